Source: an optimization exercise on an open RTL-to-GDS flow (aim: small area, a short achievable clock period and few clock cycles per item). Production flows keep margins and buffers that such runs may drop. RTL that was checked went through simulation tests only; none was proved equivalent to the original. Runs are listed by start time; runs that overlapped did not see each other's results, and the first one shown may already differ from the original design. Not every run is shown, and edits may drop behaviour that the tests do not exercise. No functional check of the RTL was part of runs 3 to 5 and 7 to 9. Power figures rest on the tool's default switching activity, not on a simulated workload.

==> design.v <==
module fp64_add (
    input  wire [63:0] a,
    input  wire [63:0] b,
    input  wire        sub,
    output wire [63:0] y
);
    wire        sa = a[63];
    wire        sb = b[63] ^ sub;
    wire [10:0] ea = (a[62:52] == 11'd0) ? 11'd1 : a[62:52];
    wire [10:0] eb = (b[62:52] == 11'd0) ? 11'd1 : b[62:52];
    wire [52:0] ma = {a[62:52] != 11'd0, a[51:0]};
    wire [52:0] mb = {b[62:52] != 11'd0, b[51:0]};
    wire        swap = {b[62:52], b[51:0]} > {a[62:52], a[51:0]};
    wire        sx = swap ? sb : sa;
    wire        sy = swap ? sa : sb;
    wire [10:0] ex = swap ? eb : ea;
    wire [10:0] ey = swap ? ea : eb;
    wire [52:0] mx = swap ? mb : ma;
    wire [52:0] my = swap ? ma : mb;
    wire [10:0]  d    = ex - ey;
    wire [6:0]   dsh  = (d > 11'd112) ? 7'd112 : d[6:0];
    wire [111:0] ywide = {my, 3'b000, 56'd0} >> dsh;
    wire         stk  = |ywide[55:0];
    wire [55:0]  sigx = {mx, 3'b000};
    wire [55:0]  sigy = {ywide[111:57], ywide[56] | stk};
    wire         eff_sub = sx ^ sy;
    wire [56:0]  sum = eff_sub ? ({1'b0, sigx} - {1'b0, sigy})
                               : ({1'b0, sigx} + {1'b0, sigy});
    reg  [6:0] lz;
    integer i;
    always @(*) begin
        lz = 7'd56;
        for (i = 0; i < 56; i = i + 1)
            if (sum[i]) lz = 7'd55 - i[6:0];
    end
    reg  [55:0] norm;
    reg  [11:0] en;
    reg  [6:0]  lsh;
    always @(*) begin
        if (sum[56]) begin
            norm = {sum[56:2], sum[1] | sum[0]};
            en   = {1'b0, ex} + 12'd1;
            lsh  = 7'd0;
        end else begin
            lsh  = ({5'd0, lz} > {1'b0, ex} - 12'd1) ? (ex[6:0] - 7'd1) : lz;
            norm = sum[55:0] << lsh;
            en   = {1'b0, ex} - {5'd0, lsh};
        end
    end
    wire        rnd   = norm[2] & (norm[1] | norm[0] | norm[3]);
    wire [10:0] efld  = norm[55] ? en[10:0] : 11'd0;
    wire [62:0] mag   = {efld, norm[54:3]} + {62'd0, rnd};
    wire        zero  = (sum == 57'd0);
    wire        sr    = zero ? (sa & sb) : sx;
    assign y = zero ? {sr, 63'd0} : {sr, mag};
endmodule
module wm_haar (
    input  wire        clk,
    input  wire        rst,         
    input  wire        in_valid,
    output wire        in_ready,
    input  wire [63:0] in_x0,
    input  wire [63:0] in_x1,
    input  wire [63:0] in_x2,
    input  wire [63:0] in_x3,
    output wire        out_valid,
    input  wire        out_ready,
    output wire [63:0] out_y0,
    output wire [63:0] out_y1,
    output wire [63:0] out_y2,
    output wire [63:0] out_y3
);
    localparam S_IDLE = 2'd0, S_PASS1 = 2'd1, S_PASS2 = 2'd2, S_OUT = 2'd3;
    reg [1:0]  state;
    reg [63:0] r0, r1, r2, r3;
    function [63:0] half;
        input [63:0] v;
        reg   [52:0] sig;
        reg   [52:0] sh;
        reg          up;
        begin
            if (v[62:52] > 11'd1) begin
                half = {v[63], v[62:52] - 11'd1, v[51:0]};
            end else begin
                sig  = {v[62:52] == 11'd1, v[51:0]};
                sh   = sig >> 1;
                up   = sig[0] & sh[0];
                half = {v[63], 11'd0, sh[51:0]} + {63'd0, up};
            end
        end
    endfunction
    wire        p2 = (state == S_PASS2);
    wire [63:0] a01 = r0;
    wire [63:0] b01 = p2 ? r2 : r1;
    wire [63:0] a23 = p2 ? r1 : r2;
    wire [63:0] b23 = r3;
    wire [63:0] s0, s1, s2, s3;
    fp64_add u_add0 (.a(a01), .b(b01), .sub(1'b0), .y(s0));
    fp64_add u_add1 (.a(a01), .b(b01), .sub(1'b1), .y(s1));
    fp64_add u_add2 (.a(a23), .b(b23), .sub(1'b0), .y(s2));
    fp64_add u_add3 (.a(a23), .b(b23), .sub(1'b1), .y(s3));
    always @(posedge clk) begin
        if (rst) begin
            state <= S_IDLE;
        end else begin
            case (state)
                S_IDLE: if (in_valid) state <= S_PASS1;
                S_PASS1: state <= S_PASS2;
                S_PASS2: state <= S_OUT;
                S_OUT:  if (out_ready) state <= S_IDLE;
            endcase
        end
    end
    always @(posedge clk) begin
        case (state)
            S_IDLE: if (in_valid) begin
                r0 <= in_x0; r1 <= in_x1; r2 <= in_x2; r3 <= in_x3;
            end
            S_PASS1: begin
                r0 <= s0; r1 <= s1; r2 <= s2; r3 <= s3;
            end
            S_PASS2: begin
                r0 <= half(s0); r1 <= half(s1); r2 <= half(s2); r3 <= half(s3);
            end
            default: ;
        endcase
    end
    assign in_ready  = (state == S_IDLE);
    assign out_valid = (state == S_OUT);
    assign out_y0 = r0;
    assign out_y1 = r1;
    assign out_y2 = r2;
    assign out_y3 = r3;
endmodule
==> run.sh <==
#!/bin/bash
# synth_recipe.tcl (not shown) runs the flow's synth.tcl, then flattens the netlist and writes it again
# the make line also repeats each setting of config.mk as NAME=value (left out here)
make -C /OpenROAD-flow-scripts/flow DESIGN_CONFIG=/design/flow/config.mk WORK_HOME=/design/flow/orfs CLKGATE_MAP_FILE= SYNTH_SCRIPT=/design/flow/synth_recipe.tcl finish
==> config.mk <==
export PLATFORM = sky130hd
export DESIGN_NAME = wm_haar
export DESIGN_NICKNAME = wm_haar
export VERILOG_FILES = /design/flow/design.v
export SDC_FILE = /design/flow/constraint.sdc
export NUM_CORES = 8
export LEC_CHECK = 0
export CAP_MARGIN = 20
export CORE_MARGIN = 2
export CORE_UTILIZATION = 30
export SETUP_SLACK_MARGIN = 0.5
export SLEW_MARGIN = 20
==> constraint.sdc <==
create_clock -name core_clock -period 22.0 [get_ports {clk}]
set_input_delay 4.4000 -clock core_clock [delete_from_list [all_inputs] [get_ports {clk}]]
set_output_delay 4.4000 -clock core_clock [all_outputs]
set_load 0.01 [all_outputs]
==> impl_metrics.json, run 1 <==
{
  "ant_nets": 0,
  "slew_headroom_pct": 5.874,
  "netlist_top_cells_area": "edfxtp_1 7.4%, a21oi_1 6.1%, nor2_1 5.9%",
  "track_usage_pct": 54.44,
  "finalHoldViolCount": 0,
  "setup_viol_count_final": 0,
  "overflow": 0,
  "rows": 215,
  "status": "complete, no violations",
  "vias": 170691,
  "finalMaxSlewViolations": 0,
  "fmax_mhz": 46.62,
  "ios": 518,
  "antenna_found_initial": 129,
  "die_area_sq_mm": 0.3491,
  "path_class": "reg -> reg",
  "synthTopCellsByCount": "1629 x nor2_1, 1523 x nand2_1, 1259 x a21oi_1",
  "grt_pass1_wl_mm": 1319,
  "worstMarginPinSlew_ps": 1397,
  "yosys.area.top_type": "edfxtp_1",
  "hold_class": "reg -> reg",
  "syn_avg_cell_area_sq_um": 6.613,
  "crit_arrival_ps": 21850,
  "gp_congestion": 1.208,
  "cts_buffers": 39,
  "syn-cell-area_sq_mm": 0.1033,
  "ys_ff_latch": 258,
  "coreArea_sq_mm": 0.3430,
  "synth_top_area_share_pct": 7.441,
  "ys_types": 145,
  "maxCapViolCount": 0,
  "grt_max_degree": 139,
  "required_ps": 22400,
  "yosysMostFrequentCell": "nor2_1",
  "viasPerCell": 6.747,
  "clock_latency_ps": 720,
  "critical_path.max_fanout": 34,
  "drive_above_1_share_pct": 32.96,
  "synth.yosys.seq_area_share_pct": 7.480,
  "hpwlAfterDp_mm": 851.8,
  "die_h_microns": 590.8,
  "cts_buffer_depth": 3,
  "cts_root_buf": "clkbuf_16",
  "cts_tree": "done",
  "wl_per_cell_microns": 40.01,
  "finalCriticalPeriod_ps": 21450,
  "cp-start-kind": "register",
  "max_stage_delay_ps": 600,
  "drc": 0,
  "synth-edff-count": 256,
  "clock_sinks": 258,
  "path_common_cell": "buf_4",
  "fin_nets": 21267,
  "synthArstFlopShare_pct": 0,
  "fin_crit_sh_pct": 97.50,
  "synthCells": 15621,
  "setup_slack_ps": 549.4,
  "skew_ps": 63.71,
  "synthFlopType": "edfxtp_1",
  "place_worst_setup_slack_ps": -1788,
  "firstDrtPassIters": 13,
  "wl_mm": 1012,
  "clkSlewWorstSetupHoldPaths_ps": 60,
  "yosysWarningCount": 2,
  "port_buffers": 517,
  "slowest_stage": "edfxtp_1",
  "area_delta_synth_final_pct": 53.45,
  "grt_pass1_vias": 150739,
  "drt_iter0_markers": 31473,
  "htree_levels": 2,
  "start_util_pct": 30.12,
  "die_x_microns": 590.8,
  "rsz0062_at_grt": "no",
  "end_kind": "register"
}
## cell families (layout without fill, tap and decap cells)
group                    after synthesis  after routing  share of synthesized area [%]
buffers and inverters               1725           6689                          7.185
flip-flops                           258            258                          7.480
XOR/XNOR                             650            650                          5.518
adder cells (fa/ha/maj)              448            448                          5.484
AO/OA/AOI/OAI                       5698           5699                          37.81
AND/OR/NAND/NOR                     6190           6191                          29.61
multiplexers                         651            651                          6.913
other                                  1            154                       0.003630
## area by class of cell
class | count | area (sq um)
Antenna cell | 150 | 375.4
Multi-Input combinational cell | 13643 | 91720
Timing Repair Buffer | 6056 | 49480
Sequential cell | 258 | 7727
Clock buffer | 43 | 991.0
Clock inverter | 29 | 397.9
Inverter | 561 | 2132
Fill cell | 35748 | 184500
Tap cell | 4557 | 5702
## path summary, 6_finish.rpt
check | from | end | slack [ps] | depth (start not counted)
worst max-delay path | r2[51] | r3[15] | 550 | 81
worst min-delay path | state[0] | state[0] | 680 | 3
worst max register to register | r2[51] | r3[15] | 550 | 81
worst min register to register | state[0] | state[0] | 680 | 3
## routing by layer
metal / vias to the layer above / GRT usage, % / wire, microns
li1: 70056 / - / -
met1: 82415 / 69.97 / 390100
met2: 14997 / 68.35 / 359000
met3: 3145 / 28.59 / 175600
met4: 78 / 36.82 / 86400
met5: - / 0.5141 / 926
## state kept, by name, indices dropped and copies added (netlist names)
name	count
r2	64
r3	64
r0	64
state	2
r1	64
## timing repair
| action | in CTS | in global routing |
|---|---|---|
| setup buffers | 23 | 106 |
| gates cloned | 0 | 10 |
| endpoints found under the setup margin | 252 | 252 |
| resized for setup | 110 | 563 |
| pin swaps | 22 | 118 |
| hold buffers | 0 | 0 |
## placed cells by master (no fill, tap or decap), types with 189 or more instances in the layout
cell,n
o21ai_0,934
nor2_1,1596
a21oi_1,1209
mux2i_1,365
nand2_1,1510
nor3_1,589
nand4_1,296
edfxtp_1,256
buf_12,189
buf_4,5292
o211ai_1,322
a31oi_1,245
nor4_1,204
inv_1,513
clkdlybuf4s50_1,517
o22ai_1,237
a211oi_1,279
ha_1,428
xnor2_1,434
nand3_1,613
## per-stage QoR
step                setup TNS [ps]  util (%)  hold WS (ps)  cells  area, sq um
global route                     0     46.14         710.7  25184       158200
CTS                              0     45.08         663.8  25028       154600
detailed placement         -148300     44.47         655.7  24933       152500
finish                           0     46.22         676.4  25297       158500
floorplan                        0         -         521.8  15624       103500
global placement           -159300     44.47         645.9  24932       152500
## worst max-delay path, delay by kind of cell (launching register included)
| family | cells | cell delay [ps] |
|---|---|---|
| buf+inv | 19 | 3860 |
| compound gates | 28 | 6800 |
| mux | 3 | 1340 |
| fa+ha+maj | 4 | 1490 |
| flops | 1 | 600 |
| simple gates | 27 | 6970 |
Testbench counts, summed over its fixed seeds: cycles 128,000, items 32,000.
Power of run 1 is not shown: default switching activity piles up to over one toggle a cycle in this logic, so the estimate is an artifact.
==> inputs of run 2 (changes only) <==
==> design.v (replaced) <==
module fp64_add #(
    parameter HALF = 0,
    parameter [4:0] CUTS = 5'b00000
) (
    input  wire        clk,
    input  wire        en,
    input  wire [63:0] a,
    input  wire [63:0] b,
    output wire [63:0] p,
    output wire [63:0] m
);
    wire [10:0] ea = a[62:52];
    wire [10:0] eb = b[62:52];
    wire        ean = |ea;
    wire        ebn = |eb;
    wire [10:0] ea1 = {ea[10:1], ea[0] | ~ean};
    wire [10:0] eb1 = {eb[10:1], eb[0] | ~ebn};
    wire [52:0] ma  = {ean, a[51:0]};
    wire [52:0] mb  = {ebn, b[51:0]};
    wire        swap0 = b[62:0] > a[62:0];
    wire [11:0] dab = {1'b0, ea1} - {1'b0, eb1};
    wire [10:0] dba = eb1 - ea1;
    wire        eswap = dab[11];
    wire [10:0] dd  = eswap ? dba : dab[10:0];
    wire [5:0]  d0  = dd[5:0] | {6{|dd[10:6]}};
    wire [52:0] mx0 = swap0 ? mb : ma;
    wire [10:0] ex0 = eswap ? eb1 : ea1;
    wire        sa0 = a[63];
    wire        sb0 = b[63];
    wire [52:0] mx1, my1;
    wire [10:0] ex1;
    wire [5:0]  d1;
    wire        sa1, sb1, swap1;
    wire        fix1;
    wire [52:0] ma1;
    generate if (CUTS[0]) begin : c0
        reg [52:0] mx_q, my_q;
        reg [10:0] ex_q;
        reg [5:0]  d_q;
        reg        sa_q, sb_q, swap_q;
        always @(posedge clk) if (en) begin
            mx_q <= mx0; my_q <= swap0 ? ma : mb; ex_q <= ex0; d_q <= d0;
            sa_q <= sa0; sb_q <= sb0; swap_q <= swap0;
        end
        assign {mx1, my1, ex1, d1, sa1, sb1, swap1} =
               {mx_q, my_q, ex_q, d_q, sa_q, sb_q, swap_q};
        assign fix1 = 1'b0;
        assign ma1  = 53'd0;
    end else begin : n0
        assign {mx1, ex1, d1, sa1, sb1, swap1} = {mx0, ex0, d0, sa0, sb0, swap0};
        assign my1  = eswap ? ma : mb;
        assign fix1 = swap0 & ~eswap;
        assign ma1  = ma;
    end endgenerate
    wire [55:0] fy   = {my1, 3'b000};
    wire [55:0] ysh  = fy >> d1;
    wire [55:0] ymsk = ~({56{1'b1}} << d1);
    wire        stk  = |(fy & ymsk);
    wire [55:0] sigy1 = fix1 ? {ma1, 3'b000} : {ysh[55:1], ysh[0] | stk};
    wire [52:0] mx2;
    wire [55:0] sigy2;
    wire [10:0] ex2;
    wire        sa2, sb2, swap2;
    generate if (CUTS[1]) begin : c1
        reg [52:0] mx_q;
        reg [55:0] sigy_q;
        reg [10:0] ex_q;
        reg        sa_q, sb_q, swap_q;
        always @(posedge clk) if (en) begin
            mx_q <= mx1; sigy_q <= sigy1; ex_q <= ex1;
            sa_q <= sa1; sb_q <= sb1; swap_q <= swap1;
        end
        assign {mx2, sigy2, ex2, sa2, sb2, swap2} =
               {mx_q, sigy_q, ex_q, sa_q, sb_q, swap_q};
    end else begin : n1
        assign {mx2, sigy2, ex2, sa2, sb2, swap2} =
               {mx1, sigy1, ex1, sa1, sb1, swap1};
    end endgenerate
    wire [55:0] sigx2 = {mx2, 3'b000};
    wire [56:0] sum2  = {1'b0, sigx2} + {1'b0, sigy2};
    wire [55:0] dif2  = sigx2 - sigy2;
    wire [56:0] sum3;
    wire [55:0] dif3;
    wire [10:0] ex3;
    wire        sa3, sb3, swap3;
    generate if (CUTS[2]) begin : c2
        reg [56:0] sum_q;
        reg [55:0] dif_q;
        reg [10:0] ex_q;
        reg        sa_q, sb_q, swap_q;
        always @(posedge clk) if (en) begin
            sum_q <= sum2; dif_q <= dif2; ex_q <= ex2;
            sa_q <= sa2; sb_q <= sb2; swap_q <= swap2;
        end
        assign {sum3, dif3, ex3, sa3, sb3, swap3} =
               {sum_q, dif_q, ex_q, sa_q, sb_q, swap_q};
    end else begin : n2
        assign {sum3, dif3, ex3, sa3, sb3, swap3} =
               {sum2, dif2, ex2, sa2, sb2, swap2};
    end endgenerate
    wire        rsh  = sum3[56] | (HALF != 0 && ex3 == 11'd1);
    wire [55:0] nadd3 = rsh ? {sum3[56:2], sum3[1] | sum3[0]} : sum3[55:0];
    wire [10:0] eadd3 = (HALF != 0) ? ex3 - 11'd1 + {10'd0, sum3[56]}
                                    : ex3 + {10'd0, sum3[56]};
    wire        wrap3 = (HALF != 0) && (ex3 == 11'd2047) && sum3[56];
    wire [56:0] fd = (HALF != 0) ? {1'b0, dif3} : {dif3, 1'b0};
    wire [56:0] sent = (ex3 <= 11'd57) ? (57'd1 << (7'd57 - ex3[6:0])) : 57'd0;
    wire [5:0]  lz;
    lzc64 u_lzc (.x({fd | sent, 7'b1000000}), .n(lz));
    wire [56:0] dsh;
    nshl57 u_shl (.x(fd), .s(lz), .y(dsh));
    wire [55:0] nsub3 = dsh[56:1];
    wire [10:0] esub3 = ex3 - {5'd0, lz};
    wire        zsub3 = ~|dif3;
    wire [55:0] nadd4, nsub4;
    wire [10:0] eadd4, esub4;
    wire        wrap4, zsub4, sa4, sb4, swap4;
    generate if (CUTS[3]) begin : c3
        reg [55:0] nadd_q, nsub_q;
        reg [10:0] eadd_q, esub_q;
        reg        wrap_q, zsub_q, sa_q, sb_q, swap_q;
        always @(posedge clk) if (en) begin
            nadd_q <= nadd3; nsub_q <= nsub3; eadd_q <= eadd3; esub_q <= esub3;
            wrap_q <= wrap3; zsub_q <= zsub3; sa_q <= sa3; sb_q <= sb3; swap_q <= swap3;
        end
        assign {nadd4, nsub4, eadd4, esub4, wrap4, zsub4, sa4, sb4, swap4} =
               {nadd_q, nsub_q, eadd_q, esub_q, wrap_q, zsub_q, sa_q, sb_q, swap_q};
    end else begin : n3
        assign {nadd4, nsub4, eadd4, esub4, wrap4, zsub4, sa4, sb4, swap4} =
               {nadd3, nsub3, eadd3, esub3, wrap3, zsub3, sa3, sb3, swap3};
    end endgenerate
    wire        radd = nadd4[2] & (nadd4[1] | nadd4[0] | nadd4[3]);
    wire        rsub = nsub4[2] & (nsub4[1] | nsub4[0] | nsub4[3]);
    wire        w_c1 = nadd4[3] & radd;
    wire        w_up = (nadd4[3] ^ radd) & (nadd4[4] ^ w_c1);
    wire [62:0] fadd = wrap4 ? {12'd0, nadd4[54:4]}
                             : {nadd4[55] ? eadd4 : 11'd0, nadd4[54:3]};
    wire [62:0] madd0 = fadd + {62'd0, wrap4 ? (w_c1 | w_up) : radd};
    wire [62:0] msub0 = {nsub4[55] ? esub4 : 11'd0, nsub4[54:3]} + {62'd0, rsub};
    wire [62:0] madd = (HALF != 0 && madd0[62:52] == 11'h7ff) ? 63'd0 : madd0;
    wire [62:0] msub = (HALF != 0 && msub0[62:52] == 11'h7ff) ? 63'd0 : msub0;
    wire [63:0] radd4 = {sa4, madd};
    wire [63:0] rsub4 = {~zsub4 & (sa4 ^ swap4), msub};
    wire        same4 = ~(sa4 ^ sb4);
    wire [63:0] p4 = same4 ? radd4 : rsub4;
    wire [63:0] m4 = same4 ? rsub4 : radd4;
    generate if (CUTS[4]) begin : c4
        reg [63:0] p_q, m_q;
        always @(posedge clk) if (en) begin
            p_q <= p4; m_q <= m4;
        end
        assign p = p_q;
        assign m = m_q;
    end else begin : n4
        assign p = p4;
        assign m = m4;
    end endgenerate
endmodule
module lzc64 (
    input  wire [63:0] x,
    output wire [5:0]  n
);
    wire [63:0] z0 = ~x;
    wire [31:0] z1;  wire [31:0] c1;
    wire [15:0] z2;  wire [31:0] c2;
    wire [7:0]  z3;  wire [23:0] c3;
    wire [3:0]  z4;  wire [15:0] c4;
    wire [1:0]  z5;  wire [9:0]  c5;
    genvar g;
    generate
        for (g = 0; g < 32; g = g + 1) begin : l1
            assign z1[g] = z0[2*g+1] & z0[2*g];
            assign c1[g] = z0[2*g+1];
        end
        for (g = 0; g < 16; g = g + 1) begin : l2
            assign z2[g] = z1[2*g+1] & z1[2*g];
            assign c2[2*g+1 -: 2] = z1[2*g+1] ? {1'b1, c1[2*g]} : {1'b0, c1[2*g+1]};
        end
        for (g = 0; g < 8; g = g + 1) begin : l3
            assign z3[g] = z2[2*g+1] & z2[2*g];
            assign c3[3*g+2 -: 3] = z2[2*g+1] ? {1'b1, c2[4*g+1 -: 2]} : {1'b0, c2[4*g+3 -: 2]};
        end
        for (g = 0; g < 4; g = g + 1) begin : l4
            assign z4[g] = z3[2*g+1] & z3[2*g];
            assign c4[4*g+3 -: 4] = z3[2*g+1] ? {1'b1, c3[6*g+2 -: 3]} : {1'b0, c3[6*g+5 -: 3]};
        end
        for (g = 0; g < 2; g = g + 1) begin : l5
            assign z5[g] = z4[2*g+1] & z4[2*g];
            assign c5[5*g+4 -: 5] = z4[2*g+1] ? {1'b1, c4[8*g+3 -: 4]} : {1'b0, c4[8*g+7 -: 4]};
        end
    endgenerate
    assign n = z5[1] ? {1'b1, c5[4:0]} : {1'b0, c5[9:5]};
endmodule
module nshl57 (
    input  wire [56:0] x,
    input  wire [5:0]  s,
    output wire [56:0] y
);
    wire [56:0] t5 = s[5] ? {x[24:0], 32'd0}  : x;
    wire [56:0] t4 = s[4] ? {t5[40:0], 16'd0} : t5;
    wire [56:0] t3 = s[3] ? {t4[48:0], 8'd0}  : t4;
    wire [56:0] t2 = s[2] ? {t3[52:0], 4'd0}  : t3;
    wire [56:0] t1 = s[1] ? {t2[54:0], 2'd0}  : t2;
    assign y = s[0] ? {t1[55:0], 1'b0} : t1;
endmodule
module wm_haar (
    input  wire        clk,
    input  wire        rst,         
    input  wire        in_valid,
    output wire        in_ready,
    input  wire [63:0] in_x0,
    input  wire [63:0] in_x1,
    input  wire [63:0] in_x2,
    input  wire [63:0] in_x3,
    output wire        out_valid,
    input  wire        out_ready,
    output wire [63:0] out_y0,
    output wire [63:0] out_y1,
    output wire [63:0] out_y2,
    output wire [63:0] out_y3
);
    localparam [4:0] CUTS1 = 5'b11111;
    localparam [4:0] CUTS2 = 5'b01111;
    localparam integer LAT = 1 + (CUTS1[0] + CUTS1[1] + CUTS1[2] + CUTS1[3] + CUTS1[4])
                               + (CUTS2[0] + CUTS2[1] + CUTS2[2] + CUTS2[3] + CUTS2[4]);
    reg         s_valid;    
    reg         o_valid;
    wire        adv = ~s_valid;
    reg  [63:0] x0, x1, x2, x3;
    always @(posedge clk)
        if (adv) begin
            x0 <= in_x0; x1 <= in_x1; x2 <= in_x2; x3 <= in_x3;
        end
    reg  [LAT-1:0] v;
    always @(posedge clk)
        if (rst) v <= {LAT{1'b0}};
        else if (adv) v <= {v[LAT-2:0], in_valid};
    wire [63:0] s01, d01, s23, d23;
    fp64_add #(.HALF(0), .CUTS(CUTS1)) u_a01 (.clk(clk), .en(adv), .a(x0), .b(x1), .p(s01), .m(d01));
    fp64_add #(.HALF(0), .CUTS(CUTS1)) u_a23 (.clk(clk), .en(adv), .a(x2), .b(x3), .p(s23), .m(d23));
    wire [63:0] y0, y1, y2, y3;
    fp64_add #(.HALF(1), .CUTS(CUTS2)) u_b0 (.clk(clk), .en(adv), .a(s01), .b(s23), .p(y0), .m(y1));
    fp64_add #(.HALF(1), .CUTS(CUTS2)) u_b1 (.clk(clk), .en(adv), .a(d01), .b(d23), .p(y2), .m(y3));
    wire        inc_v  = v[LAT-1];
    wire        o_free = ~o_valid | out_ready;
    reg  [255:0] o_q, s_q;
    always @(posedge clk) begin
        if (o_free) o_q <= s_valid ? s_q : {y0, y1, y2, y3};
        if (~s_valid) s_q <= {y0, y1, y2, y3};
    end
    always @(posedge clk)
        if (rst) begin
            o_valid <= 1'b0;
            s_valid <= 1'b0;
        end else begin
            if (o_free) o_valid <= s_valid | inc_v;
            s_valid <= s_valid ? ~o_free : (inc_v & ~o_free);
        end
    assign in_ready  = ~s_valid;
    assign out_valid = o_valid;
    assign {out_y0, out_y1, out_y2, out_y3} = o_q;
endmodule
==> flow/run.sh (new file) <==
#!/bin/bash
# Own layout flow: the standard synthesis unchanged, then the standard
# ORFS layout steps with a larger setup slack margin for repair_timing, so
# that the resizer works towards the period the pipeline can reach rather
# than the design's much longer clock period. The SDC is not changed.
set -uo pipefail
M=$(cat flow/margin.txt)
sed -e "s/SETUP_SLACK_MARGIN=[-0-9.]*/SETUP_SLACK_MARGIN=$M/" standard.sh > standard_margin.sh
grep -q "SETUP_SLACK_MARGIN=$M" standard_margin.sh || { echo "margin not set" >&2; exit 1; }
bash standard.sh synth > synth.log 2>&1 || exit 1
bash standard_margin.sh > layout.log 2>&1 || exit 1
==> flow/margin.txt (new file) <==
16.5
==> standard.sh (new file) <==
#!/bin/bash
# synth_recipe.tcl (not shown) runs the flow's synth.tcl, then flattens the netlist and writes it again
# the make line also repeats each setting of config.mk as NAME=value (left out here)
make -C /OpenROAD-flow-scripts/flow DESIGN_CONFIG=/design/flow/config.mk WORK_HOME=/design/flow/orfs CLKGATE_MAP_FILE= SYNTH_SCRIPT=/design/flow/synth_recipe.tcl "${@:-finish}"
--- a/config.mk
+++ b/config.mk
@@ -6,7 +6,8 @@
 export NUM_CORES = 8
 export LEC_CHECK = 0
+export ABC_CLOCK_PERIOD_IN_PS = 5000
 export CAP_MARGIN = 20
 export CORE_MARGIN = 2
-export CORE_UTILIZATION = 30
+export CORE_UTILIZATION = 55
 export SETUP_SLACK_MARGIN = 0.5
 export SLEW_MARGIN = 20
removed: run.sh
==> run 2 against run 1 <==
Effect of this change:
- critical path depth fell by 79
- die area fell by 1.6%
- still clean
- critical endpoint is now in_ready
- area after synthesis rose by 80%
==> impl_metrics.json, run 2 <==
{
  "irDropWorstVdd_v": 0.00007972,
  "cts-hold-fix-buffers": 0,
  "coreArea_sq_mm": 0.3369,
  "clock_latency_ps": 990,
  "overflow": 0,
  "finalMaxSlewViolations": 0,
  "firstDrtPassIters": 9,
  "clock_sinks": 3090,
  "finalHoldViolCount": 0,
  "synth_comb_area_leader": "compound AO/OA/AOI/OAI gates",
  "setup_slack_ps": 15960,
  "ios": 518,
  "cts_tree": "done",
  "port_buffers": 517,
  "worstMarginPinSlew_ps": 1189,
  "netlist_top_cells_area": "edfxtp_1 45%, ha_1 5.2%, mux2_2 5.0%",
  "area_delta_synth_final_pct": 11.69,
  "synthTopCellsByCount": "2822 x edfxtp_1, 1597 x nand2_1, 1465 x nor2_1",
  "p_int_uw": 16600,
  "rows": 213,
  "fillers": 27768,
  "end_kind": "output pin",
  "place_inst": 21816,
  "yosysMostFrequentCell": "edfxtp_1",
  "slew_headroom_pct": 18.47,
  "synthArstFlopShare_pct": 0,
  "fmax_mhz": 165.6,
  "final_cell_mix": "2822 x edfxtp_1, 1591 x nand2_1, 1448 x nor2_1",
  "start_util_pct": 55.32,
  "die_area_sq_mm": 0.3435,
  "cp-start-kind": "register",
  "hpwlAfterDp_mm": 429.1,
  "rsz0062_at_grt": "yes",
  "hold_class": "reg -> reg",
  "reg2reg_from": "u_b1.c2.ex_q[1]",
  "track_usage_pct": 31.97,
  "synth-edff-count": 2822,
  "grt_pass1_wl_mm": 831.6,
  "synthMuxAreaShare_pct": 11.22,
  "finalCoreUtilization_pct": 61.79,
  "fin_nets": 18879,
  "place_worst_setup_slack_ps": 14500,
  "antenna_found_initial": 18,
  "syn-cell-area_sq_mm": 0.1864,
  "viasPerCell": 6.121,
  "path_class": "reg -> out",
  "synthCells": 17555,
  "maxCapViolCount": 0,
  "yosys.area_share.simple_pct": 12.60,
  "die_x_microns": 586.1,
  "p_per_area_mw_per_mm2": 131.1,
  "cts_buffers": 332,
  "synth-xor-area-share_pct": 4.956,
  "vias": 138602,
  "yosysWarningCount": 3,
  "grt_pass1_vias": 130151,
  "gp_congestion": 1.046,
  "htree_levels": 5,
  "drive_above_1_share_pct": 13.58,
  "finalCriticalPeriod_ps": 6040,
  "critical_path.max_fanout": 2,
  "setup_tns_ps": 0,
  "ys_types": 129,
  "grt_max_degree": 166,
  "fin_cells": 22644,
  "skew_ps": 48.68,
  "ys_ff_latch": 3090,
  "synth_top_area_share_pct": 45.47,
  "yosys.area.top_type": "edfxtp_1",
  "multi_input_area_sq_mm": 0.09015,
  "synth_compound_area_share_pct": 13.46,
  "drt_iter0_markers": 13488,
  "synth.yosys.seq_area_share_pct": 48.35,
  "die_h_microns": 586.1,
  "ant_nets": 0,
  "synthFlopType": "edfxtp_1",
  "cts_root_buf": "clkbuf_16",
  "status": "complete, no violations",
  "regArea_sq_mm": 0.09011,
  "required_ps": 17600,
  "setup_viol_count_final": 0,
  "wl_mm": 567.7,
  "cts_buffer_depth": 4,
  "switchingPower_uw": 10680,
  "layout_commonest_cell": "edfxtp_1",
  "drc": 0,
  "power_frac_clock_pct": 20.8,
  "syn_avg_cell_area_sq_um": 10.62,
  "hp-start": "u_a23.c1.ex_q[8]",
  "combPwrFrac_pct": 38.4,
  "fin_crit_sh_pct": 27.45,
  "finalPower_uw": 27290,
  "p_leak_uw": 0.08024,
  "synth_fa_ha_area_share_pct": 5.384,
  "crit_start": "s_valid",
  "p_sw_share_pct": 39.15,
  "wl_per_cell_microns": 25.07,
  "pwr-share-seq_pct": 40.7,
  "top_regs": "o_q x256, s_q x256",
  "clkSlewWorstSetupHoldPaths_ps": 60,
  "crit_arrival_ps": 1640
}
[run 2: cell count changes in the layout (fill, tap and decap cells not counted), moves of 206 or more]
cell	before	now
buf_2	1	250
o211ai_1	322	69
clkdlybuf4s50_1	517	259
xor2_1	187	394
inv_1	513	871
nor3_1	589	248
xnor2_1	434	640
mux2i_1	365	887
dfxtp_1	2	266
mux2_2	185	825
clkbuf_16	47	349
edfxtp_1	256	2822
buf_4	5292	325
ha_1	428	766
[run 2: power groups by stage]
stage	registers, uW	clock network [uW]	logic, uW
6_report	11100	5690	10500
2_1_floorplan	10100	0	6980
3_3_place_gp	11200	0	9940
3_5_place_dp	11200	0	9980
5_1_grt	11300	6000	11300
4_1_cts	11000	5780	10100
[run 2: logic make-up (layout without fill, tap and decap cells)]
logic type | Yosys count | in the layout
buffers and inverters | 1877 | 2420
AOI/OAI and AO/OA | 3892 | 3893
muxes | 1837 | 1837
DFF | 3090 | 3090
adders and majority gates | 793 | 793
other | 0 | 23
and+or+nand+nor | 5014 | 5020
xor gates and xnor gates | 1052 | 1053
[run 2: critical path: stages, from the launching register on]
cell and delay, ps:
dfxtp_4 430, clkinv_16 60, buf_16 170
[run 2: what timing repair did]
item / in CTS / in global routing
pin swaps: 34 / 51
resized for setup: 1230 / 137
setup buffers: 88 / 77
endpoints found under the setup margin: 1531 / 989
gates cloned: 16 / 13
hold endpoints to repair: 0 / 0
[run 2: stage by stage]
step	hold slack, ps	cell area [sq um]
global placement	400.2	194900
detailed placement	404.5	194900
finish	402.2	208100
floorplan	400.3	186400
global route	408.1	208100
CTS	405.7	206600
[run 2: worst paths after layout]
check,end,slack (ps),cells after the start
max,in_ready,15960,2
min,u_a23.c2.ex_q[8],400,0
max reg2reg,u_b1.c3.esub_q[9],16590,24
min reg2reg,u_a23.c2.ex_q[8],400,0
[run 2: layout make-up]
class	count	share of cell area (%)
flip-flops and latches	3090	43.29
well taps	4515	2.714
diodes	23	0.02765
multi-input cells	12596	43.31
inverters	904	1.667
clock buffers	406	4.244
repair inverters	3	0.01803
repair buffers	902	3.660
clock inverters	205	1.065
[run 2: per-layer routing]
layer / global-route usage (%) / vias up / part of all wire (%)
met3: 4.530 / 1381 / 6.4
li1: - / 65424 / -
met2: 52.27 / 5455 / 47
met5: 0 / - / 0.011
met4: 17.22 / 10 / 6.3
met1: 41.18 / 66332 / 41
Testbench counts for the RTL of run 2, summed over its fixed seeds: cycles 32,088, items 32,000.
==> inputs of run 3 (changes only) <==
==> design.v (replaced) <==
module fp64_add #(
    parameter HALF = 0,
    parameter [9:0] CUTS = 10'd0
) (
    input  wire        clk,
    input  wire        en,
    input  wire [63:0] a,
    input  wire [63:0] b,
    output wire [63:0] p,
    output wire [63:0] m
);
    wire        mgt_in;
    mag_gt #(.N(53)) u_gt (.a({|b[62:52], b[51:0]}), .b({|a[62:52], a[51:0]}), .gt(mgt_in));
    wire [63:0] ai, bi;
    wire        mgt_0;
    generate if (CUTS[9]) begin : c9
        pipe #(.W(129)) rin (.clk(clk), .en(en), .d({a, b, mgt_in}), .q({ai, bi, mgt_0}));
    end else begin : n9
        assign {ai, bi, mgt_0} = {a, b, mgt_in};
    end endgenerate
    wire [10:0] ea = ai[62:52];
    wire [10:0] eb = bi[62:52];
    wire        ean = |ea;
    wire        ebn = |eb;
    wire [10:0] ea1 = {ea[10:1], ea[0] | ~ean};
    wire [10:0] eb1 = {eb[10:1], eb[0] | ~ebn};
    wire [10:0] dab, dba;
    wire        eswap_0, bnb;
    sub11 u_dab (.x(ea1), .y(eb1), .d(dab), .borrow(eswap_0));
    sub11 u_dba (.x(eb1), .y(ea1), .d(dba), .borrow(bnb));
    wire [10:0] dd = eswap_0 ? dba : dab;
    wire [5:0]  d_0  = dd[5:0] | {6{|dd[10:6]}};
    wire [10:0] ex_0 = eswap_0 ? eb1 : ea1;
    wire [52:0] ma_1, mb_1;
    wire [10:0] ex_1;
    wire [5:0]  d_1;
    wire        eswap_1, sa_1, sb_1, mgt;
    generate if (CUTS[0]) begin : c0
        pipe #(.W(127)) r0 (.clk(clk), .en(en),
            .d({ean, ai[51:0], ebn, bi[51:0], ex_0, d_0, eswap_0, ai[63], bi[63], mgt_0}),
            .q({ma_1, mb_1, ex_1, d_1, eswap_1, sa_1, sb_1, mgt}));
    end else begin : n0
        assign {ma_1, mb_1, ex_1, d_1, eswap_1, sa_1, sb_1, mgt} = {ean, ai[51:0], ebn, bi[51:0], ex_0, d_0, eswap_0, ai[63], bi[63], mgt_0};
    end endgenerate
    wire        swap_1 = eswap_1 | (mgt & ~|d_1);
    wire [52:0] mx_1 = swap_1 ? mb_1 : ma_1;
    wire [52:0] my_1 = CUTS[1] ? (swap_1 ? ma_1 : mb_1) : (eswap_1 ? ma_1 : mb_1);
    wire        fix_1 = CUTS[1] ? 1'b0 : (swap_1 & ~eswap_1);
    wire [52:0] mx_2, my_2, ma_2;
    wire [10:0] ex_2;
    wire [5:0]  d_2;
    wire        fix_2, sa_2, sb_2, swap_2;
    generate if (CUTS[1]) begin : c1
        pipe #(.W(53+53+11+6+4)) r1 (.clk(clk), .en(en),
            .d({mx_1, my_1, ex_1, d_1, fix_1, sa_1, sb_1, swap_1}),
            .q({mx_2, my_2, ex_2, d_2, fix_2, sa_2, sb_2, swap_2}));
    end else begin : n1
        assign {mx_2, my_2, ex_2, d_2, fix_2, sa_2, sb_2, swap_2} = {mx_1, my_1, ex_1, d_1, fix_1, sa_1, sb_1, swap_1};
    end endgenerate
    assign ma_2 = ma_1;
    wire [55:0] fy_2  = {my_2, 3'b000};
    wire [55:0] t_2   = fix_2 ? {ma_2, 3'b000} : (fy_2 >> {d_2[5:3], 3'b000});
    wire [55:0] msk_2 = ~({56{1'b1}} << d_2);
    wire        stk_2 = |(fy_2 & msk_2);
    wire [52:0] mx_3;
    wire [55:0] t_3;
    wire [10:0] ex_3;
    wire [2:0]  d_3;
    wire        stk_3, sa_3, sb_3, swap_3;
    generate if (CUTS[2]) begin : c2
        pipe #(.W(53+56+11+3+4)) r2 (.clk(clk), .en(en),
            .d({mx_2, t_2, ex_2, d_2[2:0], stk_2, sa_2, sb_2, swap_2}),
            .q({mx_3, t_3, ex_3, d_3, stk_3, sa_3, sb_3, swap_3}));
    end else begin : n2
        assign {mx_3, t_3, ex_3, d_3, stk_3, sa_3, sb_3, swap_3} = {mx_2, t_2, ex_2, d_2[2:0], stk_2, sa_2, sb_2, swap_2};
    end endgenerate
    wire [55:0] ysh_3  = t_3 >> d_3;
    wire [55:0] sigy_3 = {ysh_3[55:1], ysh_3[0] | stk_3};
    wire [52:0] mx_4;
    wire [55:0] sigy_4;
    wire [10:0] ex_4;
    wire        sa_4, sb_4, swap_4;
    generate if (CUTS[3]) begin : c3
        pipe #(.W(53+56+11+3)) r3 (.clk(clk), .en(en),
            .d({mx_3, sigy_3, ex_3, sa_3, sb_3, swap_3}),
            .q({mx_4, sigy_4, ex_4, sa_4, sb_4, swap_4}));
    end else begin : n3
        assign {mx_4, sigy_4, ex_4, sa_4, sb_4, swap_4} = {mx_3, sigy_3, ex_3, sa_3, sb_3, swap_3};
    end endgenerate
    wire [55:0] sigx_4 = {mx_4, 3'b000};
    wire [56:0] sum_4;
    wire [55:0] dif_4;
    add56 u_add (.x(sigx_4), .y(sigy_4), .s(sum_4));
    sub56 u_sub (.x(sigx_4), .y(sigy_4), .d(dif_4));
    wire [56:0] sum_5;
    wire [55:0] dif_5;
    wire [10:0] ex_5;
    wire        sa_5, sb_5, swap_5;
    generate if (CUTS[4]) begin : c4
        pipe #(.W(57+56+11+3)) r4 (.clk(clk), .en(en),
            .d({sum_4, dif_4, ex_4, sa_4, sb_4, swap_4}),
            .q({sum_5, dif_5, ex_5, sa_5, sb_5, swap_5}));
    end else begin : n4
        assign {sum_5, dif_5, ex_5, sa_5, sb_5, swap_5} = {sum_4, dif_4, ex_4, sa_4, sb_4, swap_4};
    end endgenerate
    wire        rsh_5  = sum_5[56] | (HALF != 0 && ex_5 == 11'd1);
    wire [55:0] nadd_5 = rsh_5 ? {sum_5[56:2], sum_5[1] | sum_5[0]} : sum_5[55:0];
    wire [10:0] eadd_5 = (HALF != 0) ? ex_5 - 11'd1 + {10'd0, sum_5[56]}
                                     : ex_5 + {10'd0, sum_5[56]};
    wire        wrap_5 = (HALF != 0) && (ex_5 == 11'd2047) && sum_5[56];
    wire [56:0] fd_5   = (HALF != 0) ? {1'b0, dif_5} : {dif_5, 1'b0};
    wire [56:0] sent_5 = (ex_5 <= 11'd57) ? (57'd1 << (7'd57 - ex_5[6:0])) : 57'd0;
    wire [5:0]  lz_5;
    lzc64 u_lzc (.x({fd_5 | sent_5, 7'b1000000}), .n(lz_5));
    wire        zsub_5 = ~|dif_5;
    wire [55:0] nadd_6, dif_6;
    wire [10:0] eadd_6, ex_6;
    wire [5:0]  lz_6;
    wire        wrap_6, zsub_6, sa_6, sb_6, swap_6;
    generate if (CUTS[5]) begin : c5
        pipe #(.W(56+56+11+11+6+5)) r5 (.clk(clk), .en(en),
            .d({nadd_5, dif_5, eadd_5, ex_5, lz_5, wrap_5, zsub_5, sa_5, sb_5, swap_5}),
            .q({nadd_6, dif_6, eadd_6, ex_6, lz_6, wrap_6, zsub_6, sa_6, sb_6, swap_6}));
    end else begin : n5
        assign {nadd_6, dif_6, eadd_6, ex_6, lz_6, wrap_6, zsub_6, sa_6, sb_6, swap_6} = {nadd_5, dif_5, eadd_5, ex_5, lz_5, wrap_5, zsub_5, sa_5, sb_5, swap_5};
    end endgenerate
    wire [56:0] fd_6 = (HALF != 0) ? {1'b0, dif_6} : {dif_6, 1'b0};
    wire [56:0] dsh_6;
    nshl57 u_shl (.x(fd_6), .s(lz_6), .y(dsh_6));
    wire [55:0] nsub_6 = dsh_6[56:1];
    wire [55:0] nadd_7, nsub_7;
    wire [10:0] eadd_7, ex_7;
    wire [5:0]  lz_7;
    wire        wrap_7, zsub_7, sa_7, sb_7, swap_7;
    generate if (CUTS[6]) begin : c6
        pipe #(.W(56+56+11+11+6+5)) r6 (.clk(clk), .en(en),
            .d({nadd_6, nsub_6, eadd_6, ex_6, lz_6, wrap_6, zsub_6, sa_6, sb_6, swap_6}),
            .q({nadd_7, nsub_7, eadd_7, ex_7, lz_7, wrap_7, zsub_7, sa_7, sb_7, swap_7}));
    end else begin : n6
        assign {nadd_7, nsub_7, eadd_7, ex_7, lz_7, wrap_7, zsub_7, sa_7, sb_7, swap_7} = {nadd_6, nsub_6, eadd_6, ex_6, lz_6, wrap_6, zsub_6, sa_6, sb_6, swap_6};
    end endgenerate
    wire [10:0] esub_7 = ex_7 - {5'd0, lz_7};
    wire        radd_7 = nadd_7[2] & (nadd_7[1] | nadd_7[0] | nadd_7[3]);
    wire        rsub_7 = nsub_7[2] & (nsub_7[1] | nsub_7[0] | nsub_7[3]);
    wire        wc1_7 = nadd_7[3] & radd_7;
    wire        wup_7 = (nadd_7[3] ^ radd_7) & (nadd_7[4] ^ wc1_7);
    wire [62:0] fadd_7 = wrap_7 ? {12'd0, nadd_7[54:4]}
                                : {nadd_7[55] ? eadd_7 : 11'd0, nadd_7[54:3]};
    wire [62:0] madd0_7, msub0_7;
    inc63 u_inca (.x(fadd_7), .r(wrap_7 ? (wc1_7 | wup_7) : radd_7), .y(madd0_7));
    inc63 u_incs (.x({nsub_7[55] ? esub_7 : 11'd0, nsub_7[54:3]}), .r(rsub_7), .y(msub0_7));
    wire [62:0] madd_7 = {madd0_7[62:52] & {11{HALF == 0 || madd0_7[62:52] != 11'h7ff}}, madd0_7[51:0]};
    wire [62:0] msub_7 = {msub0_7[62:52] & {11{HALF == 0 || msub0_7[62:52] != 11'h7ff}}, msub0_7[51:0]};
    wire [62:0] madd_8, msub_8;
    wire        zsub_8, sa_8, sb_8, swap_8;
    generate if (CUTS[7]) begin : c7
        pipe #(.W(63+63+4)) r7 (.clk(clk), .en(en),
            .d({madd_7, msub_7, zsub_7, sa_7, sb_7, swap_7}),
            .q({madd_8, msub_8, zsub_8, sa_8, sb_8, swap_8}));
    end else begin : n7
        assign {madd_8, msub_8, zsub_8, sa_8, sb_8, swap_8} = {madd_7, msub_7, zsub_7, sa_7, sb_7, swap_7};
    end endgenerate
    wire [63:0] radd_8 = {sa_8, madd_8};
    wire [63:0] rsub_8 = {~zsub_8 & (sa_8 ^ swap_8), msub_8};
    wire        same_8 = ~(sa_8 ^ sb_8);
    generate if (CUTS[8]) begin : c8
        pipe #(.W(128)) r8 (.clk(clk), .en(en),
            .d({same_8 ? radd_8 : rsub_8, same_8 ? rsub_8 : radd_8}),
            .q({p, m}));
    end else begin : n8
        assign {p, m} = {same_8 ? radd_8 : rsub_8, same_8 ? rsub_8 : radd_8};
    end endgenerate
endmodule
module pipe #(
    parameter W = 1
) (
    input  wire         clk,
    input  wire         en,
    input  wire [W-1:0] d,
    output reg  [W-1:0] q
);
    always @(posedge clk) if (en) q <= d;
endmodule
module lzc64 (
    input  wire [63:0] x,
    output wire [5:0]  n
);
    wire [63:0] z0 = ~x;
    wire [31:0] z1;  wire [31:0] c1;
    wire [15:0] z2;  wire [31:0] c2;
    wire [7:0]  z3;  wire [23:0] c3;
    wire [3:0]  z4;  wire [15:0] c4;
    wire [1:0]  z5;  wire [9:0]  c5;
    genvar g;
    generate
        for (g = 0; g < 32; g = g + 1) begin : l1
            assign z1[g] = z0[2*g+1] & z0[2*g];
            assign c1[g] = z0[2*g+1];
        end
        for (g = 0; g < 16; g = g + 1) begin : l2
            assign z2[g] = z1[2*g+1] & z1[2*g];
            assign c2[2*g+1 -: 2] = z1[2*g+1] ? {1'b1, c1[2*g]} : {1'b0, c1[2*g+1]};
        end
        for (g = 0; g < 8; g = g + 1) begin : l3
            assign z3[g] = z2[2*g+1] & z2[2*g];
            assign c3[3*g+2 -: 3] = z2[2*g+1] ? {1'b1, c2[4*g+1 -: 2]} : {1'b0, c2[4*g+3 -: 2]};
        end
        for (g = 0; g < 4; g = g + 1) begin : l4
            assign z4[g] = z3[2*g+1] & z3[2*g];
            assign c4[4*g+3 -: 4] = z3[2*g+1] ? {1'b1, c3[6*g+2 -: 3]} : {1'b0, c3[6*g+5 -: 3]};
        end
        for (g = 0; g < 2; g = g + 1) begin : l5
            assign z5[g] = z4[2*g+1] & z4[2*g];
            assign c5[5*g+4 -: 5] = z4[2*g+1] ? {1'b1, c4[8*g+3 -: 4]} : {1'b0, c4[8*g+7 -: 4]};
        end
    endgenerate
    assign n = z5[1] ? {1'b1, c5[4:0]} : {1'b0, c5[9:5]};
endmodule
module nshl57 (
    input  wire [56:0] x,
    input  wire [5:0]  s,
    output wire [56:0] y
);
    wire [56:0] t5 = s[5] ? {x[24:0], 32'd0}  : x;
    wire [56:0] t4 = s[4] ? {t5[40:0], 16'd0} : t5;
    wire [56:0] t3 = s[3] ? {t4[48:0], 8'd0}  : t4;
    wire [56:0] t2 = s[2] ? {t3[52:0], 4'd0}  : t3;
    wire [56:0] t1 = s[1] ? {t2[54:0], 2'd0}  : t2;
    assign y = s[0] ? {t1[55:0], 1'b0} : t1;
endmodule
module pfx_skl #(
    parameter N = 56
) (
    input  wire [N-1:0] g,
    input  wire [N-1:0] p,
    output wire [N-1:0] c
);
    localparam L = $clog2(N);
    wire [N-1:0] gl [0:L];
    wire [N-1:0] pl [0:L];
    assign gl[0] = g;
    assign pl[0] = p;
    genvar l, i;
    generate for (l = 0; l < L; l = l + 1) begin : lv
        for (i = 0; i < N; i = i + 1) begin : bt
            if ((i >> l) & 1) begin : m
                localparam integer J = ((i >> l) << l) - 1;
                assign gl[l+1][i] = gl[l][i] | (pl[l][i] & gl[l][J]);
                assign pl[l+1][i] = pl[l][i] & pl[l][J];
            end else begin : k
                assign gl[l+1][i] = gl[l][i];
                assign pl[l+1][i] = pl[l][i];
            end
        end
    end endgenerate
    assign c = gl[L];
endmodule
module add56 (
    input  wire [55:0] x,
    input  wire [55:0] y,
    output wire [56:0] s
);
    wire [55:0] p = x ^ y;
    wire [55:0] c;
    pfx_skl #(.N(56)) u_c (.g(x & y), .p(p), .c(c));
    assign s = {c[55], p ^ {c[54:0], 1'b0}};
endmodule
module sub56 (
    input  wire [55:0] x,
    input  wire [55:0] y,
    output wire [55:0] d
);
    wire [55:0] p = ~(x ^ y);
    wire [55:0] g = {x[55:1] & ~y[55:1], x[0] | ~y[0]};
    wire [55:0] c;
    pfx_skl #(.N(56)) u_c (.g(g), .p(p), .c(c));
    assign d = p ^ {c[54:0], 1'b1};
endmodule
module mag_gt #(
    parameter N = 63
) (
    input  wire [N-1:0] a,
    input  wire [N-1:0] b,
    output wire         gt
);
    wire [63:0] ax = {{(64-N){1'b0}}, a};
    wire [63:0] bx = {{(64-N){1'b0}}, b};
    wire [63:0] g0 = ax & ~bx;
    wire [63:0] e0 = ~(ax ^ bx);
    wire [31:0] g1, e1;
    wire [15:0] g2, e2;
    wire [7:0]  g3, e3;
    wire [3:0]  g4, e4;
    wire [1:0]  g5, e5;
    genvar i;
    generate
        for (i = 0; i < 32; i = i + 1) begin : l1
            assign g1[i] = g0[2*i+1] | (e0[2*i+1] & g0[2*i]);
            assign e1[i] = e0[2*i+1] & e0[2*i];
        end
        for (i = 0; i < 16; i = i + 1) begin : l2
            assign g2[i] = g1[2*i+1] | (e1[2*i+1] & g1[2*i]);
            assign e2[i] = e1[2*i+1] & e1[2*i];
        end
        for (i = 0; i < 8; i = i + 1) begin : l3
            assign g3[i] = g2[2*i+1] | (e2[2*i+1] & g2[2*i]);
            assign e3[i] = e2[2*i+1] & e2[2*i];
        end
        for (i = 0; i < 4; i = i + 1) begin : l4
            assign g4[i] = g3[2*i+1] | (e3[2*i+1] & g3[2*i]);
            assign e4[i] = e3[2*i+1] & e3[2*i];
        end
        for (i = 0; i < 2; i = i + 1) begin : l5
            assign g5[i] = g4[2*i+1] | (e4[2*i+1] & g4[2*i]);
            assign e5[i] = e4[2*i+1] & e4[2*i];
        end
    endgenerate
    assign gt = g5[1] | (e5[1] & g5[0]);
endmodule
module and_pfx #(
    parameter N = 64
) (
    input  wire [N-1:0] x,
    output wire [N-1:0] c
);
    localparam L = $clog2(N);
    wire [N-1:0] pl [0:L];
    assign pl[0] = x;
    genvar l, i;
    generate for (l = 0; l < L; l = l + 1) begin : lv
        for (i = 0; i < N; i = i + 1) begin : bt
            if ((i >> l) & 1) begin : m
                localparam integer J = ((i >> l) << l) - 1;
                assign pl[l+1][i] = pl[l][i] & pl[l][J];
            end else begin : k
                assign pl[l+1][i] = pl[l][i];
            end
        end
    end endgenerate
    assign c = pl[L];
endmodule
module inc63 (
    input  wire [62:0] x,
    input  wire        r,
    output wire [62:0] y
);
    wire [62:0] c;
    and_pfx #(.N(63)) u_c (.x({x[61:0], r}), .c(c));
    assign y = x ^ c;
endmodule
module sub11 (
    input  wire [10:0] x,
    input  wire [10:0] y,
    output wire [10:0] d,
    output wire        borrow
);
    wire [10:0] p = ~(x ^ y);
    wire [10:0] g = {x[10:1] & ~y[10:1], x[0] | ~y[0]};
    wire [10:0] c;
    pfx_skl #(.N(11)) u_c (.g(g), .p(p), .c(c));
    assign d = p ^ {c[9:0], 1'b1};
    assign borrow = ~c[10];
endmodule
module wm_haar (
    input  wire        clk,
    input  wire        rst,         
    input  wire        in_valid,
    output wire        in_ready,
    input  wire [63:0] in_x0,
    input  wire [63:0] in_x1,
    input  wire [63:0] in_x2,
    input  wire [63:0] in_x3,
    output wire        out_valid,
    input  wire        out_ready,
    output wire [63:0] out_y0,
    output wire [63:0] out_y1,
    output wire [63:0] out_y2,
    output wire [63:0] out_y3
);
    localparam [9:0] CUTS1 = 10'b1011010100;
    localparam [9:0] CUTS2 = 10'b0001011001;
    localparam integer LAT = ncuts(CUTS1) + ncuts(CUTS2);
    function integer ncuts;
        input [9:0] c;
        integer k;
        begin
            ncuts = 0;
            for (k = 0; k < 10; k = k + 1) ncuts = ncuts + c[k];
        end
    endfunction
    reg         s_valid;    
    reg         o_valid;
    reg         in_rdy;     
    wire        adv = ~s_valid;
    reg  [LAT-1:0] v;
    always @(posedge clk)
        if (rst) v <= {LAT{1'b0}};
        else if (adv) v <= {v[LAT-2:0], in_valid};
    wire [63:0] s01, d01, s23, d23;
    fp64_add #(.HALF(0), .CUTS(CUTS1)) u_a01 (.clk(clk), .en(adv), .a(in_x0), .b(in_x1), .p(s01), .m(d01));
    fp64_add #(.HALF(0), .CUTS(CUTS1)) u_a23 (.clk(clk), .en(adv), .a(in_x2), .b(in_x3), .p(s23), .m(d23));
    wire [63:0] y0, y1, y2, y3;
    fp64_add #(.HALF(1), .CUTS(CUTS2)) u_b0 (.clk(clk), .en(adv), .a(s01), .b(s23), .p(y0), .m(y1));
    fp64_add #(.HALF(1), .CUTS(CUTS2)) u_b1 (.clk(clk), .en(adv), .a(d01), .b(d23), .p(y2), .m(y3));
    wire        inc_v  = v[LAT-1];
    wire        o_free = ~o_valid | out_ready;
    reg  [255:0] o_q, s_q;
    always @(posedge clk) begin
        if (o_free) o_q <= s_valid ? s_q : {y0, y1, y2, y3};
        if (~s_valid) s_q <= {y0, y1, y2, y3};
    end
    always @(posedge clk)
        if (rst) begin
            o_valid <= 1'b0;
            s_valid <= 1'b0;
            in_rdy  <= 1'b1;
        end else begin
            if (o_free) o_valid <= s_valid | inc_v;
            s_valid <= s_valid ? ~o_free : (inc_v & ~o_free);
            in_rdy  <= s_valid ? o_free : ~(inc_v & ~o_free);
        end
    assign in_ready  = in_rdy;
    assign out_valid = o_valid;
    assign {out_y0, out_y1, out_y2, out_y3} = o_q;
endmodule
--- a/flow/run.sh
+++ b/flow/run.sh
@@ -4,7 +4,11 @@
 # that the resizer works towards the period the pipeline can reach rather
 # than the design's much longer clock period. The SDC is not changed.
+# flow/extra.txt may add further ORFS make variables (CTS and port-buffer
+# arguments, for instance).
 set -uo pipefail
 M=$(cat flow/margin.txt)
-sed -e "s/SETUP_SLACK_MARGIN=[-0-9.]*/SETUP_SLACK_MARGIN=$M/" standard.sh > standard_margin.sh
+EXTRA=$(cat flow/extra.txt 2>/dev/null || true)
+EXTRA=${EXTRA//&/\\&}
+sed -e "s|SETUP_SLACK_MARGIN=[-0-9.]*|SETUP_SLACK_MARGIN=$M $EXTRA|" standard.sh > standard_margin.sh
 grep -q "SETUP_SLACK_MARGIN=$M" standard_margin.sh || { echo "margin not set" >&2; exit 1; }
 bash standard.sh synth > synth.log 2>&1 || exit 1
==> flow/extra.txt (new file) <==
BUFFER_PORTS_ARGS="-buffer_cell sky130_fd_sc_hd__buf_2" MATCH_CELL_FOOTPRINT=0
==> flow/margin.txt (replaced) <==
16.1
--- a/config.mk
+++ b/config.mk
@@ -6,8 +6,12 @@
 export NUM_CORES = 8
 export LEC_CHECK = 0
-export ABC_CLOCK_PERIOD_IN_PS = 5000
+export ABC_CLOCK_PERIOD_IN_PS = 3000
 export CAP_MARGIN = 20
 export CORE_MARGIN = 2
-export CORE_UTILIZATION = 55
+export CORE_UTILIZATION = 60
+export CTS_CLUSTER_DIAMETER = 110
+export CTS_CLUSTER_SIZE = 22
 export SETUP_SLACK_MARGIN = 0.5
 export SLEW_MARGIN = 20
+export SYNTH_HIERARCHICAL = 1
+export SYNTH_MINIMUM_KEEP_SIZE = 0
==> run 3 against run 2 <==
Effect of this change:
- still clean on timing, DRC and antenna
- via count is 0.14% higher
- clock power down 42%
- sequential power decreased by 8%
- synthesized cell count fell by 2.1%
- power decreased by 11%
- setup slack improved by 140 ps
- sequential cell count down 206
- critical path depth is 1 lower
- final area down 3.5%
- hold slack better by 13 ps
- non-clock buffer count fell by 91
- critical endpoint is now out_y2[48]
- largest cell class unchanged
- largest power group is now combinational cells
- highest routed layer unchanged
==> impl_metrics.json, run 3 <==
{
  "wl_per_cell_microns": 26.16,
  "hold_class": "reg -> reg",
  "cts_buffers": 164,
  "required_ps": 17600,
  "die_area_sq_mm": 0.3183,
  "cts-hold-fix-buffers": 0,
  "wl_mm": 566.3,
  "hpwlAfterDp_mm": 429.9,
  "fin_crit_sh_pct": 26.80,
  "hold_ws_ps": 415.5,
  "grt_pass1_vias": 130516,
  "die_h_microns": 564.1,
  "path_class": "reg -> out",
  "rsz0062_at_grt": "yes",
  "fmax_mhz": 169.6,
  "setup_viol_count_final": 0,
  "overflow": 0,
  "irDropWorstVdd_v": 0.00008586,
  "coreArea_sq_mm": 0.3122,
  "crit_family": "flip-flops",
  "skew_ps": 42.59,
  "setup_tns_ps": 0,
  "max_stage_delay_ps": 430,
  "place_area_sq_mm": 0.1941,
  "yosysWarningCount": 15,
  "clock_latency_ps": 900,
  "cp_num_buf_inv": 1,
  "finalCoreUtilization_pct": 64.32,
  "port_buffers": 517,
  "synthCells": 17179,
  "grtUsageMet3_pct": 4.547,
  "maxCapViolCount": 0,
  "start_util_pct": 60.31,
  "cts_root_buf": "clkbuf_16",
  "layout_commonest_cell": "edfxtp_1",
  "drc": 0,
  "critical_path.max_fanout": 1,
  "drive_above_1_share_pct": 17.25,
  "firstDrtPassIters": 9,
  "rows": 205,
  "p_per_area_mw_per_mm2": 120.6,
  "slew_headroom_pct": 16.72,
  "syn-cell-area_sq_mm": 0.1883,
  "clkSlewWorstSetupHoldPaths_ps": 90,
  "ant_nets": 0,
  "cp-start-kind": "register",
  "status": "complete, no violations",
  "grt_use_met2_pct": 54.98,
  "area_delta_synth_final_pct": 6.644,
  "grt.met1_usage_pct": 44.51,
  "antenna_found_initial": 15,
  "worstMarginPinSlew_ps": 1239,
  "clock_sinks": 2884,
  "finalMaxSlewViolations": 0,
  "gp_congestion": 1.075,
  "viasPerCell": 6.413,
  "end_kind": "output pin",
  "die_x_microns": 564.1,
  "cts_buffer_depth": 4,
  "top_regs": "o_q x256, s_q x256",
  "vias": 138798,
  "finalHoldViolCount": 0,
  "fin_nets": 18463,
  "crit_arrival_ps": 1500,
  "track_usage_pct": 34.52,
  "finalCriticalPeriod_ps": 5897,
  "top_usage_layer": "met2",
  "grt_max_degree": 197,
  "ios": 518,
  "p_leak_uw": 0.08335,
  "htree_levels": 4,
  "fin_area_sq_mm": 0.2008,
  "syn_avg_cell_area_sq_um": 10.96,
  "final_cell_mix": "2616 x edfxtp_1, 1740 x nand2_1, 1192 x mux2_2",
  "grt_pass1_wl_mm": 834.8,
  "timing.critical_path.cells": "buf_2",
  "drt_iter0_markers": 13632,
  "cts_tree": "done",
  "slowest_stage": "edfxtp_1",
  "fillers": 24371
}
run 3: routing by layer:
| layer | wire length (microns) | part of all wire (%) |
|---|---|---|
| met5 | 27 | 0.0048 |
| met4 | 43370 | 7.7 |
| met3 | 38580 | 6.8 |
| met2 | 256000 | 45 |
| met1 | 228300 | 40 |
run 3: final cells by class:
type                       instances  area (sq um)  area share (%)
clock buffer                     205          4347           2.165
timing repair inverter             6         32.53         0.01620
inverter                         951          3682           1.834
sequential                      2884         83930           41.80
multi-input combinational      12599         97690           48.66
clock inverter                    39         523.0          0.2605
timing repair buffer             811          5360           2.670
tap                             4140          5180           2.580
antenna                            9         22.52         0.01122
run 3: per-stage QoR:
step | total power, uW | cells | setup slack (ps)
after floorplan | 16860 | 17261 | -14650
after global placement | 20380 | 21276 | 14970
after detailed placement | 20510 | 21276 | 14890
after CTS | 23900 | 21573 | 16020
after global routing | 25410 | 21640 | 16040
final | 24220 | 21644 | 16100
run 3: path summary, 6_finish.rpt:
| path | slack, ps | cells after the start | start | to |
|---|---|---|---|---|
| worst max-delay path | 16100 | 1 | o_q[112] | out_y2[48] |
| worst min-delay path | 420 | 0 | u_a23.c2.r2.q[14] | u_a23.c4.r4.q[10] |
| worst max register to register | 16290 | 18 | u_a01.c4.r4.q[5] | u_a01.c6.r6.q[71] |
| worst min register to register | 420 | 0 | u_a23.c2.r2.q[14] | u_a23.c4.r4.q[10] |
run 3: repair_timing:
| item | 4_1_cts | 5_1_grt |
|---|---|---|
| setup endpoints to repair | 780 | 725 |
| gates cloned | 12 | 9 |
| setup buffers | 41 | 52 |
| gates resized for setup | 107 | 84 |
| pin swaps | 11 | 14 |
run 3: power by group:
part	internal [uW]	switching, uW	leakage (uW)
clock	1470	1820	0.00236
sequential	8430	1810	0.0307
combinational	4460	6230	0.0503
total	14400	9860	0.0834
==> inputs of run 4 (changes only) <==
--- a/design.v
+++ b/design.v
@@ -1,5 +1,6 @@
 module fp64_add #(
     parameter HALF = 0,
-    parameter [9:0] CUTS = 10'd0
+    parameter [9:0] CUTS = 10'd0,
+    parameter GT_LATE = 0
 ) (
     input  wire        clk,
@@ -10,12 +11,21 @@
     output wire [63:0] m
 );
-    wire        mgt_in;
-    mag_gt #(.N(53)) u_gt (.a({|b[62:52], b[51:0]}), .b({|a[62:52], a[51:0]}), .gt(mgt_in));
     wire [63:0] ai, bi;
     wire        mgt_0;
-    generate if (CUTS[9]) begin : c9
-        pipe #(.W(129)) rin (.clk(clk), .en(en), .d({a, b, mgt_in}), .q({ai, bi, mgt_0}));
-    end else begin : n9
-        assign {ai, bi, mgt_0} = {a, b, mgt_in};
+    generate if (GT_LATE) begin : gl
+        if (CUTS[9]) begin : c9
+            pipe #(.W(128)) rin (.clk(clk), .en(en), .d({a, b}), .q({ai, bi}));
+        end else begin : n9
+            assign {ai, bi} = {a, b};
+        end
+        mag_gt #(.N(53)) u_gt (.a({|bi[62:52], bi[51:0]}), .b({|ai[62:52], ai[51:0]}), .gt(mgt_0));
+    end else begin : ge
+        wire mgt_in;
+        mag_gt #(.N(53)) u_gt (.a({|b[62:52], b[51:0]}), .b({|a[62:52], a[51:0]}), .gt(mgt_in));
+        if (CUTS[9]) begin : c9
+            pipe #(.W(129)) rin (.clk(clk), .en(en), .d({a, b, mgt_in}), .q({ai, bi, mgt_0}));
+        end else begin : n9
+            assign {ai, bi, mgt_0} = {a, b, mgt_in};
+        end
     end endgenerate
     wire [10:0] ea = ai[62:52];
@@ -398,6 +408,6 @@
         else if (adv) v <= {v[LAT-2:0], in_valid};
     wire [63:0] s01, d01, s23, d23;
-    fp64_add #(.HALF(0), .CUTS(CUTS1)) u_a01 (.clk(clk), .en(adv), .a(in_x0), .b(in_x1), .p(s01), .m(d01));
-    fp64_add #(.HALF(0), .CUTS(CUTS1)) u_a23 (.clk(clk), .en(adv), .a(in_x2), .b(in_x3), .p(s23), .m(d23));
+    fp64_add #(.HALF(0), .CUTS(CUTS1), .GT_LATE(1)) u_a01 (.clk(clk), .en(adv), .a(in_x0), .b(in_x1), .p(s01), .m(d01));
+    fp64_add #(.HALF(0), .CUTS(CUTS1), .GT_LATE(1)) u_a23 (.clk(clk), .en(adv), .a(in_x2), .b(in_x3), .p(s23), .m(d23));
     wire [63:0] y0, y1, y2, y3;
     fp64_add #(.HALF(1), .CUTS(CUTS2)) u_b0 (.clk(clk), .en(adv), .a(s01), .b(s23), .p(y0), .m(y1));
--- a/config.mk
+++ b/config.mk
@@ -14,4 +14,2 @@
 export SETUP_SLACK_MARGIN = 0.5
 export SLEW_MARGIN = 20
-export SYNTH_HIERARCHICAL = 1
-export SYNTH_MINIMUM_KEEP_SIZE = 0
==> run 4 against run 3 <==
Effect of this change:
- clock-buffer cell count rose by 5
- largest power group is now sequential cells
- sequential power about the same
- global-route usage rose by 0.69 points
- fmax is 0.22% higher
==> impl_metrics.json, run 4 <==
{
  "viasPerCell": 6.289,
  "overflow": 0,
  "crit_family": "flip-flops",
  "power_frac_clock_pct": 13.7,
  "max_stage_delay_ps": 410,
  "wl_mm": 543.1,
  "hold_class": "reg -> reg",
  "combPwrFrac_pct": 43.1,
  "coreArea_sq_mm": 0.2933,
  "cts_root_buf": "clkbuf_16",
  "setup_tns_ps": 0,
  "netlist_top_cells_area": "edfxtp_1 44%, mux2i_1 7.0%, ha_1 5.7%",
  "start_util_pct": 60.17,
  "fin_crit_sh_pct": 26.75,
  "p_int_uw": 13790,
  "fillers": 22866,
  "synth-edff-count": 2608,
  "cts_tree": "done",
  "path_class": "reg -> out",
  "multi_input_area_sq_mm": 0.08706,
  "grt_pass1_wl_mm": 801.6,
  "syn-cell-area_sq_mm": 0.1765,
  "track_usage_pct": 35.21,
  "ys_ff_latch": 2876,
  "regArea_sq_mm": 0.08369,
  "cts-hold-fix-buffers": 0,
  "die_x_microns": 546.3,
  "fin_nets": 18476,
  "drc": 0,
  "ant_nets": 0,
  "grt_max_degree": 223,
  "rsz0062_at_grt": "yes",
  "p_leak_uw": 0.07623,
  "synthTopCellsByCount": "2608 x edfxtp_1, 2223 x nand2_1, 1266 x nor2_1",
  "ys_types": 102,
  "cts_buffer_depth": 4,
  "skew_ps": 42.92,
  "clkSlewWorstSetupHoldPaths_ps": 100,
  "antenna_found_initial": 7,
  "clock_sinks": 2876,
  "irDropWorstVdd_v": 0.0001037,
  "grt_pass1_vias": 127264,
  "worst-r2r-setup-slack_ps": 16200,
  "finalMaxSlewViolations": 0,
  "drt_iter0_markers": 14673,
  "yosys.area.top_type": "edfxtp_1",
  "slowest_stage": "edfxtp_1",
  "gp_congestion": 1.050,
  "crit_arrival_ps": 1480,
  "finalHoldViolCount": 0,
  "pwr-share-seq_pct": 43.2,
  "area_delta_synth_final_pct": 7.318,
  "status": "complete, no violations",
  "ios": 518,
  "die_area_sq_mm": 0.2985,
  "wl_per_cell_microns": 25.40,
  "p_per_area_mw_per_mm2": 125.2,
  "top_regs": "o_q x256, s_q x256",
  "synthArstFlopShare_pct": 0,
  "critical_path.max_fanout": 1,
  "cp_num_buf_inv": 1,
  "timing.critical_path.cells": "buf_2",
  "clock_latency_ps": 910,
  "syn_avg_cell_area_sq_um": 10.19,
  "layout_commonest_cell": "edfxtp_1",
  "yosysWarningCount": 9,
  "synth_top_area_share_pct": 44.38,
  "setup_viol_count_final": 0,
  "die_h_microns": 546.3,
  "worstMarginPinSlew_ps": 1233,
  "port_buffers": 517,
  "synthFlopType": "edfxtp_1",
  "rows": 199,
  "final_cell_mix": "2608 x edfxtp_1, 2218 x nand2_1, 1253 x nor2_1",
  "p_sw_share_pct": 41.84,
  "synth.yosys.seq_area_share_pct": 47.42,
  "htree_levels": 4,
  "hpwlAfterDp_mm": 415.7,
  "cts_buffers": 163,
  "firstDrtPassIters": 9,
  "drive_above_1_share_pct": 11.33,
  "slew_headroom_pct": 15.45,
  "cp-start-kind": "register",
  "required_ps": 17600,
  "fmax_mhz": 170.0,
  "end_kind": "output pin",
  "maxCapViolCount": 0,
  "synthCells": 17315,
  "yosysMostFrequentCell": "edfxtp_1",
  "finalCriticalPeriod_ps": 5884,
  "switchingPower_uw": 9920,
  "finalCoreUtilization_pct": 64.57,
  "vias": 134467
}
run 4: power groups by stage:
stage,registers (uW),clock network (uW),logic [uW]
floorplan,9470,0,6870
global placement,10200,0,9670
detailed placement,10300,0,9790
CTS,10200,3300,9920
global route,10400,3460,11000
finish,10200,3250,10200
run 4: metrics by stage:
stage	worst slack [ps]	total power (uW)	area [sq um]	instances	hold slack, ps
after floorplan	14850	16340	176500	17315	400.3
after global placement	14250	19870	182500	21048	400.7
after detailed placement	14160	20060	182500	21048	404.5
after CTS	16060	23370	188200	21326	393.1
after global routing	16050	24880	189400	21375	411.5
final	16120	23710	189400	21382	401.3
run 4: final cells by class:
class                      count  share of cell area [%]
timing repair inverter         3                 0.01057
multi-input combinational  12604                   45.97
tap                         3919                   2.589
clock inverter                34                  0.2299
clock buffer                 210                   2.291
sequential                  2876                   44.18
timing repair buffer         833                   2.897
antenna                        8                 0.01057
inverter                     895                   1.820
run 4: metal layers:
metal	vias to the layer above	routed length, microns	GRT usage, %
li1	62873	-	-
met3	1509	35990	3.737
met1	64055	214300	45.05
met5	-	0	0
met2	6030	251200	57.26
met4	0	41700	22.53
run 4: repair_timing:
item | CTS | global route
pin swaps | 13 | 17
endpoints found under the setup margin | 863 | 804
gates resized for setup | 168 | 148
setup buffers | 22 | 44
gates cloned | 12 | 4
run 4: final timing paths:
check / start / endpoint / depth (start not counted)
setup reg to reg: u_a01.gl.c9.rin.q[116] / u_a01.c2.r2.q[3] / 23
hold reg to reg: u_a01.gl.c9.rin.q[127] / u_a01.c2.r2.q[2] / 0
hold / removal: u_a01.gl.c9.rin.q[127] / u_a01.c2.r2.q[2] / 0
setup / recovery: o_q[185] / out_y1[57] / 1
run 4: cell families after synthesis:
group                      after synthesis  synth area share, %
and+or+nand+nor                       5265                13.48
AOI/OAI and AO/OA                     3647                12.88
DFF                                   2876                47.42
muxes                                 1876                11.28
buffers and inverters                 1839                4.006
xor gates and xnor gates               968                4.812
adders and majority gates              844                6.131
==> inputs of run 5 (changes only) <==
--- a/design.v
+++ b/design.v
@@ -139,25 +139,26 @@
     nshl57 u_shl (.x(fd_6), .s(lz_6), .y(dsh_6));
     wire [55:0] nsub_6 = dsh_6[56:1];
-    wire [55:0] nadd_7, nsub_7;
-    wire [10:0] eadd_7, ex_7;
-    wire [5:0]  lz_7;
-    wire        wrap_7, zsub_7, sa_7, sb_7, swap_7;
+    wire [10:0] esub_6 = ex_6 - {5'd0, lz_6};
+    wire        radd_6 = nadd_6[2] & (nadd_6[1] | nadd_6[0] | nadd_6[3]);
+    wire        rsub_6 = nsub_6[2] & (nsub_6[1] | nsub_6[0] | nsub_6[3]);
+    wire        wc1_6 = nadd_6[3] & radd_6;
+    wire        wup_6 = (nadd_6[3] ^ radd_6) & (nadd_6[4] ^ wc1_6);
+    wire        ia_6  = wrap_6 ? (wc1_6 | wup_6) : radd_6;
+    wire [52:0] nadd_7, nsub_7;
+    wire [10:0] eadd_7, esub_7;
+    wire        ia_7, rsub_7, wrap_7, zsub_7, sa_7, sb_7, swap_7;
     generate if (CUTS[6]) begin : c6
-        pipe #(.W(56+56+11+11+6+5)) r6 (.clk(clk), .en(en),
-            .d({nadd_6, nsub_6, eadd_6, ex_6, lz_6, wrap_6, zsub_6, sa_6, sb_6, swap_6}),
-            .q({nadd_7, nsub_7, eadd_7, ex_7, lz_7, wrap_7, zsub_7, sa_7, sb_7, swap_7}));
+        pipe #(.W(53+53+11+11+7)) r6 (.clk(clk), .en(en),
+            .d({nadd_6[55:3], nsub_6[55:3], eadd_6, esub_6, ia_6, rsub_6, wrap_6, zsub_6, sa_6, sb_6, swap_6}),
+            .q({nadd_7, nsub_7, eadd_7, esub_7, ia_7, rsub_7, wrap_7, zsub_7, sa_7, sb_7, swap_7}));
     end else begin : n6
-        assign {nadd_7, nsub_7, eadd_7, ex_7, lz_7, wrap_7, zsub_7, sa_7, sb_7, swap_7} = {nadd_6, nsub_6, eadd_6, ex_6, lz_6, wrap_6, zsub_6, sa_6, sb_6, swap_6};
+        assign {nadd_7, nsub_7, eadd_7, esub_7, ia_7, rsub_7, wrap_7, zsub_7, sa_7, sb_7, swap_7} =
+               {nadd_6[55:3], nsub_6[55:3], eadd_6, esub_6, ia_6, rsub_6, wrap_6, zsub_6, sa_6, sb_6, swap_6};
     end endgenerate
-    wire [10:0] esub_7 = ex_7 - {5'd0, lz_7};
-    wire        radd_7 = nadd_7[2] & (nadd_7[1] | nadd_7[0] | nadd_7[3]);
-    wire        rsub_7 = nsub_7[2] & (nsub_7[1] | nsub_7[0] | nsub_7[3]);
-    wire        wc1_7 = nadd_7[3] & radd_7;
-    wire        wup_7 = (nadd_7[3] ^ radd_7) & (nadd_7[4] ^ wc1_7);
-    wire [62:0] fadd_7 = wrap_7 ? {12'd0, nadd_7[54:4]}
-                                : {nadd_7[55] ? eadd_7 : 11'd0, nadd_7[54:3]};
+    wire [62:0] fadd_7 = wrap_7 ? {12'd0, nadd_7[51:1]}
+                                : {nadd_7[52] ? eadd_7 : 11'd0, nadd_7[51:0]};
     wire [62:0] madd0_7, msub0_7;
-    inc63 u_inca (.x(fadd_7), .r(wrap_7 ? (wc1_7 | wup_7) : radd_7), .y(madd0_7));
-    inc63 u_incs (.x({nsub_7[55] ? esub_7 : 11'd0, nsub_7[54:3]}), .r(rsub_7), .y(msub0_7));
+    inc63 u_inca (.x(fadd_7), .r(ia_7), .y(madd0_7));
+    inc63 u_incs (.x({nsub_7[52] ? esub_7 : 11'd0, nsub_7[51:0]}), .r(rsub_7), .y(msub0_7));
     wire [62:0] madd_7 = {madd0_7[62:52] & {11{HALF == 0 || madd0_7[62:52] != 11'h7ff}}, madd0_7[51:0]};
     wire [62:0] msub_7 = {msub0_7[62:52] & {11{HALF == 0 || msub0_7[62:52] != 11'h7ff}}, msub0_7[51:0]};
--- a/config.mk
+++ b/config.mk
@@ -9,5 +9,5 @@
 export CAP_MARGIN = 20
 export CORE_MARGIN = 2
-export CORE_UTILIZATION = 60
+export CORE_UTILIZATION = 70
 export CTS_CLUSTER_DIAMETER = 110
 export CTS_CLUSTER_SIZE = 22
==> run 5 against run 4 <==
Effect of this change:
- via count increased by 7.5%
- synthesized cell count decreased by 0.69%
- die area decreased by 15%
- sequential power about the same
- area after synthesis decreased by 0.55%
- power decreased by 2.3%
- sequential cell count decreased by 40
- core utilization increased by 11 points
- critical path type unchanged
==> impl_metrics.json, run 5 <==
{
  "end_kind": "output pin",
  "slew_headroom_pct": 16.78,
  "cts-hold-fix-buffers": 0,
  "place_worst_setup_slack_ps": 14850,
  "setup_slack_ps": 16030,
  "path_class": "reg -> out",
  "drive_above_1_share_pct": 12.26,
  "p_leak_uw": 0.07526,
  "crit_family": "flip-flops",
  "synthCells": 17195,
  "irDropWorstVdd_v": 0.00008505,
  "grt_pass1_wl_mm": 849.7,
  "p_int_uw": 13320,
  "area_delta_synth_final_pct": 7.229,
  "synth.yosys.seq_area_share_pct": 46.99,
  "ys_types": 121,
  "cp-start-kind": "register",
  "yosysMostFrequentCell": "edfxtp_1",
  "track_usage_pct": 43.61,
  "wl_mm": 580.3,
  "power_frac_clock_pct": 13.5,
  "synthArstFlopShare_pct": 0,
  "gp_congestion": 1.101,
  "viasPerCell": 6.972,
  "cts_root_buf": "clkbuf_16",
  "hold_class": "reg -> reg",
  "finalPower_uw": 23170,
  "synthFlopType": "edfxtp_1",
  "setup_tns_ps": 0,
  "pwr-share-seq_pct": 43.9,
  "clock_latency_ps": 910,
  "clock_sinks": 2836,
  "cts_buffers": 153,
  "maxCapViolCount": 0,
  "coreArea_sq_mm": 0.2489,
  "crit_arrival_ps": 1570,
  "slowest_stage": "edfxtp_1",
  "skew_ps": 81.38,
  "synthTopCellsByCount": "2568 x edfxtp_1, 2128 x nand2_1, 1343 x nor2_1",
  "overflow": 0,
  "cts_buffer_depth": 3,
  "rsz0062_at_grt": "yes",
  "die_x_microns": 504.7,
  "finalCriticalPeriod_ps": 5968,
  "synth-edff-count": 2568,
  "die_area_sq_mm": 0.2547,
  "layout_commonest_cell": "edfxtp_1",
  "cts_tree": "done",
  "clkSlewWorstSetupHoldPaths_ps": 90,
  "die_h_microns": 504.7,
  "yosys.area.top_type": "edfxtp_1",
  "p_sw_share_pct": 42.52,
  "max_stage_delay_ps": 510,
  "status": "complete, no violations",
  "final_cell_mix": "2568 x edfxtp_1, 2122 x nand2_1, 1325 x nor2_1",
  "synth_top_area_share_pct": 43.94,
  "required_ps": 17600,
  "hpwlAfterDp_mm": 420.0,
  "drt_iter0_markers": 22004,
  "cp_num_buf_inv": 1,
  "syn_avg_cell_area_sq_um": 10.21,
  "fin_crit_sh_pct": 27.13,
  "htree_levels": 4,
  "drc": 0,
  "grt_max_degree": 203,
  "ant_nets": 0,
  "fmax_mhz": 167.6,
  "syn-cell-area_sq_mm": 0.1755,
  "grt_pass1_vias": 136666,
  "rows": 183,
  "netlist_top_cells_area": "edfxtp_1 44%, mux2i_1 5.9%, ha_1 5.8%",
  "finalMaxSlewViolations": 0,
  "vias": 144522,
  "critical_path.max_fanout": 1,
  "antenna_found_initial": 9,
  "ios": 518,
  "ys_ff_latch": 2836,
  "switchingPower_uw": 9850,
  "yosysWarningCount": 9,
  "port_buffers": 517,
  "timing.critical_path.cells": "buf_2",
  "combPwrFrac_pct": 42.6,
  "firstDrtPassIters": 13,
  "setup_viol_count_final": 0,
  "p_per_area_mw_per_mm2": 123.1,
  "worstMarginPinSlew_ps": 1237,
  "wl_per_cell_microns": 28.00,
  "finalHoldViolCount": 0,
  "start_util_pct": 70.52,
  "top_regs": "o_q x256, s_q x256",
  "fin_nets": 18436
}
## run 5: layout make-up
class                      instances  area (sq um)
fill                           15109         60690
multi-input combinational      12511         87360
timing repair buffer             897          6195
timing repair inverter             2         10.01
inverter                         929          3523
tap                             3330          4167
clock inverter                    27         407.9
sequential                      2836         82480
antenna                            6         15.01
clock buffer                     190          4041
## run 5: cell families (layout without fill, tap and decap cells)
| kind of cell | count (synthesis) | after routing | share of synthesized area [%] |
|---|---|---|---|
| XOR/XNOR | 974 | 974 | 4.865 |
| other | 0 | 6 | 0 |
| adder cells (fa/ha/maj) | 850 | 850 | 6.208 |
| multiplexers | 1746 | 1746 | 11.31 |
| AO/OA/AOI/OAI | 3770 | 3774 | 13.27 |
| flip-flops | 2836 | 2836 | 46.99 |
| buffers and inverters | 1854 | 2045 | 4.151 |
| AND/OR/NAND/NOR | 5165 | 5167 | 13.21 |
## run 5: per-layer routing
metal	up-vias	GRT usage [%]	part of all wire (%)
li1	62627	-	-
met3	2866	8.220	10
met1	67704	53.28	35
met5	-	0	0.016
met2	11315	69.85	46
met4	10	31.11	9.4
## run 5: power by group through the flow
stage | Combinational, uW | Sequential, uW | Clock [uW]
floorplan | 6190 | 9280 | 0
global placement | 8640 | 9930 | 0
detailed placement | 8950 | 10100 | 0
CTS | 9220 | 10000 | 3120
global route | 10400 | 10200 | 3300
finish | 9860 | 10200 | 3130
## run 5: repair_timing
item / in CTS / in global routing
hold endpoints to repair: 0 / 0
cloned: 11 / 7
setup buffers: 42 / 89
gates resized for setup: 184 / 169
pin swaps: 19 / 26
endpoints found under the setup margin: 645 / 484
## run 5: stage by stage
stage | utilization, % | std cells | hold slack (ps) | cell area, sq um
after floorplan | - | 17195 | 400.3 | 175500
after global placement | 72.63 | 20356 | 400.7 | 180800
after detailed placement | 72.63 | 20356 | 404.5 | 180800
after CTS | 74.93 | 20626 | 410.7 | 186500
after global routing | 75.61 | 20723 | 415.6 | 188200
final | 75.61 | 20728 | 412.8 | 188200
## run 5: final timing paths
kind / startpoint / endpoint / slack, ps / cells after the start
worst min register to register: u_b1.c0.r0.q[16] / u_b1.c3.r3.q[9] / 410 / 0
worst max-delay path: o_q[161] / out_y1[33] / 16030 / 1
worst min-delay path: u_b1.c0.r0.q[16] / u_b1.c3.r3.q[9] / 410 / 0
worst max register to register: u_b1.c6.r6.q[4] / o_q[105] / 16100 / 16
==> inputs of run 6 (changes only) <==
--- a/design.v
+++ b/design.v
@@ -139,26 +139,25 @@
     nshl57 u_shl (.x(fd_6), .s(lz_6), .y(dsh_6));
     wire [55:0] nsub_6 = dsh_6[56:1];
-    wire [10:0] esub_6 = ex_6 - {5'd0, lz_6};
-    wire        radd_6 = nadd_6[2] & (nadd_6[1] | nadd_6[0] | nadd_6[3]);
-    wire        rsub_6 = nsub_6[2] & (nsub_6[1] | nsub_6[0] | nsub_6[3]);
-    wire        wc1_6 = nadd_6[3] & radd_6;
-    wire        wup_6 = (nadd_6[3] ^ radd_6) & (nadd_6[4] ^ wc1_6);
-    wire        ia_6  = wrap_6 ? (wc1_6 | wup_6) : radd_6;
-    wire [52:0] nadd_7, nsub_7;
-    wire [10:0] eadd_7, esub_7;
-    wire        ia_7, rsub_7, wrap_7, zsub_7, sa_7, sb_7, swap_7;
+    wire [55:0] nadd_7, nsub_7;
+    wire [10:0] eadd_7, ex_7;
+    wire [5:0]  lz_7;
+    wire        wrap_7, zsub_7, sa_7, sb_7, swap_7;
     generate if (CUTS[6]) begin : c6
-        pipe #(.W(53+53+11+11+7)) r6 (.clk(clk), .en(en),
-            .d({nadd_6[55:3], nsub_6[55:3], eadd_6, esub_6, ia_6, rsub_6, wrap_6, zsub_6, sa_6, sb_6, swap_6}),
-            .q({nadd_7, nsub_7, eadd_7, esub_7, ia_7, rsub_7, wrap_7, zsub_7, sa_7, sb_7, swap_7}));
+        pipe #(.W(56+56+11+11+6+5)) r6 (.clk(clk), .en(en),
+            .d({nadd_6, nsub_6, eadd_6, ex_6, lz_6, wrap_6, zsub_6, sa_6, sb_6, swap_6}),
+            .q({nadd_7, nsub_7, eadd_7, ex_7, lz_7, wrap_7, zsub_7, sa_7, sb_7, swap_7}));
     end else begin : n6
-        assign {nadd_7, nsub_7, eadd_7, esub_7, ia_7, rsub_7, wrap_7, zsub_7, sa_7, sb_7, swap_7} =
-               {nadd_6[55:3], nsub_6[55:3], eadd_6, esub_6, ia_6, rsub_6, wrap_6, zsub_6, sa_6, sb_6, swap_6};
+        assign {nadd_7, nsub_7, eadd_7, ex_7, lz_7, wrap_7, zsub_7, sa_7, sb_7, swap_7} = {nadd_6, nsub_6, eadd_6, ex_6, lz_6, wrap_6, zsub_6, sa_6, sb_6, swap_6};
     end endgenerate
-    wire [62:0] fadd_7 = wrap_7 ? {12'd0, nadd_7[51:1]}
-                                : {nadd_7[52] ? eadd_7 : 11'd0, nadd_7[51:0]};
+    wire [10:0] esub_7 = ex_7 - {5'd0, lz_7};
+    wire        radd_7 = nadd_7[2] & (nadd_7[1] | nadd_7[0] | nadd_7[3]);
+    wire        rsub_7 = nsub_7[2] & (nsub_7[1] | nsub_7[0] | nsub_7[3]);
+    wire        wc1_7 = nadd_7[3] & radd_7;
+    wire        wup_7 = (nadd_7[3] ^ radd_7) & (nadd_7[4] ^ wc1_7);
+    wire [62:0] fadd_7 = wrap_7 ? {12'd0, nadd_7[54:4]}
+                                : {nadd_7[55] ? eadd_7 : 11'd0, nadd_7[54:3]};
     wire [62:0] madd0_7, msub0_7;
-    inc63 u_inca (.x(fadd_7), .r(ia_7), .y(madd0_7));
-    inc63 u_incs (.x({nsub_7[52] ? esub_7 : 11'd0, nsub_7[51:0]}), .r(rsub_7), .y(msub0_7));
+    inc63 u_inca (.x(fadd_7), .r(wrap_7 ? (wc1_7 | wup_7) : radd_7), .y(madd0_7));
+    inc63 u_incs (.x({nsub_7[55] ? esub_7 : 11'd0, nsub_7[54:3]}), .r(rsub_7), .y(msub0_7));
     wire [62:0] madd_7 = {madd0_7[62:52] & {11{HALF == 0 || madd0_7[62:52] != 11'h7ff}}, madd0_7[51:0]};
     wire [62:0] msub_7 = {msub0_7[62:52] & {11{HALF == 0 || msub0_7[62:52] != 11'h7ff}}, msub0_7[51:0]};
@@ -247,5 +246,5 @@
     output wire [N-1:0] c
 );
-    localparam L = $clog2(N);
+    localparam L = (N <= 2) ? 1 : (N <= 4) ? 2 : (N <= 8) ? 3 : (N <= 16) ? 4 : (N <= 32) ? 5 : (N <= 64) ? 6 : 7;
     wire [N-1:0] gl [0:L];
     wire [N-1:0] pl [0:L];
@@ -335,5 +334,5 @@
     output wire [N-1:0] c
 );
-    localparam L = $clog2(N);
+    localparam L = (N <= 2) ? 1 : (N <= 4) ? 2 : (N <= 8) ? 3 : (N <= 16) ? 4 : (N <= 32) ? 5 : (N <= 64) ? 6 : 7;
     wire [N-1:0] pl [0:L];
     assign pl[0] = x;
--- a/config.mk
+++ b/config.mk
@@ -9,5 +9,5 @@
 export CAP_MARGIN = 20
 export CORE_MARGIN = 2
-export CORE_UTILIZATION = 70
+export CORE_UTILIZATION = 60
 export CTS_CLUSTER_DIAMETER = 110
 export CTS_CLUSTER_SIZE = 22
==> run 6 against run 5 <==
Effect of this change:
- still clean on timing, DRC and antenna
- fmax rose by 1.4%
- critical path depth stayed put
- final cell count is 3.2% higher
- synthesized cell count grew 0.70%
- routed wire length down 6.4%
- non-clock buffer count fell by 64
- register-to-register slack better by 100 ps
- sequential power hardly changed
- clock-buffer cell count increased by 20
- combinational power hardly changed
- sequential share of layout area increased by 0.36 points
- via count shrank 7.0%
- critical path type unchanged
==> impl_metrics.json, run 6 <==
{
  "ant_nets": 0,
  "viasPerCell": 6.289,
  "synth.yosys.seq_area_share_pct": 47.42,
  "fin_crit_sh_pct": 26.75,
  "crit_arrival_ps": 1480,
  "die_x_microns": 546.3,
  "setup_viol_count_final": 0,
  "cts_tree": "done",
  "coreArea_sq_mm": 0.2933,
  "clock_latency_ps": 910,
  "firstDrtPassIters": 9,
  "drc": 0,
  "overflow": 0,
  "required_ps": 17600,
  "critical_path.max_fanout": 1,
  "start_util_pct": 60.17,
  "grt_pass1_wl_mm": 801.6,
  "timing.critical_path.cells": "buf_2",
  "synthTopCellsByCount": "2608 x edfxtp_1, 2223 x nand2_1, 1266 x nor2_1",
  "synth-edff-count": 2608,
  "status": "complete, no violations",
  "grt_max_degree": 223,
  "hold_class": "reg -> reg",
  "finalHoldViolCount": 0,
  "netlist_top_cells_area": "edfxtp_1 44%, mux2i_1 7.0%, ha_1 5.7%",
  "wl_per_cell_microns": 25.40,
  "finalCoreUtilization_pct": 64.57,
  "gp_congestion": 1.050,
  "irDropWorstVdd_v": 0.0001037,
  "place_inst": 21048,
  "skew_ps": 42.92,
  "ys_ff_latch": 2876,
  "cp_num_buf_inv": 1,
  "wl_mm": 543.1,
  "hpwlAfterDp_mm": 415.7,
  "antenna_found_initial": 7,
  "fmax_mhz": 170.0,
  "yosysWarningCount": 9,
  "synthArstFlopShare_pct": 0,
  "cts_buffer_depth": 4,
  "finalPower_uw": 23710,
  "cts-hold-fix-buffers": 0,
  "fin_nets": 18476,
  "maxCapViolCount": 0,
  "synthCells": 17315,
  "path_class": "reg -> out",
  "end_kind": "output pin",
  "vias": 134467,
  "crit_family": "flip-flops",
  "synth_top_area_share_pct": 44.38,
  "cts_root_buf": "clkbuf_16",
  "layout_commonest_cell": "edfxtp_1",
  "worstMarginPinSlew_ps": 1233,
  "max_stage_delay_ps": 410,
  "rows": 199,
  "yosys.area.top_type": "edfxtp_1",
  "hold_ws_ps": 401.3,
  "setup_tns_ps": 0,
  "ios": 518,
  "synthFlopType": "edfxtp_1",
  "rsz0062_at_grt": "yes",
  "syn-cell-area_sq_mm": 0.1765,
  "clock_sinks": 2876,
  "port_buffers": 517,
  "p_per_area_mw_per_mm2": 125.2,
  "die_area_sq_mm": 0.2985,
  "final_cell_mix": "2608 x edfxtp_1, 2218 x nand2_1, 1253 x nor2_1",
  "fin_cells": 21382,
  "drive_above_1_share_pct": 11.33,
  "area_delta_synth_final_pct": 7.318,
  "syn_avg_cell_area_sq_um": 10.19,
  "htree_levels": 4,
  "drt_iter0_markers": 14673,
  "top_regs": "o_q x256, s_q x256",
  "cp-start-kind": "register",
  "yosysMostFrequentCell": "edfxtp_1",
  "die_h_microns": 546.3,
  "cts_buffers": 163,
  "slew_headroom_pct": 15.45,
  "clkSlewWorstSetupHoldPaths_ps": 100,
  "grt_pass1_vias": 127264,
  "finalMaxSlewViolations": 0,
  "ys_types": 102,
  "track_usage_pct": 35.21,
  "finalCriticalPeriod_ps": 5884,
  "p_leak_uw": 0.07623,
  "slowest_stage": "edfxtp_1"
}
## run 6: per-layer routing
metal,vias up,GRT usage [%],wire length [microns]
li1,62873,-,-
met1,64055,45.05,214300
met2,6030,57.26,251200
met3,1509,3.737,35990
met4,0,22.53,41700
met5,-,0,0
## run 6: cell type report
| class | count | area [sq um] |
|---|---|---|
| clock inverter | 34 | 435.4 |
| tap | 3919 | 4903 |
| inverter | 895 | 3447 |
| multi-input combinational | 12604 | 87060 |
| timing repair buffer | 833 | 5487 |
| timing repair inverter | 3 | 20.02 |
| antenna | 8 | 20.02 |
| fill | 22866 | 103900 |
| sequential | 2876 | 83690 |
| clock buffer | 210 | 4339 |
## run 6: final timing paths
path / start / end / slack [ps] / cells after the start
max: o_q[185] / out_y1[57] / 16120 / 1
min: u_a01.gl.c9.rin.q[127] / u_a01.c2.r2.q[2] / 400 / 0
min reg2reg: u_a01.gl.c9.rin.q[127] / u_a01.c2.r2.q[2] / 400 / 0
max reg2reg: u_a01.gl.c9.rin.q[116] / u_a01.c2.r2.q[3] / 16200 / 23
## run 6: repair_timing
action / CTS / global route
endpoints found under the hold margin: 0 / 0
setup buffers: 22 / 44
gates cloned: 12 / 4
gates resized for setup: 168 / 148
pin swaps: 13 / 17
setup endpoints to repair: 863 / 804
## run 6: cells by family (layout without fill, tap and decap cells)
kind of cell	after synthesis	count (layout)	synth area share, %
other	0	8	0
buffers and inverters	1839	1975	4.006
AND/OR/NAND/NOR	5265	5268	13.48
flip-flops	2876	2876	47.42
XOR/XNOR	968	968	4.812
AO/OA/AOI/OAI	3647	3648	12.88
adder cells (fa/ha/maj)	844	844	6.131
multiplexers	1876	1876	11.28
## run 6: where the power goes
group / switching, uW / internal (uW)
sequential: 1810 / 8440
combinational: 6300 / 3920
clock: 1810 / 1440
## run 6: per-stage QoR
step | instance area, sq um | worst slack (ps)
after floorplan | 176500 | 14850
after global placement | 182500 | 14250
after detailed placement | 182500 | 14160
after CTS | 188200 | 16060
after global routing | 189400 | 16050
final | 189400 | 16120
Testbench counts for the RTL of run 6, summed over its fixed seeds: cycles 32,080, items 32,000.
==> inputs of run 7 (changes only) <==
--- a/design.v
+++ b/design.v
@@ -139,25 +139,26 @@
     nshl57 u_shl (.x(fd_6), .s(lz_6), .y(dsh_6));
     wire [55:0] nsub_6 = dsh_6[56:1];
-    wire [55:0] nadd_7, nsub_7;
-    wire [10:0] eadd_7, ex_7;
-    wire [5:0]  lz_7;
-    wire        wrap_7, zsub_7, sa_7, sb_7, swap_7;
+    wire [10:0] esub_6 = ex_6 - {5'd0, lz_6};
+    wire        radd_6 = nadd_6[2] & (nadd_6[1] | nadd_6[0] | nadd_6[3]);
+    wire        rsub_6 = nsub_6[2] & (nsub_6[1] | nsub_6[0] | nsub_6[3]);
+    wire        wc1_6 = nadd_6[3] & radd_6;
+    wire        wup_6 = (nadd_6[3] ^ radd_6) & (nadd_6[4] ^ wc1_6);
+    wire        ia_6  = wrap_6 ? (wc1_6 | wup_6) : radd_6;
+    wire [52:0] nadd_7, nsub_7;
+    wire [10:0] eadd_7, esub_7;
+    wire        ia_7, rsub_7, wrap_7, zsub_7, sa_7, sb_7, swap_7;
     generate if (CUTS[6]) begin : c6
-        pipe #(.W(56+56+11+11+6+5)) r6 (.clk(clk), .en(en),
-            .d({nadd_6, nsub_6, eadd_6, ex_6, lz_6, wrap_6, zsub_6, sa_6, sb_6, swap_6}),
-            .q({nadd_7, nsub_7, eadd_7, ex_7, lz_7, wrap_7, zsub_7, sa_7, sb_7, swap_7}));
+        pipe #(.W(53+53+11+11+7)) r6 (.clk(clk), .en(en),
+            .d({nadd_6[55:3], nsub_6[55:3], eadd_6, esub_6, ia_6, rsub_6, wrap_6, zsub_6, sa_6, sb_6, swap_6}),
+            .q({nadd_7, nsub_7, eadd_7, esub_7, ia_7, rsub_7, wrap_7, zsub_7, sa_7, sb_7, swap_7}));
     end else begin : n6
-        assign {nadd_7, nsub_7, eadd_7, ex_7, lz_7, wrap_7, zsub_7, sa_7, sb_7, swap_7} = {nadd_6, nsub_6, eadd_6, ex_6, lz_6, wrap_6, zsub_6, sa_6, sb_6, swap_6};
+        assign {nadd_7, nsub_7, eadd_7, esub_7, ia_7, rsub_7, wrap_7, zsub_7, sa_7, sb_7, swap_7} =
+               {nadd_6[55:3], nsub_6[55:3], eadd_6, esub_6, ia_6, rsub_6, wrap_6, zsub_6, sa_6, sb_6, swap_6};
     end endgenerate
-    wire [10:0] esub_7 = ex_7 - {5'd0, lz_7};
-    wire        radd_7 = nadd_7[2] & (nadd_7[1] | nadd_7[0] | nadd_7[3]);
-    wire        rsub_7 = nsub_7[2] & (nsub_7[1] | nsub_7[0] | nsub_7[3]);
-    wire        wc1_7 = nadd_7[3] & radd_7;
-    wire        wup_7 = (nadd_7[3] ^ radd_7) & (nadd_7[4] ^ wc1_7);
-    wire [62:0] fadd_7 = wrap_7 ? {12'd0, nadd_7[54:4]}
-                                : {nadd_7[55] ? eadd_7 : 11'd0, nadd_7[54:3]};
+    wire [62:0] fadd_7 = wrap_7 ? {12'd0, nadd_7[51:1]}
+                                : {nadd_7[52] ? eadd_7 : 11'd0, nadd_7[51:0]};
     wire [62:0] madd0_7, msub0_7;
-    inc63 u_inca (.x(fadd_7), .r(wrap_7 ? (wc1_7 | wup_7) : radd_7), .y(madd0_7));
-    inc63 u_incs (.x({nsub_7[55] ? esub_7 : 11'd0, nsub_7[54:3]}), .r(rsub_7), .y(msub0_7));
+    inc63 u_inca (.x(fadd_7), .r(ia_7), .y(madd0_7));
+    inc63 u_incs (.x({nsub_7[52] ? esub_7 : 11'd0, nsub_7[51:0]}), .r(rsub_7), .y(msub0_7));
     wire [62:0] madd_7 = {madd0_7[62:52] & {11{HALF == 0 || madd0_7[62:52] != 11'h7ff}}, madd0_7[51:0]};
     wire [62:0] msub_7 = {msub0_7[62:52] & {11{HALF == 0 || msub0_7[62:52] != 11'h7ff}}, msub0_7[51:0]};
==> run 7 against run 6 <==
Effect of this change:
- core utilization up 0.25 points
- hold slack gained 14 ps
- clock-buffer cell count is 12 lower
- register-to-register slack barely moved
- die area decreased by 0.55%
- setup slack lost 92 ps
==> impl_metrics.json, run 7 <==
{
  "grt_max_degree": 198,
  "p_leak_uw": 0.07520,
  "hpwlAfterDp_mm": 413.1,
  "cp.depth": 1,
  "start_util_pct": 60.29,
  "combPwrFrac_pct": 41.6,
  "rows": 198,
  "finalCoreUtilization_pct": 64.82,
  "final_cell_mix": "2568 x edfxtp_1, 2122 x nand2_1, 1323 x nor2_1",
  "irDropWorstVdd_v": 0.0001267,
  "syn-cell-area_sq_mm": 0.1755,
  "drc": 0,
  "coreArea_sq_mm": 0.2911,
  "clock_latency_ps": 920,
  "maxCapViolCount": 0,
  "yosysMostFrequentCell": "edfxtp_1",
  "hold_class": "reg -> reg",
  "cp-start-kind": "register",
  "wl_met2_mm": 246.9,
  "reg2regPathDepth": 24,
  "grt_pass1_wl_mm": 791.6,
  "status": "complete, no violations",
  "ys_types": 121,
  "fin_crit_sh_pct": 27.16,
  "required_ps": 17600,
  "holdPathStages": 0,
  "layout_commonest_cell": "edfxtp_1",
  "drt_iter0_markers": 13721,
  "p_int_uw": 13360,
  "synthFlopType": "edfxtp_1",
  "top_regs": "o_q x256, s_q x256",
  "synthArstFlopShare_pct": 0,
  "grt_pass1_vias": 124806,
  "yosys.area.top_type": "edfxtp_1",
  "wl_per_cell_microns": 25.33,
  "max_stage_delay_ps": 500,
  "cts_root_buf": "clkbuf_16",
  "syn_avg_cell_area_sq_um": 10.21,
  "skew_ps": 58.43,
  "path_class": "reg -> out",
  "synthTopCellsByCount": "2568 x edfxtp_1, 2128 x nand2_1, 1343 x nor2_1",
  "finalHoldViolCount": 0,
  "hold_ws_ps": 415.4,
  "synth.yosys.seq_area_share_pct": 46.99,
  "place_worst_setup_slack_ps": 14410,
  "highest_layer": "met5",
  "wl_mm": 539.3,
  "slowest_stage": "edfxtp_1",
  "setup_slack_ps": 16020,
  "clock_sinks": 2836,
  "firstDrtPassIters": 8,
  "viasPerCell": 6.270,
  "crit_family": "flip-flops",
  "area_delta_synth_final_pct": 7.506,
  "cts_buffer_depth": 4,
  "ant_nets": 0,
  "p_per_area_mw_per_mm2": 119.9,
  "fillers": 22986,
  "netlist_top_cells_area": "edfxtp_1 44%, mux2i_1 5.9%, ha_1 5.8%",
  "wl_met3_mm": 36.75,
  "power_frac_clock_pct": 14.2,
  "rsz0062_at_grt": "yes",
  "ys_ff_latch": 2836,
  "pwr-share-seq_pct": 44.1,
  "cts_tree": "done",
  "synth_top_area_share_pct": 43.94,
  "wl_met1_mm": 215.0,
  "drive_above_1_share_pct": 12.14,
  "critical_path.max_fanout": 1,
  "finalMaxSlewViolations": 0,
  "setup_tns_ps": 0,
  "antenna_found_initial": 7,
  "synth-edff-count": 2568,
  "finalCriticalPeriod_ps": 5976,
  "die_area_sq_mm": 0.2969,
  "yosysWarningCount": 9,
  "gp_congestion": 1.039,
  "clkSlewWorstSetupHoldPaths_ps": 80,
  "port_buffers": 517,
  "fmax_mhz": 167.3,
  "timing.critical_path.cells": "buf_2",
  "overflow": 0,
  "end_kind": "output pin",
  "synthCells": 17195,
  "fin_area_sq_mm": 0.1887,
  "worstMarginPinSlew_ps": 1226,
  "cp_num_buf_inv": 1,
  "die_h_microns": 544.8,
  "die_x_microns": 544.8,
  "place_area_sq_mm": 0.1816,
  "cts_buffers": 161,
  "track_usage_pct": 35.29,
  "setup_viol_count_final": 0,
  "switchingPower_uw": 9258,
  "p_sw_share_pct": 40.93,
  "crit_arrival_ps": 1580,
  "ios": 518,
  "slew_headroom_pct": 17.49,
  "vias": 133486,
  "fin_nets": 18425,
  "htree_levels": 4
}
-- run 7: power groups by stage --
stage | clock network [uW] | registers (uW) | logic [uW]
3_5_place_dp | 0 | 10000 | 8940
6_report | 3210 | 9980 | 9420
3_3_place_gp | 0 | 9990 | 8850
5_1_grt | 3430 | 10100 | 10200
2_1_floorplan | 0 | 9280 | 6190
4_1_cts | 3270 | 9910 | 9080
-- run 7: final timing paths --
kind	startpoint	end	slack, ps
worst max-delay path	o_q[175]	out_y1[47]	16020
worst min-delay path	u_b1.c3.r3.q[13]	u_b1.c4.r4.q[13]	420
worst max register to register	u_b0.c4.r4.q[4]	u_b0.c6.r6.q[15]	16210
worst min register to register	u_b1.c3.r3.q[13]	u_b1.c4.r4.q[13]	420
-- run 7: layout make-up --
cell class | instances | area [sq um] | share of cell area (%)
clock inverters | 32 | 513.0 | 0.2719
multi-input cells | 12508 | 87150 | 46.19
clock buffers | 198 | 4253 | 2.254
inverters | 929 | 3508 | 1.859
repair buffers | 882 | 5876 | 3.114
flip-flops and latches | 2836 | 82480 | 43.72
repair inverters | 1 | 5.005 | 0.002652
diodes | 5 | 12.51 | 0.006631
well taps | 3900 | 4880 | 2.586
-- run 7: kinds of logic after synthesis --
group           share of synthesized area [%]
mux                                     11.31
xor+xnor                                4.865
flops                                   46.99
simple gates                            13.21
compound gates                          13.27
fa+ha+maj                               6.208
buf+inv                                 4.151
-- run 7: layer usage --
layer  GRT usage [%]  up-vias
li1                -    62635
met1           45.35    63627
met4           22.45        2
met2           56.76     5835
met5         0.09740        -
met3           4.386     1387
-- run 7: repair_timing --
action	in CTS	in global routing
hold endpoints to repair	0	0
endpoints found under the setup margin	582	535
hold buffers	0	0
setup buffers	29	74
resized for setup	138	153
pin swaps	11	23
cloned	2	9
-- run 7: metrics by stage --
step	std cells	total power, uW
after global placement	20942	18840
final	21291	22620
after detailed placement	20942	18980
after floorplan	17195	15470
after CTS	21203	22260
after global routing	21289	23760
==> inputs of run 8 (changes only) <==
--- a/design.v
+++ b/design.v
@@ -13,11 +13,12 @@
     wire [63:0] ai, bi;
     wire        mgt_0;
+    wire        eani, ebni;
     generate if (GT_LATE) begin : gl
         if (CUTS[9]) begin : c9
-            pipe #(.W(128)) rin (.clk(clk), .en(en), .d({a, b}), .q({ai, bi}));
+            pipe #(.W(130)) rin (.clk(clk), .en(en), .d({a, b, |a[62:52], |b[62:52]}), .q({ai, bi, eani, ebni}));
         end else begin : n9
-            assign {ai, bi} = {a, b};
+            assign {ai, bi, eani, ebni} = {a, b, |a[62:52], |b[62:52]};
         end
-        mag_gt #(.N(53)) u_gt (.a({|bi[62:52], bi[51:0]}), .b({|ai[62:52], ai[51:0]}), .gt(mgt_0));
+        mag_gt #(.N(53)) u_gt (.a({ebni, bi[51:0]}), .b({eani, ai[51:0]}), .gt(mgt_0));
     end else begin : ge
         wire mgt_in;
@@ -28,9 +29,11 @@
             assign {ai, bi, mgt_0} = {a, b, mgt_in};
         end
+        assign eani = |ai[62:52];
+        assign ebni = |bi[62:52];
     end endgenerate
     wire [10:0] ea = ai[62:52];
     wire [10:0] eb = bi[62:52];
-    wire        ean = |ea;
-    wire        ebn = |eb;
+    wire        ean = eani;
+    wire        ebn = ebni;
     wire [10:0] ea1 = {ea[10:1], ea[0] | ~ean};
     wire [10:0] eb1 = {eb[10:1], eb[0] | ~ebn};
@@ -163,16 +166,17 @@
     wire [62:0] madd_7 = {madd0_7[62:52] & {11{HALF == 0 || madd0_7[62:52] != 11'h7ff}}, madd0_7[51:0]};
     wire [62:0] msub_7 = {msub0_7[62:52] & {11{HALF == 0 || msub0_7[62:52] != 11'h7ff}}, msub0_7[51:0]};
+    wire        ssub_7 = ~zsub_7 & (sa_7 ^ swap_7);
+    wire        same_7 = ~(sa_7 ^ sb_7);
     wire [62:0] madd_8, msub_8;
-    wire        zsub_8, sa_8, sb_8, swap_8;
+    wire        sa_8, ssub_8, same_8;
     generate if (CUTS[7]) begin : c7
-        pipe #(.W(63+63+4)) r7 (.clk(clk), .en(en),
-            .d({madd_7, msub_7, zsub_7, sa_7, sb_7, swap_7}),
-            .q({madd_8, msub_8, zsub_8, sa_8, sb_8, swap_8}));
+        pipe #(.W(63+63+3)) r7 (.clk(clk), .en(en),
+            .d({madd_7, msub_7, sa_7, ssub_7, same_7}),
+            .q({madd_8, msub_8, sa_8, ssub_8, same_8}));
     end else begin : n7
-        assign {madd_8, msub_8, zsub_8, sa_8, sb_8, swap_8} = {madd_7, msub_7, zsub_7, sa_7, sb_7, swap_7};
+        assign {madd_8, msub_8, sa_8, ssub_8, same_8} = {madd_7, msub_7, sa_7, ssub_7, same_7};
     end endgenerate
     wire [63:0] radd_8 = {sa_8, madd_8};
-    wire [63:0] rsub_8 = {~zsub_8 & (sa_8 ^ swap_8), msub_8};
-    wire        same_8 = ~(sa_8 ^ sb_8);
+    wire [63:0] rsub_8 = {ssub_8, msub_8};
     generate if (CUTS[8]) begin : c8
         pipe #(.W(128)) r8 (.clk(clk), .en(en),
==> flow/margin.txt (replaced) <==
16.15
--- a/config.mk
+++ b/config.mk
@@ -6,5 +6,5 @@
 export NUM_CORES = 8
 export LEC_CHECK = 0
-export ABC_CLOCK_PERIOD_IN_PS = 3000
+export ABC_AREA = 1
 export CAP_MARGIN = 20
 export CORE_MARGIN = 2
==> run 8 against run 7 <==
Effect of this change:
- fmax hardly changed
- routed wire length is 4.8% higher
- register-to-register slack gained 220 ps
- area after synthesis increased by 1.6%
- synthesized cell count up 26%
- clock power down 3%
- die area up 1.6%
- final cell count up 21%
- critical path depth is the same
- non-clock buffer count shrank 121
- setup slack gained 2.2 ps
- hold slack got worse by 10 ps
- highest routed layer unchanged
==> impl_metrics.json, run 8 <==
{
  "path_class": "reg -> out",
  "final_cell_mix": "5494 x nand2_1, 2570 x edfxtp_1, 2398 x inv_1",
  "hold_class": "reg -> reg",
  "synth-edff-count": 2570,
  "fin_area_sq_mm": 0.1884,
  "cp.depth": 1,
  "synth.yosys.seq_area_share_pct": 46.29,
  "cts_root_buf": "clkbuf_16",
  "yosysMostFrequentCell": "nand2_1",
  "layout_commonest_cell": "nand2_1",
  "viasPerCell": 5.885,
  "synth_top_area_share_pct": 43.28,
  "required_ps": 17600,
  "setup_tns_ps": 0,
  "clock_latency_ps": 920,
  "track_usage_pct": 36.38,
  "yosys.area.top_type": "edfxtp_1",
  "ant_nets": 0,
  "synthTopCellsByCount": "5503 x nand2_1, 2570 x edfxtp_1, 2407 x inv_1",
  "coreArea_sq_mm": 0.2963,
  "maxCapViolCount": 0,
  "setup_viol_count_final": 0,
  "top_regs": "o_q x256, s_q x256",
  "status": "complete, no violations",
  "grt_max_degree": 240,
  "cp-start-kind": "register",
  "slowest_stage": "edfxtp_1",
  "synthCells": 21731,
  "place_area_sq_mm": 0.1832,
  "firstDrtPassIters": 9,
  "crit_family": "flip-flops",
  "irDropWorstVdd_v": 0.00007138,
  "drc": 0,
  "p_per_area_mw_per_mm2": 128.5,
  "endpoint": "out_y0[63]",
  "skew_ps": 67.11,
  "critical_path.max_fanout": 1,
  "finalHoldViolCount": 0,
  "fin_crit_sh_pct": 27.15,
  "area_delta_synth_final_pct": 5.691,
  "p_leak_uw": 0.08407,
  "die_x_microns": 549.1,
  "crit_arrival_ps": 1570,
  "cts_buffer_depth": 4,
  "start_util_pct": 60.18,
  "yosysWarningCount": 9,
  "finalCriticalPeriod_ps": 5974,
  "die_area_sq_mm": 0.3015,
  "grt_pass1_wl_mm": 837.0,
  "reg2reg_to": "u_b0.c6.r6.q[16]",
  "cts-hold-fix-buffers": 0,
  "overflow": 0,
  "fin_nets": 22800,
  "synthArstFlopShare_pct": 0,
  "gp_congestion": 1.055,
  "vias": 151234,
  "rows": 200,
  "rsz0062_at_grt": "yes",
  "crit_start": "o_q[255]",
  "grt_pass1_vias": 139885,
  "wl_mm": 565.3,
  "syn-cell-area_sq_mm": 0.1783,
  "netlist_top_cells_area": "edfxtp_1 43%, nand2_1 12%, o21ai_0 5.7%",
  "finalMaxSlewViolations": 0,
  "synthFlopType": "edfxtp_1",
  "die_h_microns": 549.1,
  "drive_above_1_share_pct": 6.546,
  "end_kind": "output pin",
  "ys_ff_latch": 2838,
  "hpwlAfterDp_mm": 441.6,
  "worstMarginPinSlew_ps": 1314,
  "drt_iter0_markers": 16926,
  "cp_num_buf_inv": 1,
  "port_buffers": 517,
  "clkSlewWorstSetupHoldPaths_ps": 90,
  "slew_headroom_pct": 11.81,
  "clock_sinks": 2838,
  "worst-r2r-setup-slack_ps": 16430,
  "max_stage_delay_ps": 500,
  "syn_avg_cell_area_sq_um": 8.205,
  "ios": 518,
  "reg2reg_from": "u_b0.c4.r4.q[4]",
  "htree_levels": 4,
  "cts_buffers": 158,
  "antenna_found_initial": 11,
  "reg2regPathDepth": 26,
  "holdPathStages": 0,
  "wl_per_cell_microns": 22.00,
  "ys_types": 87,
  "fmax_mhz": 167.4,
  "cts_tree": "done",
  "timing.critical_path.cells": "buf_2"
}
[run 8: how the worst min path moves through the flow]
stage	startpoint	to	slack, ps
floorplan	u_a01.gl.c9.rin.q[65]	u_a01.c2.r2.q[1]	400
global placement	u_a23.c2.r2.q[17]	u_a23.c4.r4.q[13]	400
detailed placement	u_a01.c2.r2.q[11]	u_a01.c4.r4.q[7]	400
CTS	u_b0.c0.r0.q[1]	u_b0.c3.r3.q[1]	420
global route	u_b0.c3.r3.q[8]	u_b0.c4.r4.q[8]	420
finish	u_b0.c0.r0.q[1]	u_b0.c3.r3.q[1]	410
[run 8: layer usage]
metal	vias up	GRT usage (%)	wire, microns
li1	72903	-	-
met1	70234	45.30	220900
met2	6586	59.54	260400
met3	1501	4.088	37550
met4	10	25.25	46390
met5	-	0	73
[run 8: stage by stage]
| stage | utilization (%) | hold slack [ps] | power (uW) | cells | setup slack, ps |
|---|---|---|---|---|---|
| 2_1_floorplan | - | 400.3 | 16650 | 21731 | 13280 |
| 3_3_place_gp | 61.84 | 400.6 | 20460 | 25441 | 15060 |
| 3_5_place_dp | 61.84 | 404.5 | 20770 | 25442 | 14940 |
| 4_1_cts | 63.40 | 416.1 | 23880 | 25663 | 15940 |
| 5_1_grt | 63.60 | 416.5 | 25670 | 25693 | 15980 |
| 6_report | 63.60 | 405.1 | 24210 | 25697 | 16030 |
[run 8: layout make-up]
class | count | area (sq um)
Antenna cell | 5 | 12.51
Clock buffer | 191 | 4120
Clock inverter | 28 | 370.4
Fill cell | 24861 | 107800
Inverter | 2489 | 9393
Multi-Input combinational cell | 15445 | 82330
Sequential cell | 2838 | 82540
Tap cell | 3939 | 4928
Timing Repair Buffer | 761 | 4740
Timing Repair inverter | 1 | 5.005
[run 8: report_power, final]
part	internal, uW	switching, uW	total, uW
Clock	1360	1770	3120
Sequential	8560	1460	10000
Combinational	3370	7700	11100
Total	13300	10900	24200
[run 8: kinds of logic after synthesis]
group	after synthesis	synth area share, %
XOR/XNOR	798	3.945
multiplexers	74	0.4189
AO/OA/AOI/OAI	3794	11.71
adder cells (fa/ha/maj)	846	6.088
buffers and inverters	3454	7.796
flip-flops	2838	46.29
AND/OR/NAND/NOR	9927	23.75
[run 8: what timing repair did]
item                                   CTS  global route
setup endpoints to repair              553           990
gates resized for setup                 26            84
cloned                                   2             6
pin swaps                                2             8
endpoints found under the hold margin    0             0
setup buffers                            0            21
==> inputs of run 9 (changes only) <==
--- a/config.mk
+++ b/config.mk
@@ -6,5 +6,5 @@
 export NUM_CORES = 8
 export LEC_CHECK = 0
-export ABC_AREA = 1
+export ABC_CLOCK_PERIOD_IN_PS = 3000
 export CAP_MARGIN = 20
 export CORE_MARGIN = 2
==> run 9 against run 8 <==
Effect of this change:
- core utilization up 1.1 points
- clock power is 3% higher
- routed wire length decreased by 3.4%
- hold slack improved by 16 ps
- global-route usage fell by 1.1 points
- largest cell class is now multi-input combinational cells
==> impl_metrics.json, run 9 <==
{
  "synthCells": 16788,
  "yosysWarningCount": 9,
  "vias": 132603,
  "hold_ws_ps": 420.7,
  "maxCapViolCount": 0,
  "clock_sinks": 2838,
  "gp_congestion": 1.047,
  "worst-r2r-setup-slack_ps": 16290,
  "clock_latency_ps": 920,
  "overflow": 0,
  "reg2regPathDepth": 26,
  "crit_family": "flip-flops",
  "crit_arrival_ps": 1540,
  "critical_path.max_fanout": 1,
  "firstDrtPassIters": 8,
  "layout_commonest_cell": "edfxtp_1",
  "wl_met1_mm": 216.8,
  "synthArstFlopShare_pct": 0,
  "clkSlewWorstSetupHoldPaths_ps": 90,
  "top_regs": "o_q x256, s_q x256",
  "cp.depth": 1,
  "drc": 0,
  "fmax_mhz": 168.3,
  "finalCriticalPeriod_ps": 5941,
  "reg2reg_from": "u_b1.c4.r4.q[4]",
  "ios": 518,
  "htree_levels": 4,
  "cts_buffer_depth": 4,
  "finalCoreUtilization_pct": 64.68,
  "wl_met2_mm": 252.4,
  "rsz0062_at_grt": "yes",
  "worstMarginPinSlew_ps": 1222,
  "ys_ff_latch": 2838,
  "grt_max_degree": 218,
  "die_h_microns": 546.6,
  "syn-cell-area_sq_mm": 0.1766,
  "irDropWorstVdd_v": 0.0001111,
  "synth_top_area_share_pct": 43.69,
  "synth.yosys.seq_area_share_pct": 46.73,
  "hold_class": "reg -> reg",
  "area_delta_synth_final_pct": 7.399,
  "p_per_area_mw_per_mm2": 120.7,
  "grt_pass1_wl_mm": 798.9,
  "finalMaxSlewViolations": 0,
  "wl_mm": 546.2,
  "viasPerCell": 6.341,
  "cts_buffers": 162,
  "syn_avg_cell_area_sq_um": 10.52,
  "status": "complete, no violations",
  "fin_nets": 18027,
  "ys_types": 125,
  "fin_crit_sh_pct": 27.01,
  "coreArea_sq_mm": 0.2933,
  "wl_per_cell_microns": 26.12,
  "p_leak_uw": 0.07613,
  "cp_num_buf_inv": 1,
  "holdPathStages": 0,
  "cts_tree": "done",
  "setup_viol_count_final": 0,
  "endpoint": "out_y3[58]",
  "hpwlAfterDp_mm": 421.1,
  "skew_ps": 43.65,
  "place_worst_setup_slack_ps": 14330,
  "grt_pass1_vias": 124616,
  "cp-start-kind": "register",
  "track_usage_pct": 35.26,
  "rows": 199,
  "reg2reg_to": "u_b1.c6.r6.q[17]",
  "required_ps": 17600,
  "finalHoldViolCount": 0,
  "end_kind": "output pin",
  "slowest_stage": "edfxtp_1",
  "cts_root_buf": "clkbuf_16",
  "setup_slack_ps": 16060,
  "slew_headroom_pct": 16.18,
  "drt_iter0_markers": 14014,
  "start_util_pct": 60.22,
  "antenna_found_initial": 15,
  "die_x_microns": 546.6,
  "yosysMostFrequentCell": "edfxtp_1",
  "ant_nets": 0,
  "netlist_top_cells_area": "edfxtp_1 44%, mux2i_1 8.2%, ha_1 5.7%",
  "yosys.area.top_type": "edfxtp_1",
  "wl_met3_mm": 35.23,
  "synthTopCellsByCount": "2570 x edfxtp_1, 1459 x nand2_1, 1445 x mux2i_1",
  "timing.critical_path.cells": "buf_2",
  "synthFlopType": "edfxtp_1",
  "final_cell_mix": "2570 x edfxtp_1, 1451 x nand2_1, 1432 x mux2i_1",
  "highest_layer": "met5",
  "die_area_sq_mm": 0.2987,
  "port_buffers": 517,
  "setup_tns_ps": 0,
  "path_class": "reg -> out",
  "synth-edff-count": 2570,
  "crit_start": "o_q[58]",
  "drive_above_1_share_pct": 12.73,
  "max_stage_delay_ps": 460,
  "finalPower_uw": 22890
}
## run 9: changes by cell type in the layout (fill, tap and decap cells not counted), sizes merged, moves of 118 or more
cell,previous run,this run
mux2i,69,1445
xnor2,137,613
mux2,5,684
o21ai,2234,1081
a21oi,846,994
a21o,22,224
nor2,1523,1144
and3,10,148
nand2,5572,1461
nand3,2002,354
buf,757,875
inv,2477,936
xor2,661,347
## run 9: power by group
group          internal, uW  switching [uW]
combinational          3730            5770
clock                  1440            1780
sequential             8340            1840
## run 9: stage by stage
stage | area (sq um) | std cells
2_1_floorplan | 176600 | 16788
3_3_place_gp | 182700 | 20567
3_5_place_dp | 182800 | 20570
4_1_cts | 188500 | 20848
5_1_grt | 189700 | 20910
6_report | 189700 | 20912
## run 9: timing repair
item	CTS	global route
endpoints found under the setup margin	824	696
hold buffers	0	0
setup buffers	40	49
gates resized for setup	144	132
pin swaps	22	21
cloned	6	11
## run 9: worst min-delay path by stage
stage | startpoint | endpoint | slack, ps
CTS | u_a23.gl.c9.rin.q[65] | u_a23.c2.r2.q[1] | 420
floorplan | u_a01.gl.c9.rin.q[65] | u_a01.c2.r2.q[1] | 400
finish | u_a01.c4.r4.q[1] | u_a01.c6.r6.q[1] | 420
global placement | u_a23.c2.r2.q[1] | u_a23.c4.r4.q[1] | 400
detailed placement | u_b0.c3.r3.q[8] | u_b0.c4.r4.q[8] | 400
global route | u_a01.c4.r4.q[1] | u_a01.c6.r6.q[1] | 430
## run 9: metal layers
metal	vias to the layer above	track usage (%)
li1	61941	-
met1	63284	45.00
met2	5850	57.34
met3	1518	3.944
met4	10	22.69
met5	-	0
## run 9: layout make-up
type | count | area (sq um)
well taps | 3919 | 4903
inverters | 929 | 3530
multi-input cells | 12101 | 88050
repair buffers | 887 | 5899
diodes | 4 | 10.01
repair inverters | 2 | 10.01
clock inverters | 33 | 491.7
fillers | 23140 | 103600
clock buffers | 199 | 4257
flip-flops and latches | 2838 | 82540
## run 9: logic make-up after synthesis
| kind of cell | Yosys count | share of synthesized area [%] |
|---|---|---|
| buffers and inverters | 1854 | 4.109 |
| DFF | 2838 | 46.73 |
| and+or+nand+nor | 4366 | 11.62 |
| AOI/OAI and AO/OA | 3754 | 13.57 |
| muxes | 2169 | 13.06 |
| xor gates and xnor gates | 960 | 4.765 |
| adders and majority gates | 847 | 6.151 |
==> inputs of run 10 (changes only) <==
--- a/design.v
+++ b/design.v
@@ -393,6 +393,6 @@
     output wire [63:0] out_y3
 );
-    localparam [9:0] CUTS1 = 10'b1011010100;
-    localparam [9:0] CUTS2 = 10'b0001011001;
+    localparam [9:0] CUTS1 = 10'b1101010100;
+    localparam [9:0] CUTS2 = 10'b0001010100;
     localparam integer LAT = ncuts(CUTS1) + ncuts(CUTS2);
     function integer ncuts;
==> run 10 against run 9 <==
Effect of this change:
- highest routed layer unchanged
- clock power shrank 6%
- still clean on timing, DRC and antenna
- non-clock buffer count grew 4
- global-route usage grew 2.9 points
==> impl_metrics.json, run 10 <==
{
  "status": "complete, no violations",
  "cts-hold-fix-buffers": 0,
  "crit_arrival_ps": 1520,
  "syn-cell-area_sq_mm": 0.1696,
  "ios": 518,
  "yosysWarningCount": 8,
  "start_util_pct": 60.19,
  "setup_slack_ps": 16080,
  "layout_commonest_cell": "edfxtp_1",
  "worstMarginPinSlew_ps": 1289,
  "skew_ps": 42.64,
  "hp-start": "u_b0.c4.r4.q[0]",
  "cts_buffer_depth": 4,
  "synthFlopType": "edfxtp_1",
  "finalCriticalPeriod_ps": 5923,
  "setup_viol_count_final": 0,
  "place_area_sq_mm": 0.1755,
  "place_worst_setup_slack_ps": 14050,
  "p_leak_uw": 0.07394,
  "fin_nets": 17795,
  "hold_ws_ps": 422.1,
  "end_kind": "output pin",
  "drive_above_1_share_pct": 13.19,
  "grt_pass1_vias": 125770,
  "synth-edff-count": 2322,
  "top_regs": "o_q x256, s_q x256",
  "grt_max_degree": 247,
  "worst-r2r-setup-slack_ps": 16240,
  "die_area_sq_mm": 0.2870,
  "cp_num_buf_inv": 1,
  "yosysMostFrequentCell": "edfxtp_1",
  "gp_congestion": 1.046,
  "wl_per_cell_microns": 27.68,
  "hold_class": "reg -> reg",
  "vias": 134543,
  "final_cell_mix": "2322 x edfxtp_1, 1529 x nand2_1, 1257 x mux2i_1",
  "synth_top_area_share_pct": 41.11,
  "netlist_top_cells_area": "edfxtp_1 41%, mux2i_1 7.5%, ha_1 6.0%",
  "power_frac_clock_pct": 12.5,
  "timing.critical_path.cells": "buf_2",
  "p_per_area_mw_per_mm2": 132.0,
  "coreArea_sq_mm": 0.2818,
  "cts_buffers": 154,
  "clock_sinks": 2589,
  "antenna_found_initial": 16,
  "synthTopCellsByCount": "2322 x edfxtp_1, 1543 x nand2_1, 1272 x mux2i_1",
  "path_class": "reg -> out",
  "fmax_mhz": 168.8,
  "wl_mm": 567.8,
  "pwr-share-seq_pct": 40.4,
  "critical_path.max_fanout": 1,
  "cp-start-kind": "register",
  "slew_headroom_pct": 11.63,
  "ys_ff_latch": 2589,
  "clock_latency_ps": 890,
  "die_x_microns": 535.7,
  "required_ps": 17600,
  "p_int_uw": 13280,
  "crit_family": "flip-flops",
  "combPwrFrac_pct": 47.0,
  "finalHoldViolCount": 0,
  "place_inst": 20133,
  "rsz0062_at_grt": "yes",
  "overflow": 0,
  "reg2reg_from": "u_b1.c6.r6.q[4]",
  "clkSlewWorstSetupHoldPaths_ps": 80,
  "crit_start": "o_q[226]",
  "ys_types": 107,
  "ant_nets": 0,
  "setup_tns_ps": 0,
  "area_delta_synth_final_pct": 7.973,
  "cts_tree": "done",
  "p_sw_share_pct": 45.05,
  "synth.yosys.seq_area_share_pct": 44.26,
  "drt_iter0_markers": 15355,
  "fin_crit_sh_pct": 26.92,
  "viasPerCell": 6.559,
  "yosys.area.top_type": "edfxtp_1",
  "fin_cells": 20512,
  "rows": 195,
  "max_stage_delay_ps": 470,
  "grt_pass1_wl_mm": 822.6,
  "hpwlAfterDp_mm": 437.5,
  "port_buffers": 517,
  "syn_avg_cell_area_sq_um": 10.24,
  "switchingPower_uw": 10890,
  "synthCells": 16561,
  "firstDrtPassIters": 7,
  "fin_area_sq_mm": 0.1831,
  "track_usage_pct": 38.16,
  "irDropWorstVdd_v": 0.0001286,
  "maxCapViolCount": 0,
  "synthArstFlopShare_pct": 0,
  "drc": 0,
  "cts_root_buf": "clkbuf_16",
  "slowest_stage": "edfxtp_1",
  "finalMaxSlewViolations": 0,
  "die_h_microns": 535.7,
  "htree_levels": 4
}
## run 10: worst reg2reg max path, stage by stage (launching register included)
cell and delay (ps):
edfxtp_1 330, buf_4 500, buf_6 470, mux2_2 270
nand3_1 110, or4_1 820, nor4_1 620, and2_1 630
and3b_1 330, and2_1 200, nand2_1 80, xnor2_1 160
mux2i_2 500, a211oi_1 240, a21o_1 240
## run 10: worst paths after layout
kind                     end  depth (start not counted)
min          u_b0.c6.r6.q[0]                          0
max reg2reg          o_q[41]                         14
max               out_y0[34]                          1
min reg2reg  u_b0.c6.r6.q[0]                          0
## run 10: power by group through the flow
stage,registers (uW),logic [uW],clock network [uW]
after floorplan,8670,7260,0
after global placement,9740,10500,0
after detailed placement,9790,10600,0
after CTS,9660,10800,3070
after global routing,9840,12100,3220
final,9780,11400,3030
## run 10: area by class of cell
| type | instances | area (sq um) |
|---|---|---|
| Multi-Input combinational cell | 12147 | 89260 |
| Sequential cell | 2589 | 75080 |
| Tap cell | 3743 | 4683 |
| Antenna cell | 10 | 25.02 |
| Timing Repair Buffer | 891 | 6112 |
| Clock buffer | 192 | 4081 |
| Inverter | 906 | 3452 |
| Fill cell | 22131 | 98670 |
| Clock inverter | 34 | 445.4 |
## run 10: per-layer routing
metal | track usage (%) | vias up | share of wire, %
li1 | - | 61447 | -
met1 | 47.43 | 64263 | 38
met2 | 61.42 | 6959 | 46
met3 | 5.183 | 1862 | 7.5
met4 | 27.44 | 12 | 8.9
met5 | 0 | - | 0.014
## run 10: per-stage QoR
step	power, uW	utilization (%)
2_1_floorplan	15930	-
3_3_place_gp	20230	62.27
3_5_place_dp	20350	62.28
4_1_cts	23560	64.40
5_1_grt	25200	64.98
6_report	24170	64.99
## run 10: what timing repair did
item / in CTS / in global routing
gates cloned: 7 / 12
endpoints found under the setup margin: 1109 / 923
setup buffers: 61 / 63
gates resized for setup: 207 / 193
pin swaps: 21 / 28
## run 10: cells by family (layout without fill, tap and decap cells)
kind of cell,after synthesis,after routing,share of synthesized area (%)
XOR/XNOR,1005,1005,5.194
buffers and inverters,1827,2023,4.183
multiplexers,1994,1994,13.12
other,0,10,0
AO/OA/AOI/OAI,3993,3994,14.98
AND/OR/NAND/NOR,4306,4307,11.85
adder cells (fa/ha/maj),847,847,6.406
flip-flops,2589,2589,44.26
Testbench counts for the RTL of run 10, summed over its fixed seeds: cycles 32,072, items 32,000.
==> inputs of run 11 (changes only) <==
==> flow/extra.txt (replaced) <==
BUFFER_PORTS_ARGS="-buffer_cell sky130_fd_sc_hd__buf_2" MATCH_CELL_FOOTPRINT=0 POST_GLOBAL_PLACE_TCL=$PWD/flow/post_gp.tcl
==> flow/margin.txt (replaced) <==
16.2
==> flow/post_gp.tcl (new file) <==
# After global placement: move each output port buffer onto the register
# that drives it, so that the register drives a short wire and the buffer
# (upsized) drives the wire to the pin; input port buffers, which drive a
# single register or a buffer tree, use the smallest buffer. Detailed
# placement legalises the moved cells afterwards.
set db [ord::get_db]
set block [ord::get_db_block]
set buf_out [$db findMaster sky130_fd_sc_hd__buf_4]
set buf_in [$db findMaster sky130_fd_sc_hd__buf_1]
set moved 0
foreach inst [$block getInsts] {
  set name [$inst getName]
  if {[string match "input*" $name] && [[$inst getMaster] getName] eq "sky130_fd_sc_hd__buf_2"} {
    $inst swapMaster $buf_in
    continue
  }
  if {![string match "output*" $name]} continue
  set drv ""
  foreach it [$inst getITerms] {
    if {[$it isInputSignal]} {
      set net [$it getNet]
      if {$net ne "NULL"} {
        foreach it2 [$net getITerms] {
          if {[$it2 isOutputSignal]} { set drv [$it2 getInst] }
        }
      }
    }
  }
  $inst swapMaster $buf_out
  if {$drv eq ""} continue
  set loc [$drv getLocation]
  $inst setLocation [lindex $loc 0] [lindex $loc 1]
  incr moved
}
puts "post_gp: moved $moved output buffers"
--- a/config.mk
+++ b/config.mk
@@ -6,5 +6,5 @@
 export NUM_CORES = 8
 export LEC_CHECK = 0
-export ABC_CLOCK_PERIOD_IN_PS = 3000
+export ABC_AREA = 1
 export CAP_MARGIN = 20
 export CORE_MARGIN = 2
==> run 11 against run 10 <==
Effect of this change:
- synthesized cell count up 33%
- die area up 1.3%
- core utilization down 0.47 points
- clock-buffer cell count down 8
- sequential cell count unchanged
- sequential power down 5.0%
- power up 0.76%
- critical path type unchanged
- fmax up 0.29%
- setup slack better by 17 ps
- hold slack worse by 5.5 ps
- routed wire length about the same
- register-to-register slack better by 270 ps
==> impl_metrics.json, run 11 <==
{
  "critical_path.max_fanout": 1,
  "hpwlAfterDp_mm": 447.4,
  "cts_buffers": 150,
  "top_regs": "o_q x256, s_q x256",
  "fin_nets": 23078,
  "ys_ff_latch": 2589,
  "skew_ps": 62.95,
  "crit_family": "flip-flops",
  "ios": 518,
  "cp-start-kind": "register",
  "finalMaxSlewViolations": 0,
  "yosysWarningCount": 8,
  "reg2reg_from": "u_b1.c2.r2.q[4]",
  "crit_arrival_ps": 1510,
  "wl_per_cell_microns": 22.01,
  "synth.yosys.seq_area_share_pct": 43.67,
  "drt_iter0_markers": 17525,
  "hold_ws_ps": 416.5,
  "hold-path-endpoint": "u_a01.c4.r4.q[4]",
  "yosysMostFrequentCell": "nand2_1",
  "viasPerCell": 5.912,
  "synthCells": 21993,
  "vias": 152603,
  "multi_input_area_sq_mm": 0.08376,
  "wl_met1_mm": 217.5,
  "netlist_top_cells_area": "edfxtp_1 41%, nand2_1 13%, o21ai_0 6.3%",
  "p_leak_uw": 0.08429,
  "fmax_mhz": 169.3,
  "hold_class": "reg -> reg",
  "fin_crit_sh_pct": 26.84,
  "synth_top_area_share_pct": 40.56,
  "setup_viol_count_final": 0,
  "highest_layer": "met5",
  "layout_commonest_cell": "nand2_1",
  "syn-cell-area_sq_mm": 0.1719,
  "place_inst": 25509,
  "worst-r2r-setup-slack_ps": 16510,
  "final_cell_mix": "5861 x nand2_1, 2492 x inv_1, 2322 x edfxtp_1",
  "slew_headroom_pct": 17.10,
  "synth_compound_area_share_pct": 11.94,
  "rsz0062_at_grt": "yes",
  "synthMuxAreaShare_pct": 0.4149,
  "ant_nets": 0,
  "drc": 0,
  "overflow": 0,
  "clock_sinks": 2589,
  "port_buffers": 517,
  "grt_pass1_vias": 139814,
  "track_usage_pct": 37.69,
  "timing.critical_path.cells": "buf_6",
  "end_kind": "output pin",
  "yosys.area_share.simple_pct": 25.84,
  "synthFlopType": "edfxtp_1",
  "firstDrtPassIters": 7,
  "cts_tree": "done",
  "required_ps": 17600,
  "finalHoldViolCount": 0,
  "grt_pass1_wl_mm": 842.5,
  "area_delta_synth_final_pct": 6.953,
  "irDropWorstVdd_v": 0.0001144,
  "cp_num_buf_inv": 1,
  "rows": 196,
  "fillers": 24243,
  "die_h_microns": 539.3,
  "synth-xor-area-share_pct": 3.732,
  "holdPathStages": 0,
  "status": "complete, no violations",
  "die_area_sq_mm": 0.2908,
  "slowest_stage": "edfxtp_1",
  "cts_buffer_depth": 4,
  "place_area_sq_mm": 0.1769,
  "setup_tns_ps": 0,
  "grt_max_degree": 326,
  "clock_latency_ps": 910,
  "worstMarginPinSlew_ps": 1231,
  "synthTopCellsByCount": "5887 x nand2_1, 2510 x inv_1, 2322 x edfxtp_1",
  "cts_root_buf": "clkbuf_16",
  "p_per_area_mw_per_mm2": 132.5,
  "syn_avg_cell_area_sq_um": 7.817,
  "synthArstFlopShare_pct": 0,
  "start_util_pct": 60.33,
  "drive_above_1_share_pct": 5.576,
  "reg2reg_to": "u_b1.c4.r4.q[124]",
  "synth_comb_area_leader": "simple AND/OR/NAND/NOR gates",
  "reg2regPathDepth": 22,
  "yosys.area.top_type": "edfxtp_1",
  "wl_met3_mm": 41.88,
  "clkSlewWorstSetupHoldPaths_ps": 90,
  "coreArea_sq_mm": 0.2850,
  "fin_area_sq_mm": 0.1839,
  "regArea_sq_mm": 0.07508,
  "antenna_found_initial": 18,
  "htree_levels": 4,
  "maxCapViolCount": 0,
  "path_class": "reg -> out",
  "ys_types": 81,
  "die_x_microns": 539.3,
  "hp-start": "u_a01.c2.r2.q[8]",
  "synth_fa_ha_area_share_pct": 6.315,
  "synth-edff-count": 2322,
  "max_stage_delay_ps": 450,
  "finalCriticalPeriod_ps": 5906,
  "wl_mm": 568.2,
  "wl_met2_mm": 260.8,
  "fin_cells": 25813
}
==> run 11: per-stage QoR <==
| stage | power (uW) | utilization [%] | setup slack (ps) |
|---|---|---|---|
| floorplan | 16210 | - | 13280 |
| global route | 25770 | 64.51 | 16060 |
| detailed placement | 20660 | 62.09 | 14690 |
| global placement | 20270 | 61.98 | 14820 |
| finish | 24360 | 64.52 | 16090 |
| CTS | 23860 | 64.08 | 16080 |
==> run 11: cell families (layout without fill, tap and decap cells) <==
family | after synthesis | in the layout
adder cells (fa/ha/maj) | 846 | 846
multiplexers | 65 | 65
XOR/XNOR | 723 | 724
flip-flops | 2589 | 2589
buffers and inverters | 3521 | 3564
AO/OA/AOI/OAI | 3776 | 3776
AND/OR/NAND/NOR | 10473 | 10477
other | 0 | 10
==> run 11: cell type report <==
cell class / instances / area share (%)
inverter: 2577 / 5.328
tap: 3762 / 2.560
multi-input combinational: 15888 / 45.55
timing repair buffer: 762 / 3.273
antenna: 10 / 0.01361
timing repair inverter: 4 / 0.01361
clock inverter: 37 / 0.2851
sequential: 2589 / 40.83
clock buffer: 184 / 2.140
==> run 11: report_power, final <==
group	leakage (uW)	switching, uW	total [uW]	internal [uW]
registers	0.0277	1550	9290	7730
clock network	0.00216	1680	3040	1360
logic	0.0544	8200	12000	3830
total	0.0843	11400	24400	12900
==> run 11: worst max path at each step <==
stage,start,end,slack (ps),cells past startpoint
after global placement,u_a01.c8.r8.q[60],u_b1.c2.r2.q[34],14820,30
after detailed placement,u_a01.c8.r8.q[123],u_b0.c2.r2.q[111],14690,23
after global routing,o_q[128],out_y1[0],16060,1
after floorplan,out_ready,o_q[0],13280,2
final,o_q[128],out_y1[0],16090,1
after CTS,o_q[64],out_y2[0],16080,1
==> run 11: timing repair <==
item	in CTS	in global routing
pin swaps	1	14
endpoints found under the setup margin	1252	1414
hold buffers	0	0
gates resized for setup	293	188
setup buffers	6	56
cloned	3	8
==> run 11: metal layers <==
| layer | track usage [%] | up-vias |
|---|---|---|
| li1 | - | 73413 |
| met4 | 26.56 | 8 |
| met1 | 46.61 | 70543 |
| met3 | 4.698 | 1551 |
| met2 | 61.44 | 7088 |
| met5 | 0 | - |
==> inputs of run 12 (changes only) <==
==> flow/extra.txt (replaced) <==
BUFFER_PORTS_ARGS="-buffer_cell sky130_fd_sc_hd__buf_2" MATCH_CELL_FOOTPRINT=0
==> flow/margin.txt (replaced) <==
16.15
removed: flow/post_gp.tcl
==> run 12 against run 11 <==
Effect of this change:
- first-iteration DRC count fell by 2.9%
- sequential power fell by 0.8%
- synthesized cell count did not move
- routed wire length fell by 0.99%
- sequential cell count did not move
- non-clock buffer count rose by 13
- sequential share of layout area rose by 0.25 points
- critical path depth did not move
- combinational power barely moved
- hold slack got worse by 16 ps
- register-to-register slack got worse by 140 ps
- clock skew rose by 2.3 ps
==> impl_metrics.json, run 12 <==
{
  "status": "complete, no violations",
  "p_int_uw": 12650,
  "drt_iter0_markers": 17017,
  "syn_avg_cell_area_sq_um": 7.817,
  "die_area_sq_mm": 0.2908,
  "setup_viol_count_final": 0,
  "end_kind": "output pin",
  "reg2regPathDepth": 24,
  "ys_types": 81,
  "port_buffers": 517,
  "track_usage_pct": 37.40,
  "cts_root_buf": "clkbuf_16",
  "start_util_pct": 60.33,
  "cts_buffer_depth": 4,
  "syn-cell-area_sq_mm": 0.1719,
  "cts_buffers": 150,
  "die_x_microns": 539.3,
  "synth.yosys.seq_area_share_pct": 43.67,
  "combPwrFrac_pct": 48.9,
  "finalCriticalPeriod_ps": 5967,
  "cts_tree": "done",
  "crit_family": "flip-flops",
  "clkSlewWorstSetupHoldPaths_ps": 90,
  "maxCapViolCount": 0,
  "grt.met1_usage_pct": 46.77,
  "yosysWarningCount": 8,
  "max_stage_delay_ps": 500,
  "firstDrtPassIters": 11,
  "synthTopCellsByCount": "5887 x nand2_1, 2510 x inv_1, 2322 x edfxtp_1",
  "finalHoldViolCount": 0,
  "timing.critical_path.cells": "buf_2",
  "cp-start-kind": "register",
  "crit_arrival_ps": 1570,
  "path_class": "reg -> out",
  "synth-edff-count": 2322,
  "drive_above_1_share_pct": 6.792,
  "ios": 518,
  "hold_ws_ps": 400.2,
  "hold-path-endpoint": "u_b0.c4.r4.q[12]",
  "reg2reg_to": "u_a23.c2.r2.q[24]",
  "synthCells": 21993,
  "hpwlAfterDp_mm": 445.2,
  "synthFlopType": "edfxtp_1",
  "synth_top_area_share_pct": 40.56,
  "fin_crit_sh_pct": 27.12,
  "cts-hold-fix-buffers": 0,
  "finalCoreUtilization_pct": 64.13,
  "overflow": 0,
  "top_usage_layer": "met2",
  "yosys.area.top_type": "edfxtp_1",
  "fmax_mhz": 167.6,
  "final_cell_mix": "5862 x nand2_1, 2492 x inv_1, 2322 x edfxtp_1",
  "pwr-share-seq_pct": 38.5,
  "finalMaxSlewViolations": 0,
  "rows": 196,
  "gp_congestion": 1.067,
  "cp_num_buf_inv": 1,
  "area_delta_synth_final_pct": 6.308,
  "setup_tns_ps": 0,
  "top_regs": "o_q x256, s_q x256",
  "power_frac_clock_pct": 12.6,
  "grt_use_met2_pct": 60.79,
  "p_leak_uw": 0.08458,
  "yosysMostFrequentCell": "nand2_1",
  "htree_levels": 4,
  "antenna_found_initial": 20,
  "hp-start": "u_b0.c2.r2.q[16]",
  "holdPathStages": 0,
  "wl_mm": 562.6,
  "vias": 152296,
  "clock_latency_ps": 900,
  "drc": 0,
  "slew_headroom_pct": 14.56,
  "irDropWorstVdd_v": 0.0001072,
  "layout_commonest_cell": "nand2_1",
  "skew_ps": 65.22,
  "p_sw_share_pct": 47.21,
  "grt_pass1_vias": 139138,
  "rsz0062_at_grt": "yes",
  "p_per_area_mw_per_mm2": 131.2,
  "reg2reg_from": "u_a23.gl.c9.rin.q[0]",
  "slowest_stage": "edfxtp_1",
  "grt_pass1_wl_mm": 836.0,
  "clock_sinks": 2589,
  "grtUsageMet3_pct": 4.372,
  "viasPerCell": 5.896,
  "worstMarginPinSlew_ps": 1268,
  "die_h_microns": 539.3,
  "required_ps": 17600,
  "netlist_top_cells_area": "edfxtp_1 41%, nand2_1 13%, o21ai_0 6.3%",
  "synthArstFlopShare_pct": 0,
  "worst-r2r-setup-slack_ps": 16370,
  "wl_per_cell_microns": 21.78,
  "switchingPower_uw": 11320,
  "ys_ff_latch": 2589,
  "fin_nets": 23094,
  "critical_path.max_fanout": 1,
  "grt_max_degree": 326,
  "ant_nets": 0,
  "hold_class": "reg -> reg",
  "coreArea_sq_mm": 0.2850
}
run 12: cell counts after synthesis:
No cell type changed its count.
run 12: layer usage:
layer  share of wire (%)  vias up
li1                    -    73457
met1                  39    70245
met2                  46     7057
met3                 7.2     1531
met4                 8.2        6
met5              0.0082        -
run 12: worst max-delay path by stage:
stage / start / end / slack (ps) / depth (start not counted)
finish: o_q[239] / out_y0[47] / 16030 / 1
global route: u_b0.c4.r4.q[4] / u_b0.c6.r6.q[17] / 15990 / 28
CTS: o_q[139] / out_y1[11] / 16000 / 1
detailed placement: u_a01.c8.r8.q[60] / u_b1.c2.r2.q[34] / 14730 / 30
global placement: u_a01.c8.r8.q[60] / u_b1.c2.r2.q[34] / 14820 / 30
floorplan: out_ready / o_q[0] / 13280 / 2
run 12: cell families (layout without fill, tap and decap cells):
logic type | Yosys count | count (layout) | share of synthesized area (%)
other | 0 | 14 | 0
muxes | 65 | 65 | 0.4149
and+or+nand+nor | 10473 | 10479 | 25.84
buffers and inverters | 3521 | 3577 | 8.094
xor gates and xnor gates | 723 | 724 | 3.732
AOI/OAI and AO/OA | 3776 | 3776 | 11.94
adders and majority gates | 846 | 846 | 6.315
DFF | 2589 | 2589 | 43.67
run 12: metrics by stage:
| step | power, uW | setup WS [ps] | std cells | cell area, sq um |
|---|---|---|---|---|
| detailed placement | 20500 | 14730 | 25509 | 176600 |
| CTS | 23540 | 16000 | 25736 | 181500 |
| finish | 23970 | 16030 | 25832 | 182800 |
| global placement | 20270 | 14820 | 25509 | 176600 |
| global route | 25390 | 15990 | 25820 | 182700 |
| floorplan | 16210 | 13280 | 21993 | 172000 |
run 12: power groups by stage:
stage | Sequential, uW | Clock [uW] | Combinational [uW]
after global routing | 9320 | 3210 | 12900
after detailed placement | 9270 | 0 | 11200
after floorplan | 8560 | 0 | 7650
after global placement | 9210 | 0 | 11100
after CTS | 9160 | 3050 | 11300
final | 9220 | 3020 | 11700
run 12: final cells by class:
type                            count  area (sq um)
Fill cell                       24667        102200
Multi-Input combinational cell  15890         83740
Sequential cell                  2589         75080
Inverter                         2577          9793
Timing Repair Buffer              775          4931
Tap cell                         3762          4707
Clock buffer                      182          3926
Clock inverter                     38         514.2
Antenna cell                       14         35.03
Timing Repair inverter              5         30.03
run 12: what timing repair did:
action / CTS / global route
pin swaps: 1 / 17
gates cloned: 4 / 9
endpoints found under the hold margin: 0 / 0
gates resized for setup: 99 / 140
endpoints found under the setup margin: 1120 / 1173
setup buffers: 3 / 73
==> inputs of run 13 (changes only) <==
==> flow/extra.txt (replaced) <==
BUFFER_PORTS_ARGS="-buffer_cell sky130_fd_sc_hd__buf_2" MATCH_CELL_FOOTPRINT=0 POST_GLOBAL_PLACE_TCL=$PWD/flow/post_gp2.tcl
==> flow/post_gp2.tcl (new file) <==
# After global placement: move each register that drives an output port
# buffer next to that buffer (at the pin), so that the clock-to-output path
# has no long wire; the register's input side, which has slack, takes the
# wire instead. Detailed placement legalises the moved cells afterwards.
set block [ord::get_db_block]
set moved 0
foreach inst [$block getInsts] {
  if {![string match "output*" [$inst getName]]} continue
  set drv ""
  foreach it [$inst getITerms] {
    if {[$it isInputSignal]} {
      set net [$it getNet]
      if {$net ne "NULL"} {
        foreach it2 [$net getITerms] {
          if {[$it2 isOutputSignal]} { set drv [$it2 getInst] }
        }
      }
    }
  }
  if {$drv eq ""} continue
  if {![string match "*DFF*" [$drv getName]] && ![string match "*dfxtp*" [[$drv getMaster] getName]] && ![string match "*edfxtp*" [[$drv getMaster] getName]]} continue
  # the output port's pin position
  set bt ""
  foreach it [$inst getITerms] {
    if {[$it isOutputSignal]} {
      set net [$it getNet]
      if {$net ne "NULL"} { foreach b [$net getBTerms] { set bt $b } }
    }
  }
  if {$bt eq ""} continue
  set bb [$bt getBBox]
  set x [expr {([$bb xMin] + [$bb xMax]) / 2}]
  set y [expr {([$bb yMin] + [$bb yMax]) / 2}]
  $inst setLocation $x $y
  $drv setLocation $x $y
  incr moved
}
puts "post_gp2: moved $moved output registers"
==> run 13 against run 12 <==
Effect of this change:
- final cell count hardly changed
- clock-buffer cell count is 1 higher
- critical endpoint is now out_y0[5]
- via count is 0.13% lower
- synthesized cell count is the same
- setup slack improved by 85 ps
- register-to-register slack gained 90 ps
- sequential power about the same
- area after synthesis unchanged
- non-clock buffer count fell by 9
- critical path depth unchanged
- sequential share of layout area about the same
==> impl_metrics.json, run 13 <==
{
  "status": "complete, no violations",
  "finalPower_uw": 23980,
  "maxCapViolCount": 0,
  "die_x_microns": 539.3,
  "rsz0062_at_grt": "yes",
  "irDropWorstVdd_v": 0.00009291,
  "finalCriticalPeriod_ps": 5882,
  "ys_types": 81,
  "setup_viol_count_final": 0,
  "htree_levels": 4,
  "layout_commonest_cell": "nand2_1",
  "max_stage_delay_ps": 430,
  "p_int_uw": 12660,
  "yosysMostFrequentCell": "nand2_1",
  "die_area_sq_mm": 0.2908,
  "cp-start-kind": "register",
  "cts_buffer_depth": 4,
  "port_buffers": 517,
  "pwr-share-seq_pct": 38.4,
  "drc": 0,
  "timing.critical_path.cells": "buf_2",
  "cts_root_buf": "clkbuf_16",
  "place_inst": 25509,
  "fin_nets": 23087,
  "setup_tns_ps": 0,
  "wl_per_cell_microns": 21.80,
  "synthArstFlopShare_pct": 0,
  "firstDrtPassIters": 9,
  "cp_num_buf_inv": 1,
  "finalMaxSlewViolations": 0,
  "crit_arrival_ps": 1480,
  "p_per_area_mw_per_mm2": 131.3,
  "synthFlopType": "edfxtp_1",
  "yosysWarningCount": 8,
  "coreArea_sq_mm": 0.2850,
  "wl_mm": 562.9,
  "end_kind": "output pin",
  "ios": 518,
  "required_ps": 17600,
  "skew_ps": 63.86,
  "start_util_pct": 60.33,
  "worstMarginPinSlew_ps": 1371,
  "slew_headroom_pct": 7.657,
  "track_usage_pct": 37.46,
  "final_cell_mix": "5862 x nand2_1, 2491 x inv_1, 2322 x edfxtp_1",
  "yosys.area.top_type": "edfxtp_1",
  "vias": 152093,
  "synth-edff-count": 2322,
  "syn_avg_cell_area_sq_um": 7.817,
  "die_h_microns": 539.3,
  "combPwrFrac_pct": 49.0,
  "cts_buffers": 151,
  "grt_pass1_wl_mm": 837.3,
  "overflow": 0,
  "switchingPower_uw": 11330,
  "antenna_found_initial": 19,
  "p_leak_uw": 0.08452,
  "fin_cells": 25827,
  "hold_class": "reg -> reg",
  "drt_iter0_markers": 17252,
  "clock_latency_ps": 910,
  "grt_max_degree": 326,
  "top_regs": "o_q x256, s_q x256",
  "area_delta_synth_final_pct": 6.259,
  "synth.yosys.seq_area_share_pct": 43.67,
  "path_class": "reg -> out",
  "synthCells": 21993,
  "place_worst_setup_slack_ps": 14710,
  "power_frac_clock_pct": 12.6,
  "drive_above_1_share_pct": 6.772,
  "p_sw_share_pct": 47.23,
  "finalHoldViolCount": 0,
  "cts_tree": "done",
  "setup_slack_ps": 16120,
  "viasPerCell": 5.889,
  "rows": 196,
  "slowest_stage": "edfxtp_1",
  "fmax_mhz": 170.0,
  "crit_family": "flip-flops",
  "netlist_top_cells_area": "edfxtp_1 41%, nand2_1 13%, o21ai_0 6.3%",
  "cts-hold-fix-buffers": 0,
  "clock_sinks": 2589,
  "ant_nets": 0,
  "ys_ff_latch": 2589,
  "clkSlewWorstSetupHoldPaths_ps": 90,
  "critical_path.max_fanout": 1,
  "synthTopCellsByCount": "5887 x nand2_1, 2510 x inv_1, 2322 x edfxtp_1",
  "synth_top_area_share_pct": 40.56,
  "grt_pass1_vias": 139284,
  "hpwlAfterDp_mm": 446.0,
  "syn-cell-area_sq_mm": 0.1719,
  "fin_crit_sh_pct": 26.73
}
run 13: cell counts after synthesis:
Identical to the previous run, type by type.
run 13: final cells by class:
| class | count | area [sq um] |
|---|---|---|
| fillers | 24498 | 102300 |
| multi-input cells | 15891 | 83730 |
| flip-flops and latches | 2589 | 75080 |
| inverters | 2577 | 9789 |
| repair buffers | 766 | 4853 |
| well taps | 3762 | 4707 |
| clock buffers | 183 | 3963 |
| clock inverters | 37 | 479.2 |
| diodes | 17 | 42.54 |
| repair inverters | 5 | 32.53 |
run 13: power groups by stage:
stage / Clock (uW) / Combinational, uW / Sequential [uW]
floorplan: 0 / 7650 / 8560
global placement: 0 / 11100 / 9210
detailed placement: 0 / 11300 / 9250
CTS: 3050 / 11400 / 9150
global route: 3210 / 12900 / 9310
finish: 3020 / 11700 / 9220
run 13: metal layers:
| metal | share of wire (%) | GRT usage (%) | wire (microns) |
|---|---|---|---|
| met2 | 46 | 60.86 | 256900 |
| met3 | 7.2 | 4.421 | 40520 |
| met4 | 8.5 | 26.47 | 48080 |
| met1 | 39 | 46.61 | 217300 |
| met5 | 0.019 | 0 | 105 |
run 13: per-stage QoR:
stage,area [sq um],utilization (%),hold slack (ps)
after detailed placement,176600,61.98,405.2
after CTS,181500,63.69,416.0
final,182700,64.10,422.8
after floorplan,172000,-,400.3
after global routing,182600,64.09,428.2
after global placement,176600,61.98,400.6
run 13: what timing repair did:
item / 4_1_cts / 5_1_grt
setup buffers: 7 / 60
gates resized for setup: 88 / 145
gates cloned: 3 / 10
setup endpoints to repair: 1053 / 1127
pin swaps: 1 / 19
run 13: path summary, 6_finish.rpt:
path / from / to / slack, ps / depth (start not counted)
setup reg to reg: u_b1.c4.r4.q[4] / u_b1.c6.r6.q[17] / 16460 / 29
hold / removal: u_a01.c2.r2.q[8] / u_a01.c4.r4.q[4] / 420 / 0
setup / recovery: o_q[197] / out_y0[5] / 16120 / 1
hold reg to reg: u_a01.c2.r2.q[8] / u_a01.c4.r4.q[4] / 420 / 0
run 13: cell families (layout without fill, tap and decap cells):
family | Yosys count | count (layout) | synth area share, %
other | 0 | 17 | 0
AO/OA/AOI/OAI | 3776 | 3776 | 11.94
AND/OR/NAND/NOR | 10473 | 10480 | 25.84
buffers and inverters | 3521 | 3568 | 8.094
multiplexers | 65 | 65 | 0.4149
XOR/XNOR | 723 | 724 | 3.732
adder cells (fa/ha/maj) | 846 | 846 | 6.315
flip-flops | 2589 | 2589 | 43.67

-- port drivers added, routing unchanged --
Ports are ideal in the flow. The routed layouts listed here were re-timed in OpenROAD.
Step 1 (the two cells are an assumption about what drives the block):
set clk [get_ports {clk}]
set_driving_cell -lib_cell sky130_fd_sc_hd__clkbuf_16 $clk
set_driving_cell -lib_cell sky130_fd_sc_hd__buf_2 [delete_from_list [all_inputs] $clk]
Step 2 adds t to the input delays and takes it off the output delays; t is the mean of the earliest and latest rising clock arrival at the registers after step 1. Input paths then give back, and output paths get back, about the clock's delay inside the block.
Slacks: no drivers / after step 1 / after step 2; pairs: no drivers / after step 1.
run	t, ns	setup slack, ns	hold WS [ns]
run 1	0.800	0.549 / 0.549 / 0.549	0.676 / 0.676 / 0.676
run 2	1.081	15.960 / 15.842 / 15.655	0.402 / 0.402 / 0.402
run 3	0.992	16.103 / 15.994 / 15.327	0.415 / 0.415 / 0.415
run 4	1.005	16.116 / 16.008 / 15.482	0.401 / 0.401 / 0.401
run 5	0.988	16.032 / 15.918 / 15.415	0.413 / 0.413 / 0.413
run 6	1.005	16.116 / 16.008 / 15.482	0.401 / 0.401 / 0.401
run 7	1.010	16.024 / 15.909 / 15.453	0.415 / 0.415 / 0.415
run 8	0.989	16.026 / 15.919 / 15.543	0.405 / 0.405 / 0.405
run 9	1.005	16.059 / 15.948 / 15.508	0.421 / 0.421 / 0.421
run 10	0.971	16.077 / 15.971 / 15.429	0.422 / 0.422 / 0.422
run 11	0.976	16.094 / 15.991 / 15.556	0.417 / 0.417 / 0.417
run 12	0.978	16.033 / 15.928 / 15.476	0.400 / 0.400 / 0.400
run 13	0.989	16.118 / 16.012 / 15.430	0.423 / 0.423 / 0.423
After both steps every run listed still meets setup and hold. The setup slack of run 3, which loses most, moves by -0.109 ns with the drivers and by -0.776 ns with both steps.
